Context: an optimization exercise on an open-source flow, tuned for small area, a short achievable clock period and few clock cycles. The choices shown serve that exercise and are no tape-out recipe. At most, simulation tests tie the RTL to the original design; equivalence was not proved. Order is by start time. A run may have started before the one above it ended, and the first run may already hold edits. The series may have gaps, and a smaller design here may also do less where the tests do not look. Only the layout flow was run in runs 1, 4 and 5; the RTL was not checked for function there.

$ cat design/flow/run.sh
#!/bin/bash
# synth_recipe.tcl (not shown) runs the flow's synth.tcl, then flattens the netlist and writes it again
# the make line also repeats each setting of config.mk as NAME=value (left out here)
make -C /OpenROAD-flow-scripts/flow DESIGN_CONFIG=/design/flow/config.mk WORK_HOME=/design/flow/orfs CLKGATE_MAP_FILE= SYNTH_SCRIPT=/design/flow/synth_recipe.tcl finish
$ cat design/flow/config.mk
export PLATFORM = sky130hd
export DESIGN_NAME = rc6_core
export DESIGN_NICKNAME = rc6_core
export VERILOG_FILES = /design/flow/design.v
export SDC_FILE = /design/flow/constraint.sdc
export NUM_CORES = 4
export LEC_CHECK = 0
export CAP_MARGIN = 20
export CORE_MARGIN = 2
export CORE_UTILIZATION = 55
export PLACE_DENSITY = 0.65
export SLEW_MARGIN = 20
$ cat design/flow/constraint.sdc
create_clock -name core_clock -period 18.0 [get_ports {clk}]
set_input_delay 3.6000 -clock core_clock [delete_from_list [all_inputs] [get_ports {clk}]]
set_output_delay 3.6000 -clock core_clock [all_outputs]
set_load 0.01 [all_outputs]
$ cat design/flow/design.v
module rc6_core (
    input  wire         clk,
    input  wire         rst,       
    input  wire         start,
    input  wire [1:0]   op,        
    input  wire [1:0]   klen,      
    input  wire [255:0] key,       
    input  wire [127:0] din,       
    output wire         ready,
    output reg          done,
    output reg          err,
    output reg  [127:0] dout       
);
    localparam [31:0] P32 = 32'hB7E15163;
    localparam [31:0] Q32 = 32'h9E3779B9;
    localparam OP_KEY = 2'd0, OP_ENC = 2'd1, OP_DEC = 2'd2, OP_CLR = 2'd3;
    function [31:0] rotl(input [31:0] x, input [4:0] n);
        reg [31:0] y;
        begin
            y = x;
            if (n[0]) y = {y[30:0], y[31]};
            if (n[1]) y = {y[29:0], y[31:30]};
            if (n[2]) y = {y[27:0], y[31:28]};
            if (n[3]) y = {y[23:0], y[31:24]};
            if (n[4]) y = {y[15:0], y[31:16]};
            rotl = y;
        end
    endfunction
    function [31:0] rotr(input [31:0] x, input [4:0] n);
        reg [31:0] y;
        begin
            y = x;
            if (n[0]) y = {y[0],    y[31:1]};
            if (n[1]) y = {y[1:0],  y[31:2]};
            if (n[2]) y = {y[3:0],  y[31:4]};
            if (n[3]) y = {y[7:0],  y[31:8]};
            if (n[4]) y = {y[15:0], y[31:16]};
            rotr = y;
        end
    endfunction
    function [31:0] ffun(input [31:0] x);
        reg [31:0] p;
        reg [31:0] dg;
        integer i;
        begin
            dg = 32'd0;
            for (i = 0; i < 16; i = i + 1)
                dg[2*i+1] = x[i];
            p = x + dg;
            for (i = 0; i < 15; i = i + 1)
                p = p + (({32{x[i]}} & (x >> (i + 1))) << (2 * i + 3));
            ffun = {p[26:0], p[31:27]};
        end
    endfunction
    function [63:0] kstep(input [31:0] s, input [31:0] l, input [31:0] a, input [31:0] b);
        reg [31:0] x, t, ti, an, z;
        reg [3:0]  lo;
        reg [4:0]  y;
        begin
            x  = s + a + b;
            t  = l + b + (s << 3) + (a << 3) + (b << 3);
            ti = ((s << 3) + 32'd8) + (b << 3) + (a << 3) + b + l;
            lo = {1'b0, t[2:0]} + {1'b0, x[31:29]};
            z  = {lo[3] ? ti[31:3] : t[31:3], lo[2:0]};
            an = {x[28:0], x[31:29]};
            y  = an[4:0] + b[4:0];
            kstep = {rotl(z, y), an};
        end
    endfunction
    reg          key_valid;
    reg          kbusy;         
    reg  [7:0]   km;            
    reg  [5:0]   ph;            
    reg          pend;          
    reg          pend_key;      
    reg          pend_err;
    reg  [63:0]  x0;            
    reg  [63:0]  x21;           
    reg  [1279:0] ring;         
    reg  [255:0] lw;            
    reg  [1:0]   lsz;           
    reg  [31:0]  ra, rb, rc, rd;
    reg          rv, renc, rtyp;
    reg  [4:0]   rj;            
    reg  [3:0]   rdn;           
    reg  [31:0]  pa, pb, pc, pd, pm1, pm2;
    reg          pv, penc, ptyp;
    reg  [4:0]   pj;
    reg  [3:0]   pdn;
    reg  [63:0]  sp;            
    reg          sv, senc;
    reg          rl;            
    reg          al;            
    wire [63:0] kx  = kstep(x0[31:0], lw[31:0], ra, rb);
    wire [31:0] ka  = kx[31:0];
    wire [31:0] kb  = kx[63:32];
    wire        key_end = kbusy && (km == 8'd131);
    wire [31:0] m1 = ffun(rb);
    wire [31:0] m2 = ffun(rd);
    reg [63:0] snext;
    always @(*) begin
        casez ({renc, rtyp, rdn})
            6'b10????: snext = {ring[32*39 +: 32], ring[32*38 +: 32]};
            6'b11????: snext = {ring[32*38 +: 32], ring[32*37 +: 32]};
            6'b000000: snext = {ring[32*1  +: 32], ring[32*0  +: 32]};
            6'b000001: snext = {ring[32*5  +: 32], ring[32*4  +: 32]};
            6'b000010: snext = {ring[32*9  +: 32], ring[32*8  +: 32]};
            6'b000011: snext = {ring[32*13 +: 32], ring[32*12 +: 32]};
            6'b000100: snext = {ring[32*17 +: 32], ring[32*16 +: 32]};
            6'b000101: snext = {ring[32*21 +: 32], ring[32*20 +: 32]};
            6'b000110: snext = {ring[32*25 +: 32], ring[32*24 +: 32]};
            6'b000111: snext = {ring[32*29 +: 32], ring[32*28 +: 32]};
            6'b001000: snext = {ring[32*33 +: 32], ring[32*32 +: 32]};
            6'b001001: snext = {ring[32*37 +: 32], ring[32*36 +: 32]};
            6'b010000: snext = {ring[32*0  +: 32], ring[32*39 +: 32]};
            6'b010001: snext = {ring[32*4  +: 32], ring[32*3  +: 32]};
            6'b010010: snext = {ring[32*8  +: 32], ring[32*7  +: 32]};
            6'b010011: snext = {ring[32*12 +: 32], ring[32*11 +: 32]};
            6'b010100: snext = {ring[32*16 +: 32], ring[32*15 +: 32]};
            6'b010101: snext = {ring[32*20 +: 32], ring[32*19 +: 32]};
            6'b010110: snext = {ring[32*24 +: 32], ring[32*23 +: 32]};
            6'b010111: snext = {ring[32*28 +: 32], ring[32*27 +: 32]};
            6'b011000: snext = {ring[32*32 +: 32], ring[32*31 +: 32]};
            default:   snext = {ring[32*36 +: 32], ring[32*35 +: 32]};
        endcase
    end
    wire [31:0] e_d = rotl(pa ^ pm1, pm2[4:0]) + sp[31:0];
    wire [31:0] e_b = rotl(pc ^ pm2, pm1[4:0]) + sp[63:32];
    wire [31:0] d_b = rotr(pc - sp[31:0],  pm2[4:0]) ^ pm1;
    wire [31:0] d_d = rotr(pa - sp[63:32], pm1[4:0]) ^ pm2;
    wire        plast = pv && (pj == 5'd20);
    wire [31:0] w1 = pb + (penc ? x21[31:0]  : ~x0[31:0])  + {31'd0, !penc};
    wire [31:0] w2 = pd + (penc ? x21[63:32] : ~x0[63:32]) + {31'd0, !penc};
    wire        in_enc = (op == OP_ENC);
    wire [31:0] i_a = senc ? lw[31:0]  : lw[63:32];
    wire [31:0] i_b = (senc ? lw[63:32]  : lw[31:0])  + (senc ? x0[31:0]  : ~x21[31:0])  + {31'd0, !senc};
    wire [31:0] i_c = senc ? lw[95:64] : lw[127:96];
    wire [31:0] i_d = (senc ? lw[127:96] : lw[95:64]) + (senc ? x0[63:32] : ~x21[63:32]) + {31'd0, !senc};
    assign ready = !pend && !kbusy && (!rv || rl) && (!key_valid || al);
    wire acc     = start && ready;
    wire acc_blk = acc && (op == OP_ENC || op == OP_DEC) && key_valid;
    wire acc_key = acc && (op == OP_KEY) && (klen != 2'd3);
    wire acc_oth = acc && !acc_blk;              
    wire oth_err = (op != OP_CLR) && !acc_key;
    wire empty   = !rv && !pv && !sv;
    wire go_now  = acc_oth && empty;
    wire go_pend = pend && empty;
    wire go_key  = (go_now && acc_key) || (go_pend && pend_key);
    wire go_imm  = (go_now && !acc_key) || (go_pend && !pend_key);
    wire go_err  = go_now ? oth_err : pend_err;
    always @(posedge clk) begin
        if (rst) begin
            done <= 1'b0;
            err  <= 1'b0;
        end else if (plast) begin
            done <= 1'b1;
            err  <= 1'b0;
        end else if (go_imm) begin
            done <= 1'b1;
            err  <= go_err;
        end else if (key_end) begin
            done <= 1'b1;
            err  <= 1'b0;
        end else begin
            done <= 1'b0;
        end
        dout <= penc ? {e_d, w2, e_b, w1} : {w2, d_d, w1, d_b};
        if (rst) begin
            key_valid <= 1'b0;
            kbusy     <= 1'b0;
            pend      <= 1'b0;
        end else begin
            if (acc && (op == OP_CLR || acc_key))
                key_valid <= 1'b0;
            if (key_end)
                key_valid <= 1'b1;
            if (go_key)
                kbusy <= 1'b1;
            else if (key_end)
                kbusy <= 1'b0;
            if (acc_oth && !empty) begin
                pend     <= 1'b1;
                pend_key <= acc_key;
                pend_err <= oth_err;
            end else if (go_pend) begin
                pend <= 1'b0;
            end
        end
        if (acc_key) begin
            lw  <= key;
            lsz <= klen;
        end else if (acc_blk) begin
            lw[127:0] <= din;
        end else if (kbusy) begin
            lw[223:0] <= lw[255:32];
            lw[127:96] <= (lsz == 2'd0) ? kb : lw[159:128];
            lw[191:160] <= (lsz == 2'd1) ? kb : lw[223:192];
            lw[255:224] <= kb;
        end
        if (rst || kbusy)
            ph <= 6'd0;
        else
            ph <= (ph == 6'd39) ? 6'd0 : ph + 6'd1;
        al <= rst || kbusy || (ph == 6'd39) || (ph == 6'd0);
        if (go_key)
            km <= 8'd0;
        else
            km <= km + 8'd1;
        if (go_key)
            x0[31:0] <= P32;
        else if (kbusy && km < 8'd43)
            x0[31:0] <= x0[31:0] + Q32;
        else if (kbusy)
            x0[31:0] <= x0[63:32];
        if (kbusy) begin
            x0[63:32]  <= ring[31:0];
            ring       <= {x21[31:0], ring[1279:32]};
            x21        <= {ka, x21[63:32]};
        end else begin
            ring <= {ring[31:0], ring[1279:32]};
        end
        pa  <= ra;
        pb  <= rb;
        pc  <= rc;
        pd  <= rd;
        pm1 <= m1;
        pm2 <= m2;
        sp  <= snext;
        pv   <= !rst && rv;
        penc <= renc;
        ptyp <= rtyp;
        pj   <= rj;
        pdn  <= rdn;
        if (sv) begin
            ra   <= i_a;
            rb   <= i_b;
            renc <= senc;
            rtyp <= ph[1];
            rj   <= 5'd1;
            rdn  <= 4'd9;
            rl   <= 1'b0;
        end else if (go_key) begin
            ra <= 32'd0;
            rb <= 32'd0;
        end else if (kbusy) begin
            ra <= ka;
            rb <= kb;
        end else begin
            ra   <= pb;
            rb   <= penc ? e_b : d_b;
            renc <= penc;
            rtyp <= ptyp;
            rj   <= pj + 5'd1;
            rdn  <= (pdn == 4'd0) ? 4'd9 : pdn - 4'd1;
            rl   <= (pj == 5'd19);
        end
        rc <= sv ? i_c : pd;
        rd <= sv ? i_d : (penc ? e_d : d_d);
        sv <= !rst && acc_blk;
        if (acc_blk)
            senc <= in_enc;
        rv <= !rst && (sv || (pv && !plast));
    end
endmodule
==> impl_metrics.yaml, run 1 <==
status:
  run_status: "timing/DRC/antenna clean"
worst_setup_path:
  start_kind: "flop"
  critical_path_required_ns: 18.70
  critical_path_class: "flop to flop"
  critical_path_top_delay_cell: "a222oi_1"
  critical_path.endpoint_type: "flop"
  crit_arrival_ns: 11.30
  crit_fanout: 24
  timing.critical_path.slowest_cell_delay_ns: 0.80
clock_network:
  post_cts_resized: 0
  clk_latency_worst_skew_pair_ns: 0.96
  cts_tree: "done"
  cts.clk_slew.worst_paths_ns: 0.06
  post_cts_buffers: 0
  ctsRootBufferMaster: "clkbuf_16"
  post_cts_hold_buffer_count: 0
  cts-root-to-sink-buffers: 3
  cts-htree-levels: 4
  tritoncts_num_sinks: 2225
  cts_bufs_inserted: 216
sta:
  layout_min_cycle_time_ns: 10.60
  max_slew.worst_pin.slew_ns: 1.275
  finClkSkew_ns: 0.1646
  final.setup.tns_ns: 0
  setup_viol: 0
  layout_worst_path_cycle_share_pct: 58.89
  max-slew-margin-rel_pct: 12.55
  achievable-frequency_mhz: 94.33
  rsz_0062_raised_after_global_routing: "no"
  number_of_pins_exceeding_their_max_slew_limit_in_the_final_report: 0
  hold_violations: 0
synth:
  synth_net_count: 13880
  syn-instance-count: 12330
  synth_cell_type_count: 117
  post_synth.cell_area_avg_um2: 9.815
  ys.warnings.count: 1
  most_used_dff_post_synth: "dfxtp_1"
  synth-async-reset-ratio_pct: 0
  synthesis.area_mm2: 0.1211
  post_synthesis_sequential_area_ratio_pct: 39.76
  postSynthRegisterBits: 2225
  synth_edf_count: 359
placement:
  gp_congestion: 1.132
  detailedPlacementHpwl_um: 447100
  port-buffer-count: 521
detailed_routing:
  route.detailed.wl_per_inst_um: 36.48
  first_pass_iters: 10
  wl_um: 573700
  vias: 107600
  post-route-drc-count: 0
  drt.antenna.violating_nets: 0
  drt-initial-drc-count: 17490
  avgViaCountPerCell: 6.844
die:
  fp-row-count: 172
  fp.dieW_um: 473.1
  die_height_um: 473.1
  design.core.area_mm2: 0.2193
  top_level_ports: 522
  design.die.area_mm2: 0.2239
  floorplan.initialDensity_pct: 55.20
final_layout:
  final_common_cell: "dfxtp_1"
  syn2layout_area_growth_pct: 13.20
  num-nets-final: 14160
  final_cell_mix: "dfxtp_1, nand2_1, inv_1"
  layout-drive-gt1-share_pct: 8.301
flow_run:
  max_cap_violations: 0
worst_hold_path:
  hp-class: "flop to flop"
global_routing:
  globalRouteOverflowTotal: 0
  grt_first_pass_wirelength_um: 782400
  global_route.usage.met1_pct: 63.62
  gr-max-usage-layer: "met2"
  global_route.usage.total_pct: 49.89
  grt_util_met2_pct: 68.70
  largest_net_degree_at_the_start_of_global_routing: 197
  grtUsageMet3_pct: 21.10
  antenna_found_initial: 121
  number_of_global_route_vias_before_repair: 100100
-- cell type report --
| cell class | count | area, µm² |
|---|---|---|
| Antenna cell | 63 | 157.7 |
| Tap cell | 2871 | 3592 |
| Inverter | 974 | 3664 |
| Clock inverter | 105 | 1608 |
| Sequential cell | 2225 | 48170 |
| Fill cell | 17510 | 82270 |
| Multi-Input combinational cell | 8477 | 66980 |
| Clock buffer | 294 | 6132 |
| Timing Repair Buffer | 718 | 6731 |
-- Yosys cell counts, drive strengths merged (94+ instances only) --
master,number,share of area (%)
clkbuf,507,1.6
mux2,219,2.0
ha,596,6.2
and2,152,0.79
a221oi,192,1.4
mux4,121,2.3
inv,966,3.0
a21oi,593,2.5
a21o,150,0.93
dfxtp,1866,31
nand3,197,0.82
mux2i,468,3.9
a22oi,261,1.6
a31oi,199,1.0
buf,151,0.59
nand2,1245,3.9
xor2,182,1.3
o21ai,543,2.3
nand4,94,0.49
nor3,150,0.62
nor2,912,2.8
fa,561,9.3
xnor2,338,2.4
edfxtp,359,8.9
-- state kept, by name, indices dropped and copies added, names as in the netlist, 64 cells and up --
register and count:
x0 64, dout 128, sp 64, x21 64
ring 1280, lw 256
-- final timing paths --
| kind | start | endpoint | slack (ns) | cells after the start |
|---|---|---|---|---|
| max | rb[1] | rb[15] | 7.40 | 30 |
| min | ring[68] | ring[36] | 0.21 | 0 |
| min reg2reg | ring[68] | ring[36] | 0.21 | 0 |
| max reg2reg | rb[1] | rb[15] | 7.40 | 30 |
-- worst max-delay path, delay by kind of cell (launching register included) --
kind	cells	cell delay, ns
compound gates	16	5.72
simple gates	5	1.38
fa+ha+maj	4	1.35
buf+inv	3	0.83
mux	1	0.55
xor+xnor	1	0.34
flops	1	0.30
-- kinds of logic after synthesis --
family,after synthesis,synth area share (%)
AOI/OAI and AO/OA,2898,16.35
xor gates and xnor gates,520,3.762
adders and majority gates,1157,15.44
buffers and inverters,1632,5.189
DFF,2225,39.76
muxes,808,8.171
and+or+nand+nor,3094,11.32
-- layer usage --
layer	part of all wire, %	up-vias
met4	8.2	74
met5	0.12	-
met3	16	1850
met2	40	8959
li1	-	44170
met1	37	52590
-- per-stage QoR --
stage	utilization (%)	worst slack, ns	hold slack [ns]	cells	instance area, µm²
global placement	58.83	7.930	0.3096	15260	129000
global route	62.42	7.106	0.2375	15670	136900
finish	62.48	7.399	0.2103	15730	137000
floorplan	-	8.743	0.3096	12330	121100
detailed placement	58.84	7.772	0.3121	15260	129000
CTS	62.37	7.883	0.2238	15660	136800
Power of run 1 is left out: the tool's default activity adds up to more than one toggle a clock period on the data nets, which glitch-free logic cannot reach.
==> run 2: changes to the inputs <==
--- a/design/flow/design.v
+++ b/design/flow/design.v
@@ -91,6 +91,56 @@
     reg          sv, senc;
     reg          rl;            
     reg          al;            
+    reg [31:0] kconst;          
+    wire [5:0] kc = kbusy ? ((km >= 8'd44) ? 6'd0 : km[5:0] + 6'd1) : 6'd0;
+    always @(*) begin
+        case (kc)
+            6'd0:  kconst = P32 + 32'd0  * Q32;
+            6'd1:  kconst = P32 + 32'd1  * Q32;
+            6'd2:  kconst = P32 + 32'd2  * Q32;
+            6'd3:  kconst = P32 + 32'd3  * Q32;
+            6'd4:  kconst = P32 + 32'd4  * Q32;
+            6'd5:  kconst = P32 + 32'd5  * Q32;
+            6'd6:  kconst = P32 + 32'd6  * Q32;
+            6'd7:  kconst = P32 + 32'd7  * Q32;
+            6'd8:  kconst = P32 + 32'd8  * Q32;
+            6'd9:  kconst = P32 + 32'd9  * Q32;
+            6'd10: kconst = P32 + 32'd10 * Q32;
+            6'd11: kconst = P32 + 32'd11 * Q32;
+            6'd12: kconst = P32 + 32'd12 * Q32;
+            6'd13: kconst = P32 + 32'd13 * Q32;
+            6'd14: kconst = P32 + 32'd14 * Q32;
+            6'd15: kconst = P32 + 32'd15 * Q32;
+            6'd16: kconst = P32 + 32'd16 * Q32;
+            6'd17: kconst = P32 + 32'd17 * Q32;
+            6'd18: kconst = P32 + 32'd18 * Q32;
+            6'd19: kconst = P32 + 32'd19 * Q32;
+            6'd20: kconst = P32 + 32'd20 * Q32;
+            6'd21: kconst = P32 + 32'd21 * Q32;
+            6'd22: kconst = P32 + 32'd22 * Q32;
+            6'd23: kconst = P32 + 32'd23 * Q32;
+            6'd24: kconst = P32 + 32'd24 * Q32;
+            6'd25: kconst = P32 + 32'd25 * Q32;
+            6'd26: kconst = P32 + 32'd26 * Q32;
+            6'd27: kconst = P32 + 32'd27 * Q32;
+            6'd28: kconst = P32 + 32'd28 * Q32;
+            6'd29: kconst = P32 + 32'd29 * Q32;
+            6'd30: kconst = P32 + 32'd30 * Q32;
+            6'd31: kconst = P32 + 32'd31 * Q32;
+            6'd32: kconst = P32 + 32'd32 * Q32;
+            6'd33: kconst = P32 + 32'd33 * Q32;
+            6'd34: kconst = P32 + 32'd34 * Q32;
+            6'd35: kconst = P32 + 32'd35 * Q32;
+            6'd36: kconst = P32 + 32'd36 * Q32;
+            6'd37: kconst = P32 + 32'd37 * Q32;
+            6'd38: kconst = P32 + 32'd38 * Q32;
+            6'd39: kconst = P32 + 32'd39 * Q32;
+            6'd40: kconst = P32 + 32'd40 * Q32;
+            6'd41: kconst = P32 + 32'd41 * Q32;
+            6'd42: kconst = P32 + 32'd42 * Q32;
+            default: kconst = P32 + 32'd43 * Q32;
+        endcase
+    end
     wire [63:0] kx  = kstep(x0[31:0], lw[31:0], ra, rb);
     wire [31:0] ka  = kx[31:0];
     wire [31:0] kb  = kx[63:32];
@@ -206,10 +256,8 @@
             km <= 8'd0;
         else
             km <= km + 8'd1;
-        if (go_key)
-            x0[31:0] <= P32;
-        else if (kbusy && km < 8'd43)
-            x0[31:0] <= x0[31:0] + Q32;
+        if (go_key || (kbusy && km < 8'd43))
+            x0[31:0] <= kconst;
         else if (kbusy)
             x0[31:0] <= x0[63:32];
         if (kbusy) begin
--- a/design/flow/config.mk
+++ b/design/flow/config.mk
@@ -7,6 +7,6 @@
 export LEC_CHECK = 0
 export CAP_MARGIN = 20
 export CORE_MARGIN = 2
-export CORE_UTILIZATION = 55
-export PLACE_DENSITY = 0.65
+export CORE_UTILIZATION = 30
+export PLACE_DENSITY = 0.5
 export SLEW_MARGIN = 20
==> run 2 against run 1 <==
  * Worst setup slack improved by 0.56 ns
  * Sequential share of layout area decreased by 0.94 points
  * Maximum frequency up 5.6%
  * Count of clock-buffer cells in the layout up 50
  * First-iteration DRC count down 26%
  * Synthesized cell count grew 0.40%
  * Critical path type unchanged
  * Largest cell class unchanged
==> impl_metrics.yaml, run 2 <==
worst_hold_path:
  hold-path-cell-count: 0
  hp-class: "flop to flop"
final_layout:
  reg.largest.list: "ring x1280, lw x256, dout x128"
  syn2layout_area_growth_pct: 16.51
  largest_register_ffs: 1280
  final_cell_mix: "dfxtp_1, nand2_1, inv_1"
  num-nets-final: 14260
  layout-drive-gt1-share_pct: 8.803
  final_common_cell: "dfxtp_1"
  max_flop_register: "ring"
  layout.filler_cells: 41090
clock_network:
  cts-root-to-sink-buffers: 4
  cts.clk_slew.worst_paths_ns: 0.06
  post_cts_hold_buffer_count: 0
  cts_bufs_inserted: 235
  cts_tree: "done"
  tritoncts_num_sinks: 2225
  post_cts_resized: 0
  ctsRootBufferMaster: "clkbuf_16"
  cts-htree-levels: 4
  clk_latency_worst_skew_pair_ns: 1.05
  post_cts_buffers: 0
global_routing:
  grt_first_pass_wirelength_um: 800200
  largest_net_degree_at_the_start_of_global_routing: 142
  number_of_global_route_vias_before_repair: 96550
  globalRouteOverflowTotal: 0
  antenna_found_initial: 96
  global_route.usage.total_pct: 27.88
sta:
  final.setup.tns_ns: 0
  setup_viol: 0
  layout_min_cycle_time_ns: 10.04
  max_slew.worst_pin.slew_ns: 1.350
  rsz_0062_raised_after_global_routing: "no"
  finClkSkew_ns: 0.1482
  number_of_pins_exceeding_their_max_slew_limit_in_the_final_report: 0
  layout_worst_path_cycle_share_pct: 55.78
  hold_violations: 0
  max-slew-margin-rel_pct: 9.068
  achievable-frequency_mhz: 99.60
die:
  design.die.area_mm2: 0.4105
  top_level_ports: 522
  design.core.area_mm2: 0.4032
  die_height_um: 640.7
  floorplan.initialDensity_pct: 30.17
  fp.dieW_um: 640.7
  fp-row-count: 233
synth:
  postSynthRegisterBits: 2225
  syn-instance-count: 12380
  synth_cell_type_count: 110
  ys.warnings.count: 1
  synth_comb_area_leader: "compound AO/OA/AOI/OAI gates"
  synth-compound-area-share_pct: 17.26
  synth_top_area_share_pct: 30.19
  synthMostInstantiatedCell: "dfxtp_1"
  synth_area_leaders: "dfxtp_1, edfxtp_1, fa_1, ha_1, nand2_1"
  post_synth.cell_area_avg_um2: 9.822
  synthesis.area_mm2: 0.1216
  synth_net_count: 13940
  synth-async-reset-ratio_pct: 0
  post_synthesis_share_of_cell_area_spent_on_full_adders_half_adders_and_majority_gates_pct: 15.50
  synth_edf_count: 391
  most_used_dff_post_synth: "dfxtp_1"
  synthMuxAreaShare_pct: 6.956
  synth_top_cell_by_area: "dfxtp_1"
  synthXorXnorAreaFrac_pct: 3.874
  synth_simple_gate_area_share_pct: 11.65
  synth_commonest_cells: "dfxtp_1, nand2_1, inv_1, nor2_1, a21oi_1"
  post_synthesis_sequential_area_ratio_pct: 39.84
detailed_routing:
  first_pass_iters: 10
  drt-initial-drc-count: 12860
  route.detailed.wl_per_inst_um: 32.00
  drt.antenna.violating_nets: 0
  wl_um: 590000
  avgViaCountPerCell: 5.543
  post-route-drc-count: 0
  vias: 102200
worst_setup_path:
  critical_path.endpoint_type: "flop"
  timing.critical_path.slowest_cell_delay_ns: 1.15
  crit_arrival_ns: 10.78
  crit_fanout: 36
  critical_path_class: "flop to flop"
  reg2reg_setup_slack_ns: 7.96
  critical_path_required_ns: 18.74
  critical_path_top_delay_cell: "o32ai_2"
  r2r_cells: 28
  timing.critical_path.mode_cell: "o21ai_0"
  start_kind: "flop"
flow_run:
  max_cap_violations: 0
placement:
  gp_congestion: 1.041
  detailedPlacementHpwl_um: 469000
  port-buffer-count: 521
status:
  run_status: "timing/DRC/antenna clean"
[run 2: worst paths after layout]
kind                    from         end
setup / recovery       rb[1]     lw[106]
hold reg to reg   ring[1071]  ring[1039]
setup reg to reg       rb[1]     lw[106]
hold / removal    ring[1071]  ring[1039]
[run 2: layer usage]
metal / global-route usage, % / wire (µm) / up-vias
li1: - / - / 44840
met1: 36.60 / 244500 / 51650
met2: 42.32 / 256100 / 4730
met3: 5.361 / 47680 / 957
met4: 16.86 / 41530 / 14
met5: 0 / 97 / -
[run 2: kinds of logic (layout without fill, tap and decap cells)]
logic type / count (synthesis) / in the layout
multiplexers: 660 / 660
adder cells (fa/ha/maj): 1170 / 1170
other: 0 / 125
AND/OR/NAND/NOR: 3156 / 3156
flip-flops: 2225 / 2225
XOR/XNOR: 538 / 538
buffers and inverters: 1582 / 2104
AO/OA/AOI/OAI: 3052 / 3052
[run 2: final cells by class]
| type | instances | area, µm² | area share [%] |
|---|---|---|---|
| diodes | 125 | 312.8 | 0.2207 |
| flip-flops and latches | 2225 | 48480 | 34.21 |
| clock buffers | 344 | 6937 | 4.895 |
| inverters | 918 | 3457 | 2.439 |
| well taps | 5405 | 6763 | 4.772 |
| multi-input cells | 8576 | 67520 | 47.64 |
| clock inverters | 97 | 1308 | 0.9226 |
| repair buffers | 745 | 6938 | 4.896 |
[run 2: critical path: cells and delay by family (launching register included)]
family	cells	cell delay, ns
AOI/OAI and AO/OA	16	5.55
adders and majority gates	4	1.71
and+or+nand+nor	5	0.90
xor gates and xnor gates	1	0.82
DFF	1	0.52
buffers and inverters	2	0.31
[run 2: stage by stage]
| step | util (%) | cells | instance area [µm²] | hold WS (ns) | setup WS [ns] |
|---|---|---|---|---|---|
| 6_report | 35.15 | 18440 | 141700 | 0.2504 | 7.960 |
| 2_1_floorplan | - | 12380 | 121600 | 0.3096 | 9.811 |
| 4_1_cts | 35.06 | 18310 | 141400 | 0.2439 | 8.458 |
| 5_1_grt | 35.13 | 18400 | 141600 | 0.2640 | 7.788 |
| 3_3_place_gp | 33.01 | 17870 | 133100 | 0.3095 | 8.451 |
| 3_5_place_dp | 33.01 | 17870 | 133100 | 0.3121 | 8.429 |
Testbench counts for the RTL of run 2, summed over its fixed seeds: cycles 18,624.
Power of run 2 is left out for the same reason.
==> run 3: changes to the inputs <==
==> design/flow/flow/run.sh (new file) <==
#!/bin/bash
# Standard layout, with ORFS's timing repair asked to reach a larger setup
# margin than the clock needs, so the resizer works on the real critical paths.
set -euo pipefail
MARGIN=$(cat flow/margin.txt)
bash standard.sh synth > synth.log 2>&1
bash standard.sh SETUP_SLACK_MARGIN=$MARGIN finish > layout.log 2>&1
==> design/flow/flow/margin.txt (new file) <==
10.5
==> design/flow/standard.sh (new file) <==
#!/bin/bash
# synth_recipe.tcl (not shown) runs the flow's synth.tcl, then flattens the netlist and writes it again
# the make line also repeats each setting of config.mk as NAME=value (left out here)
make -C /OpenROAD-flow-scripts/flow DESIGN_CONFIG=/design/flow/config.mk WORK_HOME=/design/flow/orfs CLKGATE_MAP_FILE= SYNTH_SCRIPT=/design/flow/synth_recipe.tcl "${@:-finish}"
removed: design/flow/run.sh
==> run 3 against run 2 <==
  * Routed wire length decreased by 0.68%
  * Sequential cell count unchanged
  * Maximum frequency increased by 36%
  * Critical endpoint is now rb[30]
  * Largest cell class unchanged
  * Highest routed layer unchanged
==> impl_metrics.yaml, run 3 <==
clock_network:
  ctsRootBufferMaster: "clkbuf_16"
  cts_bufs_inserted: 237
  post_cts_hold_buffer_count: 0
  cts_tree: "done"
  cts.clk_slew.worst_paths_ns: 0.06
  tritoncts_num_sinks: 2225
  cts-htree-levels: 4
  clk_latency_worst_skew_pair_ns: 1.00
  cts-root-to-sink-buffers: 4
synth:
  synth_edf_count: 391
  synth-compound-area-share_pct: 17.26
  post_synthesis_share_of_cell_area_spent_on_full_adders_half_adders_and_majority_gates_pct: 15.50
  ys.warnings.count: 1
  synth_commonest_cells: "dfxtp_1, nand2_1, inv_1, nor2_1, a21oi_1"
  synth_comb_area_leader: "compound AO/OA/AOI/OAI gates"
  synthesis.area_mm2: 0.1216
  synthMuxAreaShare_pct: 6.956
  synth_net_count: 13940
  synth_top_area_share_pct: 30.19
  synthMostInstantiatedCell: "dfxtp_1"
  synthXorXnorAreaFrac_pct: 3.874
  synth_simple_gate_area_share_pct: 11.65
  syn-instance-count: 12380
  most_used_dff_post_synth: "dfxtp_1"
  post_synth.cell_area_avg_um2: 9.822
  postSynthRegisterBits: 2225
  synth_cell_type_count: 110
  synth_top_cell_by_area: "dfxtp_1"
  synth_area_leaders: "dfxtp_1, edfxtp_1, fa_1, ha_1, nand2_1"
  synth-async-reset-ratio_pct: 0
  post_synthesis_sequential_area_ratio_pct: 39.84
worst_setup_path:
  r2r_cells: 31
  crit_fanout: 7
  start_kind: "flop"
  timing.critical_path.slowest_cell_delay_ns: 0.56
  timing.rr.end: "rb[30]"
  r2r_start: "x0[1]"
  critical_path.endpoint_type: "flop"
  critical_path_class: "flop to flop"
  reg2reg_setup_slack_ns: 10.59
  crit_arrival_ns: 8.22
  critical_path_required_ns: 18.82
  critical_path_top_delay_cell: "fa_1"
sta:
  rsz_0062_raised_after_global_routing: "yes"
  achievable-frequency_mhz: 135.0
  setup_viol: 0
  finalWorstSetupSlack_ns: 10.59
  max_slew.worst_pin.slew_ns: 1.302
  finClkSkew_ns: 0.1438
  final.setup.tns_ns: 0
  max-slew-margin-rel_pct: 12.30
  layout_min_cycle_time_ns: 7.406
  number_of_pins_exceeding_their_max_slew_limit_in_the_final_report: 0
  layout_worst_path_cycle_share_pct: 41.14
  hold_violations: 0
worst_hold_path:
  hold_path_end: "ring[943]"
  worst_hold_startpoint: "ring[975]"
  hold-path-cell-count: 0
  hp-class: "flop to flop"
global_routing:
  antenna_found_initial: 84
  globalRouteOverflowTotal: 0
  grt_first_pass_wirelength_um: 795500
  global_route.usage.total_pct: 27.61
  number_of_global_route_vias_before_repair: 97190
  largest_net_degree_at_the_start_of_global_routing: 107
die:
  design.die.area_mm2: 0.4105
  fp-row-count: 233
  design.core.area_mm2: 0.4032
  die_height_um: 640.7
  fp.dieW_um: 640.7
  top_level_ports: 522
  floorplan.initialDensity_pct: 30.17
status:
  run_status: "timing/DRC/antenna clean"
final_layout:
  num-nets-final: 14330
  max_flop_register: "ring"
  final_core_utilization_pct: 35.47
  final_common_cell: "dfxtp_1"
  final_cell_mix: "dfxtp_1, nand2_1, inv_1"
  finalNonFillerCells: 18480
  layout-drive-gt1-share_pct: 9.971
  syn2layout_area_growth_pct: 17.56
  reg.largest.list: "ring x1280, lw x256, dout x128"
  largest_register_ffs: 1280
placement:
  detailedPlacementHpwl_um: 463000
  port-buffer-count: 521
  gp_congestion: 1.034
  instance_count_after_placement_with_tap_cells_included: 17880
  dp_slack_ns: 8.485
detailed_routing:
  post-route-drc-count: 0
  drt.antenna.violating_nets: 0
  avgViaCountPerCell: 5.564
  drt-initial-drc-count: 12740
  first_pass_iters: 6
  route.detailed.wl_per_inst_um: 31.71
  wl_um: 586000
  vias: 102800
flow_run:
  max_cap_violations: 0
[run 3: cell count changes in the layout (fill, tap and decap cells not counted), sizes merged]
cell / before / now
clkinvlp: 12 / 15
clkinv: 62 / 67
clkbuf: 345 / 346
diode: 125 / 106
buf: 223 / 280
nand2: 1305 / 1308
bufinv: 20 / 13
mux2: 216 / 217
[run 3: per-stage QoR]
stage | hold slack, ns | cell area [µm²]
2_1_floorplan | 0.3096 | 121600
3_3_place_gp | 0.3098 | 133200
3_5_place_dp | 0.3121 | 133200
4_1_cts | 0.2234 | 142000
5_1_grt | 0.2251 | 142900
6_report | 0.2435 | 143000
[run 3: how the worst max path moves through the flow]
stage	from	end	slack [ns]
2_1_floorplan	rb[1]	lw[120]	11.01
3_3_place_gp	rb[1]	lw[190]	8.60
3_5_place_dp	rb[1]	lw[102]	8.48
4_1_cts	x0[1]	lw[190]	10.47
5_1_grt	x0[1]	lw[190]	10.47
6_report	x0[1]	rb[30]	10.59
[run 3: metal layers]
metal,GRT usage [%],part of all wire (%),up-vias
met3,4.877,7.9,984
met1,36.36,41,51860
met5,0,0.036,-
met2,41.86,43,4949
li1,-,-,45000
met4,17.23,7.3,22
[run 3: what timing repair did]
| action | 4_1_cts | 5_1_grt |
|---|---|---|
| gates resized for setup | 82 | 97 |
| endpoints found under the setup margin | 128 | 132 |
| setup buffers | 26 | 21 |
| pin swaps | 22 | 33 |
| gates cloned | 2 | 5 |
[run 3: cells by family after synthesis]
family                   Yosys count
flip-flops                      2225
multiplexers                     660
AO/OA/AOI/OAI                   3052
adder cells (fa/ha/maj)         1170
XOR/XNOR                         538
AND/OR/NAND/NOR                 3156
buffers and inverters           1582
[run 3: critical path: cells and delay by family (launching register included)]
kind	cells	cell delay, ns
AND/OR/NAND/NOR	6	0.80
buffers and inverters	4	0.56
adder cells (fa/ha/maj)	4	1.46
multiplexers	4	1.56
flip-flops	1	0.44
XOR/XNOR	1	0.14
AO/OA/AOI/OAI	12	2.31
[run 3: cell type report]
class | count | area, µm²
Antenna cell | 106 | 265.3
Clock buffer | 341 | 7010
Clock inverter | 98 | 1031
Fill cell | 41070 | 260200
Inverter | 918 | 3472
Multi-Input combinational cell | 8580 | 68330
Sequential cell | 2225 | 48480
Tap cell | 5405 | 6763
Timing Repair Buffer | 806 | 7637
Power of run 3 is left out for the same reason.
==> run 4: changes to the inputs <==
==> design/flow/design.v (replaced) <==
module rc6_core (
    input  wire         clk,
    input  wire         rst,       
    input  wire         start,
    input  wire [1:0]   op,        
    input  wire [1:0]   klen,      
    input  wire [255:0] key,       
    input  wire [127:0] din,       
    output wire         ready,
    output reg          done,
    output reg          err,
    output reg  [127:0] dout       
);
    localparam [31:0] P32 = 32'hB7E15163;
    localparam [31:0] Q32 = 32'h9E3779B9;
    localparam OP_KEY = 2'd0, OP_ENC = 2'd1, OP_DEC = 2'd2, OP_CLR = 2'd3;
    function [31:0] rotl(input [31:0] x, input [4:0] n);
        reg [31:0] y;
        begin
            y = x;
            if (n[0]) y = {y[30:0], y[31]};
            if (n[1]) y = {y[29:0], y[31:30]};
            if (n[2]) y = {y[27:0], y[31:28]};
            if (n[3]) y = {y[23:0], y[31:24]};
            if (n[4]) y = {y[15:0], y[31:16]};
            rotl = y;
        end
    endfunction
    function [31:0] rotr(input [31:0] x, input [4:0] n);
        reg [31:0] y;
        begin
            y = x;
            if (n[0]) y = {y[0],    y[31:1]};
            if (n[1]) y = {y[1:0],  y[31:2]};
            if (n[2]) y = {y[3:0],  y[31:4]};
            if (n[3]) y = {y[7:0],  y[31:8]};
            if (n[4]) y = {y[15:0], y[31:16]};
            rotr = y;
        end
    endfunction
    function [31:0] f2x2x(input [31:0] x);
        reg [449:0] t;
        reg [31:0] r0, r1;
        begin
            t[0] = x[25] ^ x[12];
            t[1] = x[25] & x[12];
            t[2] = x[26] ^ (x[0] & x[24]);
            t[3] = x[26] & (x[0] & x[24]);
            t[4] = x[27] ^ x[13] ^ (x[0] & x[25]);
            t[5] = (x[27] & x[13]) | (x[27] & (x[0] & x[25])) | (x[13] & (x[0] & x[25]));
            t[6] = (x[1] & x[24]) ^ (x[2] & x[23]);
            t[7] = (x[1] & x[24]) & (x[2] & x[23]);
            t[8] = x[28] ^ (x[0] & x[26]) ^ (x[1] & x[25]);
            t[9] = (x[28] & (x[0] & x[26])) | (x[28] & (x[1] & x[25])) | ((x[0] & x[26]) & (x[1] & x[25]));
            t[10] = (x[2] & x[24]) ^ (x[3] & x[23]);
            t[11] = (x[2] & x[24]) & (x[3] & x[23]);
            t[12] = x[29] ^ x[14] ^ (x[0] & x[27]);
            t[13] = (x[29] & x[14]) | (x[29] & (x[0] & x[27])) | (x[14] & (x[0] & x[27]));
            t[14] = (x[1] & x[26]) ^ (x[2] & x[25]) ^ (x[3] & x[24]);
            t[15] = ((x[1] & x[26]) & (x[2] & x[25])) | ((x[1] & x[26]) & (x[3] & x[24])) | ((x[2] & x[25]) & (x[3] & x[24]));
            t[16] = (x[4] & x[23]) ^ (x[5] & x[22]);
            t[17] = (x[4] & x[23]) & (x[5] & x[22]);
            t[18] = x[30] ^ (x[0] & x[28]) ^ (x[1] & x[27]);
            t[19] = (x[30] & (x[0] & x[28])) | (x[30] & (x[1] & x[27])) | ((x[0] & x[28]) & (x[1] & x[27]));
            t[20] = (x[2] & x[26]) ^ (x[3] & x[25]) ^ (x[4] & x[24]);
            t[21] = ((x[2] & x[26]) & (x[3] & x[25])) | ((x[2] & x[26]) & (x[4] & x[24])) | ((x[3] & x[25]) & (x[4] & x[24]));
            t[22] = (x[5] & x[23]) ^ (x[6] & x[22]);
            t[23] = (x[5] & x[23]) & (x[6] & x[22]);
            t[24] = x[31] ^ x[15] ^ (x[0] & x[29]);
            t[25] = (x[31] & x[15]) | (x[31] & (x[0] & x[29])) | (x[15] & (x[0] & x[29]));
            t[26] = (x[1] & x[28]) ^ (x[2] & x[27]) ^ (x[3] & x[26]);
            t[27] = ((x[1] & x[28]) & (x[2] & x[27])) | ((x[1] & x[28]) & (x[3] & x[26])) | ((x[2] & x[27]) & (x[3] & x[26]));
            t[28] = (x[4] & x[25]) ^ (x[5] & x[24]) ^ (x[6] & x[23]);
            t[29] = ((x[4] & x[25]) & (x[5] & x[24])) | ((x[4] & x[25]) & (x[6] & x[23])) | ((x[5] & x[24]) & (x[6] & x[23]));
            t[30] = (x[7] & x[22]) ^ (x[8] & x[21]);
            t[31] = (x[7] & x[22]) & (x[8] & x[21]);
            t[32] = x[17] ^ x[8];
            t[33] = x[17] & x[8];
            t[34] = x[18] ^ (x[0] & x[16]);
            t[35] = x[18] & (x[0] & x[16]);
            t[36] = x[19] ^ x[9] ^ (x[0] & x[17]);
            t[37] = (x[19] & x[9]) | (x[19] & (x[0] & x[17])) | (x[9] & (x[0] & x[17]));
            t[38] = (x[1] & x[16]) ^ (x[2] & x[15]);
            t[39] = (x[1] & x[16]) & (x[2] & x[15]);
            t[40] = x[20] ^ (x[0] & x[18]) ^ (x[1] & x[17]);
            t[41] = (x[20] & (x[0] & x[18])) | (x[20] & (x[1] & x[17])) | ((x[0] & x[18]) & (x[1] & x[17]));
            t[42] = (x[2] & x[16]) ^ (x[3] & x[15]);
            t[43] = (x[2] & x[16]) & (x[3] & x[15]);
            t[44] = x[21] ^ x[10] ^ (x[0] & x[19]);
            t[45] = (x[21] & x[10]) | (x[21] & (x[0] & x[19])) | (x[10] & (x[0] & x[19]));
            t[46] = (x[1] & x[18]) ^ (x[2] & x[17]) ^ (x[3] & x[16]);
            t[47] = ((x[1] & x[18]) & (x[2] & x[17])) | ((x[1] & x[18]) & (x[3] & x[16])) | ((x[2] & x[17]) & (x[3] & x[16]));
            t[48] = (x[4] & x[15]) ^ (x[5] & x[14]);
            t[49] = (x[4] & x[15]) & (x[5] & x[14]);
            t[50] = x[22] ^ (x[0] & x[20]) ^ (x[1] & x[19]);
            t[51] = (x[22] & (x[0] & x[20])) | (x[22] & (x[1] & x[19])) | ((x[0] & x[20]) & (x[1] & x[19]));
            t[52] = (x[2] & x[18]) ^ (x[3] & x[17]) ^ (x[4] & x[16]);
            t[53] = ((x[2] & x[18]) & (x[3] & x[17])) | ((x[2] & x[18]) & (x[4] & x[16])) | ((x[3] & x[17]) & (x[4] & x[16]));
            t[54] = (x[5] & x[15]) ^ (x[6] & x[14]);
            t[55] = (x[5] & x[15]) & (x[6] & x[14]);
            t[56] = x[23] ^ x[11] ^ (x[0] & x[21]);
            t[57] = (x[23] & x[11]) | (x[23] & (x[0] & x[21])) | (x[11] & (x[0] & x[21]));
            t[58] = (x[1] & x[20]) ^ (x[2] & x[19]) ^ (x[3] & x[18]);
            t[59] = ((x[1] & x[20]) & (x[2] & x[19])) | ((x[1] & x[20]) & (x[3] & x[18])) | ((x[2] & x[19]) & (x[3] & x[18]));
            t[60] = (x[4] & x[17]) ^ (x[5] & x[16]) ^ (x[6] & x[15]);
            t[61] = ((x[4] & x[17]) & (x[5] & x[16])) | ((x[4] & x[17]) & (x[6] & x[15])) | ((x[5] & x[16]) & (x[6] & x[15]));
            t[62] = (x[7] & x[14]) ^ (x[8] & x[13]);
            t[63] = (x[7] & x[14]) & (x[8] & x[13]);
            t[64] = x[24] ^ (x[0] & x[22]) ^ (x[1] & x[21]);
            t[65] = (x[24] & (x[0] & x[22])) | (x[24] & (x[1] & x[21])) | ((x[0] & x[22]) & (x[1] & x[21]));
            t[66] = (x[2] & x[20]) ^ (x[3] & x[19]) ^ (x[4] & x[18]);
            t[67] = ((x[2] & x[20]) & (x[3] & x[19])) | ((x[2] & x[20]) & (x[4] & x[18])) | ((x[3] & x[19]) & (x[4] & x[18]));
            t[68] = (x[5] & x[17]) ^ (x[6] & x[16]) ^ (x[7] & x[15]);
            t[69] = ((x[5] & x[17]) & (x[6] & x[16])) | ((x[5] & x[17]) & (x[7] & x[15])) | ((x[6] & x[16]) & (x[7] & x[15]));
            t[70] = (x[8] & x[14]) ^ (x[9] & x[13]);
            t[71] = (x[8] & x[14]) & (x[9] & x[13]);
            t[72] = (x[0] & x[23]) ^ (x[1] & x[22]) ^ (x[2] & x[21]);
            t[73] = ((x[0] & x[23]) & (x[1] & x[22])) | ((x[0] & x[23]) & (x[2] & x[21])) | ((x[1] & x[22]) & (x[2] & x[21]));
            t[74] = (x[3] & x[20]) ^ (x[4] & x[19]) ^ (x[5] & x[18]);
            t[75] = ((x[3] & x[20]) & (x[4] & x[19])) | ((x[3] & x[20]) & (x[5] & x[18])) | ((x[4] & x[19]) & (x[5] & x[18]));
            t[76] = (x[6] & x[17]) ^ (x[7] & x[16]) ^ (x[8] & x[15]);
            t[77] = ((x[6] & x[17]) & (x[7] & x[16])) | ((x[6] & x[17]) & (x[8] & x[15])) | ((x[7] & x[16]) & (x[8] & x[15]));
            t[78] = (x[9] & x[14]) ^ (x[10] & x[13]) ^ (x[11] & x[12]);
            t[79] = ((x[9] & x[14]) & (x[10] & x[13])) | ((x[9] & x[14]) & (x[11] & x[12])) | ((x[10] & x[13]) & (x[11] & x[12]));
            t[80] = (x[1] & x[23]) ^ (x[2] & x[22]) ^ (x[3] & x[21]);
            t[81] = ((x[1] & x[23]) & (x[2] & x[22])) | ((x[1] & x[23]) & (x[3] & x[21])) | ((x[2] & x[22]) & (x[3] & x[21]));
            t[82] = (x[4] & x[20]) ^ (x[5] & x[19]) ^ (x[6] & x[18]);
            t[83] = ((x[4] & x[20]) & (x[5] & x[19])) | ((x[4] & x[20]) & (x[6] & x[18])) | ((x[5] & x[19]) & (x[6] & x[18]));
            t[84] = (x[7] & x[17]) ^ (x[8] & x[16]) ^ (x[9] & x[15]);
            t[85] = ((x[7] & x[17]) & (x[8] & x[16])) | ((x[7] & x[17]) & (x[9] & x[15])) | ((x[8] & x[16]) & (x[9] & x[15]));
            t[86] = (x[10] & x[14]) ^ (x[11] & x[13]) ^ t[2];
            t[87] = ((x[10] & x[14]) & (x[11] & x[13])) | ((x[10] & x[14]) & t[2]) | ((x[11] & x[13]) & t[2]);
            t[88] = (x[3] & x[22]) ^ (x[4] & x[21]) ^ (x[5] & x[20]);
            t[89] = ((x[3] & x[22]) & (x[4] & x[21])) | ((x[3] & x[22]) & (x[5] & x[20])) | ((x[4] & x[21]) & (x[5] & x[20]));
            t[90] = (x[6] & x[19]) ^ (x[7] & x[18]) ^ (x[8] & x[17]);
            t[91] = ((x[6] & x[19]) & (x[7] & x[18])) | ((x[6] & x[19]) & (x[8] & x[17])) | ((x[7] & x[18]) & (x[8] & x[17]));
            t[92] = (x[9] & x[16]) ^ (x[10] & x[15]) ^ (x[11] & x[14]);
            t[93] = ((x[9] & x[16]) & (x[10] & x[15])) | ((x[9] & x[16]) & (x[11] & x[14])) | ((x[10] & x[15]) & (x[11] & x[14]));
            t[94] = (x[12] & x[13]) ^ t[4] ^ t[6];
            t[95] = ((x[12] & x[13]) & t[4]) | ((x[12] & x[13]) & t[6]) | (t[4] & t[6]);
            t[96] = (x[4] & x[22]) ^ (x[5] & x[21]) ^ (x[6] & x[20]);
            t[97] = ((x[4] & x[22]) & (x[5] & x[21])) | ((x[4] & x[22]) & (x[6] & x[20])) | ((x[5] & x[21]) & (x[6] & x[20]));
            t[98] = (x[7] & x[19]) ^ (x[8] & x[18]) ^ (x[9] & x[17]);
            t[99] = ((x[7] & x[19]) & (x[8] & x[18])) | ((x[7] & x[19]) & (x[9] & x[17])) | ((x[8] & x[18]) & (x[9] & x[17]));
            t[100] = (x[10] & x[16]) ^ (x[11] & x[15]) ^ (x[12] & x[14]);
            t[101] = ((x[10] & x[16]) & (x[11] & x[15])) | ((x[10] & x[16]) & (x[12] & x[14])) | ((x[11] & x[15]) & (x[12] & x[14]));
            t[102] = t[8] ^ t[10] ^ t[5];
            t[103] = (t[8] & t[10]) | (t[8] & t[5]) | (t[10] & t[5]);
            t[104] = (x[6] & x[21]) ^ (x[7] & x[20]) ^ (x[8] & x[19]);
            t[105] = ((x[6] & x[21]) & (x[7] & x[20])) | ((x[6] & x[21]) & (x[8] & x[19])) | ((x[7] & x[20]) & (x[8] & x[19]));
            t[106] = (x[9] & x[18]) ^ (x[10] & x[17]) ^ (x[11] & x[16]);
            t[107] = ((x[9] & x[18]) & (x[10] & x[17])) | ((x[9] & x[18]) & (x[11] & x[16])) | ((x[10] & x[17]) & (x[11] & x[16]));
            t[108] = (x[12] & x[15]) ^ (x[13] & x[14]) ^ t[12];
            t[109] = ((x[12] & x[15]) & (x[13] & x[14])) | ((x[12] & x[15]) & t[12]) | ((x[13] & x[14]) & t[12]);
            t[110] = t[14] ^ t[16] ^ t[9];
            t[111] = (t[14] & t[16]) | (t[14] & t[9]) | (t[16] & t[9]);
            t[112] = (x[7] & x[21]) ^ (x[8] & x[20]) ^ (x[9] & x[19]);
            t[113] = ((x[7] & x[21]) & (x[8] & x[20])) | ((x[7] & x[21]) & (x[9] & x[19])) | ((x[8] & x[20]) & (x[9] & x[19]));
            t[114] = (x[10] & x[18]) ^ (x[11] & x[17]) ^ (x[12] & x[16]);
            t[115] = ((x[10] & x[18]) & (x[11] & x[17])) | ((x[10] & x[18]) & (x[12] & x[16])) | ((x[11] & x[17]) & (x[12] & x[16]));
            t[116] = (x[13] & x[15]) ^ t[18] ^ t[20];
            t[117] = ((x[13] & x[15]) & t[18]) | ((x[13] & x[15]) & t[20]) | (t[18] & t[20]);
            t[118] = t[22] ^ t[13] ^ t[15];
            t[119] = (t[22] & t[13]) | (t[22] & t[15]) | (t[13] & t[15]);
            t[120] = (x[9] & x[20]) ^ (x[10] & x[19]) ^ (x[11] & x[18]);
            t[121] = ((x[9] & x[20]) & (x[10] & x[19])) | ((x[9] & x[20]) & (x[11] & x[18])) | ((x[10] & x[19]) & (x[11] & x[18]));
            t[122] = (x[12] & x[17]) ^ (x[13] & x[16]) ^ (x[14] & x[15]);
            t[123] = ((x[12] & x[17]) & (x[13] & x[16])) | ((x[12] & x[17]) & (x[14] & x[15])) | ((x[13] & x[16]) & (x[14] & x[15]));
            t[124] = t[24] ^ t[26] ^ t[28];
            t[125] = (t[24] & t[26]) | (t[24] & t[28]) | (t[26] & t[28]);
            t[126] = t[30] ^ t[19] ^ t[21];
            t[127] = (t[30] & t[19]) | (t[30] & t[21]) | (t[19] & t[21]);
            t[128] = x[11] ^ x[5];
            t[129] = x[11] & x[5];
            t[130] = x[12] ^ (x[0] & x[10]);
            t[131] = x[12] & (x[0] & x[10]);
            t[132] = x[13] ^ x[6] ^ (x[0] & x[11]);
            t[133] = (x[13] & x[6]) | (x[13] & (x[0] & x[11])) | (x[6] & (x[0] & x[11]));
            t[134] = (x[1] & x[10]) ^ (x[2] & x[9]);
            t[135] = (x[1] & x[10]) & (x[2] & x[9]);
            t[136] = x[14] ^ (x[0] & x[12]) ^ (x[1] & x[11]);
            t[137] = (x[14] & (x[0] & x[12])) | (x[14] & (x[1] & x[11])) | ((x[0] & x[12]) & (x[1] & x[11]));
            t[138] = (x[2] & x[10]) ^ (x[3] & x[9]);
            t[139] = (x[2] & x[10]) & (x[3] & x[9]);
            t[140] = x[15] ^ x[7] ^ (x[0] & x[13]);
            t[141] = (x[15] & x[7]) | (x[15] & (x[0] & x[13])) | (x[7] & (x[0] & x[13]));
            t[142] = (x[1] & x[12]) ^ (x[2] & x[11]) ^ (x[3] & x[10]);
            t[143] = ((x[1] & x[12]) & (x[2] & x[11])) | ((x[1] & x[12]) & (x[3] & x[10])) | ((x[2] & x[11]) & (x[3] & x[10]));
            t[144] = (x[4] & x[9]) ^ (x[5] & x[8]);
            t[145] = (x[4] & x[9]) & (x[5] & x[8]);
            t[146] = x[16] ^ (x[0] & x[14]) ^ (x[1] & x[13]);
            t[147] = (x[16] & (x[0] & x[14])) | (x[16] & (x[1] & x[13])) | ((x[0] & x[14]) & (x[1] & x[13]));
            t[148] = (x[2] & x[12]) ^ (x[3] & x[11]) ^ (x[4] & x[10]);
            t[149] = ((x[2] & x[12]) & (x[3] & x[11])) | ((x[2] & x[12]) & (x[4] & x[10])) | ((x[3] & x[11]) & (x[4] & x[10]));
            t[150] = (x[5] & x[9]) ^ (x[6] & x[8]);
            t[151] = (x[5] & x[9]) & (x[6] & x[8]);
            t[152] = (x[0] & x[15]) ^ (x[1] & x[14]) ^ (x[2] & x[13]);
            t[153] = ((x[0] & x[15]) & (x[1] & x[14])) | ((x[0] & x[15]) & (x[2] & x[13])) | ((x[1] & x[14]) & (x[2] & x[13]));
            t[154] = (x[3] & x[12]) ^ (x[4] & x[11]) ^ (x[5] & x[10]);
            t[155] = ((x[3] & x[12]) & (x[4] & x[11])) | ((x[3] & x[12]) & (x[5] & x[10])) | ((x[4] & x[11]) & (x[5] & x[10]));
            t[156] = (x[6] & x[9]) ^ (x[7] & x[8]) ^ t[32];
            t[157] = ((x[6] & x[9]) & (x[7] & x[8])) | ((x[6] & x[9]) & t[32]) | ((x[7] & x[8]) & t[32]);
            t[158] = (x[1] & x[15]) ^ (x[2] & x[14]) ^ (x[3] & x[13]);
            t[159] = ((x[1] & x[15]) & (x[2] & x[14])) | ((x[1] & x[15]) & (x[3] & x[13])) | ((x[2] & x[14]) & (x[3] & x[13]));
            t[160] = (x[4] & x[12]) ^ (x[5] & x[11]) ^ (x[6] & x[10]);
            t[161] = ((x[4] & x[12]) & (x[5] & x[11])) | ((x[4] & x[12]) & (x[6] & x[10])) | ((x[5] & x[11]) & (x[6] & x[10]));
            t[162] = (x[7] & x[9]) ^ t[34] ^ t[33];
            t[163] = ((x[7] & x[9]) & t[34]) | ((x[7] & x[9]) & t[33]) | (t[34] & t[33]);
            t[164] = (x[3] & x[14]) ^ (x[4] & x[13]) ^ (x[5] & x[12]);
            t[165] = ((x[3] & x[14]) & (x[4] & x[13])) | ((x[3] & x[14]) & (x[5] & x[12])) | ((x[4] & x[13]) & (x[5] & x[12]));
            t[166] = (x[6] & x[11]) ^ (x[7] & x[10]) ^ (x[8] & x[9]);
            t[167] = ((x[6] & x[11]) & (x[7] & x[10])) | ((x[6] & x[11]) & (x[8] & x[9])) | ((x[7] & x[10]) & (x[8] & x[9]));
            t[168] = t[36] ^ t[38] ^ t[35];
            t[169] = (t[36] & t[38]) | (t[36] & t[35]) | (t[38] & t[35]);
            t[170] = (x[4] & x[14]) ^ (x[5] & x[13]) ^ (x[6] & x[12]);
            t[171] = ((x[4] & x[14]) & (x[5] & x[13])) | ((x[4] & x[14]) & (x[6] & x[12])) | ((x[5] & x[13]) & (x[6] & x[12]));
            t[172] = (x[7] & x[11]) ^ (x[8] & x[10]) ^ t[40];
            t[173] = ((x[7] & x[11]) & (x[8] & x[10])) | ((x[7] & x[11]) & t[40]) | ((x[8] & x[10]) & t[40]);
            t[174] = t[42] ^ t[37] ^ t[39];
            t[175] = (t[42] & t[37]) | (t[42] & t[39]) | (t[37] & t[39]);
            t[176] = (x[6] & x[13]) ^ (x[7] & x[12]) ^ (x[8] & x[11]);
            t[177] = ((x[6] & x[13]) & (x[7] & x[12])) | ((x[6] & x[13]) & (x[8] & x[11])) | ((x[7] & x[12]) & (x[8] & x[11]));
            t[178] = (x[9] & x[10]) ^ t[44] ^ t[46];
            t[179] = ((x[9] & x[10]) & t[44]) | ((x[9] & x[10]) & t[46]) | (t[44] & t[46]);
            t[180] = t[48] ^ t[41] ^ t[43];
            t[181] = (t[48] & t[41]) | (t[48] & t[43]) | (t[41] & t[43]);
            t[182] = (x[7] & x[13]) ^ (x[8] & x[12]) ^ (x[9] & x[11]);
            t[183] = ((x[7] & x[13]) & (x[8] & x[12])) | ((x[7] & x[13]) & (x[9] & x[11])) | ((x[8] & x[12]) & (x[9] & x[11]));
            t[184] = t[50] ^ t[52] ^ t[54];
            t[185] = (t[50] & t[52]) | (t[50] & t[54]) | (t[52] & t[54]);
            t[186] = t[45] ^ t[47] ^ t[49];
            t[187] = (t[45] & t[47]) | (t[45] & t[49]) | (t[47] & t[49]);
            t[188] = (x[9] & x[12]) ^ (x[10] & x[11]) ^ t[56];
            t[189] = ((x[9] & x[12]) & (x[10] & x[11])) | ((x[9] & x[12]) & t[56]) | ((x[10] & x[11]) & t[56]);
            t[190] = t[58] ^ t[60] ^ t[62];
            t[191] = (t[58] & t[60]) | (t[58] & t[62]) | (t[60] & t[62]);
            t[192] = t[51] ^ t[53] ^ t[55];
            t[193] = (t[51] & t[53]) | (t[51] & t[55]) | (t[53] & t[55]);
            t[194] = (x[10] & x[12]) ^ t[64] ^ t[66];
            t[195] = ((x[10] & x[12]) & t[64]) | ((x[10] & x[12]) & t[66]) | (t[64] & t[66]);
            t[196] = t[68] ^ t[70] ^ t[57];
            t[197] = (t[68] & t[70]) | (t[68] & t[57]) | (t[70] & t[57]);
            t[198] = t[59] ^ t[61] ^ t[63];
            t[199] = (t[59] & t[61]) | (t[59] & t[63]) | (t[61] & t[63]);
            t[200] = t[0] ^ t[72] ^ t[74];
            t[201] = (t[0] & t[72]) | (t[0] & t[74]) | (t[72] & t[74]);
            t[202] = t[76] ^ t[78] ^ t[65];
            t[203] = (t[76] & t[78]) | (t[76] & t[65]) | (t[78] & t[65]);
            t[204] = t[67] ^ t[69] ^ t[71];
            t[205] = (t[67] & t[69]) | (t[67] & t[71]) | (t[69] & t[71]);
            t[206] = t[1] ^ t[80] ^ t[82];
            t[207] = (t[1] & t[80]) | (t[1] & t[82]) | (t[80] & t[82]);
            t[208] = t[84] ^ t[86] ^ t[73];
            t[209] = (t[84] & t[86]) | (t[84] & t[73]) | (t[86] & t[73]);
            t[210] = t[75] ^ t[77] ^ t[79];
            t[211] = (t[75] & t[77]) | (t[75] & t[79]) | (t[77] & t[79]);
            t[212] = t[3] ^ t[88] ^ t[90];
            t[213] = (t[3] & t[88]) | (t[3] & t[90]) | (t[88] & t[90]);
            t[214] = t[92] ^ t[94] ^ t[81];
            t[215] = (t[92] & t[94]) | (t[92] & t[81]) | (t[94] & t[81]);
            t[216] = t[83] ^ t[85] ^ t[87];
            t[217] = (t[83] & t[85]) | (t[83] & t[87]) | (t[85] & t[87]);
            t[218] = t[7] ^ t[96] ^ t[98];
            t[219] = (t[7] & t[96]) | (t[7] & t[98]) | (t[96] & t[98]);
            t[220] = t[100] ^ t[102] ^ t[89];
            t[221] = (t[100] & t[102]) | (t[100] & t[89]) | (t[102] & t[89]);
            t[222] = t[91] ^ t[93] ^ t[95];
            t[223] = (t[91] & t[93]) | (t[91] & t[95]) | (t[93] & t[95]);
            t[224] = t[11] ^ t[104] ^ t[106];
            t[225] = (t[11] & t[104]) | (t[11] & t[106]) | (t[104] & t[106]);
            t[226] = t[108] ^ t[110] ^ t[97];
            t[227] = (t[108] & t[110]) | (t[108] & t[97]) | (t[110] & t[97]);
            t[228] = t[99] ^ t[101] ^ t[103];
            t[229] = (t[99] & t[101]) | (t[99] & t[103]) | (t[101] & t[103]);
            t[230] = t[17] ^ t[112] ^ t[114];
            t[231] = (t[17] & t[112]) | (t[17] & t[114]) | (t[112] & t[114]);
            t[232] = t[116] ^ t[118] ^ t[105];
            t[233] = (t[116] & t[118]) | (t[116] & t[105]) | (t[118] & t[105]);
            t[234] = t[107] ^ t[109] ^ t[111];
            t[235] = (t[107] & t[109]) | (t[107] & t[111]) | (t[109] & t[111]);
            t[236] = t[23] ^ t[120] ^ t[122];
            t[237] = (t[23] & t[120]) | (t[23] & t[122]) | (t[120] & t[122]);
            t[238] = t[124] ^ t[126] ^ t[113];
            t[239] = (t[124] & t[126]) | (t[124] & t[113]) | (t[126] & t[113]);
            t[240] = t[115] ^ t[117] ^ t[119];
            t[241] = (t[115] & t[117]) | (t[115] & t[119]) | (t[117] & t[119]);
            t[242] = x[7] ^ x[3];
            t[243] = x[7] & x[3];
            t[244] = x[8] ^ (x[0] & x[6]);
            t[245] = x[8] & (x[0] & x[6]);
            t[246] = x[9] ^ x[4] ^ (x[0] & x[7]);
            t[247] = (x[9] & x[4]) | (x[9] & (x[0] & x[7])) | (x[4] & (x[0] & x[7]));
            t[248] = (x[1] & x[6]) ^ (x[2] & x[5]);
            t[249] = (x[1] & x[6]) & (x[2] & x[5]);
            t[250] = x[10] ^ (x[0] & x[8]) ^ (x[1] & x[7]);
            t[251] = (x[10] & (x[0] & x[8])) | (x[10] & (x[1] & x[7])) | ((x[0] & x[8]) & (x[1] & x[7]));
            t[252] = (x[2] & x[6]) ^ (x[3] & x[5]);
            t[253] = (x[2] & x[6]) & (x[3] & x[5]);
            t[254] = (x[0] & x[9]) ^ (x[1] & x[8]) ^ (x[2] & x[7]);
            t[255] = ((x[0] & x[9]) & (x[1] & x[8])) | ((x[0] & x[9]) & (x[2] & x[7])) | ((x[1] & x[8]) & (x[2] & x[7]));
            t[256] = (x[3] & x[6]) ^ (x[4] & x[5]) ^ t[128];
            t[257] = ((x[3] & x[6]) & (x[4] & x[5])) | ((x[3] & x[6]) & t[128]) | ((x[4] & x[5]) & t[128]);
            t[258] = (x[1] & x[9]) ^ (x[2] & x[8]) ^ (x[3] & x[7]);
            t[259] = ((x[1] & x[9]) & (x[2] & x[8])) | ((x[1] & x[9]) & (x[3] & x[7])) | ((x[2] & x[8]) & (x[3] & x[7]));
            t[260] = (x[4] & x[6]) ^ t[130] ^ t[129];
            t[261] = ((x[4] & x[6]) & t[130]) | ((x[4] & x[6]) & t[129]) | (t[130] & t[129]);
            t[262] = (x[3] & x[8]) ^ (x[4] & x[7]) ^ (x[5] & x[6]);
            t[263] = ((x[3] & x[8]) & (x[4] & x[7])) | ((x[3] & x[8]) & (x[5] & x[6])) | ((x[4] & x[7]) & (x[5] & x[6]));
            t[264] = t[132] ^ t[134] ^ t[131];
            t[265] = (t[132] & t[134]) | (t[132] & t[131]) | (t[134] & t[131]);
            t[266] = (x[4] & x[8]) ^ (x[5] & x[7]) ^ t[136];
            t[267] = ((x[4] & x[8]) & (x[5] & x[7])) | ((x[4] & x[8]) & t[136]) | ((x[5] & x[7]) & t[136]);
            t[268] = t[138] ^ t[133] ^ t[135];
            t[269] = (t[138] & t[133]) | (t[138] & t[135]) | (t[133] & t[135]);
            t[270] = (x[6] & x[7]) ^ t[140] ^ t[142];
            t[271] = ((x[6] & x[7]) & t[140]) | ((x[6] & x[7]) & t[142]) | (t[140] & t[142]);
            t[272] = t[144] ^ t[137] ^ t[139];
            t[273] = (t[144] & t[137]) | (t[144] & t[139]) | (t[137] & t[139]);
            t[274] = t[146] ^ t[148] ^ t[150];
            t[275] = (t[146] & t[148]) | (t[146] & t[150]) | (t[148] & t[150]);
            t[276] = t[141] ^ t[143] ^ t[145];
            t[277] = (t[141] & t[143]) | (t[141] & t[145]) | (t[143] & t[145]);
            t[278] = t[152] ^ t[154] ^ t[156];
            t[279] = (t[152] & t[154]) | (t[152] & t[156]) | (t[154] & t[156]);
            t[280] = t[147] ^ t[149] ^ t[151];
            t[281] = (t[147] & t[149]) | (t[147] & t[151]) | (t[149] & t[151]);
            t[282] = t[158] ^ t[160] ^ t[162];
            t[283] = (t[158] & t[160]) | (t[158] & t[162]) | (t[160] & t[162]);
            t[284] = t[153] ^ t[155] ^ t[157];
            t[285] = (t[153] & t[155]) | (t[153] & t[157]) | (t[155] & t[157]);
            t[286] = t[164] ^ t[166] ^ t[168];
            t[287] = (t[164] & t[166]) | (t[164] & t[168]) | (t[166] & t[168]);
            t[288] = t[159] ^ t[161] ^ t[163];
            t[289] = (t[159] & t[161]) | (t[159] & t[163]) | (t[161] & t[163]);
            t[290] = t[170] ^ t[172] ^ t[174];
            t[291] = (t[170] & t[172]) | (t[170] & t[174]) | (t[172] & t[174]);
            t[292] = t[165] ^ t[167] ^ t[169];
            t[293] = (t[165] & t[167]) | (t[165] & t[169]) | (t[167] & t[169]);
            t[294] = t[176] ^ t[178] ^ t[180];
            t[295] = (t[176] & t[178]) | (t[176] & t[180]) | (t[178] & t[180]);
            t[296] = t[171] ^ t[173] ^ t[175];
            t[297] = (t[171] & t[173]) | (t[171] & t[175]) | (t[173] & t[175]);
            t[298] = t[182] ^ t[184] ^ t[186];
            t[299] = (t[182] & t[184]) | (t[182] & t[186]) | (t[184] & t[186]);
            t[300] = t[177] ^ t[179] ^ t[181];
            t[301] = (t[177] & t[179]) | (t[177] & t[181]) | (t[179] & t[181]);
            t[302] = t[188] ^ t[190] ^ t[192];
            t[303] = (t[188] & t[190]) | (t[188] & t[192]) | (t[190] & t[192]);
            t[304] = t[183] ^ t[185] ^ t[187];
            t[305] = (t[183] & t[185]) | (t[183] & t[187]) | (t[185] & t[187]);
            t[306] = t[194] ^ t[196] ^ t[198];
            t[307] = (t[194] & t[196]) | (t[194] & t[198]) | (t[196] & t[198]);
            t[308] = t[189] ^ t[191] ^ t[193];
            t[309] = (t[189] & t[191]) | (t[189] & t[193]) | (t[191] & t[193]);
            t[310] = t[200] ^ t[202] ^ t[204];
            t[311] = (t[200] & t[202]) | (t[200] & t[204]) | (t[202] & t[204]);
            t[312] = t[195] ^ t[197] ^ t[199];
            t[313] = (t[195] & t[197]) | (t[195] & t[199]) | (t[197] & t[199]);
            t[314] = t[206] ^ t[208] ^ t[210];
            t[315] = (t[206] & t[208]) | (t[206] & t[210]) | (t[208] & t[210]);
            t[316] = t[201] ^ t[203] ^ t[205];
            t[317] = (t[201] & t[203]) | (t[201] & t[205]) | (t[203] & t[205]);
            t[318] = t[212] ^ t[214] ^ t[216];
            t[319] = (t[212] & t[214]) | (t[212] & t[216]) | (t[214] & t[216]);
            t[320] = t[207] ^ t[209] ^ t[211];
            t[321] = (t[207] & t[209]) | (t[207] & t[211]) | (t[209] & t[211]);
            t[322] = t[218] ^ t[220] ^ t[222];
            t[323] = (t[218] & t[220]) | (t[218] & t[222]) | (t[220] & t[222]);
            t[324] = t[213] ^ t[215] ^ t[217];
            t[325] = (t[213] & t[215]) | (t[213] & t[217]) | (t[215] & t[217]);
            t[326] = t[224] ^ t[226] ^ t[228];
            t[327] = (t[224] & t[226]) | (t[224] & t[228]) | (t[226] & t[228]);
            t[328] = t[219] ^ t[221] ^ t[223];
            t[329] = (t[219] & t[221]) | (t[219] & t[223]) | (t[221] & t[223]);
            t[330] = t[230] ^ t[232] ^ t[234];
            t[331] = (t[230] & t[232]) | (t[230] & t[234]) | (t[232] & t[234]);
            t[332] = t[225] ^ t[227] ^ t[229];
            t[333] = (t[225] & t[227]) | (t[225] & t[229]) | (t[227] & t[229]);
            t[334] = t[236] ^ t[238] ^ t[240];
            t[335] = (t[236] & t[238]) | (t[236] & t[240]) | (t[238] & t[240]);
            t[336] = t[231] ^ t[233] ^ t[235];
            t[337] = (t[231] & t[233]) | (t[231] & t[235]) | (t[233] & t[235]);
            t[338] = x[5] ^ x[2];
            t[339] = x[5] & x[2];
            t[340] = x[6] ^ (x[0] & x[4]);
            t[341] = x[6] & (x[0] & x[4]);
            t[342] = (x[0] & x[5]) ^ (x[1] & x[4]) ^ (x[2] & x[3]);
            t[343] = ((x[0] & x[5]) & (x[1] & x[4])) | ((x[0] & x[5]) & (x[2] & x[3])) | ((x[1] & x[4]) & (x[2] & x[3]));
            t[344] = (x[1] & x[5]) ^ (x[2] & x[4]) ^ t[244];
            t[345] = ((x[1] & x[5]) & (x[2] & x[4])) | ((x[1] & x[5]) & t[244]) | ((x[2] & x[4]) & t[244]);
            t[346] = (x[3] & x[4]) ^ t[246] ^ t[248];
            t[347] = ((x[3] & x[4]) & t[246]) | ((x[3] & x[4]) & t[248]) | (t[246] & t[248]);
            t[348] = t[250] ^ t[252] ^ t[247];
            t[349] = (t[250] & t[252]) | (t[250] & t[247]) | (t[252] & t[247]);
            t[350] = t[254] ^ t[256] ^ t[251];
            t[351] = (t[254] & t[256]) | (t[254] & t[251]) | (t[256] & t[251]);
            t[352] = t[258] ^ t[260] ^ t[255];
            t[353] = (t[258] & t[260]) | (t[258] & t[255]) | (t[260] & t[255]);
            t[354] = t[262] ^ t[264] ^ t[259];
            t[355] = (t[262] & t[264]) | (t[262] & t[259]) | (t[264] & t[259]);
            t[356] = t[266] ^ t[268] ^ t[263];
            t[357] = (t[266] & t[268]) | (t[266] & t[263]) | (t[268] & t[263]);
            t[358] = t[270] ^ t[272] ^ t[267];
            t[359] = (t[270] & t[272]) | (t[270] & t[267]) | (t[272] & t[267]);
            t[360] = t[274] ^ t[276] ^ t[271];
            t[361] = (t[274] & t[276]) | (t[274] & t[271]) | (t[276] & t[271]);
            t[362] = t[278] ^ t[280] ^ t[275];
            t[363] = (t[278] & t[280]) | (t[278] & t[275]) | (t[280] & t[275]);
            t[364] = t[282] ^ t[284] ^ t[279];
            t[365] = (t[282] & t[284]) | (t[282] & t[279]) | (t[284] & t[279]);
            t[366] = t[286] ^ t[288] ^ t[283];
            t[367] = (t[286] & t[288]) | (t[286] & t[283]) | (t[288] & t[283]);
            t[368] = t[290] ^ t[292] ^ t[287];
            t[369] = (t[290] & t[292]) | (t[290] & t[287]) | (t[292] & t[287]);
            t[370] = t[294] ^ t[296] ^ t[291];
            t[371] = (t[294] & t[296]) | (t[294] & t[291]) | (t[296] & t[291]);
            t[372] = t[298] ^ t[300] ^ t[295];
            t[373] = (t[298] & t[300]) | (t[298] & t[295]) | (t[300] & t[295]);
            t[374] = t[302] ^ t[304] ^ t[299];
            t[375] = (t[302] & t[304]) | (t[302] & t[299]) | (t[304] & t[299]);
            t[376] = t[306] ^ t[308] ^ t[303];
            t[377] = (t[306] & t[308]) | (t[306] & t[303]) | (t[308] & t[303]);
            t[378] = t[310] ^ t[312] ^ t[307];
            t[379] = (t[310] & t[312]) | (t[310] & t[307]) | (t[312] & t[307]);
            t[380] = t[314] ^ t[316] ^ t[311];
            t[381] = (t[314] & t[316]) | (t[314] & t[311]) | (t[316] & t[311]);
            t[382] = t[318] ^ t[320] ^ t[315];
            t[383] = (t[318] & t[320]) | (t[318] & t[315]) | (t[320] & t[315]);
            t[384] = t[322] ^ t[324] ^ t[319];
            t[385] = (t[322] & t[324]) | (t[322] & t[319]) | (t[324] & t[319]);
            t[386] = t[326] ^ t[328] ^ t[323];
            t[387] = (t[326] & t[328]) | (t[326] & t[323]) | (t[328] & t[323]);
            t[388] = t[330] ^ t[332] ^ t[327];
            t[389] = (t[330] & t[332]) | (t[330] & t[327]) | (t[332] & t[327]);
            t[390] = t[334] ^ t[336] ^ t[331];
            t[391] = (t[334] & t[336]) | (t[334] & t[331]) | (t[336] & t[331]);
            t[392] = x[3] ^ x[1];
            t[393] = x[3] & x[1];
            t[394] = x[4] ^ (x[0] & x[2]);
            t[395] = x[4] & (x[0] & x[2]);
            t[396] = (x[0] & x[3]) ^ (x[1] & x[2]) ^ t[338];
            t[397] = ((x[0] & x[3]) & (x[1] & x[2])) | ((x[0] & x[3]) & t[338]) | ((x[1] & x[2]) & t[338]);
            t[398] = (x[1] & x[3]) ^ t[340] ^ t[339];
            t[399] = ((x[1] & x[3]) & t[340]) | ((x[1] & x[3]) & t[339]) | (t[340] & t[339]);
            t[400] = t[242] ^ t[342] ^ t[341];
            t[401] = (t[242] & t[342]) | (t[242] & t[341]) | (t[342] & t[341]);
            t[402] = t[243] ^ t[344] ^ t[343];
            t[403] = (t[243] & t[344]) | (t[243] & t[343]) | (t[344] & t[343]);
            t[404] = t[245] ^ t[346] ^ t[345];
            t[405] = (t[245] & t[346]) | (t[245] & t[345]) | (t[346] & t[345]);
            t[406] = t[249] ^ t[348] ^ t[347];
            t[407] = (t[249] & t[348]) | (t[249] & t[347]) | (t[348] & t[347]);
            t[408] = t[253] ^ t[350] ^ t[349];
            t[409] = (t[253] & t[350]) | (t[253] & t[349]) | (t[350] & t[349]);
            t[410] = t[257] ^ t[352] ^ t[351];
            t[411] = (t[257] & t[352]) | (t[257] & t[351]) | (t[352] & t[351]);
            t[412] = t[261] ^ t[354] ^ t[353];
            t[413] = (t[261] & t[354]) | (t[261] & t[353]) | (t[354] & t[353]);
            t[414] = t[265] ^ t[356] ^ t[355];
            t[415] = (t[265] & t[356]) | (t[265] & t[355]) | (t[356] & t[355]);
            t[416] = t[269] ^ t[358] ^ t[357];
            t[417] = (t[269] & t[358]) | (t[269] & t[357]) | (t[358] & t[357]);
            t[418] = t[273] ^ t[360] ^ t[359];
            t[419] = (t[273] & t[360]) | (t[273] & t[359]) | (t[360] & t[359]);
            t[420] = t[277] ^ t[362] ^ t[361];
            t[421] = (t[277] & t[362]) | (t[277] & t[361]) | (t[362] & t[361]);
            t[422] = t[281] ^ t[364] ^ t[363];
            t[423] = (t[281] & t[364]) | (t[281] & t[363]) | (t[364] & t[363]);
            t[424] = t[285] ^ t[366] ^ t[365];
            t[425] = (t[285] & t[366]) | (t[285] & t[365]) | (t[366] & t[365]);
            t[426] = t[289] ^ t[368] ^ t[367];
            t[427] = (t[289] & t[368]) | (t[289] & t[367]) | (t[368] & t[367]);
            t[428] = t[293] ^ t[370] ^ t[369];
            t[429] = (t[293] & t[370]) | (t[293] & t[369]) | (t[370] & t[369]);
            t[430] = t[297] ^ t[372] ^ t[371];
            t[431] = (t[297] & t[372]) | (t[297] & t[371]) | (t[372] & t[371]);
            t[432] = t[301] ^ t[374] ^ t[373];
            t[433] = (t[301] & t[374]) | (t[301] & t[373]) | (t[374] & t[373]);
            t[434] = t[305] ^ t[376] ^ t[375];
            t[435] = (t[305] & t[376]) | (t[305] & t[375]) | (t[376] & t[375]);
            t[436] = t[309] ^ t[378] ^ t[377];
            t[437] = (t[309] & t[378]) | (t[309] & t[377]) | (t[378] & t[377]);
            t[438] = t[313] ^ t[380] ^ t[379];
            t[439] = (t[313] & t[380]) | (t[313] & t[379]) | (t[380] & t[379]);
            t[440] = t[317] ^ t[382] ^ t[381];
            t[441] = (t[317] & t[382]) | (t[317] & t[381]) | (t[382] & t[381]);
            t[442] = t[321] ^ t[384] ^ t[383];
            t[443] = (t[321] & t[384]) | (t[321] & t[383]) | (t[384] & t[383]);
            t[444] = t[325] ^ t[386] ^ t[385];
            t[445] = (t[325] & t[386]) | (t[325] & t[385]) | (t[386] & t[385]);
            t[446] = t[329] ^ t[388] ^ t[387];
            t[447] = (t[329] & t[388]) | (t[329] & t[387]) | (t[388] & t[387]);
            t[448] = t[333] ^ t[390] ^ t[389];
            t[449] = (t[333] & t[390]) | (t[333] & t[389]) | (t[390] & t[389]);
            r0[0] = x[0];
            r1[0] = 1'b0;
            r0[1] = x[1];
            r1[1] = x[0];
            r0[2] = x[2];
            r1[2] = 1'b0;
            r0[3] = (x[0] & x[1]);
            r1[3] = t[392];
            r0[4] = t[394];
            r1[4] = t[393];
            r0[5] = t[396];
            r1[5] = t[395];
            r0[6] = t[398];
            r1[6] = t[397];
            r0[7] = t[400];
            r1[7] = t[399];
            r0[8] = t[402];
            r1[8] = t[401];
            r0[9] = t[404];
            r1[9] = t[403];
            r0[10] = t[406];
            r1[10] = t[405];
            r0[11] = t[408];
            r1[11] = t[407];
            r0[12] = t[410];
            r1[12] = t[409];
            r0[13] = t[412];
            r1[13] = t[411];
            r0[14] = t[414];
            r1[14] = t[413];
            r0[15] = t[416];
            r1[15] = t[415];
            r0[16] = t[418];
            r1[16] = t[417];
            r0[17] = t[420];
            r1[17] = t[419];
            r0[18] = t[422];
            r1[18] = t[421];
            r0[19] = t[424];
            r1[19] = t[423];
            r0[20] = t[426];
            r1[20] = t[425];
            r0[21] = t[428];
            r1[21] = t[427];
            r0[22] = t[430];
            r1[22] = t[429];
            r0[23] = t[432];
            r1[23] = t[431];
            r0[24] = t[434];
            r1[24] = t[433];
            r0[25] = t[436];
            r1[25] = t[435];
            r0[26] = t[438];
            r1[26] = t[437];
            r0[27] = t[440];
            r1[27] = t[439];
            r0[28] = t[442];
            r1[28] = t[441];
            r0[29] = t[444];
            r1[29] = t[443];
            r0[30] = t[446];
            r1[30] = t[445];
            r0[31] = t[448];
            r1[31] = t[447];
            f2x2x = r0 + r1;
        end
    endfunction
    function [31:0] ffun(input [31:0] x);
        reg [31:0] p;
        begin
            p    = f2x2x(x);
            ffun = {p[26:0], p[31:27]};
        end
    endfunction
    function [63:0] kstep(input [31:0] sa, input [31:0] l, input [31:0] b);
        reg [31:0] x, t, ti, an, z;
        reg [3:0]  lo;
        reg [4:0]  y;
        begin
            x  = sa + b;
            t  = l + b + (sa << 3) + (b << 3);
            ti = ((sa << 3) + 32'd8) + (b << 3) + b + l;
            lo = {1'b0, t[2:0]} + {1'b0, x[31:29]};
            z  = {lo[3] ? ti[31:3] : t[31:3], lo[2:0]};
            an = {x[28:0], x[31:29]};
            y  = an[4:0] + b[4:0];
            kstep = {rotl(z, y), an};
        end
    endfunction
    reg          key_valid;
    reg          kbusy;         
    reg  [7:0]   km;            
    reg  [5:0]   ph;            
    reg          pend;          
    reg          pend_key;      
    reg          pend_err;
    reg          ready_r;
    reg  [63:0]  x0;            
    reg  [63:0]  x21;           
    reg  [1279:0] ring;         
    reg  [255:0] lw;            
    reg  [1:0]   lsz;           
    reg  [31:0]  ra, rb, rc, rd;
    reg          rv, renc, rtyp;
    reg  [4:0]   rj;            
    reg  [3:0]   rdn;           
    reg  [31:0]  pa, pb, pc, pd, pm1, pm2;
    reg          pv, penc, ptyp;
    reg  [4:0]   pj;
    reg  [3:0]   pdn;
    reg  [63:0]  sp;            
    reg          sv, senc;
    reg          rl;            
    reg          al;            
    wire [63:0] kx  = kstep(ra, lw[31:0], rb);
    wire [31:0] ka  = kx[31:0];
    wire [31:0] kb  = kx[63:32];
    wire [31:0] s_n = (km < 8'd43) ? x0[31:0] + Q32 : x0[63:32];    
    wire        key_end = kbusy && (km == 8'd131);
    wire [31:0] m1 = ffun(rb);
    wire [31:0] m2 = ffun(rd);
    reg [63:0] snext;
    always @(*) begin
        casez ({renc, rtyp, rdn})
            6'b10????: snext = {ring[32*39 +: 32], ring[32*38 +: 32]};
            6'b11????: snext = {ring[32*38 +: 32], ring[32*37 +: 32]};
            6'b000000: snext = {ring[32*1  +: 32], ring[32*0  +: 32]};
            6'b000001: snext = {ring[32*5  +: 32], ring[32*4  +: 32]};
            6'b000010: snext = {ring[32*9  +: 32], ring[32*8  +: 32]};
            6'b000011: snext = {ring[32*13 +: 32], ring[32*12 +: 32]};
            6'b000100: snext = {ring[32*17 +: 32], ring[32*16 +: 32]};
            6'b000101: snext = {ring[32*21 +: 32], ring[32*20 +: 32]};
            6'b000110: snext = {ring[32*25 +: 32], ring[32*24 +: 32]};
            6'b000111: snext = {ring[32*29 +: 32], ring[32*28 +: 32]};
            6'b001000: snext = {ring[32*33 +: 32], ring[32*32 +: 32]};
            6'b001001: snext = {ring[32*37 +: 32], ring[32*36 +: 32]};
            6'b010000: snext = {ring[32*0  +: 32], ring[32*39 +: 32]};
            6'b010001: snext = {ring[32*4  +: 32], ring[32*3  +: 32]};
            6'b010010: snext = {ring[32*8  +: 32], ring[32*7  +: 32]};
            6'b010011: snext = {ring[32*12 +: 32], ring[32*11 +: 32]};
            6'b010100: snext = {ring[32*16 +: 32], ring[32*15 +: 32]};
            6'b010101: snext = {ring[32*20 +: 32], ring[32*19 +: 32]};
            6'b010110: snext = {ring[32*24 +: 32], ring[32*23 +: 32]};
            6'b010111: snext = {ring[32*28 +: 32], ring[32*27 +: 32]};
            6'b011000: snext = {ring[32*32 +: 32], ring[32*31 +: 32]};
            default:   snext = {ring[32*36 +: 32], ring[32*35 +: 32]};
        endcase
    end
    wire [31:0] v_d = pa - sp[63:32];
    wire [31:0] v_b = pc - sp[31:0];
    wire [31:0] q_d = rotl(penc ? pa ^ pm1 : {v_d[30:0], v_d[31]}, penc ? pm2[4:0] : ~pm1[4:0]);
    wire [31:0] q_b = rotl(penc ? pc ^ pm2 : {v_b[30:0], v_b[31]}, penc ? pm1[4:0] : ~pm2[4:0]);
    wire [31:0] e_d = q_d + sp[31:0];
    wire [31:0] e_b = q_b + sp[63:32];
    wire [31:0] d_b = q_b ^ pm1;
    wire [31:0] d_d = q_d ^ pm2;
    wire        plast = pv && (pj == 5'd20);
    wire [31:0] w1 = pb + (penc ? x21[31:0]  : ~x0[31:0])  + {31'd0, !penc};
    wire [31:0] w2 = pd + (penc ? x21[63:32] : ~x0[63:32]) + {31'd0, !penc};
    wire [31:0] i_a = senc ? lw[31:0]  : lw[63:32];
    wire [31:0] i_b = (senc ? lw[63:32]  : lw[31:0])  + (senc ? x0[31:0]  : ~x21[31:0])  + {31'd0, !senc};
    wire [31:0] i_c = senc ? lw[95:64] : lw[127:96];
    wire [31:0] i_d = (senc ? lw[127:96] : lw[95:64]) + (senc ? x0[63:32] : ~x21[63:32]) + {31'd0, !senc};
    assign ready = ready_r;
    wire acc     = start && ready_r;
    wire acc_blk = acc && (op == OP_ENC || op == OP_DEC) && key_valid;
    wire acc_oth = acc && !acc_blk;
    wire acc_key = acc && (op == OP_KEY) && (klen != 2'd3);
    wire empty   = !rv && !pv && !sv;
    wire go      = pend && empty;
    wire go_key  = go && pend_key;
    wire go_imm  = go && !pend_key;
    wire pend_n  = !rst && (acc_oth || (pend && !go));
    wire kbusy_n = !rst && (go_key || (kbusy && !key_end));
    wire kv_n    = !rst && (key_end || (key_valid && !(acc && (op == OP_CLR || acc_key))));
    wire rv_n    = !rst && (sv || (pv && !plast));
    wire rl_n    = !sv && (pj == 5'd19);
    wire al_n    = rst || kbusy || (ph == 6'd39) || (ph == 6'd0);
    wire ready_n = !pend_n && !kbusy_n && (!rv_n || rl_n) && (!kv_n || al_n);
    always @(posedge clk) begin
        done <= !rst && (plast || go_imm || key_end);
        err  <= !plast && go_imm && pend_err;
        dout <= penc ? {e_d, w2, e_b, w1} : {w2, d_d, w1, d_b};
        pend      <= pend_n;
        kbusy     <= kbusy_n;
        key_valid <= kv_n;
        ready_r   <= ready_n;
        al        <= al_n;
        if (!pend) begin
            pend_key <= (op == OP_KEY) && (klen != 2'd3);
            pend_err <= (op != OP_CLR) && !((op == OP_KEY) && (klen != 2'd3));
        end
        sv   <= !rst && acc_blk;
        senc <= (op == OP_ENC);
        if (kbusy) begin
            lw[223:0]   <= lw[255:32];
            lw[127:96]  <= (lsz == 2'd0) ? kb : lw[159:128];
            lw[191:160] <= (lsz == 2'd1) ? kb : lw[223:192];
            lw[255:224] <= kb;
        end else if (!pend) begin
            lw[255:128] <= key[255:128];
            lw[127:0]   <= (op == OP_KEY) ? key[127:0] : din;
            lsz         <= klen;
        end
        if (rst || kbusy)
            ph <= 6'd0;
        else
            ph <= (ph == 6'd39) ? 6'd0 : ph + 6'd1;
        if (go_key)
            km <= 8'd0;
        else
            km <= km + 8'd1;
        if (go_key)
            x0[31:0] <= P32;
        else if (kbusy)
            x0[31:0] <= s_n;
        if (kbusy) begin
            x0[63:32]  <= ring[31:0];
            ring       <= {x21[31:0], ring[1279:32]};
            x21        <= {ka, x21[63:32]};
        end else begin
            ring <= {ring[31:0], ring[1279:32]};
        end
        pa  <= ra;
        pb  <= rb;
        pc  <= rc;
        pd  <= rd;
        pm1 <= m1;
        pm2 <= m2;
        sp  <= snext;
        pv   <= !rst && rv;
        penc <= renc;
        ptyp <= rtyp;
        pj   <= rj;
        pdn  <= rdn;
        rv <= rv_n;
        rl <= rl_n;
        if (sv) begin
            ra   <= i_a;
            rb   <= i_b;
            renc <= senc;
            rtyp <= ph[1];
            rj   <= 5'd1;
            rdn  <= 4'd9;
        end else if (go_key) begin
            ra <= P32;
            rb <= 32'd0;
        end else if (kbusy) begin
            ra <= s_n + ka;
            rb <= kb;
        end else begin
            ra   <= pb;
            rb   <= penc ? e_b : d_b;
            renc <= penc;
            rtyp <= ptyp;
            rj   <= pj + 5'd1;
            rdn  <= (pdn == 4'd0) ? 4'd9 : pdn - 4'd1;
        end
        rc <= sv ? i_c : pd;
        rd <= sv ? i_d : (penc ? e_d : d_d);
    end
endmodule
==> design/flow/flow/margin.txt (replaced) <==
11.5
==> run 4 against run 3 <==
  * Maximum frequency rose by 7.6%
  * Routed wire length fell by 3.2%
  * Synthesized cell count is 5.4% lower
  * First-iteration DRC count fell by 2.0%
  * Die area down 4.1%
  * Area after synthesis decreased by 4.1%
  * Global-route usage increased by 0.17 points
  * Via count fell by 2.9%
  * Sequential share of layout area decreased by 0.60 points
  * Core utilization up 2.1 points
==> impl_metrics.yaml, run 4 <==
detailed_routing:
  avgViaCountPerCell: 5.599
  wl_um: 567300
  drt-initial-drc-count: 12480
  route.detailed.wl_per_inst_um: 31.81
  post-route-drc-count: 0
  drt.antenna.violating_nets: 0
  vias: 99860
  first_pass_iters: 8
synth:
  synth_top_area_share_pct: 32.03
  synthesis.area_mm2: 0.1166
  postSynthRegisterBits: 2224
  synth_edf_count: 358
  synth_cell_type_count: 117
  syn-instance-count: 11720
  ys.warnings.count: 1
  synth_commonest_cells: "dfxtp_1, nand2_1, nor2_1, inv_1, o21ai_0"
  post_synthesis_sequential_area_ratio_pct: 41.25
  most_used_dff_post_synth: "dfxtp_1"
  synth_net_count: 13090
  post_synth.cell_area_avg_um2: 9.951
  synth_area_leaders: "dfxtp_1, edfxtp_1, fa_1, ha_1, mux2i_1"
  synth-async-reset-ratio_pct: 0
  synth_top_cell_by_area: "dfxtp_1"
  synthMostInstantiatedCell: "dfxtp_1"
sta:
  finClkSkew_ns: 0.1578
  hold_violations: 0
  achievable-frequency_mhz: 145.3
  final.setup.tns_ns: 0
  rsz_0062_raised_after_global_routing: "yes"
  whs_ns: 0.2539
  max-slew-margin-rel_pct: 15.56
  layout_worst_path_cycle_share_pct: 38.23
  number_of_pins_exceeding_their_max_slew_limit_in_the_final_report: 0
  layout_min_cycle_time_ns: 6.882
  max_slew.worst_pin.slew_ns: 1.253
  setup_viol: 0
worst_setup_path:
  crit_arrival_ns: 7.61
  reg2reg_setup_slack_ns: 11.12
  start_kind: "flop"
  timing.critical_path.slowest_cell_delay_ns: 0.38
  timing.critical_path.mode_cell: "buf_6"
  critical_path_class: "flop to flop"
  crit_fanout: 4
  critical_path_top_delay_cell: "fa_2"
  critical_path.endpoint_type: "flop"
  critical_path_required_ns: 18.72
final_layout:
  layout-drive-gt1-share_pct: 16.88
  max_flop_register: "ring"
  reg.largest.list: "ring x1280, lw x256, dout x128"
  largest_register_ffs: 1280
  final_cell_mix: "dfxtp_1, nand2_1, inv_1"
  final_common_cell: "dfxtp_1"
  num-nets-final: 13760
  syn2layout_area_growth_pct: 24.41
clock_network:
  cts.clk_slew.worst_paths_ns: 0.07
  cts_tree: "done"
  tritoncts_num_sinks: 2224
  cts-htree-levels: 4
  ctsRootBufferMaster: "clkbuf_16"
  cts-root-to-sink-buffers: 4
  clk_latency_worst_skew_pair_ns: 0.99
  cts_bufs_inserted: 242
status:
  run_status: "timing/DRC/antenna clean"
die:
  top_level_ports: 522
  design.core.area_mm2: 0.3863
  die_height_um: 627.5
  design.die.area_mm2: 0.3937
  fp.dieW_um: 627.5
  floorplan.initialDensity_pct: 30.19
  fp-row-count: 228
global_routing:
  number_of_global_route_vias_before_repair: 93560
  largest_net_degree_at_the_start_of_global_routing: 172
  global_route.usage.total_pct: 27.78
  globalRouteOverflowTotal: 0
  antenna_found_initial: 96
  grt_first_pass_wirelength_um: 768900
placement:
  detailedPlacementHpwl_um: 437800
  port-buffer-count: 521
  gp_congestion: 1.014
flow_run:
  max_cap_violations: 0
worst_hold_path:
  hp-class: "flop to flop"
==> run 4: repair_timing <==
action / 4_1_cts / 5_1_grt
setup endpoints to repair: 234 / 197
pin swaps: 209 / 269
resized for setup: 771 / 490
setup buffers: 162 / 127
hold buffers: 0 / 0
gates cloned: 13 / 3
==> run 4: worst paths after layout <==
kind,from,to,cells past startpoint
worst max-delay path,rb[0],lw[114],38
worst min-delay path,ring[584],ring[552],0
worst max register to register,rb[0],lw[114],38
worst min register to register,ring[584],ring[552],0
==> run 4: metal layers <==
layer  vias up  global-route usage, %  routed length (µm)
met5         -                      0                 169
met3       972                  5.418               52430
met4        24                  15.32               37170
li1      43780                      -                   -
met1     50030                  37.77              237700
met2      5045                  41.19              239800
==> run 4: critical path, delay by kind of cell, from the launching register on <==
family,cells,cell delay [ns]
multiplexers,1,0.16
buffers and inverters,11,1.59
AO/OA/AOI/OAI,17,2.91
XOR/XNOR,1,0.08
flip-flops,1,0.36
AND/OR/NAND/NOR,5,0.80
adder cells (fa/ha/maj),3,0.70
==> run 4: kinds of logic (layout without fill, tap and decap cells) <==
group | after synthesis | count (layout) | share of synthesized area [%]
compound gates | 3107 | 3107 | 18.51
buf+inv | 1262 | 2145 | 4.098
mux | 743 | 743 | 6.936
other cells | 0 | 56 | 0
flops | 2224 | 2224 | 41.25
simple gates | 2887 | 2887 | 11.83
xor+xnor | 519 | 519 | 3.910
fa+ha+maj | 977 | 977 | 13.46
==> run 4: metrics by stage <==
| step | util, % | instances | setup WS [ns] | instance area [µm²] |
|---|---|---|---|---|
| after global placement | 33.16 | 17020 | 9.531 | 128100 |
| after CTS | 36.69 | 17650 | 11.09 | 141700 |
| after detailed placement | 33.16 | 17020 | 9.548 | 128100 |
| final | 37.56 | 17830 | 11.12 | 145100 |
| after floorplan | - | 11720 | 11.52 | 116600 |
| after global routing | 37.54 | 17800 | 10.91 | 145000 |
==> run 4: layout make-up <==
cell class,instances,area (µm²)
fillers,38760,241200
multi-input cells,8233,68890
flip-flops and latches,2224,48320
repair buffers,1044,10280
clock buffers,340,7081
well taps,5175,6475
inverters,651,2484
clock inverters,110,1408
diodes,56,140.1
Power of run 4 is left out for the same reason.
==> run 5: changes to the inputs <==
==> design/flow/flow/margin.txt (replaced) <==
12.5
==> run 5 against run 4 <==
  * Still clean on timing, DRC and antenna
  * Worst hold slack improved by 0.024 ns
  * Critical path depth decreased by 23
  * Non-clock buffer count increased by 159
  * Final cell count increased by 0.79%
  * Worst setup slack got worse by 0.017 ns
  * Sequential share of layout area decreased by 0.94 points
  * Maximum frequency decreased by 0.25%
  * Core utilization increased by 1.2 points
  * Synthesized cell count unchanged
  * Register-to-register slack got worse by 0.02 ns
  * Count of clock-buffer cells in the layout decreased by 8
  * Critical endpoint is now rb[31]
==> impl_metrics.yaml, run 5 <==
synth:
  post_synth.cell_area_avg_um2: 9.951
  synth-async-reset-ratio_pct: 0
  synthesis.area_mm2: 0.1166
  synth_area_leaders: "dfxtp_1, edfxtp_1, fa_1, ha_1, mux2i_1"
  most_used_dff_post_synth: "dfxtp_1"
  synth_top_cell_by_area: "dfxtp_1"
  synth_net_count: 13090
  postSynthRegisterBits: 2224
  synth_edf_count: 358
  post_synthesis_sequential_area_ratio_pct: 41.25
  synth_cell_type_count: 117
  synth_top_area_share_pct: 32.03
  syn-instance-count: 11720
  ys.warnings.count: 1
  synth_commonest_cells: "dfxtp_1, nand2_1, nor2_1, inv_1, o21ai_0"
  synthMostInstantiatedCell: "dfxtp_1"
detailed_routing:
  met1_length_um: 236500
  route.met3.wl_um: 52910
  post-route-drc-count: 0
  first_pass_iters: 6
  wl_um: 572300
  avgViaCountPerCell: 5.616
  drt.antenna.violating_nets: 0
  routed-wl-met2_um: 243400
  route.detailed.wl_per_inst_um: 31.84
  vias: 100900
  top_metal_used: "met5"
  drt-initial-drc-count: 12680
flow_run:
  max_cap_violations: 0
sta:
  number_of_pins_exceeding_their_max_slew_limit_in_the_final_report: 0
  layout_worst_path_cycle_share_pct: 38.33
  hold_violations: 0
  finClkSkew_ns: 0.1053
  layout_min_cycle_time_ns: 6.899
  max_slew.worst_pin.slew_ns: 1.269
  achievable-frequency_mhz: 145.0
  final.setup.tns_ns: 0
  rsz_0062_raised_after_global_routing: "yes"
  setup_viol: 0
  max-slew-margin-rel_pct: 15.14
placement:
  gp_congestion: 1.039
  port-buffer-count: 521
  detailedPlacementHpwl_um: 432800
  placed_instance_area_mm2: 0.1287
clock_network:
  clk_latency_worst_skew_pair_ns: 1.02
  post_cts_hold_buffer_count: 0
  cts.clk_slew.worst_paths_ns: 0.07
  cts-root-to-sink-buffers: 4
  ctsRootBufferMaster: "clkbuf_16"
  cts-htree-levels: 4
  cts_bufs_inserted: 238
  tritoncts_num_sinks: 2224
  cts_tree: "done"
die:
  design.core.area_mm2: 0.3863
  design.die.area_mm2: 0.3937
  floorplan.initialDensity_pct: 30.19
  fp.dieW_um: 627.5
  fp-row-count: 228
  top_level_ports: 522
  die_height_um: 627.5
final_layout:
  largest_register_ffs: 1280
  reg.largest.list: "ring x1280, lw x256, dout x128"
  final_cell_mix: "dfxtp_1, nand2_1, inv_1"
  final_common_cell: "dfxtp_1"
  final_cell_area_mm2: 0.1496
  syn2layout_area_growth_pct: 28.27
  num-nets-final: 13920
  layout-drive-gt1-share_pct: 20.64
  max_flop_register: "ring"
global_routing:
  global_route.usage.total_pct: 28.04
  number_of_global_route_vias_before_repair: 95380
  largest_net_degree_at_the_start_of_global_routing: 161
  grt_first_pass_wirelength_um: 776700
  antenna_found_initial: 75
  globalRouteOverflowTotal: 0
worst_setup_path:
  crit_arrival_ns: 7.72
  start_kind: "flop"
  critical_path_required_ns: 18.82
  crit_fanout: 32
  critical_path.endpoint_type: "flop"
  critical_path_class: "flop to flop"
status:
  run_status: "timing/DRC/antenna clean"
worst_hold_path:
  hp-class: "flop to flop"
[run 5: cell counts after synthesis]
No cell type changed its count.
[run 5: critical path, cell delays in order (launching register included)]
cell and delay, ns:
dfxtp_4 0.62, buf_6 0.45, mux2_2 0.39, ha_1 0.32, and2_1 0.20, a221oi_1 0.86
o21ai_0 0.73, o211a_1 0.48, o311ai_1 0.62, o21ai_0 0.28, o31a_1 0.32, a31oi_1 0.28
o21ai_0 0.20, xnor2_1 0.51, a2bb2oi_4 0.18, o211ai_1 0.18
[run 5: what timing repair did]
action | CTS | global route
pin swaps | 343 | 244
setup buffers | 331 | 123
gates resized for setup | 1285 | 463
gates cloned | 19 | 3
endpoints found under the setup margin | 400 | 280
[run 5: layout make-up]
type / instances / area (µm²)
fillers: 38250 / 236700
clock inverters: 109 / 1351
clock buffers: 332 / 6927
inverters: 651 / 2529
flip-flops and latches: 2224 / 48420
repair inverters: 1 / 16.27
multi-input cells: 8235 / 71730
repair buffers: 1203 / 12030
diodes: 43 / 107.6
well taps: 5175 / 6475
[run 5: kinds of logic (layout without fill, tap and decap cells)]
logic type	after synthesis	after routing	share of synthesized area, %
other	0	43	0
xor gates and xnor gates	519	519	3.910
AOI/OAI and AO/OA	3107	3107	18.51
DFF	2224	2224	41.25
and+or+nand+nor	2887	2889	11.83
muxes	743	743	6.936
buffers and inverters	1262	2296	4.098
adders and majority gates	977	977	13.46
[run 5: stage by stage]
stage	utilization, %	worst slack (ns)	cells	hold slack, ns
finish	38.73	11.10	17970	0.2781
global placement	33.32	8.743	17010	0.3095
floorplan	-	11.92	11720	0.3095
detailed placement	33.32	9.094	17010	0.3121
global route	38.71	11.01	17940	0.2694
CTS	37.83	11.17	17800	0.2469
[run 5: path summary, 6_finish.rpt]
check	startpoint	endpoint	slack, ns	depth (start not counted)
setup / recovery	senc	rb[31]	11.10	15
hold / removal	ring[1105]	ring[1073]	0.28	0
setup reg to reg	senc	rb[31]	11.10	15
hold reg to reg	ring[1105]	ring[1073]	0.28	0
[run 5: routing by layer]
metal | global-route usage, % | vias to the layer above
li1 | - | 44070
met1 | 37.37 | 50790
met2 | 41.81 | 5028
met3 | 6.023 | 1012
met4 | 16.12 | 36
met5 | 0 | -
Power of run 5 is left out for the same reason.
==> run 6: changes to the inputs <==
--- a/design/flow/design.v
+++ b/design/flow/design.v
@@ -566,14 +566,39 @@
             ffun = {p[26:0], p[31:27]};
         end
     endfunction
+    function [31:0] bkadd(input [31:0] a, input [31:0] b, input ci);
+        reg [31:0] g, p, c;
+        integer i, d;
+        begin
+            g = a & b;
+            p = a ^ b;
+            g[0] = g[0] | (p[0] & ci);
+            for (d = 1; d < 32; d = d * 2)
+                for (i = 2 * d - 1; i < 32; i = i + 2 * d) begin
+                    g[i] = g[i] | (p[i] & g[i-d]);
+                    p[i] = p[i] & p[i-d];
+                end
+            for (d = 8; d >= 1; d = d / 2)
+                for (i = 3 * d - 1; i < 32; i = i + 2 * d) begin
+                    g[i] = g[i] | (p[i] & g[i-d]);
+                    p[i] = p[i] & p[i-d];
+                end
+            c = {g[30:0], ci};
+            bkadd = a ^ b ^ c;
+        end
+    endfunction
     function [63:0] kstep(input [31:0] sa, input [31:0] l, input [31:0] b);
-        reg [31:0] x, t, ti, an, z;
+        reg [31:0] x, t, ti, an, z, us, uc, ts, tc;
         reg [3:0]  lo;
         reg [4:0]  y;
         begin
             x  = sa + b;
-            t  = l + b + (sa << 3) + (b << 3);
-            ti = ((sa << 3) + 32'd8) + (b << 3) + b + l;
+            us = l ^ b ^ (sa << 3);
+            uc = ((l & b) | (l & (sa << 3)) | (b & (sa << 3))) << 1;
+            ts = us ^ uc ^ (b << 3);
+            tc = ((us & uc) | (us & (b << 3)) | (uc & (b << 3))) << 1;
+            t  = ts + tc;
+            ti = ts + tc + 32'd8;
             lo = {1'b0, t[2:0]} + {1'b0, x[31:29]};
             z  = {lo[3] ? ti[31:3] : t[31:3], lo[2:0]};
             an = {x[28:0], x[31:29]};
@@ -609,36 +634,23 @@
     wire [63:0] kx  = kstep(ra, lw[31:0], rb);
     wire [31:0] ka  = kx[31:0];
     wire [31:0] kb  = kx[63:32];
-    wire [31:0] s_n = (km < 8'd43) ? x0[31:0] + Q32 : x0[63:32];    
+    wire [31:0] s_n = (km < 8'd43) ? bkadd(x0[31:0], Q32, 1'b0) : x0[63:32];    
     wire        key_end = kbusy && (km == 8'd131);
     wire [31:0] m1 = ffun(rb);
     wire [31:0] m2 = ffun(rd);
-    reg [63:0] snext;
+    wire [9:0] dn_hot = 10'd1 << rdn;
+    wire [21:0] wsel = {renc & rtyp, renc & !rtyp,
+                        {10{!renc & rtyp}} & dn_hot, {10{!renc & !rtyp}} & dn_hot};
+    reg  [63:0] snext;
+    integer wi;
     always @(*) begin
-        casez ({renc, rtyp, rdn})
-            6'b10????: snext = {ring[32*39 +: 32], ring[32*38 +: 32]};
-            6'b11????: snext = {ring[32*38 +: 32], ring[32*37 +: 32]};
-            6'b000000: snext = {ring[32*1  +: 32], ring[32*0  +: 32]};
-            6'b000001: snext = {ring[32*5  +: 32], ring[32*4  +: 32]};
-            6'b000010: snext = {ring[32*9  +: 32], ring[32*8  +: 32]};
-            6'b000011: snext = {ring[32*13 +: 32], ring[32*12 +: 32]};
-            6'b000100: snext = {ring[32*17 +: 32], ring[32*16 +: 32]};
-            6'b000101: snext = {ring[32*21 +: 32], ring[32*20 +: 32]};
-            6'b000110: snext = {ring[32*25 +: 32], ring[32*24 +: 32]};
-            6'b000111: snext = {ring[32*29 +: 32], ring[32*28 +: 32]};
-            6'b001000: snext = {ring[32*33 +: 32], ring[32*32 +: 32]};
-            6'b001001: snext = {ring[32*37 +: 32], ring[32*36 +: 32]};
-            6'b010000: snext = {ring[32*0  +: 32], ring[32*39 +: 32]};
-            6'b010001: snext = {ring[32*4  +: 32], ring[32*3  +: 32]};
-            6'b010010: snext = {ring[32*8  +: 32], ring[32*7  +: 32]};
-            6'b010011: snext = {ring[32*12 +: 32], ring[32*11 +: 32]};
-            6'b010100: snext = {ring[32*16 +: 32], ring[32*15 +: 32]};
-            6'b010101: snext = {ring[32*20 +: 32], ring[32*19 +: 32]};
-            6'b010110: snext = {ring[32*24 +: 32], ring[32*23 +: 32]};
-            6'b010111: snext = {ring[32*28 +: 32], ring[32*27 +: 32]};
-            6'b011000: snext = {ring[32*32 +: 32], ring[32*31 +: 32]};
-            default:   snext = {ring[32*36 +: 32], ring[32*35 +: 32]};
-        endcase
+        snext = 64'd0;
+        for (wi = 0; wi < 10; wi = wi + 1) begin
+            snext = snext | ({64{wsel[wi]}}      & {ring[32*(4*wi+1) +: 32], ring[32*(4*wi) +: 32]});
+            snext = snext | ({64{wsel[10+wi]}}   & {ring[32*(4*wi) +: 32], ring[32*((4*wi+39)%40) +: 32]});
+        end
+        snext = snext | ({64{wsel[20]}} & {ring[32*39 +: 32], ring[32*38 +: 32]});
+        snext = snext | ({64{wsel[21]}} & {ring[32*38 +: 32], ring[32*37 +: 32]});
     end
     wire [31:0] v_d = pa - sp[63:32];
     wire [31:0] v_b = pc - sp[31:0];
@@ -652,9 +664,9 @@
     wire [31:0] w1 = pb + (penc ? x21[31:0]  : ~x0[31:0])  + {31'd0, !penc};
     wire [31:0] w2 = pd + (penc ? x21[63:32] : ~x0[63:32]) + {31'd0, !penc};
     wire [31:0] i_a = senc ? lw[31:0]  : lw[63:32];
-    wire [31:0] i_b = (senc ? lw[63:32]  : lw[31:0])  + (senc ? x0[31:0]  : ~x21[31:0])  + {31'd0, !senc};
+    wire [31:0] i_b = bkadd(senc ? lw[63:32]  : lw[31:0],  senc ? x0[31:0]  : ~x21[31:0],  !senc);
     wire [31:0] i_c = senc ? lw[95:64] : lw[127:96];
-    wire [31:0] i_d = (senc ? lw[127:96] : lw[95:64]) + (senc ? x0[63:32] : ~x21[63:32]) + {31'd0, !senc};
+    wire [31:0] i_d = bkadd(senc ? lw[127:96] : lw[95:64], senc ? x0[63:32] : ~x21[63:32], !senc);
     assign ready = ready_r;
     wire acc     = start && ready_r;
     wire acc_blk = acc && (op == OP_ENC || op == OP_DEC) && key_valid;
==> design/flow/flow/margin.txt (replaced) <==
12
--- a/design/flow/config.mk
+++ b/design/flow/config.mk
@@ -5,6 +5,7 @@
 export SDC_FILE = /design/flow/constraint.sdc
 export NUM_CORES = 4
 export LEC_CHECK = 0
+export ABC_AREA = 1
 export CAP_MARGIN = 20
 export CORE_MARGIN = 2
 export CORE_UTILIZATION = 30
==> run 6 against run 5 <==
  * Non-clock buffer count fell by 403
  * Register-to-register slack improved by 1.0 ns
  * Clock skew rose by 0.021 ns
  * Worst hold slack barely moved
  * Critical endpoint is now rb[13]
  * Design area fell by 7.8%
  * Routed wire length rose by 0.38%
  * Core utilization fell by 2.4 points
  * Maximum frequency rose by 17%
  * Global-route usage rose by 0.64 points
  * Final cell count rose by 11%
  * Critical path depth rose by 15
==> impl_metrics.yaml, run 6 <==
detailed_routing:
  wl_um: 574500
  route.detailed.wl_per_inst_um: 28.89
  drt-initial-drc-count: 11740
  vias: 103900
  first_pass_iters: 8
  avgViaCountPerCell: 5.223
  post-route-drc-count: 0
  drt.antenna.violating_nets: 0
sta:
  max_slew.worst_pin.slew_ns: 1.413
  setup_viol: 0
  number_of_pins_exceeding_their_max_slew_limit_in_the_final_report: 0
  rsz_0062_raised_after_global_routing: "yes"
  finClkSkew_ns: 0.1265
  max-slew-margin-rel_pct: 5.770
  achievable-frequency_mhz: 170.2
  final.setup.tns_ns: 0
  hold_violations: 0
  layout_min_cycle_time_ns: 5.875
  finalWorstSetupSlack_ns: 12.13
  layout_worst_path_cycle_share_pct: 32.64
die:
  design.core.area_mm2: 0.3792
  floorplan.initialDensity_pct: 30.17
  fp-row-count: 226
  design.die.area_mm2: 0.3863
  die_height_um: 621.5
  fp.dieW_um: 621.5
  top_level_ports: 522
global_routing:
  number_of_global_route_vias_before_repair: 98250
  largest_net_degree_at_the_start_of_global_routing: 171
  globalRouteOverflowTotal: 0
  global_route.usage.total_pct: 28.69
  grt_first_pass_wirelength_um: 784700
  antenna_found_initial: 71
clock_network:
  cts-root-to-sink-buffers: 4
  cts_bufs_inserted: 240
  ctsRootBufferMaster: "clkbuf_16"
  clk_latency_worst_skew_pair_ns: 0.97
  cts_tree: "done"
  cts-htree-levels: 4
  tritoncts_num_sinks: 2224
  cts.clk_slew.worst_paths_ns: 0.07
status:
  run_status: "timing/DRC/antenna clean"
final_layout:
  max_flop_register: "ring"
  layout-drive-gt1-share_pct: 10.21
  syn2layout_area_growth_pct: 20.55
  final_common_cell: "nand2_1"
  reg.largest.list: "ring x1280, lw x256, dout x128"
  final_cell_mix: "nand2_1, dfxtp_1, inv_1"
  largest_register_ffs: 1280
  num-nets-final: 15960
worst_setup_path:
  critical_path.endpoint_type: "flop"
  critical_path_class: "flop to flop"
  timing.critical_path.slowest_cell_delay_ns: 0.79
  crit_fanout: 6
  critical_path_required_ns: 18.80
  timing.critical_path.mode_cell: "nand2_1"
  start_kind: "flop"
  critical_path_top_delay_cell: "a21oi_2"
  crit_arrival_ns: 6.68
synth:
  post_synth.cell_area_avg_um2: 8.104
  synth_edf_count: 358
  synth_commonest_cells: "nand2_1, dfxtp_1, inv_1, nand3_1, o21ai_0"
  synth-async-reset-ratio_pct: 0
  synthesis.area_mm2: 0.1144
  postSynthRegisterBits: 2224
  synth_net_count: 15470
  synthMostInstantiatedCell: "nand2_1"
  synth_top_area_share_pct: 32.65
  synth_area_leaders: "dfxtp_1, nand2_1, edfxtp_1, fa_1, inv_1"
  syn-instance-count: 14120
  synth_cell_type_count: 68
  synth_top_cell_by_area: "dfxtp_1"
  most_used_dff_post_synth: "dfxtp_1"
  post_synthesis_sequential_area_ratio_pct: 42.05
  ys.warnings.count: 1
placement:
  gp_congestion: 1.027
  detailedPlacementHpwl_um: 457100
  port-buffer-count: 521
  dp_slack_ns: 10.47
flow_run:
  max_cap_violations: 0
worst_hold_path:
  hp-class: "flop to flop"
-- run 6: cell type report --
class                   instances  area [µm²]
repair buffers                800        7632
diodes                         56       140.1
flip-flops and latches       2224       48260
inverters                    1818        6877
clock buffers                 335        6882
well taps                    5016        6276
multi-input cells            9515       60520
clock inverters               116        1308
fillers                     39370      241300
repair inverters                5       32.53
-- run 6: critical path, delay by kind of cell, from the launching register on --
family	cells	cell delay, ns
DFF	1	0.62
and+or+nand+nor	16	1.88
adders and majority gates	2	0.70
buffers and inverters	3	0.34
AOI/OAI and AO/OA	9	2.22
-- run 6: timing repair --
action,4_1_cts,5_1_grt
endpoints found under the hold margin,0,0
setup buffers,16,72
setup endpoints to repair,226,209
pin swaps,35,109
cloned,4,3
hold buffers,0,0
resized for setup,240,551
-- run 6: through the flow --
stage                     utilization [%]  std cells  area (µm²)  hold slack [ns]
final                               36.37      19890      137900           0.2780
after global routing                36.35      19850      137800           0.2896
after CTS                           35.57      19750      134900           0.2641
after detailed placement            33.11      19280      125500           0.3121
after global placement              33.10      19280      125500           0.3096
after floorplan                         -      14120      114400           0.3096
-- run 6: kinds of logic (layout without fill, tap and decap cells) --
family | Yosys count | after routing | synth area share (%)
DFF | 2224 | 2224 | 42.05
adders and majority gates | 960 | 960 | 13.55
muxes | 11 | 11 | 0.09624
xor gates and xnor gates | 322 | 322 | 2.465
AOI/OAI and AO/OA | 2390 | 2390 | 12.37
buffers and inverters | 2379 | 3074 | 7.845
and+or+nand+nor | 5832 | 5832 | 21.63
other | 0 | 56 | 0
-- run 6: worst paths after layout --
| path | from | end | slack, ns | cells past startpoint |
|---|---|---|---|---|
| setup / recovery | pc[12] | rb[13] | 12.13 | 30 |
| hold / removal | ring[979] | ring[947] | 0.28 | 0 |
| setup reg to reg | pc[12] | rb[13] | 12.13 | 30 |
| hold reg to reg | ring[979] | ring[947] | 0.28 | 0 |
-- run 6: routing by layer --
layer | global-route usage [%] | wire [µm]
met3 | 4.159 | 39270
met1 | 37.84 | 243500
met4 | 16.67 | 39990
met5 | 0 | 122
met2 | 44.70 | 251600
Testbench counts for the RTL of run 6, summed over its fixed seeds: cycles 18,632.
Power of run 6 is left out for the same reason.
==> run 7: changes to the inputs <==
==> design/flow/flow/run.sh (replaced) <==
#!/bin/bash
# The standard layout, with three changes to how it is made:
#  - ORFS's timing repair aims at a setup margin well beyond what the clock
#    needs (flow/margin.txt), so the resizer works on the real critical paths;
#  - ports are buffered with the smallest buffer instead of a delay cell;
#  - the clock tree uses clkbuf_8 and no dummy loads.
# Synthesis is the standard one, unchanged. Each step's full output goes to
# its own log here; ORFS keeps per-step logs under orfs/logs.
set -euo pipefail
MARGIN=$(cat flow/margin.txt)
bash standard.sh synth > synth.log 2>&1
bash standard.sh SETUP_SLACK_MARGIN=$MARGIN \
  "BUFFER_PORTS_ARGS=-buffer_cell sky130_fd_sc_hd__buf_1" \
  "CTS_ARGS=-sink_clustering_enable -repair_clock_nets -dont_use_dummy_load -buf_list sky130_fd_sc_hd__clkbuf_8" \
  finish > layout.log 2>&1
==> run 7 against run 6 <==
  * Clock skew rose by 0.010 ns
  * Die area did not move
  * Area after synthesis did not move
  * Final cell count fell by 0.37%
  * Sequential share of layout area up 1.8 points
  * First-iteration DRC count increased by 3.9%
  * Count of clock-buffer cells in the layout rose by 30
  * Core utilization shrank 1.8 points
  * Sequential cell count unchanged
  * Worst hold slack got worse by 0.036 ns
  * Non-clock buffer count shrank 7
  * Routed wire length is 0.99% lower
  * Critical endpoint is now dout[26]
==> impl_metrics.yaml, run 7 <==
status:
  run_status: "timing/DRC/antenna clean"
synth:
  synth_top_cell_by_area: "dfxtp_1"
  synthMostInstantiatedCell: "nand2_1"
  synth_commonest_cells: "nand2_1, dfxtp_1, inv_1, nand3_1, o21ai_0"
  synth_edf_count: 358
  synth_area_leaders: "dfxtp_1, nand2_1, edfxtp_1, fa_1, inv_1"
  postSynthRegisterBits: 2224
  synth_top_area_share_pct: 32.65
  ys.warnings.count: 1
  synth-async-reset-ratio_pct: 0
  post_synth.cell_area_avg_um2: 8.104
  synthesis.area_mm2: 0.1144
  synth_cell_type_count: 68
  most_used_dff_post_synth: "dfxtp_1"
  syn-instance-count: 14120
  post_synthesis_sequential_area_ratio_pct: 42.05
  synth_net_count: 15470
sta:
  hold_violations: 0
  setup_viol: 0
  final.setup.tns_ns: 0
  rsz_0062_raised_after_global_routing: "yes"
  finClkSkew_ns: 0.1369
  max-slew-margin-rel_pct: 19.21
  achievable-frequency_mhz: 170.6
  layout_min_cycle_time_ns: 5.860
  layout_worst_path_cycle_share_pct: 32.56
  max_slew.worst_pin.slew_ns: 1.199
  number_of_pins_exceeding_their_max_slew_limit_in_the_final_report: 0
worst_setup_path:
  critical_path_top_delay_cell: "o21ai_1"
  crit_arrival_ns: 6.65
  timing.critical_path.mode_cell: "nand2_1"
  reg2reg_setup_slack_ns: 12.14
  critical_path.endpoint_type: "flop"
  r2r_start: "penc"
  timing.rr.end: "dout[26]"
  timing.critical_path.slowest_cell_delay_ns: 0.65
  critical_path_class: "flop to flop"
  sum_of_buffers_and_inverters_on_the_critical_path: 3
  r2r_cells: 20
  start_kind: "flop"
  critical_path_required_ns: 18.79
  crit_fanout: 88
  cell_breakdown_of_the_critical_path: "buf_8 > o21ai_0 > ha_1 > inv_1 > o21bai_1 > inv_1 > fa_1 > nand3b_1 > nand2_1 > a21boi_1 > o21ai_0 > a21boi_0 > o21ai_1 > a21boi_0 > nor3_1 > nand2_1 > nand2_1 > a21boi_1 > xor2_1 > o21ai_1"
  cp_top_family: "compound AO/OA/AOI/OAI gates"
global_routing:
  number_of_global_route_vias_before_repair: 98120
  grt_first_pass_wirelength_um: 773600
  antenna_found_initial: 86
  global_route.usage.total_pct: 28.32
  largest_net_degree_at_the_start_of_global_routing: 159
  globalRouteOverflowTotal: 0
die:
  die_height_um: 621.5
  top_level_ports: 522
  fp-row-count: 226
  design.die.area_mm2: 0.3863
  floorplan.initialDensity_pct: 30.17
  fp.dieW_um: 621.5
  design.core.area_mm2: 0.3792
clock_network:
  post_cts_hold_buffer_count: 0
  cts.clk_slew.worst_paths_ns: 0.07
  clk_latency_worst_skew_pair_ns: 1.10
  cts-root-to-sink-buffers: 4
  tritoncts_num_sinks: 2224
  cts-htree-levels: 5
  ctsRootBufferMaster: "clkbuf_8"
  cts_bufs_inserted: 365
  cts_tree: "done"
final_layout:
  layout-drive-gt1-share_pct: 9.629
  final_common_cell: "nand2_1"
  register_area_mm2: 0.04826
  final_core_utilization_pct: 34.59
  layout.filler_cells: 40220
  num-nets-final: 16070
  max_flop_register: "ring"
  syn2layout_area_growth_pct: 14.64
  reg.largest.list: "ring x1280, lw x256, dout x128"
  final_cell_mix: "nand2_1, dfxtp_1, inv_1"
  multi_input_comb_area_mm2: 0.06026
  largest_register_ffs: 1280
detailed_routing:
  first_pass_iters: 9
  wl_um: 568800
  vias: 104500
  avgViaCountPerCell: 5.275
  drt.antenna.violating_nets: 0
  drt-initial-drc-count: 12200
  route.detailed.wl_per_inst_um: 28.71
  post-route-drc-count: 0
worst_hold_path:
  worst_hold_startpoint: "ring[210]"
  hold_path_end: "ring[178]"
  hp-class: "flop to flop"
  hold-path-cell-count: 0
placement:
  detailedPlacementHpwl_um: 447000
  gp_congestion: 1.071
  port-buffer-count: 521
flow_run:
  max_cap_violations: 0
## run 7: cell counts after synthesis
Identical to the previous run, type by type.
## run 7: timing repair
action	CTS	global route
gates cloned	1	3
pin swaps	28	108
endpoints found under the setup margin	227	213
setup buffers	22	50
resized for setup	236	490
## run 7: cells by family after synthesis
kind of cell	count (synthesis)	share of synthesized area, %
and+or+nand+nor	5832	21.63
AOI/OAI and AO/OA	2390	12.37
buffers and inverters	2379	7.845
DFF	2224	42.05
adders and majority gates	960	13.55
xor gates and xnor gates	322	2.465
muxes	11	0.09624
## run 7: how the worst max path moves through the flow
stage / startpoint / end / slack [ns] / cells after the start
final: penc / dout[26] / 12.14 / 20
after global routing: pc[12] / rb[29] / 11.86 / 34
after CTS: pc[0] / rb[29] / 11.98 / 38
after detailed placement: rb[0] / lw[229] / 10.55 / 34
after global placement: rb[0] / lw[229] / 10.65 / 34
after floorplan: kbusy / lw[0] / 12.20 / 6
## run 7: worst reg2reg max path: cells and delay by family, from the launching register on
family                   cells  cell delay (ns)
AND/OR/NAND/NOR              5             0.80
AO/OA/AOI/OAI                9             2.63
XOR/XNOR                     1             0.23
flip-flops                   1             0.49
buffers and inverters        3             0.62
adder cells (fa/ha/maj)      2             0.76
## run 7: cell type report
| class | instances | share of cell area (%) |
|---|---|---|
| multi-input combinational | 9515 | 45.94 |
| sequential | 2224 | 36.79 |
| inverter | 1818 | 5.234 |
| tap | 5016 | 4.785 |
| clock buffer | 365 | 3.830 |
| timing repair buffer | 793 | 3.257 |
| antenna | 79 | 0.1507 |
| timing repair inverter | 1 | 0.005724 |
## run 7: metrics by stage
step,instance area [µm²],std cells,worst slack (ns),hold slack [ns]
after global placement,122300,19290,10.65,0.3097
after CTS,128400,19680,11.98,0.2315
after global routing,131100,19780,11.86,0.2382
final,131200,19810,12.14,0.2423
after detailed placement,122300,19290,10.55,0.3121
after floorplan,114400,14120,12.20,0.3096
## run 7: per-layer routing
metal	track usage, %	share of wire [%]	vias to the layer above
met2	43.02	43	4922
met1	36.90	41	51200
met3	4.814	7.9	1068
met5	0	0.031	-
met4	18.91	7.9	26
li1	-	-	47290
Power of run 7 is left out for the same reason.
==> run 8: changes to the inputs <==
--- a/design/flow/config.mk
+++ b/design/flow/config.mk
@@ -8,6 +8,6 @@
 export ABC_AREA = 1
 export CAP_MARGIN = 20
 export CORE_MARGIN = 2
-export CORE_UTILIZATION = 30
-export PLACE_DENSITY = 0.5
+export CORE_UTILIZATION = 50
+export PLACE_DENSITY = 0.65
 export SLEW_MARGIN = 20
==> run 8 against run 7 <==
  * Register-to-register slack lost 0.08 ns
  * Non-clock buffer count shrank 21
  * First-iteration DRC count grew 12%
  * Clock skew grew 0.10 ns
  * Still clean on timing, DRC and antenna
  * Worst setup slack lost 0.079 ns
  * Highest routed layer unchanged
  * Critical endpoint is now lw[103]
==> impl_metrics.yaml, run 8 <==
status:
  run_status: "timing/DRC/antenna clean"
detailed_routing:
  route.detailed.wl_per_inst_um: 29.85
  drt-initial-drc-count: 13660
  post-route-drc-count: 0
  first_pass_iters: 7
  vias: 105800
  wl_um: 530400
  drt.antenna.violating_nets: 0
  avgViaCountPerCell: 5.955
final_layout:
  final_core_utilization_pct: 56.73
  syn2layout_area_growth_pct: 12.81
  largest_register_ffs: 1280
  final_cell_mix: "nand2_1, dfxtp_1, inv_1"
  layout-drive-gt1-share_pct: 10.00
  final_common_cell: "nand2_1"
  layout.filler_cells: 21230
  reg.largest.list: "ring x1280, lw x256, dout x128"
  max_flop_register: "ring"
  num-nets-final: 16050
global_routing:
  largest_net_degree_at_the_start_of_global_routing: 182
  antenna_found_initial: 73
  global_route.usage.total_pct: 44.10
  grt_first_pass_wirelength_um: 721100
  globalRouteOverflowTotal: 0
  number_of_global_route_vias_before_repair: 95900
synth:
  post_synthesis_sequential_area_ratio_pct: 42.05
  synth_net_count: 15470
  synth_edf_count: 358
  synth_commonest_cells: "nand2_1, dfxtp_1, inv_1, nand3_1, o21ai_0"
  synthesis.area_mm2: 0.1144
  most_used_dff_post_synth: "dfxtp_1"
  postSynthRegisterBits: 2224
  ys.warnings.count: 1
  synth_area_leaders: "dfxtp_1, nand2_1, edfxtp_1, fa_1, inv_1"
  synthMostInstantiatedCell: "nand2_1"
  synth_cell_type_count: 68
  post_synth.cell_area_avg_um2: 8.104
  syn-instance-count: 14120
  synth-async-reset-ratio_pct: 0
  synth_top_cell_by_area: "dfxtp_1"
  synth_top_area_share_pct: 32.65
flow_run:
  max_cap_violations: 0
clock_network:
  cts.clk_slew.worst_paths_ns: 0.06
  ctsRootBufferMaster: "clkbuf_8"
  cts_bufs_inserted: 364
  cts-root-to-sink-buffers: 4
  cts-htree-levels: 5
  cts_tree: "done"
  clk_latency_worst_skew_pair_ns: 1.19
  post_cts_hold_buffer_count: 0
  tritoncts_num_sinks: 2224
sta:
  layout_min_cycle_time_ns: 5.939
  achievable-frequency_mhz: 168.4
  setup_viol: 0
  whs_ns: 0.2403
  layout_worst_path_cycle_share_pct: 32.99
  max_slew.worst_pin.slew_ns: 1.326
  finalWorstSetupSlack_ns: 12.06
  final.setup.tns_ns: 0
  number_of_pins_exceeding_their_max_slew_limit_in_the_final_report: 0
  rsz_0062_raised_after_global_routing: "yes"
  finClkSkew_ns: 0.2366
  hold_violations: 0
  max-slew-margin-rel_pct: 11.61
die:
  design.die.area_mm2: 0.2327
  die_height_um: 482.4
  design.core.area_mm2: 0.2275
  fp-row-count: 175
  top_level_ports: 522
  floorplan.initialDensity_pct: 50.29
  fp.dieW_um: 482.4
placement:
  dp_slack_ns: 10.41
  gp_congestion: 1.079
  detailedPlacementHpwl_um: 418100
  port-buffer-count: 521
worst_setup_path:
  crit_arrival_ns: 6.75
  start_kind: "flop"
  worstSetupStartpoint: "rb[2]"
  crit_fanout: 35
  critical_path_class: "flop to flop"
  critical_path_required_ns: 18.81
  critical_path.endpoint_type: "flop"
  r2r_start: "rb[2]"
worst_hold_path:
  worst_hold_startpoint: "ring[1109]"
  hp-class: "flop to flop"
-- run 8: cell counts after synthesis --
No cell type changed its count.
-- run 8: final cells by class --
type | instances | area, µm² | share of cell area, %
Antenna cell | 62 | 155.1 | 0.1202
Clock buffer | 364 | 5010 | 3.882
Inverter | 1818 | 6887 | 5.336
Multi-Input combinational cell | 9515 | 60770 | 47.09
Sequential cell | 2224 | 48250 | 37.39
Tap cell | 3009 | 3765 | 2.917
Timing Repair Buffer | 772 | 4199 | 3.253
Timing Repair inverter | 4 | 25.02 | 0.01939
-- run 8: worst paths after layout --
kind	end	slack, ns	cells after the start
setup / recovery	lw[103]	12.06	27
hold reg to reg	ring[1077]	0.24	0
hold / removal	ring[1077]	0.24	0
setup reg to reg	lw[103]	12.06	27
-- run 8: logic make-up (layout without fill, tap and decap cells) --
logic type | after synthesis | after routing | synth area share [%]
buf+inv | 2379 | 2958 | 7.845
compound gates | 2390 | 2390 | 12.37
flops | 2224 | 2224 | 42.05
fa+ha+maj | 960 | 960 | 13.55
other cells | 0 | 62 | 0
simple gates | 5832 | 5832 | 21.63
xor+xnor | 322 | 322 | 2.465
mux | 11 | 11 | 0.09624
-- run 8: repair_timing --
action | in CTS | in global routing
gates cloned | 4 | 5
setup endpoints to repair | 218 | 202
endpoints found under the hold margin | 0 | 0
pin swaps | 39 | 144
setup buffers | 26 | 61
gates resized for setup | 351 | 488
-- run 8: worst max-delay path: stages (launching register included) --
cell and delay (ns):
dfxtp_2 0.44, buf_12 0.21, ha_4 0.24, a21oi_1 0.18, o211ai_1 0.14, nand3_1 0.12
nand2_2 0.07, nand3_1 0.08, nand2_2 0.10, buf_4 0.15, nand4_1 0.10, o311ai_2 0.17
a21oi_1 0.27, xor2_2 0.38, ha_1 0.28, inv_1 0.07, fa_1 0.54, buf_8 0.27
clkinv_4 0.22, buf_4 0.28, o21ai_1 0.34, o21ai_0 0.18, inv_1 0.11, nand2_1 0.14
nand3_4 0.16, nand3_4 0.15, nand2_2 0.14, o21ai_1 0.08
-- run 8: metal layers --
metal | track usage [%] | routed length, µm | up-vias
met4 | 27.99 | 40090 | 42
met5 | 1.981 | 777 | -
met3 | 12.53 | 61290 | 1264
met2 | 62.87 | 217600 | 6533
met1 | 58.43 | 210600 | 50710
li1 | - | - | 47260
-- run 8: per-stage QoR --
step,cell area (µm²),instances
2_1_floorplan,114400,14120
3_3_place_gp,119500,17250
3_5_place_dp,119500,17250
4_1_cts,126200,17640
5_1_grt,128900,17720
6_report,129100,17770
Power of run 8 is left out for the same reason.
==> run 9: changes to the inputs <==
==> design/flow/flow/run.sh (replaced) <==
#!/bin/bash
# The standard layout, with three changes to how it is made:
#  - ORFS's timing repair aims at a setup margin well beyond what the clock
#    needs (flow/margin.txt), so the resizer works on the real critical paths;
#  - ports are buffered with the smallest buffer instead of a delay cell;
#  - the clock tree uses clkbuf_8, sink clusters of up to 20 flip-flops and no dummy loads.
# Synthesis is the standard one, unchanged. Each step's full output goes to
# its own log here; ORFS keeps per-step logs under orfs/logs.
set -euo pipefail
MARGIN=$(cat flow/margin.txt)
bash standard.sh synth > synth.log 2>&1
bash standard.sh SETUP_SLACK_MARGIN=$MARGIN \
  "BUFFER_PORTS_ARGS=-buffer_cell sky130_fd_sc_hd__buf_1" \
  "CTS_ARGS=-sink_clustering_enable -repair_clock_nets -dont_use_dummy_load -buf_list sky130_fd_sc_hd__clkbuf_8 -sink_clustering_size 20 -sink_clustering_max_diameter 50" \
  finish > layout.log 2>&1
--- a/design/flow/config.mk
+++ b/design/flow/config.mk
@@ -8,6 +8,6 @@
 export ABC_AREA = 1
 export CAP_MARGIN = 20
 export CORE_MARGIN = 2
-export CORE_UTILIZATION = 50
-export PLACE_DENSITY = 0.65
+export CORE_UTILIZATION = 30
+export PLACE_DENSITY = 0.5
 export SLEW_MARGIN = 20
==> run 9 against run 8 <==
  * Still clean
  * First-iteration DRC count shrank 11%
  * Design area grew 0.17%
  * Worst setup slack gained 0.086 ns
  * Die area grew 66%
  * Count of clock-buffer cells in the layout shrank 134
  * Via count shrank 1.9%
  * Routed wire length grew 6.6%
  * Core utilization shrank 23 points
  * Largest cell class unchanged
==> impl_metrics.yaml, run 9 <==
final_layout:
  final_common_cell: "nand2_1"
  syn2layout_area_growth_pct: 13.00
  layout-drive-gt1-share_pct: 8.935
  reg.largest.list: "ring x1280, lw x256, dout x128"
  final_cell_mix: "nand2_1, dfxtp_1, inv_1"
  max_flop_register: "ring"
  num-nets-final: 15930
  largest_register_ffs: 1280
detailed_routing:
  drt-initial-drc-count: 12140
  avgViaCountPerCell: 5.277
  first_pass_iters: 7
  wl_um: 565300
  vias: 103800
  post-route-drc-count: 0
  route.detailed.wl_per_inst_um: 28.75
  drt.antenna.violating_nets: 0
worst_setup_path:
  crit_fanout: 88
  timing.critical_path.slowest_cell_delay_ns: 0.88
  critical_path_top_delay_cell: "o21ai_0"
  r2r_start: "penc"
  worstSetupStartpoint: "penc"
  cp_top_family: "compound AO/OA/AOI/OAI gates"
  reg2reg_setup_slack_ns: 12.15
  critical_path_class: "flop to flop"
  critical_path.endpoint_type: "flop"
  start_kind: "flop"
  crit_arrival_ns: 6.69
  critical_path_required_ns: 18.84
  cell_breakdown_of_the_critical_path: "buf_8 > o21ai_0 > ha_1 > inv_1 > o21bai_1 > inv_1 > fa_1 > nand3b_1 > nand2_1 > a21boi_1 > o21ai_0 > a21boi_0 > o21ai_1 > a21boi_0 > nor3_1 > nand2_1 > nand2_1 > a21boi_1 > xor2_1 > o21ai_0"
  sum_of_buffers_and_inverters_on_the_critical_path: 3
clock_network:
  cts-htree-levels: 4
  clk_latency_worst_skew_pair_ns: 1.13
  cts-root-to-sink-buffers: 4
  post_cts_hold_buffer_count: 0
  tritoncts_num_sinks: 2224
  cts_tree: "done"
  cts.clk_slew.worst_paths_ns: 0.12
  cts_bufs_inserted: 230
  ctsRootBufferMaster: "clkbuf_8"
synth:
  postSynthRegisterBits: 2224
  synth_cell_type_count: 68
  synthesis.area_mm2: 0.1144
  syn-instance-count: 14120
  synth_commonest_cells: "nand2_1, dfxtp_1, inv_1, nand3_1, o21ai_0"
  synthMostInstantiatedCell: "nand2_1"
  synth_top_cell_by_area: "dfxtp_1"
  ys.warnings.count: 1
  post_synth.cell_area_avg_um2: 8.104
  synth_top_area_share_pct: 32.65
  synth_edf_count: 358
  synth-async-reset-ratio_pct: 0
  post_synthesis_sequential_area_ratio_pct: 42.05
  synth_net_count: 15470
  most_used_dff_post_synth: "dfxtp_1"
  synth_area_leaders: "dfxtp_1, nand2_1, edfxtp_1, fa_1, inv_1"
status:
  run_status: "timing/DRC/antenna clean"
placement:
  detailedPlacementHpwl_um: 447000
  gp_congestion: 1.071
  port-buffer-count: 521
flow_run:
  max_cap_violations: 0
sta:
  final.setup.tns_ns: 0
  setup_viol: 0
  achievable-frequency_mhz: 170.9
  number_of_pins_exceeding_their_max_slew_limit_in_the_final_report: 0
  layout_min_cycle_time_ns: 5.853
  layout_worst_path_cycle_share_pct: 32.52
  hold_violations: 0
  finClkSkew_ns: 0.1773
  max_slew.worst_pin.slew_ns: 1.329
  max-slew-margin-rel_pct: 10.45
  rsz_0062_raised_after_global_routing: "yes"
  whs_ns: 0.2019
die:
  fp.dieW_um: 621.5
  floorplan.initialDensity_pct: 30.17
  design.core.area_mm2: 0.3792
  die_height_um: 621.5
  fp-row-count: 226
  top_level_ports: 522
  design.die.area_mm2: 0.3863
global_routing:
  global_route.usage.total_pct: 28.18
  grt_first_pass_wirelength_um: 769000
  antenna_found_initial: 84
  largest_net_degree_at_the_start_of_global_routing: 159
  number_of_global_route_vias_before_repair: 96870
  globalRouteOverflowTotal: 0
worst_hold_path:
  worst_hold_startpoint: "ring[1100]"
  hp-class: "flop to flop"
## run 9: cell counts after synthesis
No cell type changed its count.
## run 9: cell type report
class | instances | area, µm²
diodes | 74 | 185.2
clock buffers | 230 | 3166
fillers | 40330 | 249900
inverters | 1818 | 6865
multi-input cells | 9515 | 60300
flip-flops and latches | 2224 | 48280
well taps | 5016 | 6276
repair buffers | 784 | 4204
repair inverters | 1 | 7.507
## run 9: worst paths after layout
check | endpoint | cells after the start
setup / recovery | dout[26] | 20
hold / removal | ring[1068] | 0
setup reg to reg | dout[26] | 20
hold reg to reg | ring[1068] | 0
## run 9: kinds of logic after synthesis
| family | synth area share, % |
|---|---|
| and+or+nand+nor | 21.63 |
| muxes | 0.09624 |
| adders and majority gates | 13.55 |
| DFF | 42.05 |
| buffers and inverters | 7.845 |
| xor gates and xnor gates | 2.465 |
| AOI/OAI and AO/OA | 12.37 |
## run 9: what timing repair did
item,CTS,global route
setup buffers,20,44
gates resized for setup,238,508
pin swaps,23,100
gates cloned,2,1
setup endpoints to repair,219,207
## run 9: layer usage
layer	track usage, %	up-vias	wire length (µm)
li1	-	47020	-
met1	37.01	50910	233600
met2	42.89	4744	243600
met3	4.446	1063	44300
met4	18.46	20	43720
met5	0	-	125
## run 9: per-stage QoR
step | cells | worst slack (ns) | util, % | area, µm²
3_5_place_dp | 19290 | 10.55 | 32.25 | 122300
4_1_cts | 19540 | 11.96 | 33.38 | 126600
2_1_floorplan | 14120 | 12.20 | - | 114400
3_3_place_gp | 19290 | 10.65 | 32.25 | 122300
5_1_grt | 19640 | 11.94 | 34.08 | 129200
6_report | 19660 | 12.15 | 34.09 | 129300
Power of run 9 is left out for the same reason.
==> run 10: changes to the inputs <==
==> design/flow/flow/run.sh (replaced) <==
#!/bin/bash
# The standard layout, with three changes to how it is made:
#  - ORFS's timing repair aims at a setup margin well beyond what the clock
#    needs (flow/margin.txt), so the resizer works on the real critical paths;
#  - ports are buffered with the smallest buffer instead of a delay cell;
#  - the clock tree uses clkbuf_8, sink clusters of up to 15 flip-flops and no dummy loads.
# Synthesis is the standard one, unchanged. Each step's full output goes to
# its own log here; ORFS keeps per-step logs under orfs/logs.
set -euo pipefail
MARGIN=$(cat flow/margin.txt)
bash standard.sh synth > synth.log 2>&1
bash standard.sh SETUP_SLACK_MARGIN=$MARGIN \
  "BUFFER_PORTS_ARGS=-buffer_cell sky130_fd_sc_hd__buf_1" \
  "CTS_ARGS=-sink_clustering_enable -repair_clock_nets -dont_use_dummy_load -buf_list sky130_fd_sc_hd__clkbuf_8 -sink_clustering_size 15 -sink_clustering_max_diameter 50" \
  finish > layout.log 2>&1
==> run 10 against run 9 <==
  * Sequential share of layout area decreased by 0.18 points
  * Global-route usage about the same
  * Count of clock-buffer cells in the layout increased by 8
  * Clock skew decreased by 0.024 ns
  * Design area increased by 0.52%
  * Area after synthesis unchanged
  * Still clean on timing, DRC and antenna
  * Via count increased by 0.16%
  * Worst setup slack improved by 0.012 ns
==> impl_metrics.yaml, run 10 <==
clock_network:
  cts_tree: "done"
  clk_latency_worst_skew_pair_ns: 1.12
  cts-htree-levels: 4
  tritoncts_num_sinks: 2224
  cts-root-to-sink-buffers: 4
  ctsRootBufferMaster: "clkbuf_8"
  cts_bufs_inserted: 238
  cts.clk_slew.worst_paths_ns: 0.09
detailed_routing:
  post-route-drc-count: 0
  drt-initial-drc-count: 11540
  wl_um: 566300
  vias: 103900
  avgViaCountPerCell: 5.280
  drt.antenna.violating_nets: 0
  route.detailed.wl_per_inst_um: 28.77
  first_pass_iters: 6
worst_setup_path:
  critical_path_class: "flop to flop"
  reg2reg_setup_slack_ns: 12.16
  crit_arrival_ns: 6.80
  timing.critical_path.slowest_cell_delay_ns: 0.98
  crit_fanout: 8
  timing.rr.end: "pm1[4]"
  critical_path_required_ns: 18.96
  critical_path_top_delay_cell: "dfxtp_1"
  cell_breakdown_of_the_critical_path: "fa_1 > fa_1 > inv_1 > fa_1 > fa_1 > fa_1 > inv_1 > fa_1 > ha_1 > a21o_1 > a21o_1 > a221oi_1 > xor2_1"
  r2r_start: "rb[27]"
  start_kind: "flop"
  critical_path.endpoint_type: "flop"
  r2r_cells: 13
  timing.critical_path.mode_cell: "fa_1"
sta:
  achievable-frequency_mhz: 171.2
  finClkSkew_ns: 0.1533
  max_slew.worst_pin.slew_ns: 1.256
  setup_viol: 0
  finalWorstSetupSlack_ns: 12.16
  final.setup.tns_ns: 0
  whs_ns: 0.2684
  number_of_pins_exceeding_their_max_slew_limit_in_the_final_report: 0
  rsz_0062_raised_after_global_routing: "yes"
  hold_violations: 0
  max-slew-margin-rel_pct: 15.40
  layout_min_cycle_time_ns: 5.840
  layout_worst_path_cycle_share_pct: 32.45
global_routing:
  number_of_global_route_vias_before_repair: 96810
  antenna_found_initial: 84
  globalRouteOverflowTotal: 0
  largest_net_degree_at_the_start_of_global_routing: 159
  grt_first_pass_wirelength_um: 769600
  global_route.usage.total_pct: 28.21
placement:
  port-buffer-count: 521
  detailedPlacementHpwl_um: 447000
  gp_congestion: 1.071
  dp_slack_ns: 10.55
final_layout:
  max_flop_register: "ring"
  num-nets-final: 15950
  final_common_cell: "nand2_1"
  layout.filler_cells: 40270
  reg.largest.list: "ring x1280, lw x256, dout x128"
  largest_register_ffs: 1280
  syn2layout_area_growth_pct: 13.58
  layout-drive-gt1-share_pct: 9.382
  final_cell_mix: "nand2_1, dfxtp_1, inv_1"
worst_hold_path:
  hold-path-cell-count: 0
  worst_hold_startpoint: "ring[587]"
  hp-class: "flop to flop"
  hold_path_end: "ring[555]"
synth:
  most_used_dff_post_synth: "dfxtp_1"
  post_synthesis_sequential_area_ratio_pct: 42.05
  postSynthRegisterBits: 2224
  synth_cell_type_count: 68
  synthMostInstantiatedCell: "nand2_1"
  synth_net_count: 15470
  synth_commonest_cells: "nand2_1, dfxtp_1, inv_1, nand3_1, o21ai_0"
  synth_area_leaders: "dfxtp_1, nand2_1, edfxtp_1, fa_1, inv_1"
  synth_top_cell_by_area: "dfxtp_1"
  synth-async-reset-ratio_pct: 0
  post_synth.cell_area_avg_um2: 8.104
  synthesis.area_mm2: 0.1144
  synth_edf_count: 358
  syn-instance-count: 14120
  synth_top_area_share_pct: 32.65
  ys.warnings.count: 1
die:
  design.die.area_mm2: 0.3863
  die_height_um: 621.5
  fp.dieW_um: 621.5
  design.core.area_mm2: 0.3792
  top_level_ports: 522
  fp-row-count: 226
  floorplan.initialDensity_pct: 30.17
flow_run:
  max_cap_violations: 0
status:
  run_status: "timing/DRC/antenna clean"
==> run 10: cell counts after synthesis <==
Identical to the previous run, type by type.
==> run 10: cells by family (layout without fill, tap and decap cells) <==
| kind of cell | after synthesis | after routing | share of synthesized area, % |
|---|---|---|---|
| adders and majority gates | 960 | 960 | 13.55 |
| buffers and inverters | 2379 | 2853 | 7.845 |
| AOI/OAI and AO/OA | 2390 | 2390 | 12.37 |
| DFF | 2224 | 2224 | 42.05 |
| other | 0 | 74 | 0 |
| xor gates and xnor gates | 322 | 322 | 2.465 |
| and+or+nand+nor | 5832 | 5832 | 21.63 |
| muxes | 11 | 11 | 0.09624 |
==> run 10: how the worst max path moves through the flow <==
| stage | startpoint | to | slack (ns) | depth (start not counted) |
|---|---|---|---|---|
| 2_1_floorplan | kbusy | lw[0] | 12.20 | 6 |
| 3_3_place_gp | rb[0] | lw[229] | 10.65 | 34 |
| 3_5_place_dp | rb[0] | lw[229] | 10.55 | 34 |
| 4_1_cts | rb[0] | lw[101] | 11.96 | 41 |
| 5_1_grt | penc | rd[27] | 11.93 | 33 |
| 6_report | rb[27] | pm1[4] | 12.16 | 13 |
==> run 10: what timing repair did <==
item,in CTS,in global routing
hold buffers,0,0
gates resized for setup,243,597
pin swaps,22,133
setup endpoints to repair,220,209
setup buffers,18,57
cloned,2,2
==> run 10: critical path: cells and delay by family, from the launching register on <==
family,cells,cell delay (ns)
flops,1,0.98
buf+inv,2,0.12
compound gates,3,0.78
fa+ha+maj,7,3.55
xor+xnor,1,0.32
==> run 10: final cells by class <==
cell class,instances,area [µm²],area share [%]
antenna,74,185.2,0.1425
clock buffer,238,3276,2.521
inverter,1818,6868,5.285
multi-input combinational,9515,60680,46.70
sequential,2224,48290,37.16
tap,5016,6276,4.830
timing repair buffer,796,4363,3.357
timing repair inverter,1,7.507,0.005777
==> run 10: per-stage QoR <==
stage	utilization [%]	cells	instance area, µm²
2_1_floorplan	-	14120	114400
3_3_place_gp	32.25	19290	122300
3_5_place_dp	32.25	19290	122300
4_1_cts	33.41	19550	126700
5_1_grt	34.25	19660	129900
6_report	34.27	19680	129900
==> run 10: layer usage <==
layer	vias to the layer above	global-route usage [%]	wire [µm]
met5	-	0	212
li1	47040	-	-
met1	51060	36.97	233000
met2	4760	43.27	245700
met3	1023	4.492	44430
met4	32	17.83	42880
Power of run 10 is left out for the same reason.

port drivers added, routing unchanged:
The flow's constraints put no driver on any port. The routed layouts listed below were extracted and timed again, unchanged, in two steps.
Step 1 (the two cells are an assumption about what drives the block):
set clk [get_ports {clk}]
set_driving_cell -lib_cell sky130_fd_sc_hd__clkbuf_16 $clk
set_driving_cell -lib_cell sky130_fd_sc_hd__buf_2 [delete_from_list [all_inputs] $clk]
Step 2 adds t to the input delays and takes it off the output delays; t is the mean of the earliest and latest rising clock arrival at the registers after step 1. Input paths then give back, and output paths get back, about the clock's delay inside the block.
Slacks: no drivers / after step 1 / after step 2; pairs: no drivers / after step 1.
run | shift t [ns] | slack for setup (ns) | clock arrival spread, ns | slew at the worst register clock pin (ns) | worst slew at a driven data input, ns
run 1 | 0.970 | 7.399 / 7.399 / 7.399 | 0.172 / 0.173 | 0.08 / 0.08 | 0.18
run 2 | 1.068 | 7.960 / 7.960 / 7.960 | 0.152 / 0.152 | 0.07 / 0.07 | 0.24
run 3 | 1.043 | 10.594 / 10.594 / 9.944 | 0.145 / 0.144 | 0.08 / 0.08 | 0.24
run 4 | 1.024 | 11.118 / 11.118 / 10.568 | 0.168 / 0.169 | 0.08 / 0.08 | 0.25
run 5 | 1.054 | 11.101 / 11.101 / 11.101 | 0.110 / 0.109 | 0.07 / 0.07 | 0.20
run 6 | 1.015 | 12.125 / 12.125 / 11.200 | 0.134 / 0.134 | 0.07 / 0.07 | 0.22
run 7 | 1.152 | 12.140 / 12.140 / 11.551 | 0.139 / 0.139 | 0.07 / 0.07 | 0.17
run 8 | 1.169 | 12.061 / 12.061 / 11.148 | 0.242 / 0.241 | 0.07 / 0.07 | 0.19
run 9 | 1.151 | 12.147 / 12.147 / 11.484 | 0.180 / 0.179 | 0.12 / 0.12 | 0.16
run 10 | 1.147 | 12.160 / 12.160 / 11.524 | 0.153 / 0.153 | 0.10 / 0.10 | 0.17
After both steps setup and hold are still met in every run listed. For run 6, which loses most, drivers alone change the setup slack by 0.000 ns; drivers and shift together by -0.925 ns.
